Source: an optimization exercise on an open RTL-to-GDS flow (aim: small area, a short achievable clock period and few clock cycles). Production flows keep margins and buffers that such runs may drop. At most, simulation tests tie the RTL to the original design; equivalence was not proved. The runs stand in the order in which they began. Some may have run side by side, so a run need not build on the results above it, and the first need not be the original design. Not every run is shown, and edits may drop behaviour that the tests do not exercise. The RTL of runs 3 to 9 and 12 was laid out without a check of its function. Power figures rest on the tool's default switching activity, not on a simulated workload.

==> flow/design.v <==
module pool_tx (
    input  wire       clk,
    input  wire       rst,
    input  wire       cmd_valid,
    output wire       cmd_ready,
    input  wire [2:0] cmd_op,
    input  wire [7:0] cmd_data,
    output reg        rsp_valid,
    output reg  [1:0] rsp_status,
    output reg        rsp_page_done,
    output reg        tx_valid,
    output reg  [7:0] tx_data,
    output reg        tx_last,
    input  wire       tx_ready
);
    localparam OP_APPEND = 3'd0;
    localparam OP_COMMIT = 3'd1;
    localparam OP_SEND   = 3'd2;
    localparam OP_CKFAIL = 3'd3;
    localparam OP_MISSED = 3'd4;
    localparam OP_PRESET = 3'd5;
    localparam POOL_CAP    = 16;
    localparam PAYLOAD_MAX = 31;
    localparam CC_OVERFLOW = 8'h04;
    localparam S_IDLE = 3'd0;
    localparam S_SUM  = 3'd1;    
    localparam S_HDR  = 3'd2;    
    localparam S_BODY = 3'd3;    
    localparam S_CTRL = 3'd4;    
    reg [7:0] pool [0:POOL_CAP*PAYLOAD_MAX-1];    
    reg [4:0] wr   [0:POOL_CAP-1];                
    reg [4:0] slots_used;
    reg [4:0] slots_sent;
    reg       overflowed;
    reg       tx_active;
    reg       ovf_pending;
    reg [2:0] state;
    reg [3:0] cur_slot;
    reg [3:0] cur_seq;
    reg [4:0] cur_len;
    reg [4:0] idx;
    reg [2:0] sum;
    reg       page_done;
    wire [8:0] rd_addr = {5'd0, cur_slot} * 9'd31 + {4'd0, idx};
    wire [7:0] rd_byte = pool[rd_addr];
    assign cmd_ready = (state == S_IDLE);
    wire cmd_fire = cmd_valid && cmd_ready;
    wire [4:0] app_used = (slots_used == 5'd0) ? 5'd1 : slots_used;
    wire [3:0] app_last = app_used[3:0] - 4'd1;
    wire       app_full = (wr[app_last] == PAYLOAD_MAX[4:0]);
    wire       app_ovf  = app_full && (app_used == POOL_CAP[4:0]);
    wire [3:0] app_slot = app_full ? app_last + 4'd1 : app_last;
    wire [8:0] wr_addr  = {5'd0, app_slot} * 9'd31 + {4'd0, wr[app_slot]};
    wire       app_ok   = !tx_active && !overflowed && !app_ovf;
    wire       send_done = tx_active && (slots_sent == slots_used);
    wire       send_page = tx_active && (slots_sent < slots_used);
    integer i;
    always @(posedge clk) begin
        if (cmd_fire && cmd_op == OP_APPEND && app_ok)
            pool[wr_addr] <= cmd_data;
    end
    always @(posedge clk) begin
        if (rst) begin
            for (i = 0; i < POOL_CAP; i = i + 1)
                wr[i] <= 5'd0;
            slots_used    <= 5'd0;
            slots_sent    <= 5'd0;
            overflowed    <= 1'b0;
            tx_active     <= 1'b0;
            ovf_pending   <= 1'b0;
            state         <= S_IDLE;
            cur_slot      <= 4'd0;
            cur_seq       <= 4'd0;
            cur_len       <= 5'd0;
            idx           <= 5'd0;
            sum           <= 3'd0;
            page_done     <= 1'b0;
            rsp_valid     <= 1'b0;
            rsp_status    <= 2'd0;
            rsp_page_done <= 1'b0;
            tx_valid      <= 1'b0;
            tx_data       <= 8'd0;
            tx_last       <= 1'b0;
        end else begin
            rsp_valid     <= 1'b0;
            rsp_status    <= 2'd0;
            rsp_page_done <= 1'b0;
            case (state)
            S_IDLE: begin
                if (cmd_fire) begin
                    case (cmd_op)
                    OP_APPEND: begin
                        rsp_valid <= 1'b1;
                        if (tx_active) begin
                            rsp_status <= 2'd2;            
                        end else if (overflowed) begin
                            rsp_status <= 2'd1;            
                        end else if (app_ovf) begin
                            overflowed  <= 1'b1;
                            ovf_pending <= 1'b1;
                            rsp_status  <= 2'd1;           
                        end else begin
                            slots_used   <= {1'b0, app_slot} + 5'd1;
                            wr[app_slot] <= wr[app_slot] + 5'd1;
                            rsp_status   <= 2'd0;          
                        end
                    end
                    OP_COMMIT: begin
                        rsp_valid <= 1'b1;
                        if (!tx_active && slots_used != 5'd0) begin
                            tx_active  <= 1'b1;
                            rsp_status <= 2'd0;
                        end else begin
                            rsp_status <= 2'd1;
                        end
                    end
                    OP_SEND: begin
                        page_done <= send_done;
                        if (send_done) begin
                            for (i = 0; i < POOL_CAP; i = i + 1)
                                wr[i] <= 5'd0;
                            slots_used <= 5'd0;
                            slots_sent <= 5'd0;
                            overflowed <= 1'b0;
                            tx_active  <= 1'b0;
                        end
                        if (ovf_pending) begin
                            ovf_pending <= 1'b0;
                            tx_valid    <= 1'b1;
                            tx_data     <= CC_OVERFLOW;
                            tx_last     <= 1'b1;
                            state       <= S_CTRL;
                        end else if (send_page) begin
                            cur_slot   <= slots_sent[3:0];
                            cur_seq    <= slots_used[3:0] - slots_sent[3:0] - 4'd1;
                            cur_len    <= wr[slots_sent[3:0]];
                            idx        <= 5'd0;
                            sum        <= 3'd0;
                            slots_sent <= slots_sent + 5'd1;
                            state      <= S_SUM;
                        end else begin
                            rsp_valid     <= 1'b1;
                            rsp_status    <= 2'd0;         
                            rsp_page_done <= send_done;
                        end
                    end
                    OP_CKFAIL: begin
                        rsp_valid <= 1'b1;
                        if (slots_sent != 5'd0)
                            slots_sent <= slots_sent - 5'd1;
                    end
                    OP_MISSED: begin
                        rsp_valid  <= 1'b1;
                        slots_sent <= 5'd0;
                    end
                    OP_PRESET: begin
                        rsp_valid <= 1'b1;
                        for (i = 0; i < POOL_CAP; i = i + 1)
                            wr[i] <= 5'd0;
                        slots_used <= 5'd0;
                        slots_sent <= 5'd0;
                        overflowed <= 1'b0;
                        tx_active  <= 1'b0;
                    end
                    default: begin
                        rsp_valid  <= 1'b1;
                        rsp_status <= 2'd3;                
                    end
                    endcase
                end
            end
            S_SUM: begin
                sum <= sum + rd_byte[2:0];
                if (idx == cur_len - 5'd1) begin
                    idx      <= 5'd0;
                    tx_valid <= 1'b1;
                    tx_data  <= {1'b0, cur_seq, 3'd0 - (sum + rd_byte[2:0])};
                    tx_last  <= 1'b0;
                    state    <= S_HDR;
                end else begin
                    idx <= idx + 5'd1;
                end
            end
            S_HDR: begin
                if (tx_ready) begin
                    tx_data <= rd_byte;                    
                    tx_last <= (cur_len == 5'd1);
                    idx     <= 5'd1;
                    state   <= S_BODY;
                end
            end
            S_BODY: begin
                if (tx_ready) begin
                    if (tx_last) begin
                        tx_valid      <= 1'b0;
                        tx_last       <= 1'b0;
                        rsp_valid     <= 1'b1;
                        rsp_status    <= 2'd1;             
                        rsp_page_done <= page_done;
                        state         <= S_IDLE;
                    end else begin
                        tx_data <= rd_byte;
                        tx_last <= (idx == cur_len - 5'd1);
                        idx     <= idx + 5'd1;
                    end
                end
            end
            S_CTRL: begin
                if (tx_ready) begin
                    tx_valid      <= 1'b0;
                    tx_last       <= 1'b0;
                    rsp_valid     <= 1'b1;
                    rsp_status    <= 2'd2;                 
                    rsp_page_done <= page_done;
                    state         <= S_IDLE;
                end
            end
            default: state <= S_IDLE;
            endcase
        end
    end
endmodule
==> flow/run.sh <==
#!/bin/bash
# synth_recipe.tcl (not shown) runs the flow's synth.tcl, then flattens the netlist and writes it again
# the make line also repeats each setting of config.mk as NAME=value (left out here)
make -C /OpenROAD-flow-scripts/flow DESIGN_CONFIG=/design/flow/config.mk WORK_HOME=/design/flow/orfs CLKGATE_MAP_FILE= SYNTH_SCRIPT=/design/flow/synth_recipe.tcl finish
==> flow/config.mk <==
export PLATFORM = sky130hd
export DESIGN_NAME = pool_tx
export DESIGN_NICKNAME = pool_tx
export VERILOG_FILES = /design/flow/design.v
export SDC_FILE = /design/flow/constraint.sdc
export NUM_CORES = 4
export LEC_CHECK = 0
export CAP_MARGIN = 20
export CORE_MARGIN = 2
export CORE_UTILIZATION = 30
export SLEW_MARGIN = 20
==> flow/constraint.sdc <==
create_clock -name core_clock -period 12.0 [get_ports {clk}]
set_input_delay 2.4000 -clock core_clock [delete_from_list [all_inputs] [get_ports {clk}]]
set_output_delay 2.4000 -clock core_clock [all_outputs]
set_load 0.01 [all_outputs]
==> results of run 1 <==
-- logic make-up (layout without fill, tap and decap cells) --
family / Yosys count / after routing / share of synthesized area, %
muxes: 1290 / 1290 / 17.5
AOI/OAI and AO/OA: 384 / 384 / 1.67
buffers and inverters: 534 / 1215 / 1.31
DFF: 4100 / 4100 / 75.0
adders and majority gates: 81 / 81 / 0.712
xor gates and xnor gates: 34 / 34 / 0.196
and+or+nand+nor: 1384 / 1384 / 3.63
other: 0 / 8 / 0
-- worst max-delay path, delay by kind of cell (launching register included) --
kind / cells / cell delay [ps]
compound gates: 6 / 1740
buf+inv: 4 / 680
xor+xnor: 2 / 930
simple gates: 10 / 4030
flops: 1 / 500
fa+ha+maj: 5 / 2860
-- layout make-up --
type	instances	area, sq um
antenna	8	20.0
clock buffer	470	10400
clock inverter	281	3290
fill	49940	356000
inverter	68	258
multi-input combinational	3173	39100
sequential	4100	123000
tap	7234	9050
timing repair buffer	396	3530
-- per-layer routing --
layer  global-route usage [%]  wire length [um]  vias up
met5                        0                27        -
met4                     4.41             13400        4
met3                     3.17             42500      697
met2                     25.0            210000     4549
met1                     22.1            182000    44356
li1                         -                 -    33146
-- sequential cells by signal, summed over array words and instances, names as in the netlist --
register / cells
sum: 3
ovf_pending: 1
cur_seq: 4
tx_last: 1
rsp_page_done: 1
rsp_status: 2
pool: 3968
idx: 5
overflowed: 1
tx_active: 1
rsp_valid: 1
tx_valid: 1
state: 3
cur_len: 5
slots_used: 5
cur_slot: 4
tx_data: 8
page_done: 1
wr: 80
slots_sent: 5
-- synth_stat cells (23+ instances only) --
cell,number,area share (%)
nor3_1,32,0.098
dfxtp_1,52,0.64
a31oi_1,38,0.15
buf_2,78,0.24
a311oi_1,33,0.18
a211oi_1,41,0.19
clkbuf_1,301,0.69
a21oi_1,67,0.21
mux4_2,1258,17
edfxtp_1,4048,74
ha_1,61,0.47
mux2i_1,29,0.18
nor2_1,669,1.5
buf_1,82,0.19
inv_1,66,0.15
nand2b_1,23,0.088
nand3_1,87,0.27
nand2_1,389,0.89
o21ai_0,48,0.15
and3_1,73,0.28
-- metrics by stage --
stage / power (mW) / utilization (%)
3_3_place_gp: 17.6 / 32.1
5_1_grt: 31.1 / 34.6
2_1_floorplan: 16.9 / -
4_1_cts: 30.6 / 34.6
6_report: 30.3 / 34.6
3_5_place_dp: 17.6 / 32.1
-- worst paths after layout --
check,endpoint
setup reg to reg,pool[453][2]
hold / removal,tx_data[7]
setup / recovery,pool[453][2]
hold reg to reg,tx_data[7]
-- power by group through the flow --
stage	clock network (mW)	registers, mW	logic [mW]
4_1_cts	13.3	15.8	1.50
6_report	13.1	15.8	1.47
5_1_grt	13.8	15.8	1.56
3_3_place_gp	0	16.1	1.48
3_5_place_dp	0	16.1	1.49
2_1_floorplan	0	16.1	0.865
==> run notes, run 1 <==
Die Height=~740 um; Sequential Power Share=between 50% and 60%; first drt pass iteration count=7; Total GRT Usage=between 10% and 20%; first-pass GRT wire length=between 600,000 and 700,000 um; R2R depth=27; CP arrival=roughly 12,000 ps; Psw=6.43 mW; Synth Cell Area=164,000 sq um; Site Rows=roughly 270; critical-path maximum fanout=30; synth-to-layout area growth=15.1%; Worst setup EP type=flip-flop; Synth Register Bits=just over 4,000; Routed Wire Length=~450,000 um; fin. max-slew vios=0; final worst setup slack=839 ps; DRT iter0 DRCs=around 11,000; initial antenna violation count=30; Sw Ratio=21.2%; later-pin clock latency in the skew report=1000 ps; Clock Power Share=around 43%; share of layout cells above drive strength 1=~27%; asr flop ratio synth=0%; most frequent cells in the layout=edfxtp_1 (4,048), mux4_2 (1,258), nor2_1 (664), clkbuf_16 (404), nand2_1 (375); Worst VDD drop=around 0.12 mV; max cap viols=0; post-synth cell types=87; final net count=~8,200; Synth Instances=7,807; combinational share of power=under 10%; remaining antenna violation count after routing=0; fmax=0.0896 GHz; setup violators final=0; Tcrit/Tclk final=93.0%; status=finished clean; Int Power=about 24 mW; Post-synth top flop=edfxtp_1; pwr dens=161 nW/um^2; PostCTS Resize Cnt=0; RR Startpoint=slots_used[2]; clock buffer depth=4; Syn. warnings=1; max incr delay on CP=960 ps; routability cong.=about 0.92; Placement Setup Slack=around 1200 ps; Vias=around 83,000; Root Buffer=clkbuf_16; largest net degree at the start of global routing=roughly 170; startpoint types=flip-flop; Die Area=approximately 550,000 sq um; Clk pin slew, worst setup/hold paths=about 60 ps; register area share after synthesis=75.0%; fin area=188,000 sq um; Post-synth EDFFs=just over 4,000; hold_buf cts=0; cts bufs inserted=approximately 400; worst reg2reg setup slack=approximately 840 ps; final hold vios=0; min-delay src=tx_data[7]; # H-tree levels=5; worst slew pin tran=1340 ps; setup bufs post-CTS=0; Post-Syn Nets=between 7,000 and 8,000; CTS tree=built; commonest non-fill, non-tap cell in the layout=edfxtp_1; DR WL/cell=approximately 28 um; Final min period=11,160 ps; Non-Filler Instances=15,730; vias in the first global route=around 83,000; die width=about 740 um; hold depth=2; placed cell area=between 150,000 and 200,000 sq um; initial cell density of the core=30.1%; Buffers on Ports=29; worst path required time=roughly 13,000 ps; area of the core=around 540,000 sq um; Detail Placement HPWL=between 200,000 and 300,000 um; Layout Skew=90.9 ps; vias per cell=between 5 and 6; hold_ws=a little under 500 ps; Setup TNS=0 ps; crit path max-delay cell type=ha_1; RSZ-0062 raised after global routing=false; clock sinks=4,100; total grt overflow=0; mean post-synth cell area=approximately 21 sq um; drt drc=0; Relative slew margins=a little over a tenth; # IOs=30; Post-Place Cells=roughly 15,000; crit path kind=flip-flop to flip-flop; Worst Setup SP=slots_used[2]; Worst Hold Class=flip-flop to flip-flop; Leak Pwr=around 57 nW
Testbench counts, summed over its fixed seeds: cycles 123,856.
==> inputs of run 2 (changes only) <==
==> flow/design.v (replaced) <==
module pool_tx (
    input  wire       clk,
    input  wire       rst,
    input  wire       cmd_valid,
    output wire       cmd_ready,
    input  wire [2:0] cmd_op,
    input  wire [7:0] cmd_data,
    output reg        rsp_valid,
    output reg  [1:0] rsp_status,
    output reg        rsp_page_done,
    output reg        tx_valid,
    output reg  [7:0] tx_data,
    output reg        tx_last,
    input  wire       tx_ready
);
    localparam OP_APPEND = 3'd0;
    localparam OP_COMMIT = 3'd1;
    localparam OP_SEND   = 3'd2;
    localparam OP_CKFAIL = 3'd3;
    localparam OP_MISSED = 3'd4;
    localparam OP_PRESET = 3'd5;
    localparam FD  = 16;          
    localparam FAW = 4;           
    reg [4:0] ph;
    reg       a_v, b_v;
    reg [2:0] a_op, b_op;
    reg [7:0] a_d, b_d;
    reg       rdy;
    assign cmd_ready = rdy;
    wire accept = cmd_valid && rdy;
    reg [4:0] used;         
    reg [4:0] sent;         
    reg [4:0] last_len;     
    reg       overflowed;
    reg       tx_active;
    reg       ovf_pending;
    reg [2:0] ncks [0:15];  
    reg [7:0]     fifo [0:FD-1];
    reg [FAW:0]   f_wa, f_rp;
    reg [4:0]     w_g;      
    reg [4:0]     w_j;      
    reg [3:0]     w_s;      
    reg           wr_v;     
    reg [3:0]     wr_s;
    reg [7:0]     wr_d;
    wire [FAW:0] f_cnt   = f_wa - f_rp;
    wire         f_empty = (f_cnt == 0);
    wire         f_full  = f_cnt[FAW];
    wire [7:0] tap [0:15];
    genvar gs;
    generate
        for (gs = 0; gs < 16; gs = gs + 1) begin : g_slot
            reg  [255:0] r;
            wire [7:0]   d0 = (wr_v && wr_s == gs) ? wr_d : r[255:248];
            always @(posedge clk)
                r <= {r[247:0], d0};
            if (gs == 0) begin : g_t0
                assign tap[gs] = d0;
            end else begin : g_tn
                assign tap[gs] = r[8*gs-1 -: 8];
            end
        end
    endgenerate
    reg       c_v, c_ovf, c_hdr;    
    reg [3:0] c_slot;
    reg [4:0] c_lst;                
    reg [4:0] c_j;
    reg [7:0] c_h;
    reg       n_v, n_ovf;
    reg [3:0] n_slot;
    reg [4:0] n_lst;
    reg [7:0] n_h;
    wire      out_free = !tx_valid || tx_ready;
    wire      ld_ovf   = c_v && c_ovf;
    wire      ld_hdr   = c_v && !c_ovf && !c_hdr && ph == 5'd31 && f_empty;
    wire      ld_body  = c_v && !c_ovf &&  c_hdr && ph == c_j;
    wire      c_lastb  = (c_j == c_lst);
    wire      c_done   = out_free && (ld_ovf || (ld_body && c_lastb));
    wire      c_free   = !c_v || c_done;
    wire       a_full   = (last_len == 5'd31);
    wire       a_ovf    = a_full && used == 5'd16;
    wire [3:0] a_slot   = a_full ? used[3:0] : used[3:0] - 4'd1;
    wire       app_wr   = !tx_active && !overflowed && !a_ovf;
    wire       s_done   = tx_active && (sent == used);
    wire       s_page   = tx_active && !s_done;
    wire       s_frame  = ovf_pending || s_page;
    wire [3:0] s_slot   = sent[3:0];
    wire       s_lastsl = (sent + 5'd1 == used);
    wire       x_app    = a_op == OP_APPEND;
    wire       x_send   = a_op == OP_SEND;
    wire       can_exec = !(x_app && app_wr &&
                            (f_full || c_v || n_v || (used == 5'd0 && !f_empty))) &&
                          !(x_send && s_frame && n_v);
    wire       exec     = a_v && can_exec;
    wire       push     = exec && x_send && s_frame;
    integer i;
    always @(posedge clk) begin
        if (rst) begin
            ph <= 5'd0;
            a_v <= 1'b0;
            b_v <= 1'b0;
            rdy <= 1'b0;
            used <= 5'd0;
            sent <= 5'd0;
            last_len <= 5'd31;
            overflowed <= 1'b0;
            tx_active <= 1'b0;
            ovf_pending <= 1'b0;
            f_wa <= 0;
            f_rp <= 0;
            w_g <= 5'd0;
            w_j <= 5'd0;
            w_s <= 4'd0;
            wr_v <= 1'b0;
            c_v <= 1'b0;
            n_v <= 1'b0;
            rsp_valid <= 1'b0;
            rsp_status <= 2'd0;
            rsp_page_done <= 1'b0;
            tx_valid <= 1'b0;
            tx_last <= 1'b0;
        end else begin
            ph <= ph + 5'd1;
            if (!a_v || can_exec) begin
                if (b_v) begin
                    a_v <= 1'b1; a_op <= b_op; a_d <= b_d;
                    b_v <= 1'b0;
                end else begin
                    a_v <= accept; a_op <= cmd_op; a_d <= cmd_data;
                end
                rdy <= 1'b1;
            end else if (accept) begin
                b_v <= 1'b1; b_op <= cmd_op; b_d <= cmd_data;
                rdy <= 1'b0;
            end
            wr_v <= 1'b0;
            wr_s <= w_s;
            wr_d <= fifo[f_rp[FAW-1:0]];
            if (!f_empty && ph + 5'd1 == w_g) begin
                wr_v <= 1'b1;
                f_rp <= f_rp + 1'b1;
                w_g  <= w_g + 5'd1;
                if (w_j == 5'd30) begin
                    w_j <= 5'd0;
                    w_s <= w_s + 4'd1;
                end else
                    w_j <= w_j + 5'd1;
            end
            rsp_valid <= exec;
            rsp_status <= 2'd0;
            rsp_page_done <= 1'b0;
            if (exec) begin
                case (a_op)
                OP_APPEND: begin
                    if (tx_active) rsp_status <= 2'd2;
                    else if (overflowed) rsp_status <= 2'd1;
                    else if (a_ovf) begin
                        overflowed <= 1'b1;
                        ovf_pending <= 1'b1;
                        rsp_status <= 2'd1;
                    end else begin
                        if (a_full) begin
                            used <= used + 5'd1;
                            last_len <= 5'd1;
                            ncks[a_slot] <= 3'd0 - a_d[2:0];
                        end else begin
                            last_len <= last_len + 5'd1;
                            ncks[a_slot] <= ncks[a_slot] - a_d[2:0];
                        end
                        f_wa <= f_wa + 1'b1;
                        if (used == 5'd0) begin
                            w_g <= 5'd0;
                            w_j <= 5'd0;
                            w_s <= 4'd0;
                        end
                    end
                end
                OP_COMMIT: begin
                    if (!tx_active && used != 5'd0) tx_active <= 1'b1;
                    else rsp_status <= 2'd1;
                end
                OP_SEND: begin
                    rsp_page_done <= s_done;
                    if (s_done) begin
                        used <= 5'd0;
                        sent <= 5'd0;
                        last_len <= 5'd31;
                        overflowed <= 1'b0;
                        tx_active <= 1'b0;
                    end
                    if (ovf_pending) begin
                        ovf_pending <= 1'b0;
                        rsp_status <= 2'd2;
                    end else if (s_page) begin
                        sent <= sent + 5'd1;
                        rsp_status <= 2'd1;
                    end
                end
                OP_CKFAIL: begin
                    if (sent != 5'd0) sent <= sent - 5'd1;
                end
                OP_MISSED: begin
                    sent <= 5'd0;
                end
                OP_PRESET: begin
                    used <= 5'd0;
                    sent <= 5'd0;
                    last_len <= 5'd31;
                    overflowed <= 1'b0;
                    tx_active <= 1'b0;
                end
                default: rsp_status <= 2'd3;
                endcase
            end
            if (out_free) begin
                if (ld_ovf) begin
                    tx_valid <= 1'b1;
                    tx_data  <= 8'h04;
                    tx_last  <= 1'b1;
                end else if (ld_hdr) begin
                    tx_valid <= 1'b1;
                    tx_data  <= c_h;
                    tx_last  <= 1'b0;
                    c_hdr    <= 1'b1;
                    c_j      <= 5'd0;
                end else if (ld_body) begin
                    tx_valid <= 1'b1;
                    tx_data  <= tap[c_slot];
                    tx_last  <= c_lastb;
                    c_j      <= c_j + 5'd1;
                end else begin
                    tx_valid <= 1'b0;
                    tx_last  <= 1'b0;
                end
            end
            if (c_free) begin
                if (n_v) begin
                    c_v <= 1'b1; c_ovf <= n_ovf; c_hdr <= 1'b0;
                    c_slot <= n_slot; c_lst <= n_lst; c_h <= n_h;
                end else if (push) begin
                    c_v <= 1'b1; c_ovf <= ovf_pending; c_hdr <= 1'b0;
                    c_slot <= s_slot; c_lst <= s_lastsl ? last_len - 5'd1 : 5'd30;
                    c_h <= {1'b0, used[3:0] - sent[3:0] - 4'd1, ncks[s_slot]};
                end else
                    c_v <= 1'b0;
            end
            if (push && (n_v || !c_free)) begin
                n_v <= 1'b1; n_ovf <= ovf_pending;
                n_slot <= s_slot; n_lst <= s_lastsl ? last_len - 5'd1 : 5'd30;
                n_h <= {1'b0, used[3:0] - sent[3:0] - 4'd1, ncks[s_slot]};
            end else if (c_free)
                n_v <= 1'b0;
        end
        if (!rst && exec && x_app && app_wr)
            fifo[f_wa[FAW-1:0]] <= a_d;
    end
endmodule
==> run notes, run 2 <==
max cap viols=0 (unchanged); Syn. warnings=1 (unchanged); top cell type's share of synthesized area=83.9% (was 74.3%); Die Height=579 um (was 742 um); post-synth cell types=83 (was 87); RSZ-0062 raised after global routing=false (unchanged); setup violators final=0 (unchanged); commonest non-fill, non-tap cell in the layout=dfxtp_1 (was edfxtp_1); top cells by count, synth=dfxtp_1 (4,159), edfxtp_1 (258), mux2_2 (165) (was edfxtp_1 (4,048), mux4_2 (1,258), nor2_1 (669)); Routed Wire Length=146,000 um (was 447,000 um); Relative slew margins=27.4% (was 10.5%); fillcell total=30,095 (was 49,940); crit path kind=input port to flip-flop (was flip-flop to flip-flop); initial antenna violation count=18 (was 30); later-pin clock latency in the skew report=940 ps (was 1000 ps); initial cell density of the core=30.1% (about the same); Leak Pwr=45.4 nW (was 56.8 nW); Root Buffer=clkbuf_16 (unchanged); # IOs=30 (unchanged); max reg flops=4,096 (was 3,968); worst slew pin tran=1090 ps (was 1340 ps); fmax=0.187 GHz (was 0.0896 GHz); setup bufs post-CTS=0 (unchanged); final hold vios=0 (unchanged); critical-path maximum fanout=44 (was 30); Synth Register Bits=4,417 (was 4,100); largest area contributor in the netlist=dfxtp_1 (was edfxtp_1); largest cells by area after synthesis=dfxtp_1 (84%), edfxtp_1 (7.8%), mux2_2 (1.9%) (was edfxtp_1 (74%), mux4_2 (17%), nor2_1 (1.5%)); pwr dens=236 nW/um^2 (was 161 nW/um^2); Detail Placement HPWL=83,100 um (was 274,000 um); startpoint types=input port (was flip-flop); total grt overflow=0 (unchanged); cts bufs inserted=399 (was 401); placed cell area=105,000 sq um (was 175,000 sq um); Final min period=5340 ps (was 11,160 ps); PostCTS Resize Cnt=0 (unchanged); remaining antenna violation count after routing=0 (unchanged); Buffers on Ports=29 (unchanged); DRT iter0 DRCs=2,270 (was 11,131); Post-synth top flop=dfxtp_1 (was edfxtp_1); hold_buf cts=0 (unchanged); fin util=35.9% (was 34.6%); Die Area=335,000 sq um (was 551,000 sq um); Largest Register=g_slot.r (was pool); Vias=38,459 (was 82,752); synth-to-layout area growth=19.1% (was 15.1%); drt drc=0 (unchanged); CP arrival=5940 ps (was 11,760 ps); most frequent cells in the layout=dfxtp_1 (4,158), clkbuf_16 (409), edfxtp_1 (258), mux2_2 (165), nor2_1 (96) (was edfxtp_1 (4,048), mux4_2 (1,258), nor2_1 (664), clkbuf_16 (404), nand2_1 (375)); Clk pin slew, worst setup/hold paths=60 ps (about the same); Tcrit/Tclk final=44.5% (was 93.0%); Site Rows=211 (was 271); Worst VDD drop=0.179 mV (was 0.120 mV); Synth Instances=5,432 (was 7,807); Synth Cell Area=99,200 sq um (was 164,000 sq um); share of layout cells above drive strength 1=15.3% (was 27.3%); Post-synth EDFFs=258 (was 4,048); largest net degree at the start of global routing=45 (was 165); Worst setup EP type=flip-flop (unchanged); hold_ws=260 ps (was 481 ps); mean post-synth cell area=18.3 sq um (was 20.9 sq um); clock buffer depth=4 (unchanged); fin area=118,000 sq um (was 188,000 sq um); Total GRT Usage=8.68% (was 15.8%); routability cong.=0.788 (was 0.919); first drt pass iteration count=6 (was 7); first-pass GRT wire length=227,000 um (was 639,000 um); vias in the first global route=39,382 (was 82,714); clock sinks=4,417 (was 4,100); count leader, synth=dfxtp_1 (was edfxtp_1); # H-tree levels=5 (unchanged); worst path required time=12,600 ps (about the same); fin. max-slew vios=0 (unchanged); CTS tree=built (unchanged); status=finished clean (unchanged); asr flop ratio synth=0% (unchanged); Post-Syn Nets=5,479 (was 7,903); DR WL/cell=14.0 um (was 28.4 um); final net count=5,855 (was 8,236); register area share after synthesis=91.7% (was 75.0%); Setup TNS=0 ps (unchanged); vias per cell=3.67 (was 5.26); Layout Skew=66.2 ps (was 90.9 ps); die width=579 um (was 742 um); Worst Hold Class=flip-flop to flip-flop (unchanged); area of the core=330,000 sq um (was 544,000 sq um)
-- run 2: changes by cell type after synthesis, sizes merged, moves of 162 or more --
cell    before   now
mux4      1258    71
edfxtp    4048   258
mux2         3   165
nor2       669   103
dfxtp       52  4159
clkbuf     301    53
nand2      390    65
-- run 2: area by class of cell --
type	instances	area, sq um	share of cell area [%]
Clock inverter	140	1650	1.39
Sequential cell	4417	91000	77.0
Inverter	29	109	0.0921
Timing Repair Buffer	62	541	0.457
Multi-Input combinational cell	899	7790	6.59
Clock buffer	570	11700	9.86
Tap cell	4366	5460	4.62
Antenna cell	6	15.0	0.0127
-- run 2: final timing paths --
check / from / endpoint / slack [ps] / cells past startpoint
hold / removal: g_slot[12].r[73] / g_slot[12].r[81] / 260 / 0
hold reg to reg: g_slot[12].r[73] / g_slot[12].r[81] / 260 / 0
setup reg to reg: f_rp[0] / ncks[3][2] / 7120 / 15
setup / recovery: rst / ncks[3][2] / 6660 / 11
-- run 2: worst max-delay path: stages --
cell      delay, ps
buf_2           100
buf_4           280
inv_1           630
nand2_1         350
nand4b_2        330
nor3_1          230
nand2_1         120
ha_1            220
fa_1            400
xor2_1          180
xnor2_2         670
-- run 2: routing by layer --
metal | vias up | routed length, um | GRT usage [%]
met4 | 4 | 4370 | 3.45
li1 | 18596 | - | -
met1 | 18635 | 71600 | 11.9
met3 | 338 | 7740 | 2.14
met2 | 886 | 62600 | 13.1
met5 | - | 21 | 0
-- run 2: cells by family (layout without fill, tap and decap cells) --
group,count (synthesis),in the layout,synth area share [%]
flops,4417,4417,91.7
simple gates,372,372,1.95
mux,254,254,3.68
compound gates,191,191,1.30
buf+inv,116,801,0.488
xor+xnor,50,50,0.449
fa+ha+maj,32,32,0.426
other cells,0,6,0
-- run 2: per-stage QoR --
step | worst slack (ps) | cells | power (mW)
after floorplan | 6480 | 5432 | 15.5
after global placement | 5460 | 9772 | 15.7
after detailed placement | 5260 | 9773 | 15.7
after CTS | 6190 | 10483 | 28.2
after global routing | 6340 | 10483 | 28.8
final | 6660 | 10489 | 27.9
-- run 2: where the power goes --
part           internal, mW  switching, mW  total (mW)
logic                 0.134          0.220       0.354
clock network          7.41           5.10        12.5
registers              14.9         0.0577        15.0
Testbench counts for the RTL of run 2, summed over its fixed seeds: cycles 83,958.
==> inputs of run 3 (changes only) <==
==> flow/design.v (replaced) <==
module pool_tx (
    input  wire       clk,
    input  wire       rst,
    input  wire       cmd_valid,
    output wire       cmd_ready,
    input  wire [2:0] cmd_op,
    input  wire [7:0] cmd_data,
    output reg        rsp_valid,
    output reg  [1:0] rsp_status,
    output reg        rsp_page_done,
    output reg        tx_valid,
    output reg  [7:0] tx_data,
    output reg        tx_last,
    input  wire       tx_ready
);
    localparam FD  = 16;          
    localparam FAW = 4;           
    reg [4:0] ph;
    reg       a_v, b_v;
    reg [6:0] a_op, b_op;
    reg [7:0] a_d, b_d;
    reg       rdy;
    assign cmd_ready = rdy;
    wire accept = cmd_valid && rdy;
    wire [6:0] in_op = (cmd_op == 3'd0) ? 7'b0000001 :
                       (cmd_op == 3'd1) ? 7'b0000010 :
                       (cmd_op == 3'd2) ? 7'b0000100 :
                       (cmd_op == 3'd3) ? 7'b0001000 :
                       (cmd_op == 3'd4) ? 7'b0010000 :
                       (cmd_op == 3'd5) ? 7'b0100000 : 7'b1000000;
    wire x_app  = a_op[0];
    wire x_com  = a_op[1];
    wire x_send = a_op[2];
    wire x_ck   = a_op[3];
    wire x_mis  = a_op[4];
    wire x_pre  = a_op[5];
    reg [4:0] used;         
    reg [4:0] sent;         
    reg [4:0] last_len;     
    reg       overflowed;
    reg       tx_active;
    reg       ovf_pending;
    reg [2:0] ncks [0:15];  
    reg [2:0] run_ck;       
    reg [4:0] po;           
    reg [3:0] base;         
    reg [3:0] cur_p;        
    reg [3:0] nxt_p;        
    reg [7:0]     fifo [0:FD-1];
    reg [FAW-1:0] f_wa, f_rp;
    reg [FAW:0]   f_cnt;
    reg           f_empty, f_full;
    reg [4:0]     w_dist;   
    reg [4:0]     w_j;      
    reg [3:0]     w_s;      
    reg           wr_v;     
    reg [3:0]     wr_s;
    reg [7:0]     wr_d;
    wire          w_go = !f_empty && w_dist == 5'd0;
    wire [7:0] tap [0:15];
    genvar gs;
    generate
        for (gs = 0; gs < 16; gs = gs + 1) begin : g_slot
            reg  [255:0] r;
            wire [7:0]   d0 = (wr_v && wr_s == gs) ? wr_d : r[255:248];
            always @(posedge clk)
                r <= {r[247:0], d0};
            if (gs == 0) begin : g_t0
                assign tap[gs] = d0;
            end else begin : g_tn
                assign tap[gs] = r[8*gs-1 -: 8];
            end
        end
    endgenerate
    reg       c_v, c_ovf, c_hdr;    
    reg [3:0] c_slot;
    reg [4:0] c_lst;                
    reg [4:0] c_j;
    reg [7:0] c_h;
    reg [4:0] c_rel;
    reg       n_v, n_ovf;
    reg [3:0] n_slot;
    reg [4:0] n_lst;
    reg [7:0] n_h;
    reg [4:0] n_rel;
    wire      out_free = !tx_valid || tx_ready;
    wire      c_wait   = !f_empty && (c_slot == w_s || c_slot == w_s + 4'd1);
    wire      ld_ovf   = c_v && c_ovf;
    wire      ld_hdr   = c_v && !c_ovf && !c_hdr && c_rel == 5'd31 && !c_wait;
    wire      ld_body  = c_v && !c_ovf &&  c_hdr && c_rel == c_j;
    wire      c_lastb  = (c_j == c_lst);
    wire      c_done   = out_free && (ld_ovf || (ld_body && c_lastb));
    wire      c_free   = !c_v || c_done;
    wire       a_full   = (last_len == 5'd31);
    wire       a_ovf    = a_full && used[4];
    wire [3:0] a_slot   = a_full ? nxt_p : cur_p;
    wire       app_wr   = !tx_active && !overflowed && !a_ovf;
    wire       a_conf   = (c_v && !c_ovf && c_slot == a_slot) ||
                          (n_v && !n_ovf && n_slot == a_slot);
    wire       app_stall = app_wr &&
                          (f_full || (used == 5'd0 && !f_empty) || a_conf);
    wire       s_done   = tx_active && (sent == used);
    wire       s_page   = tx_active && !s_done;
    wire       send_stall = (ovf_pending || s_page) && n_v;
    wire       s_wrap;
    wire [3:0] s_slot;
    assign {s_wrap, s_slot} = {1'b0, base} + {1'b0, sent[3:0]};
    wire [4:0] s_rel    = ph - po - {s_wrap, base} + 5'd1;    
    wire       s_lastsl = (sent + 5'd1 == used);
    wire [4:0] s_lst    = s_lastsl ? last_len - 5'd1 : 5'd30;
    wire [7:0] s_h      = {1'b0, used[3:0] - sent[3:0] - 4'd1, ncks[s_slot]};
    wire       can_exec = !(x_app && app_stall) && !(x_send && send_stall);
    wire       exec     = a_v && can_exec;
    wire       push     = exec && x_send && (ovf_pending || s_page);
    wire       up       = exec && x_app && app_wr;
    wire       page_rst = exec && ((x_send && s_done) || x_pre);
    wire [2:0] new_ck   = (a_full ? 3'd0 : run_ck) - a_d[2:0];
    always @(posedge clk) begin
        if (up)
            fifo[f_wa] <= a_d;
        if (up) begin
            ncks[a_slot] <= new_ck;
            run_ck <= new_ck;
        end
    end
    always @(posedge clk) begin
        if (rst) begin
            ph <= 5'd0;
            a_v <= 1'b0;
            b_v <= 1'b0;
            rdy <= 1'b0;
            used <= 5'd0;
            sent <= 5'd0;
            last_len <= 5'd31;
            overflowed <= 1'b0;
            tx_active <= 1'b0;
            ovf_pending <= 1'b0;
            po <= 5'd0;
            base <= 4'd0;
            cur_p <= 4'd15;
            nxt_p <= 4'd0;
            f_wa <= 0;
            f_rp <= 0;
            f_cnt <= 0;
            f_empty <= 1'b1;
            f_full <= 1'b0;
            w_dist <= 5'd0;
            w_j <= 5'd0;
            w_s <= 4'd0;
            wr_v <= 1'b0;
            c_v <= 1'b0;
            n_v <= 1'b0;
            rsp_valid <= 1'b0;
            rsp_status <= 2'd0;
            rsp_page_done <= 1'b0;
            tx_valid <= 1'b0;
            tx_last <= 1'b0;
        end else begin
            ph <= ph + 5'd1;
            if (!a_v || can_exec) begin
                if (b_v) begin
                    a_v <= 1'b1; a_op <= b_op; a_d <= b_d;
                    b_v <= 1'b0;
                end else begin
                    a_v <= accept; a_op <= in_op; a_d <= cmd_data;
                end
                rdy <= 1'b1;
            end else if (accept) begin
                b_v <= 1'b1; b_op <= in_op; b_d <= cmd_data;
                rdy <= 1'b0;
            end
            wr_v <= w_go;
            wr_s <= w_s;
            wr_d <= fifo[f_rp];
            w_dist <= w_dist + 5'd1 - {4'd0, w_go};
            if (w_go) begin
                f_rp <= f_rp + 1'b1;
                if (w_j == 5'd30) begin
                    w_j <= 5'd0;
                    w_s <= w_s + 4'd1;
                end else
                    w_j <= w_j + 5'd1;
            end
            if (up) f_wa <= f_wa + 1'b1;
            f_cnt <= f_cnt + {4'd0, up} - {4'd0, w_go};
            f_empty <= (f_cnt == 0 && !up) || (f_cnt == 1 && w_go && !up);
            f_full  <= (f_cnt == FD && !(w_go && !up)) || (f_cnt == FD-1 && up && !w_go);
            if (up && used == 5'd0) begin
                po <= ph + FD;
                w_dist <= 5'd2 - FD;
                w_j <= 5'd0;
                w_s <= base;
            end
            rsp_valid <= exec;
            rsp_status <= 2'd0;
            rsp_page_done <= 1'b0;
            if (exec) begin
                if (x_app) begin
                    if (tx_active) rsp_status <= 2'd2;
                    else if (overflowed) rsp_status <= 2'd1;
                    else if (a_ovf) begin
                        overflowed <= 1'b1;
                        ovf_pending <= 1'b1;
                        rsp_status <= 2'd1;
                    end else if (a_full) begin
                        used <= used + 5'd1;
                        last_len <= 5'd1;
                        cur_p <= nxt_p;
                        nxt_p <= nxt_p + 4'd1;
                    end else
                        last_len <= last_len + 5'd1;
                end
                if (x_com) begin
                    if (!tx_active && used != 5'd0) tx_active <= 1'b1;
                    else rsp_status <= 2'd1;
                end
                if (x_send) begin
                    rsp_page_done <= s_done;
                    if (ovf_pending) begin
                        ovf_pending <= 1'b0;
                        rsp_status <= 2'd2;
                    end else if (s_page) begin
                        sent <= sent + 5'd1;
                        rsp_status <= 2'd1;
                    end
                end
                if (x_ck && sent != 5'd0) sent <= sent - 5'd1;
                if (x_mis) sent <= 5'd0;
                if (a_op[6]) rsp_status <= 2'd3;
            end
            if (page_rst) begin
                base <= nxt_p;
                used <= 5'd0;
                sent <= 5'd0;
                last_len <= 5'd31;
                overflowed <= 1'b0;
                tx_active <= 1'b0;
            end
            if (out_free) begin
                if (ld_ovf) begin
                    tx_valid <= 1'b1;
                    tx_data  <= 8'h04;
                    tx_last  <= 1'b1;
                end else if (ld_hdr) begin
                    tx_valid <= 1'b1;
                    tx_data  <= c_h;
                    tx_last  <= 1'b0;
                    c_hdr    <= 1'b1;
                    c_j      <= 5'd0;
                end else if (ld_body) begin
                    tx_valid <= 1'b1;
                    tx_data  <= tap[c_slot];
                    tx_last  <= c_lastb;
                    c_j      <= c_j + 5'd1;
                end else begin
                    tx_valid <= 1'b0;
                    tx_last  <= 1'b0;
                end
            end
            c_rel <= c_rel + 5'd1;
            n_rel <= n_rel + 5'd1;
            if (c_free) begin
                if (n_v) begin
                    c_v <= 1'b1; c_ovf <= n_ovf; c_hdr <= 1'b0;
                    c_slot <= n_slot; c_lst <= n_lst; c_h <= n_h;
                    c_rel <= n_rel + 5'd1;
                end else if (push) begin
                    c_v <= 1'b1; c_ovf <= ovf_pending; c_hdr <= 1'b0;
                    c_slot <= s_slot; c_lst <= s_lst; c_h <= s_h;
                    c_rel <= s_rel;
                end else
                    c_v <= 1'b0;
            end
            if (push && !c_free) begin
                n_v <= 1'b1; n_ovf <= ovf_pending;
                n_slot <= s_slot; n_lst <= s_lst; n_h <= s_h;
                n_rel <= s_rel;
            end else if (c_free)
                n_v <= 1'b0;
        end
    end
endmodule
==> run notes, run 3 <==
status=finished clean (unchanged); Relative slew margins=21.7% (was 27.4%); Site Rows=212 (was 211); synth-to-layout area growth=18.8% (was 19.1%); final net count=6,040 (was 5,855); initial antenna violation count=11 (was 18); setup bufs post-CTS=0 (unchanged); die width=584 um (was 579 um); fin util=35.9% (about the same); DRT iter0 DRCs=2,030 (was 2,270); area of the core=334,000 sq um (was 330,000 sq um); largest cells by area after synthesis=dfxtp_1 (83%), edfxtp_1 (8.3%), mux2_2 (1.7%) (was dfxtp_1 (84%), edfxtp_1 (7.8%), mux2_2 (1.9%)); Vias=39,291 (was 38,459); Worst setup EP type=flip-flop (unchanged); Total GRT Usage=9.08% (was 8.68%); Non-Filler Instances=10,665 (was 10,489); vias in the first global route=40,364 (was 39,382); commonest non-fill, non-tap cell in the layout=dfxtp_1 (unchanged); worst path required time=12,510 ps (was 12,600 ps); mean post-synth cell area=18.1 sq um (was 18.3 sq um); Routed Wire Length=155,000 um (was 146,000 um); max cap viols=0 (unchanged); top cells by count, synth=dfxtp_1 (4,177), edfxtp_1 (279), mux2_2 (155) (was dfxtp_1 (4,159), edfxtp_1 (258), mux2_2 (165)); Leak Pwr=46.2 nW (was 45.4 nW); Clk pin slew, worst setup/hold paths=60 ps (about the same); top cell type's share of synthesized area=82.9% (was 83.9%); Root Buffer=clkbuf_16 (unchanged); max reg flops=4,096 (unchanged); total grt overflow=0 (unchanged); post-synth cell types=83 (unchanged); # IOs=30 (unchanged); Die Height=584 um (was 579 um); register area share after synthesis=91.2% (was 91.7%); # H-tree levels=5 (unchanged); final worst setup slack=7300 ps (was 6660 ps); first-pass GRT wire length=240,000 um (was 227,000 um); worst slew pin tran=1170 ps (was 1090 ps); Final min period=4700 ps (was 5340 ps); asr flop ratio synth=0% (unchanged); Synth Register Bits=4,456 (was 4,417); Setup TNS=0 ps (unchanged); final hold vios=0 (unchanged); critical-path maximum fanout=24 (was 44); crit path kind=flip-flop to flip-flop (was input port to flip-flop); remaining antenna violation count after routing=0 (unchanged); Detail Placement HPWL=89,000 um (was 83,100 um); initial cell density of the core=30.2% (was 30.1%); drt drc=0 (unchanged); Synth Instances=5,584 (was 5,432); first drt pass iteration count=5 (was 6); largest net degree at the start of global routing=65 (was 45); cts bufs inserted=400 (was 399); Synth Cell Area=101,000 sq um (was 99,200 sq um); CTS tree=built (unchanged); Layout Skew=93.3 ps (was 66.2 ps); Syn. warnings=1 (unchanged); Die Area=341,000 sq um (was 335,000 sq um); Post-Syn Nets=5,659 (was 5,479); fillcell total=30,810 (was 30,095); Post-synth top flop=dfxtp_1 (unchanged); routability cong.=0.766 (was 0.788); DR WL/cell=14.5 um (was 14.0 um); clock buffer depth=4 (unchanged); PostCTS Resize Cnt=0 (unchanged); Buffers on Ports=29 (unchanged); setup violators final=0 (unchanged); Post-Place Cells=9,950 (was 9,773); most frequent cells in the layout=dfxtp_1 (4,176), clkbuf_16 (404), edfxtp_1 (279), mux2_2 (155), nor2_1 (91) (was dfxtp_1 (4,158), clkbuf_16 (409), edfxtp_1 (258), mux2_2 (165), nor2_1 (96)); later-pin clock latency in the skew report=950 ps (was 940 ps); Post-synth EDFFs=279 (was 258); vias per cell=3.68 (was 3.67); Largest Register=g_slot.r (unchanged); RSZ-0062 raised after global routing=false (unchanged); clock sinks=4,456 (was 4,417); largest area contributor in the netlist=dfxtp_1 (unchanged); startpoint types=flip-flop (was input port); Placement Setup Slack=6770 ps (was 5260 ps); fmax=0.213 GHz (was 0.187 GHz); Worst Hold Class=flip-flop to flip-flop (unchanged); CP arrival=5210 ps (was 5940 ps); Tcrit/Tclk final=39.2% (was 44.5%); hold_buf cts=0 (unchanged); fin. max-slew vios=0 (unchanged); count leader, synth=dfxtp_1 (unchanged); pwr dens=236 nW/um^2 (about the same); share of layout cells above drive strength 1=14.5% (was 15.3%); Worst VDD drop=0.150 mV (was 0.179 mV)
==> run 3: changes by cell type after synthesis, sizes merged, moves of 9 or more <==
| cell | before | now |
|---|---|---|
| inv | 29 | 56 |
| nand3 | 60 | 36 |
| ha | 29 | 52 |
| edfxtp | 258 | 279 |
| dfxtp | 4159 | 4177 |
| nand4 | 5 | 21 |
| xor2 | 20 | 36 |
| nor4 | 25 | 10 |
| mux4 | 71 | 57 |
| nand2 | 65 | 79 |
| mux2i | 18 | 31 |
| nor3 | 28 | 37 |
==> run 3: through the flow <==
stage               hold slack (ps)  cell area, sq um  power (mW)
floorplan                       310            101000        15.9
global placement                310            107000        16.1
detailed placement              312            107000        16.1
CTS                             245            120000        28.6
global route                    252            120000        29.3
finish                          262            120000        28.3
==> run 3: worst paths after layout <==
path                      end  cells past startpoint  slack (ps)            start
max                fifo[3][0]                     11        7300      last_len[0]
min          g_slot[2].r[101]                      0         260  g_slot[2].r[93]
max reg2reg        fifo[3][0]                     11        7300      last_len[0]
min reg2reg  g_slot[2].r[101]                      0         260  g_slot[2].r[93]
==> run 3: logic make-up after synthesis <==
| logic type | count (synthesis) | synth area share, % |
|---|---|---|
| muxes | 246 | 3.37 |
| buffers and inverters | 143 | 0.557 |
| AOI/OAI and AO/OA | 216 | 1.49 |
| xor gates and xnor gates | 73 | 0.634 |
| and+or+nand+nor | 390 | 1.99 |
| DFF | 4456 | 91.2 |
| adders and majority gates | 60 | 0.803 |
==> run 3: power by group <==
group          total (mW)  switching (mW)  internal [mW]
registers            15.3          0.0937           15.2
clock network        12.5            5.16           7.36
logic               0.516           0.318          0.198
==> run 3: per-layer routing <==
layer | GRT usage (%) | wire length (um) | vias up
met4 | 3.88 | 5400 | 0
met1 | 12.5 | 75700 | 18992
met5 | 0 | 0 | -
met3 | 2.19 | 7750 | 365
met2 | 13.6 | 66100 | 818
li1 | - | - | 19116
==> run 3: worst max-delay path, cell delays in order, from the launching register on <==
cell and delay, ps:
dfxtp_1 410, ha_1 210, and3_1 180, ha_1 680, mux2i_2 520, xnor2_1 150
nand4_1 200, nand4_1 120, buf_4 240, inv_2 400, nand2_1 310, nor3_1 900
==> run 3: layout make-up <==
cell class                      count  area, sq um  share of cell area (%)
Sequential cell                  4456        92000                    76.7
Multi-Input combinational cell    985         8430                    7.03
Clock inverter                    151         1790                    1.49
Antenna cell                        9         22.5                  0.0188
Timing Repair Buffer               63          541                   0.451
Clock buffer                      555        11400                    9.54
Tap cell                         4387         5490                    4.58
Inverter                           59          221                   0.185
==> inputs of run 4 (changes only) <==
--- a/flow/config.mk
+++ b/flow/config.mk
@@ -9,3 +9,5 @@
 export CORE_MARGIN = 2
 export CORE_UTILIZATION = 30
+export CTS_BUF_LIST = sky130_fd_sc_hd__clkbuf_4 sky130_fd_sc_hd__clkbuf_8
+export CTS_CLUSTER_SIZE = 32
 export SLEW_MARGIN = 20
==> run notes, run 4 <==
drt drc=0 (unchanged); first-pass GRT wire length=244,000 um (was 240,000 um); CTS tree=built (unchanged); Clock Power Share=43.0% (was 44.2%); Multi-input gate area=8430 sq um (unchanged); Post-synth top flop=dfxtp_1 (unchanged); Post-Syn Nets=5,659 (unchanged); clock buffer depth=4 (unchanged); DR WL/cell=14.2 um (was 14.5 um); CP arrival=5250 ps (was 5210 ps); cts bufs inserted=643 (was 400); final hold vios=0 (unchanged); # H-tree levels=6 (was 5); share of layout cells above drive strength 1=20.5% (was 14.5%); final net count=6,283 (was 6,040); Syn. warnings=1 (unchanged); register area share after synthesis=91.2% (unchanged); PostCTS Resize Cnt=0 (unchanged); Die Area=341,000 sq um (unchanged); Sequential Power Share=55.1% (was 53.9%); min-delay src=g_slot[6].r[150] (was g_slot[2].r[93]); Sw Ratio=20.2% (was 19.7%); DRT iter0 DRCs=2,046 (was 2,030); setup violators final=0 (unchanged); Buffers on Ports=29 (unchanged); Int Power=22.1 mW (was 22.7 mW); hold depth=0 (unchanged); Placement Setup Slack=6770 ps (unchanged); routability cong.=0.766 (unchanged); vias per cell=3.67 (was 3.68); synth-to-layout area growth=18.8% (about the same); commonest non-fill, non-tap cell in the layout=dfxtp_1 (unchanged); Tcrit/Tclk final=38.8% (was 39.2%); top cells by count, synth=dfxtp_1 (4,177), edfxtp_1 (279), mux2_2 (155) (unchanged); count leader, synth=dfxtp_1 (unchanged); Worst setup EP type=flip-flop (unchanged); Die Height=584 um (unchanged); Post-synth EDFFs=279 (unchanged); top cell type's share of synthesized area=82.9% (unchanged); Worst VDD drop=0.128 mV (was 0.150 mV); post-synth cell types=83 (unchanged); Detail Placement HPWL=89,000 um (unchanged); mean post-synth cell area=18.1 sq um (unchanged); area of the core=334,000 sq um (unchanged); Synth Instances=5,584 (unchanged); Reg area=92,000 sq um (unchanged); Total GRT Usage=9.21% (was 9.08%); worst reg2reg setup slack=7340 ps (was 7300 ps); status=finished clean (unchanged); worst slew pin tran=1170 ps (about the same); RR Startpoint=last_len[0] (unchanged); largest net degree at the start of global routing=65 (unchanged); later-pin clock latency in the skew report=1040 ps (was 950 ps); Root Buffer=clkbuf_8 (was clkbuf_16); remaining antenna violation count after routing=0 (unchanged); pwr dens=231 nW/um^2 (was 236 nW/um^2); most frequent cells in the layout=dfxtp_1 (4,176), clkbuf_8 (778), edfxtp_1 (279), clkbuf_4 (210), mux2_2 (155) (was dfxtp_1 (4,176), clkbuf_16 (404), edfxtp_1 (279), mux2_2 (155), nor2_1 (91)); Worst R2R End=fifo[3][4] (was fifo[3][0]); Site Rows=212 (unchanged); Final min period=4660 ps (was 4700 ps); RSZ-0062 raised after global routing=false (unchanged); asr flop ratio synth=0% (unchanged); combinational share of power=1.9% (was 1.8%); fillcell total=30,894 (was 30,810); final worst setup slack=7340 ps (was 7300 ps); hold_buf cts=0 (unchanged); fmax=0.215 GHz (was 0.213 GHz); setup bufs post-CTS=0 (unchanged); R2R depth=11 (unchanged); Routed Wire Length=157,000 um (was 155,000 um); Min-Delay Endpoint=g_slot[6].r[158] (was g_slot[2].r[101]); Layout Skew=103 ps (was 93.3 ps); first drt pass iteration count=5 (unchanged); Synth Register Bits=4,456 (unchanged); startpoint types=flip-flop (unchanged); Worst Hold Class=flip-flop to flip-flop (unchanged); Vias=40,548 (was 39,291); total grt overflow=0 (unchanged); largest cells by area after synthesis=dfxtp_1 (83%), edfxtp_1 (8.3%), mux2_2 (1.7%) (unchanged); Leak Pwr=46.7 nW (was 46.2 nW); Synth Cell Area=101,000 sq um (unchanged); max cap viols=0 (unchanged); initial antenna violation count=10 (was 11); fin area=120,000 sq um (about the same); critical-path maximum fanout=24 (unchanged); fin. max-slew vios=0 (unchanged); # IOs=30 (unchanged); Relative slew margins=21.8% (was 21.7%); vias in the first global route=42,666 (was 40,364); Clk pin slew, worst setup/hold paths=60 ps (about the same); worst path required time=12,600 ps (was 12,510 ps); Psw=5.60 mW (was 5.57 mW); Largest Register=g_slot.r (unchanged); die width=584 um (unchanged); Setup TNS=0 ps (unchanged); clock sinks=4,456 (unchanged); placed cell area=107,000 sq um (unchanged); crit path kind=flip-flop to flip-flop (unchanged); largest area contributor in the netlist=dfxtp_1 (unchanged); max reg flops=4,096 (unchanged); initial cell density of the core=30.2% (unchanged)
## run 4: worst max path at each step
stage | startpoint | end | slack (ps)
2_1_floorplan | tx_ready | n_h[0] | 6810
3_3_place_gp | tx_ready | n_lst[4] | 6830
3_5_place_dp | tx_ready | n_lst[1] | 6770
4_1_cts | last_len[0] | fifo[0][5] | 7260
5_1_grt | last_len[0] | fifo[3][2] | 6850
6_report | last_len[0] | fifo[3][4] | 7340
## run 4: per-stage QoR
step / total power [mW] / cells / utilization (%) / hold slack (ps)
finish: 27.7 / 11052 / 35.9 / 252
floorplan: 15.9 / 5584 / - / 310
detailed placement: 16.1 / 9950 / 31.9 / 312
global placement: 16.1 / 9950 / 31.9 / 310
CTS: 28.1 / 11047 / 35.9 / 246
global route: 28.8 / 11048 / 35.9 / 268
## run 4: layout make-up
| cell class | instances | share of cell area, % |
|---|---|---|
| clock buffer | 988 | 10.2 |
| antenna | 5 | 0.0104 |
| inverter | 59 | 0.185 |
| clock inverter | 109 | 0.787 |
| tap | 4387 | 4.58 |
| timing repair buffer | 63 | 0.451 |
| multi-input combinational | 985 | 7.03 |
| sequential | 4456 | 76.7 |
## run 4: per-layer routing
layer / up-vias / GRT usage, % / wire length (um)
met1: 19541 / 12.6 / 76800
met4: 0 / 3.94 / 4490
met3: 353 / 2.64 / 8520
met2: 956 / 13.6 / 67000
li1: 19698 / - / -
met5: - / 0 / 0
## run 4: cells by family after synthesis
| logic type | after synthesis | synth area share, % |
|---|---|---|
| xor gates and xnor gates | 73 | 0.634 |
| muxes | 246 | 3.37 |
| AOI/OAI and AO/OA | 216 | 1.49 |
| adders and majority gates | 60 | 0.803 |
| DFF | 4456 | 91.2 |
| buffers and inverters | 143 | 0.557 |
| and+or+nand+nor | 390 | 1.99 |
## run 4: power groups by stage
stage / combinational (mW) / clock [mW] / sequential [mW]
after global routing: 0.561 / 13.0 / 15.3
after global placement: 0.524 / 0 / 15.6
after detailed placement: 0.527 / 0 / 15.6
after CTS: 0.528 / 12.3 / 15.3
final: 0.515 / 11.9 / 15.3
after floorplan: 0.325 / 0 / 15.6
## run 4: worst max-delay path: stages, from the launching register on
cell,delay (ps)
dfxtp_1,410
ha_1,220
and3_1,180
ha_1,670
mux2i_2,510
xnor2_1,150
nand4_1,200
nand4_1,110
buf_4,240
inv_2,400
nand2_1,320
nor3_1,870
==> inputs of run 5 (changes only) <==
--- a/flow/design.v
+++ b/flow/design.v
@@ -45,8 +45,12 @@
     reg [4:0] po;           
     reg [3:0] base;         
-    reg [3:0] cur_p;        
-    reg [3:0] nxt_p;        
+    reg [3:0] ap;           
+    reg       full;         
+    reg       ll30;         
+    reg       pool_empty;   
+    reg       conf;         
     reg [7:0]     fifo [0:FD-1];
-    reg [FAW-1:0] f_wa, f_rp;
+    reg [FD-1:0]  f_wa;     
+    reg [FAW-1:0] f_rp;
     reg [FAW:0]   f_cnt;
     reg           f_empty, f_full;
@@ -92,12 +96,8 @@
     wire      c_done   = out_free && (ld_ovf || (ld_body && c_lastb));
     wire      c_free   = !c_v || c_done;
-    wire       a_full   = (last_len == 5'd31);
-    wire       a_ovf    = a_full && used[4];
-    wire [3:0] a_slot   = a_full ? nxt_p : cur_p;
+    wire       a_ovf    = full && used[4];
+    wire [3:0] nxt_p    = full ? ap : ap + 4'd1;    
     wire       app_wr   = !tx_active && !overflowed && !a_ovf;
-    wire       a_conf   = (c_v && !c_ovf && c_slot == a_slot) ||
-                          (n_v && !n_ovf && n_slot == a_slot);
-    wire       app_stall = app_wr &&
-                          (f_full || (used == 5'd0 && !f_empty) || a_conf);
+    wire       app_stall = app_wr && (f_full || (pool_empty && !f_empty) || conf);
     wire       s_done   = tx_active && (sent == used);
     wire       s_page   = tx_active && !s_done;
@@ -115,10 +115,12 @@
     wire       up       = exec && x_app && app_wr;
     wire       page_rst = exec && ((x_send && s_done) || x_pre);
-    wire [2:0] new_ck   = (a_full ? 3'd0 : run_ck) - a_d[2:0];
+    wire [2:0] new_ck   = (full ? 3'd0 : run_ck) - a_d[2:0];
+    integer k;
     always @(posedge clk) begin
-        if (up)
-            fifo[f_wa] <= a_d;
+        for (k = 0; k < FD; k = k + 1)
+            if (up && f_wa[k])
+                fifo[k] <= a_d;
         if (up) begin
-            ncks[a_slot] <= new_ck;
+            ncks[ap] <= new_ck;
             run_ck <= new_ck;
         end
@@ -138,7 +140,10 @@
             po <= 5'd0;
             base <= 4'd0;
-            cur_p <= 4'd15;
-            nxt_p <= 4'd0;
-            f_wa <= 0;
+            ap <= 4'd0;
+            full <= 1'b1;
+            ll30 <= 1'b0;
+            pool_empty <= 1'b1;
+            conf <= 1'b0;
+            f_wa <= 1;
             f_rp <= 0;
             f_cnt <= 0;
@@ -182,9 +187,9 @@
                     w_j <= w_j + 5'd1;
             end
-            if (up) f_wa <= f_wa + 1'b1;
+            if (up) f_wa <= {f_wa[FD-2:0], f_wa[FD-1]};
             f_cnt <= f_cnt + {4'd0, up} - {4'd0, w_go};
             f_empty <= (f_cnt == 0 && !up) || (f_cnt == 1 && w_go && !up);
             f_full  <= (f_cnt == FD && !(w_go && !up)) || (f_cnt == FD-1 && up && !w_go);
-            if (up && used == 5'd0) begin
+            if (up && pool_empty) begin
                 po <= ph + FD;
                 w_dist <= 5'd2 - FD;
@@ -203,11 +208,18 @@
                         ovf_pending <= 1'b1;
                         rsp_status <= 2'd1;
-                    end else if (a_full) begin
-                        used <= used + 5'd1;
-                        last_len <= 5'd1;
-                        cur_p <= nxt_p;
-                        nxt_p <= nxt_p + 4'd1;
-                    end else
-                        last_len <= last_len + 5'd1;
+                    end else begin
+                        pool_empty <= 1'b0;
+                        if (full) begin
+                            used <= used + 5'd1;
+                            last_len <= 5'd1;
+                            full <= 1'b0;
+                            ll30 <= 1'b0;
+                        end else begin
+                            last_len <= last_len + 5'd1;
+                            full <= ll30;
+                            ll30 <= last_len == 5'd29;
+                            if (ll30) ap <= ap + 4'd1;
+                        end
+                    end
                 end
                 if (x_com) begin
@@ -231,4 +243,8 @@
             if (page_rst) begin
                 base <= nxt_p;
+                ap <= nxt_p;
+                full <= 1'b1;
+                ll30 <= 1'b0;
+                pool_empty <= 1'b1;
                 used <= 5'd0;
                 sent <= 5'd0;
@@ -237,4 +253,6 @@
                 tx_active <= 1'b0;
             end
+            conf <= (c_v && !c_ovf && (c_slot == ap || c_slot == ap + 4'd1)) ||
+                    (n_v && !n_ovf && (n_slot == ap || n_slot == ap + 4'd1));
             if (out_free) begin
                 if (ld_ovf) begin
--- a/flow/config.mk
+++ b/flow/config.mk
@@ -9,5 +9,3 @@
 export CORE_MARGIN = 2
 export CORE_UTILIZATION = 30
-export CTS_BUF_LIST = sky130_fd_sc_hd__clkbuf_4 sky130_fd_sc_hd__clkbuf_8
-export CTS_CLUSTER_SIZE = 32
 export SLEW_MARGIN = 20
==> run notes, run 5 <==
status=finished clean (unchanged); critical-path maximum fanout=1 (was 24); simple-gate portion of the synthesized area=1.88% (was 1.99%); Adder-Cell Fraction of Synth Area=0.814% (was 0.803%); Final min period=4540 ps (was 4660 ps); Non-Filler Instances=10,888 (was 11,052); CP Cell Sequence=clkdlybuf4s50_1 (was ha_1 > and3_1 > ha_1 > mux2i_2 > xnor2_1 > nand4_1 > nand4_1 > buf_4 > inv_2 > nand2_1 > nor3_1); remaining antenna violation count after routing=0 (unchanged); min-delay src=g_slot[7].r[218] (was g_slot[6].r[150]); first-pass GRT wire length=239,000 um (was 244,000 um); most frequent cells in the layout=dfxtp_1 (4,189), clkbuf_16 (402), edfxtp_1 (279), mux2_2 (161), nand2_1 (113) (was dfxtp_1 (4,176), clkbuf_8 (778), edfxtp_1 (279), clkbuf_4 (210), mux2_2 (155)); Die Height=585 um (was 584 um); initial antenna violation count=19 (was 10); fin util=35.9% (about the same); final worst setup slack=7460 ps (was 7340 ps); Tcrit/Tclk final=37.8% (was 38.8%); Die Area=342,000 sq um (was 341,000 sq um); Site Rows=213 (was 212); crit path kind=flip-flop to output pin (was flip-flop to flip-flop); worst path required time=9600 ps (was 12,600 ps); top cells by count, synth=dfxtp_1 (4,189), edfxtp_1 (279), mux2_2 (161) (was dfxtp_1 (4,177), edfxtp_1 (279), mux2_2 (155)); RR Startpoint=sent[2] (was last_len[0]); synth-to-layout area growth=19.3% (was 18.8%); total grt overflow=0 (unchanged); share of layout cells above drive strength 1=14.1% (was 20.5%); Layout Skew=81.2 ps (was 103 ps); cts bufs inserted=389 (was 643); Synth Cell Area=101,000 sq um (about the same); DR WL/cell=14.1 um (was 14.2 um); largest net degree at the start of global routing=43 (was 65); Leak Pwr=46.7 nW (about the same); Synth Register Bits=4,468 (was 4,456); XOR/XNOR share of the synthesized area=0.728% (was 0.634%); largest area contributor in the netlist=dfxtp_1 (unchanged); max reg flops=4,096 (unchanged); area of the core=336,000 sq um (was 334,000 sq um); setup violators final=0 (unchanged); Largest Register=g_slot.r (unchanged); hold depth=0 (unchanged); fin. max-slew vios=0 (unchanged); DRT iter0 DRCs=2,513 (was 2,046); startpoint types=flip-flop (unchanged); Total GRT Usage=8.98% (was 9.21%); vias in the first global route=40,800 (was 42,666); asr flop ratio synth=0% (unchanged); # IOs=30 (unchanged); routability cong.=0.810 (was 0.766); Vias=39,682 (was 40,548); fin area=121,000 sq um (was 120,000 sq um); Synth Instances=5,696 (was 5,584); mean post-synth cell area=17.8 sq um (was 18.1 sq um); Compound-Gate Fraction of Synth Area=2.14% (was 1.49%); setup bufs post-CTS=0 (unchanged); Post-Syn Nets=5,772 (was 5,659); count leader, synth=dfxtp_1 (unchanged); post-synth cell types=84 (was 83); die width=585 um (was 584 um); largest cells by area after synthesis=dfxtp_1 (83%), edfxtp_1 (8.3%), mux2_2 (1.8%) (was dfxtp_1 (83%), edfxtp_1 (8.3%), mux2_2 (1.7%)); CP top delay family=buffers and inverters (was simple AND/OR/NAND/NOR gates); RSZ-0062 raised after global routing=false (unchanged); Detail Placement HPWL=88,700 um (was 89,000 um); Root Buffer=clkbuf_16 (was clkbuf_8); Sw Ratio=19.5% (was 20.2%); CTS tree=built (unchanged); post-synthesis mux area share=2.57% (was 3.37%); fmax=0.220 GHz (was 0.215 GHz); hold_buf cts=0 (unchanged); Clock Power Share=44.9% (was 43.0%); hold_ws=248 ps (was 252 ps); Clk pin slew, worst setup/hold paths=70 ps (was 60 ps); Buffers on Ports=29 (unchanged); worst reg2reg setup slack=7600 ps (was 7340 ps); max cap viols=0 (unchanged); Placement Setup Slack=6960 ps (was 6770 ps); clock sinks=4,468 (was 4,456); clock buffer depth=4 (unchanged); worst slew pin tran=1160 ps (was 1170 ps); Post-synth top flop=dfxtp_1 (unchanged); R2R depth=14 (was 11); critical path depth=1 (was 11); max incr delay on CP=620 ps (was 870 ps); pwr dens=237 nW/um^2 (was 231 nW/um^2); Worst Hold Class=flip-flop to flip-flop (unchanged); CP arrival=2140 ps (was 5250 ps); PostCTS Resize Cnt=0 (unchanged); final hold vios=0 (unchanged); top cell type's share of synthesized area=82.9% (about the same); Routed Wire Length=153,000 um (was 157,000 um); Post-Place Cells=10,178 (was 9,950); commonest non-fill, non-tap cell in the layout=dfxtp_1 (unchanged); placed cell area=107,000 sq um (about the same); crit path max-delay cell type=clkdlybuf4s50_1 (was nor3_1); vias per cell=3.64 (was 3.67); later-pin clock latency in the skew report=970 ps (was 1040 ps); Worst R2R End=f_cnt[4] (was fifo[3][4]); Worst VDD drop=0.157 mV (was 0.128 mV); Min-Delay Endpoint=g_slot[7].r[226] (was g_slot[6].r[158]); CP Buf/Inv Count=1 (was 2); total power=28.6 mW (was 27.7 mW); Relative slew margins=22.1% (was 21.8%); Setup TNS=0 ps (unchanged); Sequential Power Share=53.5% (was 55.1%); largest family of logic cells by synthesized area=multiplexers (unchanged); register area share after synthesis=91.2% (about the same); Psw=5.57 mW (was 5.60 mW); Int Power=23.0 mW (was 22.1 mW); drt drc=0 (unchanged); initial cell density of the core=30.1% (was 30.2%); Post-synth EDFFs=279 (unchanged); Syn. warnings=2 (was 1); final net count=6,130 (was 6,283); Worst setup EP type=output pin (was flip-flop); combinational share of power=1.6% (was 1.9%); # H-tree levels=5 (was 6); first drt pass iteration count=6 (was 5)
-- run 5: cell count changes in the layout (fill, tap and decap cells not counted), moves of 20 or more --
cell,previous run,this run
a21oi_1,48,88
clkbuf_8,778,70
nand2_1,79,113
clkinv_2,46,66
clkbuf_1,0,54
clkbuf_16,0,402
bufinv_16,10,52
mux4_2,57,24
clkbuf_4,210,0
-- run 5: logic make-up after synthesis --
logic type	count (synthesis)
DFF	4468
buffers and inverters	175
AOI/OAI and AO/OA	307
muxes	209
adders and majority gates	61
xor gates and xnor gates	82
and+or+nand+nor	394
-- run 5: layer usage --
metal / track usage (%) / routed length (um) / vias up
met3: 1.86 / 7000 / 386
li1: - / - / 19397
met5: 0 / 0 / -
met2: 13.3 / 65000 / 866
met1: 12.6 / 76100 / 19033
met4: 3.83 / 5270 / 0
-- run 5: power groups by stage --
stage	clock network (mW)	logic (mW)	registers, mW
floorplan	0	0.271	15.6
global placement	0	0.454	15.6
detailed placement	0	0.460	15.6
CTS	13.2	0.463	15.3
global route	13.8	0.499	15.3
finish	12.9	0.458	15.3
-- run 5: layout make-up --
cell class | instances | area [sq um]
Multi-Input combinational cell | 1053 | 8320
Sequential cell | 4468 | 92200
Antenna cell | 10 | 25.0
Clock inverter | 174 | 2370
Inverter | 78 | 293
Tap cell | 4515 | 5650
Timing Repair Buffer | 64 | 548
Fill cell | 30784 | 215000
Clock buffer | 526 | 11200
-- run 5: worst max path at each step --
| stage | slack [ps] | end | start |
|---|---|---|---|
| after global placement | 7050 | c_h[0] | tx_ready |
| final | 7460 | tx_data[4] | tx_data[4] |
| after global routing | 7350 | f_cnt[4] | sent[1] |
| after CTS | 7340 | tx_data[7] | tx_data[7] |
| after detailed placement | 6960 | c_h[0] | tx_ready |
| after floorplan | 7430 | c_h[0] | tx_ready |
-- run 5: worst reg2reg max path, delay by kind of cell, from the launching register on --
| family | cells | cell delay (ps) |
|---|---|---|
| adders and majority gates | 4 | 1430 |
| and+or+nand+nor | 4 | 930 |
| AOI/OAI and AO/OA | 3 | 860 |
| buffers and inverters | 3 | 560 |
| DFF | 1 | 540 |
==> inputs of run 6 (changes only) <==
==> flow/flow/run.sh (new file) <==
#!/bin/bash
# The standard layout (standard.sh: the standard flow's synthesis, floorplan, placement,
# CTS and routing, unchanged), with two placement/repair knobs:
#  - ports are buffered with buf_4 cells rather than the default choice;
set -euo pipefail
export SETUP_SLACK_MARGIN=8.4
export BUFFER_PORTS_ARGS="-buffer_cell sky130_fd_sc_hd__buf_4"
bash standard.sh > standard.log 2>&1
==> flow/standard.sh (new file) <==
#!/bin/bash
# synth_recipe.tcl (not shown) runs the flow's synth.tcl, then flattens the netlist and writes it again
# the make line also repeats each setting of config.mk as NAME=value (left out here)
make -C /OpenROAD-flow-scripts/flow DESIGN_CONFIG=/design/flow/config.mk WORK_HOME=/design/flow/orfs CLKGATE_MAP_FILE= SYNTH_SCRIPT=/design/flow/synth_recipe.tcl "${@:-finish}"
removed: flow/run.sh
==> run notes, run 6 <==
Root Buffer=clkbuf_16 (unchanged); fin. max-slew vios=0 (unchanged); # IOs=30 (unchanged); Clock Power Share=43.9% (was 44.9%); Die Height=585 um (unchanged); largest net degree at the start of global routing=44 (was 43); Psw=5.59 mW (was 5.57 mW); first drt pass iteration count=5 (was 6); largest cells by area after synthesis=dfxtp_1 (83%), edfxtp_1 (8.3%), mux2_2 (1.8%) (unchanged); Worst setup EP type=output pin (unchanged); Multi-input gate area=8400 sq um (was 8320 sq um); combinational share of power=1.6% (about the same); CP Buf/Inv Count=1 (unchanged); Buffers on Ports=29 (unchanged); fin area=120,000 sq um (was 121,000 sq um); clock sinks=4,468 (unchanged); CTS tree=built (unchanged); count leader, synth=dfxtp_1 (unchanged); Post-Place Cells=10,172 (was 10,178); synth-to-layout area growth=18.7% (was 19.3%); CP Cell Sequence=buf_6 (was clkdlybuf4s50_1); DRT iter0 DRCs=2,414 (was 2,513); commonest non-fill, non-tap cell in the layout=dfxtp_1 (unchanged); share of layout cells above drive strength 1=14.4% (was 14.1%); post-synthesis mux area share=2.57% (unchanged); Site Rows=213 (unchanged); post-synth cell types=84 (unchanged); placed cell area=107,000 sq um (about the same); status=finished clean (unchanged); hold_buf cts=0 (unchanged); total grt overflow=0 (unchanged); Synth Instances=5,696 (unchanged); critical-path maximum fanout=1 (unchanged); Reg area=92,300 sq um (was 92,200 sq um); Layout Skew=58.8 ps (was 81.2 ps); most frequent cells in the layout=dfxtp_1 (4,178), clkbuf_16 (386), edfxtp_1 (279), mux2_2 (161), nand2_1 (113) (was dfxtp_1 (4,189), clkbuf_16 (402), edfxtp_1 (279), mux2_2 (161), nand2_1 (113)); CP top delay family=flip-flops (was buffers and inverters); max cap viols=0 (unchanged); die width=585 um (unchanged); worst path required time=9600 ps (about the same); Compound-Gate Fraction of Synth Area=2.14% (unchanged); mean post-synth cell area=17.8 sq um (unchanged); RSZ-0062 raised after global routing=true (was false); initial antenna violation count=10 (was 19); XOR/XNOR share of the synthesized area=0.728% (unchanged); register area share after synthesis=91.2% (unchanged); Post-synth EDFFs=279 (unchanged); Relative slew margins=22.3% (was 22.1%); remaining antenna violation count after routing=0 (unchanged); CP arrival=1660 ps (was 2140 ps); fmax=0.246 GHz (was 0.220 GHz); Syn. warnings=2 (unchanged); Largest Register=g_slot.r (unchanged); Tcrit/Tclk final=33.9% (was 37.8%); Total GRT Usage=8.76% (was 8.98%); worst slew pin tran=1160 ps (about the same); Worst Hold Class=flip-flop to flip-flop (unchanged); max reg flops=4,096 (unchanged); Synth Register Bits=4,468 (unchanged); Adder-Cell Fraction of Synth Area=0.814% (unchanged); largest area contributor in the netlist=dfxtp_1 (unchanged); Post-synth top flop=dfxtp_1 (unchanged); Leak Pwr=46.5 nW (was 46.7 nW); Routed Wire Length=152,000 um (was 153,000 um); final net count=6,120 (was 6,130); vias in the first global route=39,793 (was 40,800); fillcell total=30,939 (was 30,784); initial cell density of the core=30.1% (unchanged); cts bufs inserted=380 (was 389); crit path kind=flip-flop to output pin (unchanged); Setup TNS=0 ps (unchanged); Sequential Power Share=54.5% (was 53.5%); drt drc=0 (unchanged); Final min period=4060 ps (was 4540 ps); Clk pin slew, worst setup/hold paths=70 ps (about the same); startpoint types=flip-flop (unchanged); simple-gate portion of the synthesized area=1.88% (unchanged); pwr dens=234 nW/um^2 (was 237 nW/um^2); Post-Syn Nets=5,772 (unchanged); DR WL/cell=14.0 um (was 14.1 um); Vias=39,516 (was 39,682); setup violators final=0 (unchanged); vias per cell=3.63 (was 3.64); largest family of logic cells by synthesized area=multiplexers (unchanged); Sw Ratio=19.9% (was 19.5%); Non-Filler Instances=10,874 (was 10,888); area of the core=336,000 sq um (unchanged); asr flop ratio synth=0% (unchanged); first-pass GRT wire length=234,000 um (was 239,000 um); top cell type's share of synthesized area=82.9% (unchanged); Die Area=342,000 sq um (unchanged); routability cong.=0.803 (was 0.810); final hold vios=0 (unchanged); Worst VDD drop=0.144 mV (was 0.157 mV); max incr delay on CP=580 ps (was 620 ps); clock buffer depth=4 (unchanged); Detail Placement HPWL=86,600 um (was 88,700 um); Int Power=22.5 mW (was 23.0 mW); fin util=35.7% (was 35.9%); later-pin clock latency in the skew report=870 ps (was 970 ps); crit path max-delay cell type=edfxtp_1 (was clkdlybuf4s50_1); top cells by count, synth=dfxtp_1 (4,189), edfxtp_1 (279), mux2_2 (161) (unchanged); # H-tree levels=5 (unchanged); Synth Cell Area=101,000 sq um (unchanged)
run 6: cell counts after synthesis:
Identical to the previous run, type by type.
run 6: what timing repair did:
| item | CTS | global route |
|---|---|---|
| setup buffers | 3 | 1 |
| gates cloned | 1 | 0 |
| gates resized for setup | 25 | 11 |
| hold endpoints to repair | 0 | 0 |
| pin swaps | 2 | 1 |
| setup endpoints to repair | 19 | 52 |
run 6: final timing paths:
kind | from | endpoint | slack, ps | cells past startpoint
setup / recovery | tx_data[7] | tx_data[7] | 7940 | 1
hold / removal | g_slot[10].r[212] | g_slot[10].r[220] | 280 | 0
setup reg to reg | c_slot[3] | tx_data[2] | 8600 | 7
hold reg to reg | g_slot[10].r[212] | g_slot[10].r[220] | 280 | 0
run 6: cell type report:
| cell class | instances | share of cell area, % |
|---|---|---|
| Tap cell | 4515 | 4.70 |
| Clock buffer | 536 | 9.18 |
| Multi-Input combinational cell | 1054 | 6.99 |
| Antenna cell | 6 | 0.0125 |
| Inverter | 78 | 0.246 |
| Sequential cell | 4468 | 76.8 |
| Timing Repair Buffer | 62 | 0.434 |
| Clock inverter | 155 | 1.61 |
run 6: logic make-up (layout without fill, tap and decap cells):
| group | count (synthesis) | in the layout |
|---|---|---|
| AOI/OAI and AO/OA | 307 | 308 |
| xor gates and xnor gates | 82 | 82 |
| other | 0 | 6 |
| DFF | 4468 | 4468 |
| and+or+nand+nor | 394 | 394 |
| buffers and inverters | 175 | 831 |
| adders and majority gates | 61 | 61 |
| muxes | 209 | 209 |
run 6: worst reg2reg max path: cells and delay by family (launching register included):
| family | cells | cell delay [ps] |
|---|---|---|
| simple gates | 1 | 650 |
| compound gates | 5 | 1650 |
| buf+inv | 1 | 510 |
| flops | 1 | 430 |
run 6: layer usage:
layer | vias up | share of wire (%) | track usage (%)
met4 | 0 | 3.0 | 3.21
met1 | 18934 | 49 | 12.5
met3 | 316 | 4.9 | 1.89
met5 | - | 0 | 0
met2 | 884 | 43 | 13.0
li1 | 19382 | - | -
run 6: power groups by stage:
stage                     logic (mW)  clock network [mW]  registers [mW]
after floorplan                0.272                   0            15.6
after global placement         0.455                   0            15.6
after detailed placement       0.457                   0            15.6
after CTS                      0.464                12.6            15.3
after global routing           0.506                13.2            15.3
final                          0.456                12.3            15.3
run 6: metrics by stage:
| step | hold slack, ps | total power [mW] | worst slack [ps] |
|---|---|---|---|
| 3_3_place_gp | 310 | 16.1 | 7690 |
| 4_1_cts | 279 | 28.4 | 7800 |
| 6_report | 281 | 28.1 | 7940 |
| 2_1_floorplan | 310 | 15.9 | 8300 |
| 5_1_grt | 288 | 29.0 | 7870 |
| 3_5_place_dp | 312 | 16.1 | 7590 |
==> inputs of run 7 (changes only) <==
--- a/flow/config.mk
+++ b/flow/config.mk
@@ -9,3 +9,5 @@
 export CORE_MARGIN = 2
 export CORE_UTILIZATION = 30
+export CTS_CLUSTER_DIAMETER = 50
+export CTS_CLUSTER_SIZE = 30
 export SLEW_MARGIN = 20
==> run notes, run 7 <==
CTS tree=built (unchanged); startpoint types=flip-flop (unchanged); final hold vios=0 (unchanged); later-pin clock latency in the skew report=900 ps (was 870 ps); routability cong.=0.803 (unchanged); worst slew pin tran=1280 ps (was 1160 ps); first drt pass iteration count=7 (was 5); Syn. warnings=2 (unchanged); Final min period=4090 ps (was 4060 ps); register area share after synthesis=91.2% (unchanged); Die Height=585 um (unchanged); fin. max-slew vios=0 (unchanged); status=finished clean (unchanged); Post-Syn Nets=5,772 (unchanged); most frequent cells in the layout=dfxtp_1 (4,178), edfxtp_1 (279), clkbuf_16 (222), mux2_2 (161), nand2_1 (113) (was dfxtp_1 (4,178), clkbuf_16 (386), edfxtp_1 (279), mux2_2 (161), nand2_1 (113)); Post-synth EDFFs=279 (unchanged); Setup crit end=tx_data[7] (unchanged); metal1 wirelength=74,800 um (was 75,300 um); worst path required time=9600 ps (about the same); largest family of logic cells by synthesized area=multiplexers (unchanged); routed length on met2=61,900 um (was 65,000 um); first-pass GRT wire length=225,000 um (was 234,000 um); # H-tree levels=4 (was 5); top cell type's share of synthesized area=82.9% (unchanged); clock buffer depth=4 (unchanged); max incr delay on CP=580 ps (about the same); Synth Instances=5,696 (unchanged); cts bufs inserted=221 (was 380); post-synthesis mux area share=2.57% (unchanged); commonest non-fill, non-tap cell in the layout=dfxtp_1 (unchanged); placed cell area=107,000 sq um (unchanged); total grt overflow=0 (unchanged); Largest Register=g_slot.r (unchanged); top cells by count, synth=dfxtp_1 (4,189), edfxtp_1 (279), mux2_2 (161) (unchanged); Adder-Cell Fraction of Synth Area=0.814% (unchanged); Worst Setup SP=tx_data[7] (unchanged); CP Cell Sequence=buf_6 (unchanged); CP arrival=1690 ps (was 1660 ps); Detail Placement HPWL=86,600 um (unchanged); asr flop ratio synth=0% (unchanged); Tcrit/Tclk final=34.1% (was 33.9%); area of the core=336,000 sq um (unchanged); largest net degree at the start of global routing=44 (unchanged); Site Rows=213 (unchanged); DRT iter0 DRCs=2,444 (was 2,414); Layout Skew=59.6 ps (was 58.8 ps); simple-gate portion of the synthesized area=1.88% (unchanged); fin area=115,000 sq um (was 120,000 sq um); drt drc=0 (unchanged); largest area contributor in the netlist=dfxtp_1 (unchanged); Synth Cell Area=101,000 sq um (unchanged); Synth Register Bits=4,468 (unchanged); Buffers on Ports=29 (unchanged); DR WL/cell=14.0 um (about the same); remaining antenna violation count after routing=0 (unchanged); share of layout cells above drive strength 1=10.9% (was 14.4%); Worst Hold Class=flip-flop to flip-flop (unchanged); post-synth cell types=84 (unchanged); Clk pin slew, worst setup/hold paths=100 ps (was 70 ps); Post-synth top flop=dfxtp_1 (unchanged); pwr dens=214 nW/um^2 (was 234 nW/um^2); vias per cell=3.62 (was 3.63); CP Buf/Inv Count=1 (unchanged); Root Buffer=clkbuf_16 (unchanged); # IOs=30 (unchanged); Routed Wire Length=147,000 um (was 152,000 um); largest cells by area after synthesis=dfxtp_1 (83%), edfxtp_1 (8.3%), mux2_2 (1.8%) (unchanged); fillcell total=31,437 (was 30,939); Worst R2R End=tx_data[2] (unchanged); CP top delay family=flip-flops (unchanged); crit path kind=flip-flop to output pin (unchanged); final net count=5,962 (was 6,120); worst reg2reg setup slack=8540 ps (was 8600 ps); critical-path maximum fanout=1 (unchanged); RSZ-0062 raised after global routing=true (unchanged); Die Area=342,000 sq um (unchanged); Relative slew margins=14.2% (was 22.3%); critical path depth=1 (unchanged); Worst VDD drop=0.120 mV (was 0.144 mV); mean post-synth cell area=17.8 sq um (unchanged); Leak Pwr=43.8 nW (was 46.5 nW); max cap viols=0 (unchanged); metal3 WL=6250 um (was 7530 um); top routing layer used=met4 (unchanged); initial cell density of the core=30.1% (unchanged); die width=585 um (unchanged); vias in the first global route=37,633 (was 39,793); crit path max-delay cell type=edfxtp_1 (unchanged); Setup TNS=0 ps (unchanged); setup violators final=0 (unchanged); clock sinks=4,468 (unchanged); R2R depth=7 (unchanged); fmax=0.245 GHz (was 0.246 GHz); XOR/XNOR share of the synthesized area=0.728% (unchanged); Worst setup EP type=output pin (unchanged); initial antenna violation count=12 (was 10); max reg flops=4,096 (unchanged); Vias=38,139 (was 39,516); synth-to-layout area growth=13.4% (was 18.7%); RR Startpoint=c_slot[3] (unchanged); Total GRT Usage=8.45% (was 8.76%); Compound-Gate Fraction of Synth Area=2.14% (unchanged); count leader, synth=dfxtp_1 (unchanged)
-- run 7: how the worst min path moves through the flow --
stage                           startpoint          endpoint  slack [ps]  depth (start not counted)
after global routing      g_slot[2].r[239]  g_slot[2].r[247]         270                          0
after CTS                 g_slot[2].r[167]  g_slot[2].r[175]         280                          0
after floorplan            g_slot[0].r[92]  g_slot[0].r[100]         310                          0
after detailed placement  g_slot[0].r[226]  g_slot[0].r[234]         310                          0
final                     g_slot[7].r[213]  g_slot[7].r[221]         280                          0
after global placement     g_slot[2].r[43]   g_slot[2].r[51]         310                          0
-- run 7: repair_timing --
item,in CTS,in global routing
pin swaps,3,1
hold buffers,0,0
setup buffers,4,1
endpoints found under the setup margin,22,43
gates cloned,1,0
gates resized for setup,25,11
-- run 7: worst reg2reg max path: cells and delay by family (launching register included) --
family                 cells  cell delay, ps
AOI/OAI and AO/OA          5            1750
buffers and inverters      1             510
DFF                        1             440
and+or+nand+nor            1             650
-- run 7: report_power, final --
group | leakage (nW) | internal (mW) | total [mW] | switching [mW]
combinational | 3.83 | 0.153 | 0.457 | 0.304
clock | 3.68 | 3.92 | 8.78 | 4.85
sequential | 36.3 | 15.2 | 15.3 | 0.0967
total | 43.8 | 19.3 | 24.5 | 5.25
-- run 7: final cells by class --
type                       count  area, sq um  share of cell area, %
multi-input combinational   1054         8400                   7.32
clock buffer                 240         5710                   4.98
sequential                  4468        92300                   80.4
clock inverter               122         1890                   1.64
timing repair buffer          63          542                  0.472
tap                         4515         5650                   4.92
antenna                        6         15.0                 0.0131
inverter                      78          295                  0.257
-- run 7: kinds of logic (layout without fill, tap and decap cells) --
group / Yosys count / in the layout
xor gates and xnor gates: 82 / 82
adders and majority gates: 61 / 61
buffers and inverters: 175 / 503
AOI/OAI and AO/OA: 307 / 308
muxes: 209 / 209
other: 0 / 6
and+or+nand+nor: 394 / 394
DFF: 4468 / 4468
-- run 7: layer usage --
layer	vias up	GRT usage, %
met2	728	12.5
met4	0	2.76
li1	18909	-
met5	-	0
met1	18202	12.3
met3	300	1.66
-- run 7: through the flow --
stage / total power, mW / util (%) / cells / worst slack (ps) / hold slack, ps
after floorplan: 15.9 / - / 5696 / 8300 / 310
after global placement: 16.1 / 31.8 / 10172 / 7690 / 310
after detailed placement: 16.1 / 31.8 / 10172 / 7590 / 312
after CTS: 24.8 / 34.1 / 10539 / 7760 / 277
after global routing: 25.3 / 34.1 / 10540 / 7830 / 269
final: 24.5 / 34.1 / 10546 / 7910 / 278
==> inputs of run 8 (changes only) <==
--- a/flow/design.v
+++ b/flow/design.v
@@ -50,4 +50,5 @@
     reg       pool_empty;   
     reg       conf;         
+    reg       s_eq;         
     reg [7:0]     fifo [0:FD-1];
     reg [FD-1:0]  f_wa;     
@@ -100,6 +101,6 @@
     wire       app_wr   = !tx_active && !overflowed && !a_ovf;
     wire       app_stall = app_wr && (f_full || (pool_empty && !f_empty) || conf);
-    wire       s_done   = tx_active && (sent == used);
-    wire       s_page   = tx_active && !s_done;
+    wire       s_done   = tx_active && s_eq;
+    wire       s_page   = tx_active && !s_eq;
     wire       send_stall = (ovf_pending || s_page) && n_v;
     wire       s_wrap;
@@ -145,4 +146,5 @@
             pool_empty <= 1'b1;
             conf <= 1'b0;
+            s_eq <= 1'b1;
             f_wa <= 1;
             f_rp <= 0;
@@ -188,5 +190,8 @@
             end
             if (up) f_wa <= {f_wa[FD-2:0], f_wa[FD-1]};
-            f_cnt <= f_cnt + {4'd0, up} - {4'd0, w_go};
+            if (up)
+                f_cnt <= w_go ? f_cnt : f_cnt + 1'b1;
+            else
+                f_cnt <= w_go ? f_cnt - 1'b1 : f_cnt;
             f_empty <= (f_cnt == 0 && !up) || (f_cnt == 1 && w_go && !up);
             f_full  <= (f_cnt == FD && !(w_go && !up)) || (f_cnt == FD-1 && up && !w_go);
@@ -212,4 +217,5 @@
                         if (full) begin
                             used <= used + 5'd1;
+                            s_eq <= 1'b0;
                             last_len <= 5'd1;
                             full <= 1'b0;
@@ -234,12 +240,20 @@
                     end else if (s_page) begin
                         sent <= sent + 5'd1;
+                        s_eq <= s_lastsl;
                         rsp_status <= 2'd1;
                     end
                 end
-                if (x_ck && sent != 5'd0) sent <= sent - 5'd1;
-                if (x_mis) sent <= 5'd0;
+                if (x_ck && sent != 5'd0) begin
+                    sent <= sent - 5'd1;
+                    s_eq <= 1'b0;
+                end
+                if (x_mis) begin
+                    sent <= 5'd0;
+                    s_eq <= pool_empty;
+                end
                 if (a_op[6]) rsp_status <= 2'd3;
             end
             if (page_rst) begin
+                s_eq <= 1'b1;
                 base <= nxt_p;
                 ap <= nxt_p;
--- a/flow/config.mk
+++ b/flow/config.mk
@@ -8,5 +8,5 @@
 export CAP_MARGIN = 20
 export CORE_MARGIN = 2
-export CORE_UTILIZATION = 30
+export CORE_UTILIZATION = 60
 export CTS_CLUSTER_DIAMETER = 50
 export CTS_CLUSTER_SIZE = 30
==> run notes, run 8 <==
post-synth cell types=80 (was 84); Psw=5.12 mW (was 5.25 mW); Die Height=415 um (was 585 um); count leader, synth=dfxtp_1 (unchanged); asr flop ratio synth=0% (unchanged); largest net degree at the start of global routing=42 (was 44); first drt pass iteration count=6 (was 7); crit path max-delay cell type=edfxtp_1 (unchanged); hold_ws=307 ps (was 278 ps); Largest Register=g_slot.r (unchanged); top cell type's share of synthesized area=82.9% (about the same); CTS tree=built (unchanged); remaining antenna violation count after routing=0 (unchanged); Clock Power Share=36.2% (was 35.8%); Die Area=172,000 sq um (was 342,000 sq um); Leak Pwr=43.8 nW (about the same); initial antenna violation count=19 (was 12); largest cells by area after synthesis=dfxtp_1 (83%), edfxtp_1 (8.3%), mux2_2 (1.8%) (unchanged); Worst Setup SP=tx_data[2] (was tx_data[7]); final worst setup slack=8070 ps (was 7910 ps); Placement Setup Slack=7670 ps (was 7590 ps); clock buffer depth=3 (was 4); total grt overflow=0 (unchanged); top cells by count, synth=dfxtp_1 (4,190), edfxtp_1 (279), mux2_2 (163) (was dfxtp_1 (4,189), edfxtp_1 (279), mux2_2 (161)); mean post-synth cell area=17.7 sq um (was 17.8 sq um); # H-tree levels=4 (unchanged); Final min period=3930 ps (was 4090 ps); vias in the first global route=37,228 (was 37,633); CP Buf/Inv Count=1 (unchanged); max reg flops=4,096 (unchanged); Clk pin slew, worst setup/hold paths=100 ps (about the same); startpoint types=flip-flop (unchanged); total power=24.3 mW (was 24.5 mW); worst slew pin tran=959 ps (was 1280 ps); CP arrival=1530 ps (was 1690 ps); pwr dens=217 nW/um^2 (was 214 nW/um^2); Int Power=19.2 mW (was 19.3 mW); status=finished clean (unchanged); routability cong.=0.815 (was 0.803); critical-path maximum fanout=1 (unchanged); Post-synth top flop=dfxtp_1 (unchanged); Root Buffer=clkbuf_16 (unchanged); max incr delay on CP=500 ps (was 580 ps); Syn. warnings=2 (unchanged); worst path required time=9600 ps (about the same); CP Cell Sequence=buf_6 (unchanged); # IOs=30 (unchanged); DRT iter0 DRCs=2,322 (was 2,444); Total GRT Usage=17.1% (was 8.45%); vias per cell=4.61 (was 3.62); Site Rows=150 (was 213); Sequential Power Share=62.4% (was 62.3%); cts bufs inserted=214 (was 221); final net count=5,959 (was 5,962); Vias=38,073 (was 38,139); area of the core=167,000 sq um (was 336,000 sq um); Synth Register Bits=4,469 (was 4,468); Post-synth EDFFs=279 (unchanged); Non-Filler Instances=8,260 (was 10,546); Post-Place Cells=7,870 (was 10,172); first-pass GRT wire length=223,000 um (was 225,000 um); fmax=0.255 GHz (was 0.245 GHz); min-delay src=g_slot[9].r[192] (was g_slot[7].r[213]); Layout Skew=31.1 ps (was 59.6 ps); Routed Wire Length=146,000 um (was 147,000 um); fin area=112,000 sq um (was 115,000 sq um); crit path kind=flip-flop to output pin (unchanged); Worst setup EP type=output pin (unchanged); register area share after synthesis=91.2% (about the same); Setup TNS=0 ps (unchanged); synth-to-layout area growth=10.7% (was 13.4%); share of layout cells above drive strength 1=10.8% (was 10.9%); Relative slew margins=36.0% (was 14.2%); Post-Syn Nets=5,774 (was 5,772); Buffers on Ports=29 (unchanged); Tcrit/Tclk final=32.7% (was 34.1%); DR WL/cell=17.7 um (was 14.0 um); fin. max-slew vios=0 (unchanged); Sw Ratio=21.0% (was 21.4%); combinational share of power=1.4% (was 1.9%); placed cell area=104,000 sq um (was 107,000 sq um); final hold vios=0 (unchanged); Detail Placement HPWL=88,800 um (was 86,600 um); max cap viols=0 (unchanged); drt drc=0 (unchanged); largest area contributor in the netlist=dfxtp_1 (unchanged); initial cell density of the core=60.5% (was 30.1%); Worst VDD drop=0.174 mV (was 0.120 mV); clock sinks=4,469 (was 4,468); Synth Instances=5,700 (was 5,696); RSZ-0062 raised after global routing=true (unchanged); commonest non-fill, non-tap cell in the layout=dfxtp_1 (unchanged); Worst Hold Class=flip-flop to flip-flop (unchanged); later-pin clock latency in the skew report=860 ps (was 900 ps); setup violators final=0 (unchanged); RR Startpoint=full (was c_slot[3]); fin util=66.9% (was 34.1%); most frequent cells in the layout=dfxtp_1 (4,183), edfxtp_1 (279), clkbuf_16 (224), mux2_2 (163), nand2_1 (106) (was dfxtp_1 (4,178), edfxtp_1 (279), clkbuf_16 (222), mux2_2 (161), nand2_1 (113)); CP top delay family=flip-flops (unchanged); fillcell total=11,401 (was 31,437); Synth Cell Area=101,000 sq um (about the same); die width=415 um (was 585 um)
## run 8: changes by cell type after synthesis, sizes merged, moves of 6 or more
cell | before | now
nor2 | 103 | 115
inv | 77 | 71
clkbuf | 68 | 60
mux2 | 164 | 170
buf | 29 | 35
nand2 | 113 | 107
and2 | 21 | 7
a31oi | 23 | 14
nor3 | 26 | 32
mux2i | 21 | 28
## run 8: area by class of cell
type                       count  area [sq um]  area share, %
multi-input combinational   1063          8320           7.43
clock inverter               139          1980           1.77
inverter                      73           279          0.249
timing repair buffer          64           537          0.479
antenna                        7          17.5         0.0156
tap                         2204          2760           2.46
sequential                  4469         92300           82.4
clock buffer                 241          5790           5.17
## run 8: metal layers
| layer | routed length, um | track usage (%) |
|---|---|---|
| met1 | 74100 | 25.9 |
| met4 | 4090 | 5.74 |
| met2 | 61500 | 25.2 |
| met3 | 6320 | 3.02 |
| met5 | 0 | 0 |
## run 8: repair_timing
action / CTS / global route
gates resized for setup: 24 / 4
pin swaps: 0 / 0
hold buffers: 0 / 0
endpoints found under the setup margin: 68 / 88
setup buffers: 2 / 1
## run 8: final timing paths
check                           slack, ps          endpoint  cells after the start
worst max-delay path                 8070        tx_data[2]                      1
worst min register to register        310  g_slot[9].r[200]                      0
worst min-delay path                  310  g_slot[9].r[200]                      0
worst max register to register       8830            c_h[2]                      5
## run 8: cell families after synthesis
kind of cell,after synthesis,synth area share [%]
AO/OA/AOI/OAI,306,2.07
adder cells (fa/ha/maj),59,0.782
XOR/XNOR,85,0.736
AND/OR/NAND/NOR,395,1.88
buffers and inverters,168,0.663
flip-flops,4469,91.2
multiplexers,218,2.65
## run 8: power groups by stage
stage / sequential (mW) / combinational, mW / clock, mW
after CTS: 15.2 / 0.340 / 9.04
after global routing: 15.2 / 0.368 / 9.58
final: 15.2 / 0.332 / 8.81
after detailed placement: 15.5 / 0.338 / 0
after floorplan: 15.5 / 0.199 / 0
after global placement: 15.5 / 0.332 / 0
==> inputs of run 9 (changes only) <==
--- a/flow/config.mk
+++ b/flow/config.mk
@@ -8,5 +8,5 @@
 export CAP_MARGIN = 20
 export CORE_MARGIN = 2
-export CORE_UTILIZATION = 60
+export CORE_UTILIZATION = 45
 export CTS_CLUSTER_DIAMETER = 50
 export CTS_CLUSTER_SIZE = 30
==> run notes, run 9 <==
Synth Cell Area=101,000 sq um (unchanged); Post-synth top flop=dfxtp_1 (unchanged); CP arrival=1550 ps (was 1530 ps); count leader, synth=dfxtp_1 (unchanged); Buffers on Ports=29 (unchanged); Routed Wire Length=146,000 um (about the same); later-pin clock latency in the skew report=880 ps (was 860 ps); setup violators final=0 (unchanged); Clk pin slew, worst setup/hold paths=100 ps (about the same); Final min period=3950 ps (was 3930 ps); clock buffer depth=3 (unchanged); Relative slew margins=28.3% (was 36.0%); clock sinks=4,469 (unchanged); CP top delay family=flip-flops (unchanged); top cell type's share of synthesized area=82.9% (unchanged); Post-synth EDFFs=279 (unchanged); # H-tree levels=4 (unchanged); Worst Hold Class=flip-flop to flip-flop (unchanged); placed cell area=105,000 sq um (was 104,000 sq um); # IOs=30 (unchanged); largest area contributor in the netlist=dfxtp_1 (unchanged); post-synthesis mux area share=2.65% (unchanged); hold_ws=281 ps (was 307 ps); register area share after synthesis=91.2% (unchanged); worst slew pin tran=1070 ps (was 959 ps); total grt overflow=0 (unchanged); first-pass GRT wire length=224,000 um (was 223,000 um); fin. max-slew vios=0 (unchanged); startpoint types=flip-flop (unchanged); initial antenna violation count=16 (was 19); Compound-Gate Fraction of Synth Area=2.07% (unchanged); max reg flops=4,096 (unchanged); asr flop ratio synth=0% (unchanged); Worst VDD drop=0.156 mV (was 0.174 mV); cts bufs inserted=225 (was 214); post-synth cell types=80 (unchanged); worst path required time=9600 ps (about the same); Post-Syn Nets=5,774 (unchanged); Largest Register=g_slot.r (unchanged); routability cong.=0.777 (was 0.815); fin area=113,000 sq um (was 112,000 sq um); RSZ-0062 raised after global routing=true (unchanged); Tcrit/Tclk final=32.9% (was 32.7%); most frequent cells in the layout=dfxtp_1 (4,183), edfxtp_1 (279), clkbuf_16 (228), mux2_2 (163), nand2_1 (106) (was dfxtp_1 (4,183), edfxtp_1 (279), clkbuf_16 (224), mux2_2 (163), nand2_1 (106)); area of the core=224,000 sq um (was 167,000 sq um); Total GRT Usage=12.8% (was 17.1%); max incr delay on CP=510 ps (was 500 ps); top cells by count, synth=dfxtp_1 (4,190), edfxtp_1 (279), mux2_2 (163) (unchanged); Vias=38,142 (was 38,073); synth-to-layout area growth=12.2% (was 10.7%); Die Area=229,000 sq um (was 172,000 sq um); CTS tree=built (unchanged); fmax=0.253 GHz (was 0.255 GHz); largest net degree at the start of global routing=60 (was 42); Root Buffer=clkbuf_16 (unchanged); vias per cell=4.21 (was 4.61); CP Buf/Inv Count=1 (unchanged); Leak Pwr=44.0 nW (was 43.8 nW); simple-gate portion of the synthesized area=1.88% (unchanged); crit path kind=flip-flop to output pin (unchanged); Layout Skew=57.4 ps (was 31.1 ps); final hold vios=0 (unchanged); CP Cell Sequence=buf_6 (unchanged); max cap viols=0 (unchanged); remaining antenna violation count after routing=0 (unchanged); DRT iter0 DRCs=2,370 (was 2,322); XOR/XNOR share of the synthesized area=0.736% (unchanged); initial cell density of the core=45.1% (was 60.5%); Synth Register Bits=4,469 (unchanged); DR WL/cell=16.1 um (was 17.7 um); commonest non-fill, non-tap cell in the layout=dfxtp_1 (unchanged); critical-path maximum fanout=1 (unchanged); mean post-synth cell area=17.7 sq um (unchanged); die width=478 um (was 415 um); Die Height=478 um (was 415 um); largest family of logic cells by synthesized area=multiplexers (unchanged); largest cells by area after synthesis=dfxtp_1 (83%), edfxtp_1 (8.3%), mux2_2 (1.8%) (unchanged); vias in the first global route=37,589 (was 37,228); hold_buf cts=0 (unchanged); Worst setup EP type=output pin (unchanged); crit path max-delay cell type=edfxtp_1 (unchanged); Detail Placement HPWL=87,100 um (was 88,800 um); Adder-Cell Fraction of Synth Area=0.782% (unchanged); drt drc=0 (unchanged); first drt pass iteration count=5 (was 6); share of layout cells above drive strength 1=11.0% (was 10.8%); Site Rows=174 (was 150); Syn. warnings=2 (unchanged); pwr dens=218 nW/um^2 (was 217 nW/um^2); worst reg2reg setup slack=8790 ps (was 8830 ps); final net count=5,962 (was 5,959); status=finished clean (unchanged); Synth Instances=5,700 (unchanged); Setup TNS=0 ps (unchanged)
-- run 9: cell counts after synthesis --
Identical to the previous run, type by type.
-- run 9: what timing repair did --
item / CTS / global route
gates resized for setup: 26 / 3
setup buffers: 0 / 1
endpoints found under the setup margin: 98 / 101
hold endpoints to repair: 0 / 0
-- run 9: logic make-up (layout without fill, tap and decap cells) --
logic type / after synthesis / count (layout)
simple gates: 395 / 395
compound gates: 306 / 306
buf+inv: 168 / 538
flops: 4469 / 4469
fa+ha+maj: 59 / 59
xor+xnor: 85 / 85
other cells: 0 / 6
mux: 218 / 218
-- run 9: report_power, final --
part	internal, mW	switching (mW)	total, mW
Sequential	15.1	0.0755	15.2
Clock	4.24	4.97	9.20
Combinational	0.109	0.231	0.340
-- run 9: cell type report --
class / count / area, sq um
diodes: 6 / 15.0
clock buffers: 248 / 5850
clock inverters: 161 / 2510
fillers: 18070 / 111000
inverters: 73 / 279
multi-input cells: 1063 / 8330
flip-flops and latches: 4469 / 92300
well taps: 2992 / 3740
repair buffers: 56 / 477
-- run 9: final timing paths --
kind                          from                to  depth (start not counted)
setup reg to reg              full         c_slot[1]                          5
hold / removal    g_slot[9].r[241]  g_slot[9].r[249]                          0
setup / recovery        tx_data[1]        tx_data[1]                          1
hold reg to reg   g_slot[9].r[241]  g_slot[9].r[249]                          0
-- run 9: through the flow --
| stage | setup slack (ps) | power [mW] | utilization (%) | instances |
|---|---|---|---|---|
| global route | 7970 | 25.6 | 50.6 | 9063 |
| finish | 8050 | 24.7 | 50.7 | 9068 |
| CTS | 7950 | 25.0 | 50.6 | 9061 |
| floorplan | 8350 | 15.7 | - | 5700 |
| detailed placement | 7640 | 15.9 | 46.9 | 8652 |
| global placement | 7710 | 15.9 | 46.9 | 8652 |
-- run 9: routing by layer --
metal / GRT usage, % / part of all wire [%] / vias up
li1: - / - / 18999
met1: 18.8 / 50 / 18255
met2: 18.8 / 42 / 615
met3: 2.64 / 4.7 / 273
met4: 4.46 / 3.1 / 0
met5: 0 / 0 / -
==> inputs of run 10 (changes only) <==
--- a/flow/design.v
+++ b/flow/design.v
@@ -89,5 +89,11 @@
     reg [7:0] n_h;
     reg [4:0] n_rel;
-    wire      out_free = !tx_valid || tx_ready;
+    reg       i_v, i_last;
+    reg [7:0] i_d;
+    wire      o_free   = !tx_valid || tx_ready;
+    wire      out_free = !i_v || o_free;
+    reg [7:0] o_copy;
+    always @(posedge clk)
+        tx_data <= o_free ? i_d : o_copy;
     wire      c_wait   = !f_empty && (c_slot == w_s || c_slot == w_s + 4'd1);
     wire      ld_ovf   = c_v && c_ovf;
@@ -163,4 +169,7 @@
             tx_valid <= 1'b0;
             tx_last <= 1'b0;
+            i_v <= 1'b0;
+            i_last <= 1'b0;
+            o_copy <= 8'd0;
         end else begin
             ph <= ph + 5'd1;
@@ -269,23 +278,28 @@
             conf <= (c_v && !c_ovf && (c_slot == ap || c_slot == ap + 4'd1)) ||
                     (n_v && !n_ovf && (n_slot == ap || n_slot == ap + 4'd1));
+            if (o_free) begin
+                tx_valid <= i_v;
+                o_copy   <= i_d;
+                tx_last  <= i_last;
+            end
             if (out_free) begin
                 if (ld_ovf) begin
-                    tx_valid <= 1'b1;
-                    tx_data  <= 8'h04;
-                    tx_last  <= 1'b1;
+                    i_v    <= 1'b1;
+                    i_d    <= 8'h04;
+                    i_last <= 1'b1;
                 end else if (ld_hdr) begin
-                    tx_valid <= 1'b1;
-                    tx_data  <= c_h;
-                    tx_last  <= 1'b0;
-                    c_hdr    <= 1'b1;
-                    c_j      <= 5'd0;
+                    i_v    <= 1'b1;
+                    i_d    <= c_h;
+                    i_last <= 1'b0;
+                    c_hdr  <= 1'b1;
+                    c_j    <= 5'd0;
                 end else if (ld_body) begin
-                    tx_valid <= 1'b1;
-                    tx_data  <= tap[c_slot];
-                    tx_last  <= c_lastb;
-                    c_j      <= c_j + 5'd1;
+                    i_v    <= 1'b1;
+                    i_d    <= tap[c_slot];
+                    i_last <= c_lastb;
+                    c_j    <= c_j + 5'd1;
                 end else begin
-                    tx_valid <= 1'b0;
-                    tx_last  <= 1'b0;
+                    i_v    <= 1'b0;
+                    i_last <= 1'b0;
                 end
             end
--- a/flow/config.mk
+++ b/flow/config.mk
@@ -8,5 +8,5 @@
 export CAP_MARGIN = 20
 export CORE_MARGIN = 2
-export CORE_UTILIZATION = 45
+export CORE_UTILIZATION = 75
 export CTS_CLUSTER_DIAMETER = 50
 export CTS_CLUSTER_SIZE = 30
==> run notes, run 10 <==
status=finished clean (unchanged); asr flop ratio synth=0% (unchanged); Psw=5.00 mW (was 5.27 mW); max incr delay on CP=370 ps (was 510 ps); largest cells by area after synthesis=dfxtp_1 (83%), edfxtp_1 (8.2%), mux2_2 (2.0%) (was dfxtp_1 (83%), edfxtp_1 (8.3%), mux2_2 (1.8%)); fmax=0.269 GHz (was 0.253 GHz); first-pass GRT wire length=255,000 um (was 224,000 um); setup violators final=0 (unchanged); total power=24.1 mW (was 24.7 mW); routability cong.=0.849 (was 0.777); Sequential Power Share=63.3% (was 61.4%); fillcell total=6,059 (was 18,070); CP arrival=1310 ps (was 1550 ps); clock sinks=4,487 (was 4,469); RSZ-0062 raised after global routing=true (unchanged); Vias=39,459 (was 38,142); pwr dens=217 nW/um^2 (was 218 nW/um^2); fin. max-slew vios=0 (unchanged); mean post-synth cell area=17.7 sq um (about the same); Synth Cell Area=102,000 sq um (was 101,000 sq um); Sw Ratio=20.8% (was 21.3%); CP Cell Sequence=buf_6 (unchanged); DRT iter0 DRCs=3,032 (was 2,370); max reg flops=4,096 (unchanged); combinational share of power=1.2% (was 1.4%); Worst R2R End=ncks[1][0] (was c_slot[1]); area of the core=135,000 sq um (was 224,000 sq um); Worst setup EP type=output pin (unchanged); vias in the first global route=41,180 (was 37,589); DR WL/cell=21.7 um (was 16.1 um); Root Buffer=clkbuf_16 (unchanged); R2R depth=6 (was 5); hold_ws=317 ps (was 281 ps); Relative slew margins=28.3% (about the same); crit path max-delay cell type=dfxtp_4 (was edfxtp_1); count leader, synth=dfxtp_1 (unchanged); CTS tree=built (unchanged); Die Area=139,000 sq um (was 229,000 sq um); Final min period=3710 ps (was 3950 ps); top cells by count, synth=dfxtp_1 (4,208), edfxtp_1 (279), mux2_2 (179) (was dfxtp_1 (4,190), edfxtp_1 (279), mux2_2 (163)); CP Buf/Inv Count=1 (unchanged); worst slew pin tran=1070 ps (about the same); Clock Power Share=35.6% (was 37.2%); drt drc=0 (unchanged); first drt pass iteration count=6 (was 5); fin area=111,000 sq um (was 113,000 sq um); worst path required time=9600 ps (about the same); register area share after synthesis=91.1% (was 91.2%); Clk pin slew, worst setup/hold paths=100 ps (about the same); RR Startpoint=tx_active (was full); Die Height=372 um (was 478 um); worst reg2reg setup slack=8760 ps (was 8790 ps); Largest Register=g_slot.r (unchanged); Worst Hold Class=flip-flop to flip-flop (unchanged); # IOs=30 (unchanged); Post-Syn Nets=5,803 (was 5,774); remaining antenna violation count after routing=0 (unchanged); Layout Skew=33.4 ps (was 57.4 ps); CP top delay family=flip-flops (unchanged); synth-to-layout area growth=9.45% (was 12.2%); commonest non-fill, non-tap cell in the layout=dfxtp_1 (unchanged); hold depth=0 (unchanged); Buffers on Ports=29 (unchanged); Syn. warnings=2 (unchanged); Setup TNS=0 ps (unchanged); hold_buf cts=0 (unchanged); placed cell area=104,000 sq um (was 105,000 sq um); Worst VDD drop=0.181 mV (was 0.156 mV); min-delay src=g_slot[0].r[162] (was g_slot[9].r[241]); post-synth cell types=84 (was 80); Total GRT Usage=25.0% (was 12.8%); die width=372 um (was 478 um); Routed Wire Length=170,000 um (was 146,000 um); Min-Delay Endpoint=g_slot[0].r[170] (was g_slot[9].r[249]); # H-tree levels=4 (unchanged); initial cell density of the core=75.4% (was 45.1%); critical-path maximum fanout=4 (was 1); cts bufs inserted=200 (was 225); top cell type's share of synthesized area=82.8% (was 82.9%); later-pin clock latency in the skew report=840 ps (was 880 ps); crit path kind=flip-flop to output pin (unchanged); Int Power=19.1 mW (was 19.5 mW); Post-synth EDFFs=279 (unchanged); largest area contributor in the netlist=dfxtp_1 (unchanged); largest net degree at the start of global routing=47 (was 60); final net count=5,972 (was 5,962); max cap viols=0 (unchanged); Detail Placement HPWL=92,600 um (was 87,100 um); clock buffer depth=3 (unchanged); initial antenna violation count=22 (was 16); share of layout cells above drive strength 1=10.7% (was 11.0%); Synth Instances=5,730 (was 5,700); Tcrit/Tclk final=30.9% (was 32.9%); vias per cell=5.04 (was 4.21); Leak Pwr=43.7 nW (was 44.0 nW); Synth Register Bits=4,487 (was 4,469); startpoint types=flip-flop (unchanged); Site Rows=135 (was 174); total grt overflow=0 (unchanged); Post-synth top flop=dfxtp_1 (unchanged); final hold vios=0 (unchanged); most frequent cells in the layout=dfxtp_1 (4,193), edfxtp_1 (279), clkbuf_16 (212), mux2_2 (179) (was dfxtp_1 (4,183), edfxtp_1 (279), clkbuf_16 (228), mux2_2 (163), nand2_1 (106))
## run 10: metal layers
metal	GRT usage (%)	vias up	wire length, um
li1	-	18939	-
met1	34.8	19368	76400
met2	41.2	876	81700
met3	3.66	272	6930
met4	7.85	4	5040
met5	0	-	27
## run 10: worst max-delay path by stage
stage | endpoint | cells after the start | start | slack (ps)
finish | cmd_ready | 1 | rdy | 8290
global route | cmd_ready | 1 | rdy | 8230
CTS | cmd_ready | 1 | rdy | 8230
detailed placement | n_h[0] | 6 | tx_ready | 7360
global placement | n_h[0] | 6 | tx_ready | 7420
floorplan | c_h[0] | 5 | tx_ready | 8220
## run 10: area by class of cell
class                   count  area [sq um]  area share [%]
flip-flops and latches   4487         92600            83.2
multi-input cells        1072          8470            7.61
clock buffers             230          5440            4.89
well taps                1781          2230            2.00
clock inverters           118          1690            1.52
repair buffers             65           557           0.500
inverters                  73           275           0.247
diodes                      4          10.0         0.00899
## run 10: stage by stage
stage | util [%] | instances | setup slack, ps
floorplan | - | 5730 | 8220
detailed placement | 77.1 | 7477 | 7360
finish | 82.5 | 7830 | 8290
CTS | 82.5 | 7826 | 8230
global route | 82.5 | 7826 | 8230
global placement | 77.1 | 7477 | 7420
## run 10: logic make-up (layout without fill, tap and decap cells)
group | after synthesis | after routing | share of synthesized area, %
AND/OR/NAND/NOR | 418 | 418 | 2.06
flip-flops | 4487 | 4487 | 91.1
AO/OA/AOI/OAI | 282 | 282 | 1.94
multiplexers | 225 | 225 | 2.72
XOR/XNOR | 89 | 89 | 0.766
other | 0 | 4 | 0
buffers and inverters | 171 | 486 | 0.683
adder cells (fa/ha/maj) | 58 | 58 | 0.765
## run 10: timing repair
action | CTS | global route
setup endpoints to repair | 32 | 47
resized for setup | 29 | 4
pin swaps | 1 | 0
setup buffers | 1 | 0
## run 10: power by group through the flow
stage          Combinational, mW  Clock, mW  Sequential (mW)
6_report                   0.284       8.57             15.2
5_1_grt                    0.309       9.16             15.3
4_1_cts                    0.285       8.67             15.2
3_5_place_dp               0.279          0             15.6
3_3_place_gp               0.271          0             15.6
2_1_floorplan              0.170          0             15.5
Testbench counts for the RTL of run 10, summed over its fixed seeds: cycles 77,774.
==> inputs of run 11 (changes only) <==
--- a/flow/config.mk
+++ b/flow/config.mk
@@ -8,5 +8,5 @@
 export CAP_MARGIN = 20
 export CORE_MARGIN = 2
-export CORE_UTILIZATION = 75
+export CORE_UTILIZATION = 60
 export CTS_CLUSTER_DIAMETER = 50
 export CTS_CLUSTER_SIZE = 30
==> run notes, run 11 <==
crit path kind=flip-flop to output pin (unchanged); post-synth cell types=84 (unchanged); first-pass GRT wire length=220,000 um (was 255,000 um); Sw Ratio=20.8% (about the same); Relative slew margins=32.3% (was 28.3%); Site Rows=151 (was 135); top cells by count, synth=dfxtp_1 (4,208), edfxtp_1 (279), mux2_2 (179) (unchanged); Routed Wire Length=145,000 um (was 170,000 um); Root Buffer=clkbuf_16 (unchanged); DR WL/cell=17.5 um (was 21.7 um); vias in the first global route=36,788 (was 41,180); worst slew pin tran=1010 ps (was 1070 ps); Detail Placement HPWL=87,900 um (was 92,600 um); initial cell density of the core=60.2% (was 75.4%); final hold vios=0 (unchanged); CTS tree=built (unchanged); RSZ-0062 raised after global routing=true (unchanged); register area share after synthesis=91.1% (unchanged); Post-synth EDFFs=279 (unchanged); Clk pin slew, worst setup/hold paths=100 ps (about the same); Leak Pwr=43.9 nW (was 43.7 nW); Clock Power Share=36.0% (was 35.6%); max cap viols=0 (unchanged); Sequential Power Share=62.9% (was 63.3%); max reg flops=4,096 (unchanged); count leader, synth=dfxtp_1 (unchanged); Buffers on Ports=29 (unchanged); fin. max-slew vios=0 (unchanged); Worst Hold Class=flip-flop to flip-flop (unchanged); cts bufs inserted=213 (was 200); Largest Register=g_slot.r (unchanged); Die Area=173,000 sq um (was 139,000 sq um); mean post-synth cell area=17.7 sq um (unchanged); status=finished clean (unchanged); hold_buf cts=0 (unchanged); CP Cell Sequence=buf_6 (unchanged); setup violators final=0 (unchanged); # IOs=30 (unchanged); Tcrit/Tclk final=30.9% (about the same); Worst setup EP type=output pin (unchanged); critical-path maximum fanout=2 (was 4); Post-Syn Nets=5,803 (unchanged); min-delay src=g_slot[0].r[13] (was g_slot[0].r[162]); asr flop ratio synth=0% (unchanged); final net count=5,990 (was 5,972); area of the core=169,000 sq um (was 135,000 sq um); startpoint types=flip-flop (unchanged); commonest non-fill, non-tap cell in the layout=dfxtp_1 (unchanged); CP arrival=1310 ps (about the same); first drt pass iteration count=5 (was 6); Int Power=19.2 mW (was 19.1 mW); crit path max-delay cell type=dfxtp_2 (was dfxtp_4); Vias=38,103 (was 39,459); Worst Setup SP=tx_valid (was rdy); Layout Skew=30.3 ps (was 33.4 ps); Total GRT Usage=16.8% (was 25.0%); Worst VDD drop=0.150 mV (was 0.181 mV); total grt overflow=0 (unchanged); DRT iter0 DRCs=2,310 (was 3,032); Psw=5.03 mW (was 5.00 mW); RR Startpoint=tx_active (unchanged); share of layout cells above drive strength 1=11.3% (was 10.7%); Synth Instances=5,730 (unchanged); max incr delay on CP=370 ps (about the same); routability cong.=0.793 (was 0.849); fmax=0.270 GHz (was 0.269 GHz); initial antenna violation count=12 (was 22); remaining antenna violation count after routing=0 (unchanged); Reg area=92,600 sq um (about the same); die width=416 um (was 372 um); combinational share of power=1.2% (about the same); Final min period=3710 ps (about the same); Post-synth top flop=dfxtp_1 (unchanged); top cell type's share of synthesized area=82.8% (unchanged); pwr dens=216 nW/um^2 (was 217 nW/um^2); most frequent cells in the layout=dfxtp_1 (4,193), edfxtp_1 (279), clkbuf_16 (217), mux2_2 (179) (was dfxtp_1 (4,193), edfxtp_1 (279), clkbuf_16 (212), mux2_2 (179)); Die Height=416 um (was 372 um); total power=24.2 mW (was 24.1 mW); fillcell total=11,574 (was 6,059); CP Buf/Inv Count=1 (unchanged); largest cells by area after synthesis=dfxtp_1 (83%), edfxtp_1 (8.2%), mux2_2 (2.0%) (unchanged); drt drc=0 (unchanged); Setup TNS=0 ps (unchanged); Synth Cell Area=102,000 sq um (unchanged); vias per cell=4.59 (was 5.04); later-pin clock latency in the skew report=840 ps (about the same); largest area contributor in the netlist=dfxtp_1 (unchanged); worst path required time=9600 ps (about the same); synth-to-layout area growth=10.5% (was 9.45%); Synth Register Bits=4,487 (unchanged); # H-tree levels=4 (unchanged); CP top delay family=flip-flops (unchanged); clock buffer depth=3 (unchanged); clock sinks=4,487 (unchanged); Multi-input gate area=8460 sq um (was 8470 sq um); Syn. warnings=2 (unchanged); largest net degree at the start of global routing=47 (unchanged)
-- run 11: cell types whose count changed in the layout (fill, tap and decap cells not counted), sizes merged, moves of 3 or more --
cell | previous run | this run
buf | 65 | 70
bufinv | 18 | 15
clkbuf | 230 | 234
clkinvlp | 8 | 11
inv | 125 | 153
-- run 11: final timing paths --
kind	to	slack [ps]	depth (start not counted)
worst max-delay path	tx_valid	8290	1
worst min-delay path	g_slot[0].r[21]	320	0
worst max register to register	ncks[1][0]	8830	6
worst min register to register	g_slot[0].r[21]	320	0
-- run 11: per-layer routing --
metal | share of wire (%) | track usage, %
met2 | 43 | 25.0
met5 | 0 | 0
met4 | 2.5 | 5.12
met3 | 3.6 | 2.97
met1 | 51 | 25.5
-- run 11: final cells by class --
cell class / instances / share of cell area [%]
Inverter: 73 / 0.246
Tap cell: 2218 / 2.47
Clock inverter: 147 / 1.76
Multi-Input combinational cell: 1072 / 7.53
Timing Repair Buffer: 70 / 0.532
Sequential cell: 4487 / 82.5
Antenna cell: 3 / 0.00668
Clock buffer: 234 / 4.99
-- run 11: cell families (layout without fill, tap and decap cells) --
| group | count (synthesis) | after routing | synth area share, % |
|---|---|---|---|
| AOI/OAI and AO/OA | 282 | 282 | 1.94 |
| xor gates and xnor gates | 89 | 89 | 0.766 |
| adders and majority gates | 58 | 58 | 0.765 |
| buffers and inverters | 171 | 524 | 0.683 |
| DFF | 4487 | 4487 | 91.1 |
| muxes | 225 | 225 | 2.72 |
| other | 0 | 3 | 0 |
| and+or+nand+nor | 418 | 418 | 2.06 |
-- run 11: through the flow --
step	instances	hold slack [ps]	instance area (sq um)	worst slack, ps	util (%)
finish	8304	316	112000	8290	66.5
global route	8302	314	112000	8210	66.5
CTS	8301	308	112000	8200	66.5
detailed placement	7918	312	105000	7330	62.0
global placement	7917	309	105000	7360	61.9
floorplan	5730	310	102000	8220	-
-- run 11: power by group through the flow --
| stage | logic (mW) | clock network, mW | registers (mW) |
|---|---|---|---|
| after floorplan | 0.170 | 0 | 15.5 |
| after global placement | 0.286 | 0 | 15.6 |
| after detailed placement | 0.289 | 0 | 15.6 |
| after CTS | 0.290 | 8.95 | 15.2 |
| after global routing | 0.313 | 9.48 | 15.3 |
| final | 0.284 | 8.71 | 15.2 |
-- run 11: repair_timing --
action,4_1_cts,5_1_grt
gates resized for setup,29,4
setup buffers,2,0
pin swaps,1,0
setup endpoints to repair,32,47
==> inputs of run 12 (changes only) <==
--- a/flow/design.v
+++ b/flow/design.v
@@ -78,4 +78,6 @@
         end
     endgenerate
+    localparam QD = 16;
+    localparam QW = 4;
     reg       c_v, c_ovf, c_hdr;    
     reg [3:0] c_slot;
@@ -84,9 +86,18 @@
     reg [7:0] c_h;
     reg [4:0] c_rel;
-    reg       n_v, n_ovf;
-    reg [3:0] n_slot;
-    reg [4:0] n_lst;
-    reg [7:0] n_h;
-    reg [4:0] n_rel;
+    reg [QD-1:0] q_v;               
+    reg [QD-1:0] q_ovf;             
+    reg [1:0]    q_tag  [0:QD-1];
+    reg [3:0]    q_ring [0:QD-1];
+    reg [QW-1:0] q_wp, q_rp;
+    reg [QW:0]   q_cnt;
+    wire         q_empty = (q_cnt == 0);
+    wire         q_full  = q_cnt[QW];
+    reg [1:0]    t_cur;             
+    reg [3:0]    pg_base [0:3];
+    reg [4:0]    pg_po   [0:3];
+    reg [3:0]    pg_last [0:3];     
+    reg [3:0]    pg_top  [0:3];     
+    reg [4:0]    pg_lst  [0:3];     
     reg       i_v, i_last;
     reg [7:0] i_d;
@@ -109,5 +120,5 @@
     wire       s_done   = tx_active && s_eq;
     wire       s_page   = tx_active && !s_eq;
-    wire       send_stall = (ovf_pending || s_page) && n_v;
+    wire       send_stall = (ovf_pending || s_page) && q_full;
     wire       s_wrap;
     wire [3:0] s_slot;
@@ -117,7 +128,32 @@
     wire [4:0] s_lst    = s_lastsl ? last_len - 5'd1 : 5'd30;
     wire [7:0] s_h      = {1'b0, used[3:0] - sent[3:0] - 4'd1, ncks[s_slot]};
-    wire       can_exec = !(x_app && app_stall) && !(x_send && send_stall);
+    wire [3:0] h_ring   = q_ring[q_rp];
+    wire [1:0] h_tag    = q_tag[q_rp];
+    wire [3:0] h_base   = pg_base[h_tag];
+    wire [4:0] h_lst    = (h_ring == pg_last[h_tag]) ? pg_lst[h_tag] : 5'd30;
+    wire [7:0] h_h      = {1'b0, pg_top[h_tag] - (h_ring - h_base), ncks[h_ring]};
+    wire [4:0] h_org    = pg_po[h_tag] + {h_ring < h_base, h_base};
+    wire [4:0] h_rel    = ph - h_org + 5'd1;
+    reg        q_conf;
+    reg [3:0]  q_tags;
+    integer    qi;
+    always @(*) begin
+        q_conf = 1'b0;
+        q_tags = 4'b0000;
+        for (qi = 0; qi < QD; qi = qi + 1)
+            if (q_v[qi] && !q_ovf[qi]) begin
+                if (q_ring[qi] == ap || q_ring[qi] == ap + 4'd1)
+                    q_conf = 1'b1;
+                q_tags[q_tag[qi]] = 1'b1;
+            end
+    end
+    wire       com_ok   = !tx_active && used != 5'd0;
+    wire       com_stall = com_ok && q_tags[t_cur + 2'd1];
+    wire       can_exec = !(x_app && app_stall) && !(x_send && send_stall) &&
+                          !(x_com && com_stall);
     wire       exec     = a_v && can_exec;
     wire       push     = exec && x_send && (ovf_pending || s_page);
+    wire       q_push   = push && !(c_free && q_empty);
+    wire       commit_ok = exec && x_com && com_ok;
     wire       up       = exec && x_app && app_wr;
     wire       page_rst = exec && ((x_send && s_done) || x_pre);
@@ -163,5 +199,9 @@
             wr_v <= 1'b0;
             c_v <= 1'b0;
-            n_v <= 1'b0;
+            q_v <= 0;
+            q_wp <= 0;
+            q_rp <= 0;
+            q_cnt <= 0;
+            t_cur <= 2'd0;
             rsp_valid <= 1'b0;
             rsp_status <= 2'd0;
@@ -239,5 +279,5 @@
                 end
                 if (x_com) begin
-                    if (!tx_active && used != 5'd0) tx_active <= 1'b1;
+                    if (com_ok) tx_active <= 1'b1;
                     else rsp_status <= 2'd1;
                 end
@@ -276,6 +316,5 @@
                 tx_active <= 1'b0;
             end
-            conf <= (c_v && !c_ovf && (c_slot == ap || c_slot == ap + 4'd1)) ||
-                    (n_v && !n_ovf && (n_slot == ap || n_slot == ap + 4'd1));
+            conf <= (c_v && !c_ovf && (c_slot == ap || c_slot == ap + 4'd1)) || q_conf;
             if (o_free) begin
                 tx_valid <= i_v;
@@ -305,10 +344,9 @@
             end
             c_rel <= c_rel + 5'd1;
-            n_rel <= n_rel + 5'd1;
             if (c_free) begin
-                if (n_v) begin
-                    c_v <= 1'b1; c_ovf <= n_ovf; c_hdr <= 1'b0;
-                    c_slot <= n_slot; c_lst <= n_lst; c_h <= n_h;
-                    c_rel <= n_rel + 5'd1;
+                if (!q_empty) begin
+                    c_v <= 1'b1; c_ovf <= q_ovf[q_rp]; c_hdr <= 1'b0;
+                    c_slot <= h_ring; c_lst <= h_lst; c_h <= h_h;
+                    c_rel <= h_rel;
                 end else if (push) begin
                     c_v <= 1'b1; c_ovf <= ovf_pending; c_hdr <= 1'b0;
@@ -318,10 +356,27 @@
                     c_v <= 1'b0;
             end
-            if (push && !c_free) begin
-                n_v <= 1'b1; n_ovf <= ovf_pending;
-                n_slot <= s_slot; n_lst <= s_lst; n_h <= s_h;
-                n_rel <= s_rel;
-            end else if (c_free)
-                n_v <= 1'b0;
+            if (c_free && !q_empty) begin
+                q_v[q_rp] <= 1'b0;
+                q_rp <= q_rp + 1'b1;
+            end
+            if (q_push) begin
+                q_v[q_wp] <= 1'b1;
+                q_ovf[q_wp] <= ovf_pending;
+                q_tag[q_wp] <= t_cur;
+                q_ring[q_wp] <= s_slot;
+                q_wp <= q_wp + 1'b1;
+            end
+            if (q_push && !(c_free && !q_empty))
+                q_cnt <= q_cnt + 1'b1;
+            else if (!q_push && (c_free && !q_empty))
+                q_cnt <= q_cnt - 1'b1;
+            if (commit_ok) begin
+                t_cur <= t_cur + 2'd1;
+                pg_base[t_cur + 2'd1] <= base;
+                pg_po[t_cur + 2'd1]   <= po;
+                pg_last[t_cur + 2'd1] <= ap;
+                pg_top[t_cur + 2'd1]  <= used[3:0] - 4'd1;
+                pg_lst[t_cur + 2'd1]  <= last_len - 5'd1;
+            end
         end
     end
==> run notes, run 12 <==
Post-Syn Nets=6,895 (was 5,803); final hold vios=0 (unchanged); fin. max-slew vios=0 (unchanged); hold_buf cts=0 (unchanged); final worst setup slack=7800 ps (was 8290 ps); Worst setup EP type=flip-flop (was output pin); Detail Placement HPWL=127,000 um (was 87,900 um); Site Rows=160 (was 151); mean post-synth cell area=16.8 sq um (was 17.7 sq um); status=finished clean (unchanged); final net count=7,225 (was 5,990); routability cong.=0.884 (was 0.793); later-pin clock latency in the skew report=920 ps (was 840 ps); asr flop ratio synth=0% (unchanged); commonest non-fill, non-tap cell in the layout=dfxtp_1 (unchanged); Routed Wire Length=203,000 um (was 145,000 um); Multi-input gate area=15,600 sq um (was 8460 sq um); max reg flops=4,096 (unchanged); Leak Pwr=49.8 nW (was 43.9 nW); RSZ-0062 raised after global routing=true (unchanged); Die Height=440 um (was 416 um); fin util=68.2% (was 66.5%); top cells by count, synth=dfxtp_1 (4,242), edfxtp_1 (457), mux2_2 (211) (was dfxtp_1 (4,208), edfxtp_1 (279), mux2_2 (179)); CP arrival=4820 ps (was 1310 ps); Clk pin slew, worst setup/hold paths=100 ps (about the same); Placement Setup Slack=6560 ps (was 7330 ps); clock sinks=4,699 (was 4,487); register area share after synthesis=86.5% (was 91.1%); total power=29.0 mW (was 24.2 mW); initial cell density of the core=60.2% (about the same); fmax=0.238 GHz (was 0.270 GHz); CTS tree=built (unchanged); # H-tree levels=5 (was 4); DR WL/cell=20.7 um (was 17.5 um); vias per cell=4.90 (was 4.59); Die Area=194,000 sq um (was 173,000 sq um); clock buffer depth=4 (was 3); Synth Cell Area=114,000 sq um (was 102,000 sq um); largest net degree at the start of global routing=69 (was 47); vias in the first global route=47,035 (was 36,788); largest area contributor in the netlist=dfxtp_1 (unchanged); share of layout cells above drive strength 1=15.4% (was 11.3%); Total GRT Usage=20.9% (was 16.8%); worst path required time=12,620 ps (was 9600 ps); hold_ws=296 ps (was 316 ps); initial antenna violation count=16 (was 12); Layout Skew=58.4 ps (was 30.3 ps); critical-path maximum fanout=11 (was 2); fillcell total=12,737 (was 11,574); largest cells by area after synthesis=dfxtp_1 (74%), edfxtp_1 (12%), mux2_2 (2.1%) (was dfxtp_1 (83%), edfxtp_1 (8.2%), mux2_2 (2.0%)); Syn. warnings=2 (unchanged); die width=440 um (was 416 um); synth-to-layout area growth=13.3% (was 10.5%); first-pass GRT wire length=300,000 um (was 220,000 um); post-synth cell types=87 (was 84); Synth Register Bits=4,699 (was 4,487); Vias=48,089 (was 38,103); Post-synth top flop=dfxtp_1 (unchanged); worst slew pin tran=1120 ps (was 1010 ps); CP Buf/Inv Count=2 (was 1); # IOs=30 (unchanged); crit path kind=flip-flop to flip-flop (was flip-flop to output pin); placed cell area=118,000 sq um (was 105,000 sq um); Worst VDD drop=0.146 mV (was 0.150 mV); Non-Filler Instances=9,824 (was 8,304); cts bufs inserted=280 (was 213); Setup TNS=0 ps (unchanged); CP Cell Sequence=buf_12 > mux4_2 > a22oi_2 > nand2_4 > buf_12 > mux2_4 > o21ai_4 > fa_1 > ha_4 > ha_1 > a21o_1 > a21oi_2 > xnor2_2 > xnor2_2 > xnor2_1 > o221ai_1 (was buf_6); startpoint types=flip-flop (unchanged); count leader, synth=dfxtp_1 (unchanged); Largest Register=g_slot.r (unchanged); setup violators final=0 (unchanged); DRT iter0 DRCs=3,278 (was 2,310); total grt overflow=0 (unchanged); Relative slew margins=25.3% (was 32.3%); drt drc=0 (unchanged); most frequent cells in the layout=dfxtp_1 (4,220), edfxtp_1 (457), clkbuf_16 (291), mux2_2 (207), nor2_1 (173) (was dfxtp_1 (4,193), edfxtp_1 (279), clkbuf_16 (217), mux2_2 (179)); Post-Place Cells=9,244 (was 7,918); area of the core=190,000 sq um (was 169,000 sq um); crit path max-delay cell type=mux4_2 (was dfxtp_2); worst reg2reg setup slack=7800 ps (was 8830 ps); Post-synth EDFFs=457 (was 279); Final min period=4200 ps (was 3710 ps); fin area=129,000 sq um (was 112,000 sq um); Tcrit/Tclk final=35.0% (was 30.9%); top cell type's share of synthesized area=74.4% (was 82.8%); Root Buffer=clkbuf_16 (unchanged); max incr delay on CP=560 ps (was 370 ps); CP top delay family=adder cells (was flip-flops); remaining antenna violation count after routing=0 (unchanged); Worst Hold Class=flip-flop to flip-flop (unchanged); Synth Instances=6,784 (was 5,730); Reg area=98,700 sq um (was 92,600 sq um); first drt pass iteration count=5 (unchanged); Buffers on Ports=29 (unchanged); max cap viols=0 (unchanged); pwr dens=224 nW/um^2 (was 216 nW/um^2)
-- run 12: cell types whose count changed after synthesis, sizes merged, moves of 37 or more --
cell    previous run  this run
nand3             36        80
o21ai             36       115
nor3              26        63
xnor2             43       124
edfxtp           279       457
mux2i             23        76
nor2             117       203
-- run 12: report_power, final --
group / total, mW / switching, mW / internal [mW]
logic: 2.38 / 1.42 / 0.964
clock network: 10.4 / 5.32 / 5.09
registers: 16.2 / 0.149 / 16.1
-- run 12: kinds of logic (layout without fill, tap and decap cells) --
group | count (synthesis) | after routing | share of synthesized area [%]
adders and majority gates | 96 | 96 | 1.14
and+or+nand+nor | 722 | 735 | 3.32
other | 0 | 6 | 0
buffers and inverters | 254 | 764 | 0.865
muxes | 343 | 343 | 3.85
DFF | 4699 | 4699 | 86.5
xor gates and xnor gates | 207 | 207 | 1.60
AOI/OAI and AO/OA | 463 | 463 | 2.75
-- run 12: worst reg2reg max path: stages, from the launching register on --
cell and delay, ps:
dfxtp_4 350, buf_12 130, mux4_2 570, a22oi_2 260
nand2_4 110, buf_12 170, mux2_4 320, o21ai_4 140
fa_1 470, ha_4 300, ha_1 220, a21o_1 170
a21oi_2 180, xnor2_2 150, xnor2_2 140, xnor2_1 140
o221ai_1 120
-- run 12: layout make-up --
class	count	share of cell area, %
Inverter	111	0.338
Timing Repair inverter	1	0.00484
Sequential cell	4699	76.3
Clock buffer	316	5.78
Multi-Input combinational cell	1844	12.0
Tap cell	2511	2.43
Clock inverter	159	1.75
Timing Repair Buffer	177	1.30
Antenna cell	6	0.0116
-- run 12: worst paths after layout --
path                            cells after the start           endpoint              start
worst max-delay path                               16           c_rel[4]          flip-flop
worst min-delay path                                0  g_slot[15].r[252]  g_slot[15].r[244]
worst max register to register                     16           c_rel[4]          flip-flop
worst min register to register                      0  g_slot[15].r[252]  g_slot[15].r[244]
-- run 12: layer usage --
layer,up-vias,share of wire [%],track usage [%]
met5,-,0.0054,0
met2,945,45,32.9
met3,357,3.9,3.01
met1,23375,48,30.1
met4,2,2.9,6.81
li1,23410,-,-
-- run 12: repair_timing --
action / in CTS / in global routing
gates resized for setup: 138 / 62
setup buffers: 63 / 18
pin swaps: 30 / 33
setup endpoints to repair: 496 / 350
cloned: 10 / 8
endpoints found under the hold margin: 0 / 0
==> inputs of run 13 (changes only) <==
--- a/flow/design.v
+++ b/flow/design.v
@@ -63,5 +63,6 @@
     reg [7:0]     wr_d;
     wire          w_go = !f_empty && w_dist == 5'd0;
-    wire [7:0] tap [0:15];
+    wire [7:0] tap  [0:15];     
+    wire [7:0] tapb [0:15];     
     genvar gs;
     generate
@@ -76,4 +77,5 @@
                 assign tap[gs] = r[8*gs-1 -: 8];
             end
+            assign tapb[gs] = r[8*(gs+16)-1 -: 8];
         end
     endgenerate
@@ -86,4 +88,5 @@
     reg [7:0] c_h;
     reg [4:0] c_rel;
+    reg       c_b;                  
     reg [QD-1:0] q_v;               
     reg [QD-1:0] q_ovf;             
@@ -96,8 +99,8 @@
     reg [1:0]    t_cur;             
     reg [3:0]    pg_base [0:3];
-    reg [4:0]    pg_po   [0:3];
-    reg [3:0]    pg_last [0:3];     
-    reg [3:0]    pg_top  [0:3];     
+    reg [4:0]    pg_rel  [0:3];     
+    reg [3:0]    pg_tb   [0:3];     
     reg [4:0]    pg_lst  [0:3];     
+    reg [3:0]    q_tags;            
     reg       i_v, i_last;
     reg [7:0] i_d;
@@ -109,5 +112,5 @@
     wire      c_wait   = !f_empty && (c_slot == w_s || c_slot == w_s + 4'd1);
     wire      ld_ovf   = c_v && c_ovf;
-    wire      ld_hdr   = c_v && !c_ovf && !c_hdr && c_rel == 5'd31 && !c_wait;
+    wire      ld_hdr   = c_v && !c_ovf && !c_hdr && c_rel[3:0] == 4'd15 && !c_wait;
     wire      ld_body  = c_v && !c_ovf &&  c_hdr && c_rel == c_j;
     wire      c_lastb  = (c_j == c_lst);
@@ -124,5 +127,5 @@
     wire [3:0] s_slot;
     assign {s_wrap, s_slot} = {1'b0, base} + {1'b0, sent[3:0]};
-    wire [4:0] s_rel    = ph - po - {s_wrap, base} + 5'd1;    
+    wire [4:0] s_rel    = {pg_rel[t_cur][4] ^ s_wrap, pg_rel[t_cur][3:0]};
     wire       s_lastsl = (sent + 5'd1 == used);
     wire [4:0] s_lst    = s_lastsl ? last_len - 5'd1 : 5'd30;
@@ -131,19 +134,19 @@
     wire [1:0] h_tag    = q_tag[q_rp];
     wire [3:0] h_base   = pg_base[h_tag];
-    wire [4:0] h_lst    = (h_ring == pg_last[h_tag]) ? pg_lst[h_tag] : 5'd30;
-    wire [7:0] h_h      = {1'b0, pg_top[h_tag] - (h_ring - h_base), ncks[h_ring]};
-    wire [4:0] h_org    = pg_po[h_tag] + {h_ring < h_base, h_base};
-    wire [4:0] h_rel    = ph - h_org + 5'd1;
+    wire [3:0] h_seq    = pg_tb[h_tag] - h_ring;
+    wire [4:0] h_lst    = (h_seq == 4'd0) ? pg_lst[h_tag] : 5'd30;
+    wire [7:0] h_h      = {1'b0, h_seq, ncks[h_ring]};
+    wire [4:0] h_rel    = {pg_rel[h_tag][4] ^ (h_ring < h_base), pg_rel[h_tag][3:0]};
     reg        q_conf;
-    reg [3:0]  q_tags;
+    reg [3:0]  q_tagc;
     integer    qi;
     always @(*) begin
         q_conf = 1'b0;
-        q_tags = 4'b0000;
+        q_tagc = 4'b0000;
         for (qi = 0; qi < QD; qi = qi + 1)
             if (q_v[qi] && !q_ovf[qi]) begin
                 if (q_ring[qi] == ap || q_ring[qi] == ap + 4'd1)
                     q_conf = 1'b1;
-                q_tags[q_tag[qi]] = 1'b1;
+                q_tagc[q_tag[qi]] = 1'b1;
             end
     end
@@ -333,7 +336,8 @@
                     c_hdr  <= 1'b1;
                     c_j    <= 5'd0;
+                    c_b    <= !c_rel[4];
                 end else if (ld_body) begin
                     i_v    <= 1'b1;
-                    i_d    <= tap[c_slot];
+                    i_d    <= c_b ? tapb[c_slot] : tap[c_slot];
                     i_last <= c_lastb;
                     c_j    <= c_j + 5'd1;
@@ -344,4 +348,6 @@
             end
             c_rel <= c_rel + 5'd1;
+            if (out_free && !ld_ovf && ld_hdr)
+                c_rel <= 5'd0;
             if (c_free) begin
                 if (!q_empty) begin
@@ -371,10 +377,13 @@
             else if (!q_push && (c_free && !q_empty))
                 q_cnt <= q_cnt - 1'b1;
+            q_tags <= q_tagc;
+            for (qi = 0; qi < 4; qi = qi + 1)
+                pg_rel[qi] <= pg_rel[qi] + 5'd1;
+            if (commit_ok)
+                pg_rel[t_cur + 2'd1] <= ph + 5'd2 - po - {1'b0, base};
             if (commit_ok) begin
                 t_cur <= t_cur + 2'd1;
                 pg_base[t_cur + 2'd1] <= base;
-                pg_po[t_cur + 2'd1]   <= po;
-                pg_last[t_cur + 2'd1] <= ap;
-                pg_top[t_cur + 2'd1]  <= used[3:0] - 4'd1;
+                pg_tb[t_cur + 2'd1]   <= full ? ap - 4'd1 : ap;
                 pg_lst[t_cur + 2'd1]  <= last_len - 5'd1;
             end
--- a/flow/config.mk
+++ b/flow/config.mk
@@ -9,5 +9,5 @@
 export CORE_MARGIN = 2
 export CORE_UTILIZATION = 60
-export CTS_CLUSTER_DIAMETER = 50
+export CTS_CLUSTER_DIAMETER = 65
 export CTS_CLUSTER_SIZE = 30
 export SLEW_MARGIN = 20
==> run notes, run 13 <==
crit path kind=flip-flop to output pin (was flip-flop to flip-flop); Total GRT Usage=21.3% (was 20.9%); final hold vios=0 (unchanged); status=finished clean (unchanged); area of the core=188,000 sq um (was 190,000 sq um); Clk pin slew, worst setup/hold paths=100 ps (about the same); fmax=0.267 GHz (was 0.238 GHz); Int Power=20.0 mW (was 22.1 mW); drt drc=0 (unchanged); total grt overflow=0 (unchanged); initial cell density of the core=60.6% (was 60.2%); Sequential Power Share=62.7% (was 55.9%); CP Cell Sequence=buf_6 (was buf_12 > mux4_2 > a22oi_2 > nand2_4 > buf_12 > mux2_4 > o21ai_4 > fa_1 > ha_4 > ha_1 > a21o_1 > a21oi_2 > xnor2_2 > xnor2_2 > xnor2_1 > o221ai_1); RR Startpoint=t_cur[0]; first-pass GRT wire length=303,000 um (was 300,000 um); Routed Wire Length=206,000 um (was 203,000 um); Detail Placement HPWL=130,000 um (was 127,000 um); largest net degree at the start of global routing=55 (was 69); worst slew pin tran=1130 ps (was 1120 ps); Compound-Gate Fraction of Synth Area=3.27% (was 2.75%); cts bufs inserted=193 (was 280); top cell type's share of synthesized area=74.5% (was 74.4%); Psw=5.89 mW (was 6.89 mW); later-pin clock latency in the skew report=860 ps (was 920 ps); Setup TNS=0 ps (unchanged); most frequent cells in the layout=dfxtp_1 (4,223), edfxtp_1 (446), clkbuf_16 (200), mux2_2 (183), nand2_1 (182) (was dfxtp_1 (4,220), edfxtp_1 (457), clkbuf_16 (291), mux2_2 (207), nor2_1 (173)); XOR/XNOR share of the synthesized area=1.71% (was 1.60%); largest family of logic cells by synthesized area=multiplexers (unchanged); Die Height=440 um (about the same); top cells by count, synth=dfxtp_1 (4,244), edfxtp_1 (446), mux2_2 (191) (was dfxtp_1 (4,242), edfxtp_1 (457), mux2_2 (211)); CP arrival=1350 ps (was 4820 ps); Site Rows=159 (was 160); routability cong.=0.863 (was 0.884); critical-path maximum fanout=3 (was 11); Synth Register Bits=4,690 (was 4,699); remaining antenna violation count after routing=0 (unchanged); commonest non-fill, non-tap cell in the layout=dfxtp_1 (unchanged); Final min period=3750 ps (was 4200 ps); Clock Power Share=30.3% (was 35.9%); vias per cell=5.05 (was 4.90); synth-to-layout area growth=9.00% (was 13.3%); Largest Register=g_slot.r (unchanged); CP top delay family=flip-flops (was adder cells); Tcrit/Tclk final=31.3% (was 35.0%); Worst VDD drop=0.166 mV (was 0.146 mV); mean post-synth cell area=16.7 sq um (was 16.8 sq um); # H-tree levels=4 (was 5); Worst R2R End=q_cnt[4] (was c_rel[4]); Buffers on Ports=29 (unchanged); clock sinks=4,690 (was 4,699); setup violators final=0 (unchanged); combinational share of power=7.1% (was 8.2%); max reg flops=4,096 (unchanged); Relative slew margins=24.4% (was 25.3%); initial antenna violation count=12 (was 16); worst path required time=9600 ps (was 12,620 ps); RSZ-0062 raised after global routing=true (unchanged); DRT iter0 DRCs=3,866 (was 3,278); fin. max-slew vios=0 (unchanged); # IOs=30 (unchanged); first drt pass iteration count=6 (was 5); Synth Cell Area=114,000 sq um (about the same); Post-Syn Nets=6,935 (was 6,895); R2R depth=14 (was 16); Min-Delay Endpoint=g_slot[13].r[240] (was g_slot[15].r[252]); post-synth cell types=89 (was 87); crit path max-delay cell type=dfxtp_4 (was mux4_2); Worst Hold Class=flip-flop to flip-flop (unchanged); largest area contributor in the netlist=dfxtp_1 (unchanged); worst reg2reg setup slack=8410 ps (was 7800 ps); share of layout cells above drive strength 1=10.7% (was 15.4%); Leak Pwr=47.8 nW (was 49.8 nW); Die Area=193,000 sq um (was 194,000 sq um); max incr delay on CP=370 ps (was 560 ps); simple-gate portion of the synthesized area=3.18% (was 3.32%); Worst setup EP type=output pin (was flip-flop); Adder-Cell Fraction of Synth Area=0.999% (was 1.14%); Synth Instances=6,835 (was 6,784); clock buffer depth=3 (was 4); final net count=7,100 (was 7,225); DR WL/cell=21.5 um (was 20.7 um); Post-synth top flop=dfxtp_1 (unchanged); largest cells by area after synthesis=dfxtp_1 (75%), edfxtp_1 (12%), mux2_2 (1.9%) (was dfxtp_1 (74%), edfxtp_1 (12%), mux2_2 (2.1%)); Syn. warnings=2 (unchanged); asr flop ratio synth=0% (unchanged); Sw Ratio=22.8% (was 23.8%); fin util=66.0% (was 68.2%); max cap viols=0 (unchanged); hold depth=0 (unchanged); min-delay src=g_slot[13].r[232] (was g_slot[15].r[244]); Post-synth EDFFs=446 (was 457); die width=440 um (about the same); startpoint types=flip-flop (unchanged); count leader, synth=dfxtp_1 (unchanged); CP Buf/Inv Count=1 (was 2); CTS tree=built (unchanged); Root Buffer=clkbuf_16 (unchanged); post-synthesis mux area share=3.65% (was 3.85%); register area share after synthesis=86.3% (was 86.5%); vias in the first global route=46,789 (was 47,035); Layout Skew=29.8 ps (was 58.4 ps); Vias=48,419 (was 48,089); pwr dens=208 nW/um^2 (was 224 nW/um^2); fillcell total=13,126 (was 12,737)
==> run 13: metrics by stage <==
| stage | worst slack [ps] | total power, mW | std cells | cell area, sq um | hold slack [ps] |
|---|---|---|---|---|---|
| 2_1_floorplan | 7700 | 17.6 | 6835 | 114000 | 310 |
| 3_3_place_gp | 7040 | 18.2 | 9258 | 118000 | 310 |
| 3_5_place_dp | 7020 | 18.3 | 9260 | 118000 | 312 |
| 4_1_cts | 8170 | 26.0 | 9556 | 124000 | 312 |
| 5_1_grt | 8190 | 26.8 | 9571 | 124000 | 319 |
| 6_report | 8250 | 25.9 | 9579 | 124000 | 317 |
==> run 13: worst max-delay path by stage <==
stage | from | end | slack [ps] | cells after the start
CTS | tx_valid | tx_valid | 8170 | 1
detailed placement | tx_ready | q_ring[1][2] | 7020 | 8
global placement | tx_ready | q_tag[1][1] | 7040 | 8
floorplan | tx_ready | q_cnt[4] | 7700 | 10
finish | tx_valid | tx_valid | 8250 | 1
global route | tx_valid | tx_valid | 8190 | 1
==> run 13: final cells by class <==
type | count | area, sq um | area share, %
sequential | 4690 | 98400 | 79.2
multi-input combinational | 1881 | 15200 | 12.2
clock buffer | 221 | 5140 | 4.14
tap | 2495 | 3120 | 2.51
timing repair buffer | 136 | 1240 | 0.998
clock inverter | 49 | 763 | 0.614
inverter | 98 | 377 | 0.303
antenna | 9 | 22.5 | 0.0181
==> run 13: logic make-up after synthesis <==
| family | count (synthesis) |
|---|---|
| and+or+nand+nor | 718 |
| muxes | 330 |
| buffers and inverters | 265 |
| adders and majority gates | 85 |
| AOI/OAI and AO/OA | 531 |
| xor gates and xnor gates | 216 |
| DFF | 4690 |
==> run 13: per-layer routing <==
layer	vias up	track usage, %	wire [um]
met1	23951	32.3	102000
met3	309	3.08	8700
met2	996	32.3	90000
li1	23163	-	-
met5	-	0	0
met4	0	5.68	5100
==> run 13: what timing repair did <==
action	4_1_cts	5_1_grt
setup endpoints to repair	438	64
pin swaps	8	7
hold buffers	0	0
gates cloned	3	0
setup buffers	23	14
gates resized for setup	69	17
==> run 13: power groups by stage <==
stage / Clock [mW] / Sequential (mW) / Combinational (mW)
after global routing: 8.57 / 16.2 / 1.95
after global placement: 0 / 16.6 / 1.68
after detailed placement: 0 / 16.6 / 1.69
final: 7.84 / 16.2 / 1.82
after floorplan: 0 / 16.5 / 1.08
after CTS: 8.02 / 16.2 / 1.79
Testbench counts for the RTL of run 13, summed over its fixed seeds: cycles 51,443.
==> inputs of run 14 (changes only) <==
--- a/flow/config.mk
+++ b/flow/config.mk
@@ -9,5 +9,5 @@
 export CORE_MARGIN = 2
 export CORE_UTILIZATION = 60
-export CTS_CLUSTER_DIAMETER = 65
+export CTS_CLUSTER_DIAMETER = 50
 export CTS_CLUSTER_SIZE = 30
 export SLEW_MARGIN = 20
==> run notes, run 14 <==
Reg area=98,400 sq um (unchanged); largest cells by area after synthesis=dfxtp_1 (75%), edfxtp_1 (12%), mux2_2 (1.9%) (unchanged); Vias=48,940 (was 48,419); max reg flops=4,096 (unchanged); largest family of logic cells by synthesized area=multiplexers (unchanged); area of the core=188,000 sq um (unchanged); Die Height=440 um (unchanged); max cap viols=0 (unchanged); Final min period=3750 ps (about the same); max incr delay on CP=360 ps (was 370 ps); Placement Setup Slack=7020 ps (unchanged); most frequent cells in the layout=dfxtp_1 (4,223), edfxtp_1 (446), clkbuf_16 (244), nand2_1 (182), mux2_2 (181) (was dfxtp_1 (4,223), edfxtp_1 (446), clkbuf_16 (200), mux2_2 (183), nand2_1 (182)); synth-to-layout area growth=11.3% (was 9.00%); cts bufs inserted=239 (was 193); fmax=0.267 GHz (about the same); Worst Hold Class=flip-flop to flip-flop (unchanged); Synth Instances=6,835 (unchanged); CTS tree=built (unchanged); crit path max-delay cell type=dfxtp_4 (unchanged); Post-synth EDFFs=446 (unchanged); later-pin clock latency in the skew report=900 ps (was 860 ps); Worst setup EP type=output pin (unchanged); worst slew pin tran=1150 ps (was 1130 ps); post-synthesis mux area share=3.65% (unchanged); commonest non-fill, non-tap cell in the layout=dfxtp_1 (unchanged); Die Area=193,000 sq um (unchanged); share of layout cells above drive strength 1=12.9% (was 10.7%); remaining antenna violation count after routing=0 (unchanged); Clk pin slew, worst setup/hold paths=100 ps (about the same); CP top delay family=flip-flops (unchanged); fin. max-slew vios=0 (unchanged); CP Cell Sequence=buf_6 (unchanged); asr flop ratio synth=0% (unchanged); # IOs=30 (unchanged); Detail Placement HPWL=130,000 um (unchanged); clock sinks=4,690 (unchanged); Layout Skew=51.3 ps (was 29.8 ps); final net count=7,153 (was 7,100); status=finished clean (unchanged); post-synth cell types=89 (unchanged); largest net degree at the start of global routing=55 (unchanged); Synth Cell Area=114,000 sq um (unchanged); Site Rows=159 (unchanged); crit path kind=flip-flop to output pin (unchanged); register area share after synthesis=86.3% (unchanged); hold_buf cts=0 (unchanged); Compound-Gate Fraction of Synth Area=3.27% (unchanged); # H-tree levels=4 (unchanged); Multi-input gate area=15,200 sq um (about the same); Post-Syn Nets=6,935 (unchanged); fillcell total=12,864 (was 13,126); drt drc=0 (unchanged); Total GRT Usage=21.5% (was 21.3%); Routed Wire Length=207,000 um (was 206,000 um); DR WL/cell=21.3 um (was 21.5 um); pwr dens=217 nW/um^2 (was 208 nW/um^2); total grt overflow=0 (unchanged); Adder-Cell Fraction of Synth Area=0.999% (unchanged); clock buffer depth=3 (unchanged); Root Buffer=clkbuf_16 (unchanged); CP arrival=1350 ps (about the same); initial antenna violation count=12 (unchanged); Worst VDD drop=0.185 mV (was 0.166 mV); routability cong.=0.863 (unchanged); top cell type's share of synthesized area=74.5% (unchanged); final worst setup slack=8250 ps (about the same); DRT iter0 DRCs=3,645 (was 3,866); worst path required time=9600 ps (about the same); Buffers on Ports=29 (unchanged); Syn. warnings=2 (unchanged); final hold vios=0 (unchanged); startpoint types=flip-flop (unchanged); XOR/XNOR share of the synthesized area=1.71% (unchanged); Tcrit/Tclk final=31.2% (was 31.3%); top cells by count, synth=dfxtp_1 (4,244), edfxtp_1 (446), mux2_2 (191) (unchanged); initial cell density of the core=60.6% (unchanged); vias per cell=5.02 (was 5.05); Leak Pwr=49.1 nW (was 47.8 nW); CP Buf/Inv Count=1 (unchanged); count leader, synth=dfxtp_1 (unchanged); critical-path maximum fanout=3 (unchanged); largest area contributor in the netlist=dfxtp_1 (unchanged); Setup TNS=0 ps (unchanged); die width=440 um (unchanged); mean post-synth cell area=16.7 sq um (unchanged); Largest Register=g_slot.r (unchanged); vias in the first global route=47,599 (was 46,789); RSZ-0062 raised after global routing=true (unchanged); first-pass GRT wire length=307,000 um (was 303,000 um); Relative slew margins=23.0% (was 24.4%); Post-synth top flop=dfxtp_1 (unchanged); Synth Register Bits=4,690 (unchanged); first drt pass iteration count=8 (was 6); setup violators final=0 (unchanged); simple-gate portion of the synthesized area=3.18% (unchanged)
==> run 14: cell types whose count changed in the layout (fill, tap and decap cells not counted), moves of 4 or more <==
cell	delta
inv_8	+27
clkbuf_8	+6
buf_4	+10
clkinv_2	+10
bufinv_16	+9
inv_6	+24
clkinv_8	+21
clkinvlp_4	+14
clkinv_4	+12
clkbuf_1	-4
clkbuf_16	+44
==> run 14: logic make-up after synthesis <==
group / after synthesis
XOR/XNOR: 216
adder cells (fa/ha/maj): 85
flip-flops: 4690
buffers and inverters: 265
AO/OA/AOI/OAI: 531
AND/OR/NAND/NOR: 718
multiplexers: 330
==> run 14: per-layer routing <==
metal | global-route usage (%) | vias up | routed length, um | part of all wire, %
li1 | - | 23419 | - | -
met1 | 32.2 | 24110 | 101000 | 49
met2 | 32.8 | 1065 | 91000 | 44
met3 | 3.37 | 346 | 9770 | 4.7
met4 | 5.73 | 0 | 5450 | 2.6
met5 | 0 | - | 0 | 0
==> run 14: path summary, 6_finish.rpt <==
path / from / to / slack, ps / cells after the start
max: tx_valid / tx_valid / 8250 / 1
min: g_slot[10].r[55] / g_slot[10].r[63] / 280 / 0
max reg2reg: t_cur[0] / q_cnt[4] / 8420 / 14
min reg2reg: g_slot[10].r[55] / g_slot[10].r[63] / 280 / 0
==> run 14: stage by stage <==
step | hold WS (ps) | util, % | std cells | instance area [sq um] | power (mW)
6_report | 281 | 67.4 | 9753 | 127000 | 27.6
3_5_place_dp | 312 | 62.5 | 9260 | 118000 | 18.3
4_1_cts | 287 | 67.3 | 9722 | 127000 | 27.7
5_1_grt | 273 | 67.4 | 9747 | 127000 | 28.5
2_1_floorplan | 310 | - | 6835 | 114000 | 17.6
3_3_place_gp | 310 | 62.5 | 9258 | 118000 | 18.2
==> run 14: final cells by class <==
cell class / instances / share of cell area (%)
sequential: 4690 / 77.5
multi-input combinational: 1881 / 12.0
clock buffer: 267 / 4.97
tap: 2495 / 2.46
clock inverter: 172 / 1.76
timing repair buffer: 143 / 1.00
inverter: 98 / 0.297
antenna: 7 / 0.0138
==> run 14: power by group <==
group / total [mW] / switching, mW / internal, mW
Combinational: 1.82 / 1.13 / 0.689
Clock: 9.55 / 5.21 / 4.34
Sequential: 16.2 / 0.171 / 16.0
==> run 14: timing repair <==
item                                    4_1_cts  5_1_grt
gates cloned                                  3        0
setup buffers                                20       24
endpoints found under the setup margin      448       78
pin swaps                                     7        8
gates resized for setup                      64       19
==> inputs of run 15 (changes only) <==
--- a/flow/design.v
+++ b/flow/design.v
@@ -93,8 +93,9 @@
     reg [1:0]    q_tag  [0:QD-1];
     reg [3:0]    q_ring [0:QD-1];
-    reg [QW-1:0] q_wp, q_rp;
-    reg [QW:0]   q_cnt;
-    wire         q_empty = (q_cnt == 0);
-    wire         q_full  = q_cnt[QW];
+    reg [QW:0]   q_wp, q_rp;        
+    wire         q_empty = (q_wp == q_rp);
+    wire         q_full  = (q_wp[QW-1:0] == q_rp[QW-1:0]) && (q_wp[QW] != q_rp[QW]);
+    wire [QW-1:0] q_ri   = q_rp[QW-1:0];
+    wire [QW-1:0] q_wi   = q_wp[QW-1:0];
     reg [1:0]    t_cur;             
     reg [3:0]    pg_base [0:3];
@@ -131,6 +132,6 @@
     wire [4:0] s_lst    = s_lastsl ? last_len - 5'd1 : 5'd30;
     wire [7:0] s_h      = {1'b0, used[3:0] - sent[3:0] - 4'd1, ncks[s_slot]};
-    wire [3:0] h_ring   = q_ring[q_rp];
-    wire [1:0] h_tag    = q_tag[q_rp];
+    wire [3:0] h_ring   = q_ring[q_ri];
+    wire [1:0] h_tag    = q_tag[q_ri];
     wire [3:0] h_base   = pg_base[h_tag];
     wire [3:0] h_seq    = pg_tb[h_tag] - h_ring;
@@ -205,5 +206,4 @@
             q_wp <= 0;
             q_rp <= 0;
-            q_cnt <= 0;
             t_cur <= 2'd0;
             rsp_valid <= 1'b0;
@@ -352,5 +352,5 @@
             if (c_free) begin
                 if (!q_empty) begin
-                    c_v <= 1'b1; c_ovf <= q_ovf[q_rp]; c_hdr <= 1'b0;
+                    c_v <= 1'b1; c_ovf <= q_ovf[q_ri]; c_hdr <= 1'b0;
                     c_slot <= h_ring; c_lst <= h_lst; c_h <= h_h;
                     c_rel <= h_rel;
@@ -363,18 +363,14 @@
             end
             if (c_free && !q_empty) begin
-                q_v[q_rp] <= 1'b0;
+                q_v[q_ri] <= 1'b0;
                 q_rp <= q_rp + 1'b1;
             end
             if (q_push) begin
-                q_v[q_wp] <= 1'b1;
-                q_ovf[q_wp] <= ovf_pending;
-                q_tag[q_wp] <= t_cur;
-                q_ring[q_wp] <= s_slot;
+                q_v[q_wi] <= 1'b1;
+                q_ovf[q_wi] <= ovf_pending;
+                q_tag[q_wi] <= t_cur;
+                q_ring[q_wi] <= s_slot;
                 q_wp <= q_wp + 1'b1;
             end
-            if (q_push && !(c_free && !q_empty))
-                q_cnt <= q_cnt + 1'b1;
-            else if (!q_push && (c_free && !q_empty))
-                q_cnt <= q_cnt - 1'b1;
             q_tags <= q_tagc;
             for (qi = 0; qi < 4; qi = qi + 1)
==> run notes, run 15 <==
hold_ws=296 ps (was 281 ps); Detail Placement HPWL=133,000 um (was 130,000 um); first-pass GRT wire length=308,000 um (was 307,000 um); status=finished clean (unchanged); combinational share of power=2.4% (was 6.6%); Placement Setup Slack=7100 ps (was 7020 ps); fin util=67.3% (was 67.4%); # H-tree levels=4 (unchanged); routability cong.=0.875 (was 0.863); CP arrival=1360 ps (was 1350 ps); Leak Pwr=48.7 nW (was 49.1 nW); CP top delay family=flip-flops (unchanged); Sequential Power Share=61.4% (was 58.8%); crit path max-delay cell type=dfxtp_2 (was dfxtp_4); Routed Wire Length=210,000 um (was 207,000 um); largest cells by area after synthesis=dfxtp_1 (75%), edfxtp_1 (12%), mux2_2 (1.7%) (was dfxtp_1 (75%), edfxtp_1 (12%), mux2_2 (1.9%)); count leader, synth=dfxtp_1 (unchanged); Clk pin slew, worst setup/hold paths=100 ps (about the same); setup violators final=0 (unchanged); Worst setup EP type=output pin (unchanged); first drt pass iteration count=7 (was 8); CP Cell Sequence=buf_6 (unchanged); critical-path maximum fanout=1 (was 3); Die Area=193,000 sq um (about the same); most frequent cells in the layout=dfxtp_1 (4,219), edfxtp_1 (446), clkbuf_16 (242), nand2_1 (222), mux2_2 (167) (was dfxtp_1 (4,223), edfxtp_1 (446), clkbuf_16 (244), nand2_1 (182), mux2_2 (181)); Synth Register Bits=4,687 (was 4,690); Largest Register=g_slot.r (unchanged); Final min period=3760 ps (was 3750 ps); Worst Hold Class=flip-flop to flip-flop (unchanged); worst path required time=9600 ps (about the same); Int Power=20.4 mW (was 21.1 mW); post-synth cell types=102 (was 89); asr flop ratio synth=0% (unchanged); max reg flops=4,096 (unchanged); drt drc=0 (unchanged); Post-synth EDFFs=446 (unchanged); mean post-synth cell area=16.6 sq um (was 16.7 sq um); Vias=48,736 (was 48,940); largest area contributor in the netlist=dfxtp_1 (unchanged); Total GRT Usage=21.8% (was 21.5%); Site Rows=159 (unchanged); Clock Power Share=36.2% (was 34.6%); initial cell density of the core=60.5% (was 60.6%); Relative slew margins=23.9% (was 23.0%); vias per cell=4.98 (was 5.02); vias in the first global route=46,983 (was 47,599); Layout Skew=62.6 ps (was 51.3 ps); worst slew pin tran=1140 ps (was 1150 ps); initial antenna violation count=22 (was 12); Post-Syn Nets=6,978 (was 6,935); total power=26.2 mW (was 27.6 mW); pwr dens=207 nW/um^2 (was 217 nW/um^2); clock buffer depth=3 (unchanged); Synth Cell Area=114,000 sq um (about the same); die width=440 um (about the same); largest net degree at the start of global routing=61 (was 55); later-pin clock latency in the skew report=900 ps (about the same); commonest non-fill, non-tap cell in the layout=dfxtp_1 (unchanged); total grt overflow=0 (unchanged); clock sinks=4,687 (was 4,690); # IOs=30 (unchanged); hold_buf cts=0 (unchanged); startpoint types=flip-flop (unchanged); DRT iter0 DRCs=3,416 (was 3,645); DR WL/cell=21.5 um (was 21.3 um); Tcrit/Tclk final=31.3% (was 31.2%); Post-synth top flop=dfxtp_1 (unchanged); top cell type's share of synthesized area=74.5% (about the same); Sw Ratio=21.9% (was 23.6%); RSZ-0062 raised after global routing=true (unchanged); Die Height=440 um (about the same); max cap viols=0 (unchanged); fmax=0.266 GHz (was 0.267 GHz); register area share after synthesis=86.3% (about the same); area of the core=188,000 sq um (unchanged); cts bufs inserted=233 (was 239); share of layout cells above drive strength 1=12.5% (was 12.9%); Worst VDD drop=0.170 mV (was 0.185 mV); Root Buffer=clkbuf_16 (unchanged); final worst setup slack=8240 ps (was 8250 ps); CP Buf/Inv Count=1 (unchanged); CTS tree=built (unchanged); crit path kind=flip-flop to output pin (unchanged); fin. max-slew vios=0 (unchanged); max incr delay on CP=350 ps (was 360 ps); Syn. warnings=2 (unchanged); Buffers on Ports=29 (unchanged); final hold vios=0 (unchanged); Setup TNS=0 ps (unchanged); Synth Instances=6,881 (was 6,835); final net count=7,178 (was 7,153); remaining antenna violation count after routing=0 (unchanged); fillcell total=12,955 (was 12,864); top cells by count, synth=dfxtp_1 (4,241), edfxtp_1 (446), nand2_1 (226) (was dfxtp_1 (4,244), edfxtp_1 (446), mux2_2 (191)); synth-to-layout area growth=11.2% (was 11.3%); Psw=5.74 mW (was 6.51 mW)
==> run 15: changes by cell type after synthesis, sizes merged, moves of 9 or more <==
cell,change
a211oi,+9
a21oi,+15
a22o,+10
buf,+11
mux2,-20
mux2i,-33
nand2,+38
nor3,+19
o21bai,+14
o22ai,-11
xnor2,+28
xor2,-32
==> run 15: layout make-up <==
| cell class | instances | area, sq um | share of cell area, % |
|---|---|---|---|
| Timing Repair inverter | 1 | 5.00 | 0.00395 |
| Clock buffer | 261 | 6210 | 4.90 |
| Inverter | 95 | 363 | 0.287 |
| Timing Repair Buffer | 135 | 1280 | 1.01 |
| Tap cell | 2495 | 3120 | 2.47 |
| Multi-Input combinational cell | 1928 | 15100 | 11.9 |
| Clock inverter | 169 | 2240 | 1.77 |
| Sequential cell | 4687 | 98300 | 77.6 |
| Antenna cell | 7 | 17.5 | 0.0138 |
==> run 15: per-stage QoR <==
stage,area [sq um],cells
3_3_place_gp,117000,9310
6_report,127000,9778
3_5_place_dp,117000,9310
5_1_grt,127000,9772
2_1_floorplan,114000,6881
4_1_cts,126000,9756
==> run 15: routing by layer <==
layer	GRT usage [%]	share of wire [%]
met1	33.1	49
met2	32.7	44
met3	3.01	4.2
met4	6.82	2.9
met5	0	0
==> run 15: cells by family after synthesis <==
| kind of cell | Yosys count | synth area share (%) |
|---|---|---|
| flip-flops | 4687 | 86.3 |
| AND/OR/NAND/NOR | 797 | 3.45 |
| AO/OA/AOI/OAI | 557 | 3.42 |
| multiplexers | 281 | 3.25 |
| buffers and inverters | 266 | 0.964 |
| XOR/XNOR | 211 | 1.67 |
| adder cells (fa/ha/maj) | 82 | 0.960 |
==> run 15: path summary, 6_finish.rpt <==
check / from / end / slack, ps / cells after the start
worst min register to register: g_slot[5].r[219] / g_slot[5].r[227] / 300 / 0
worst max register to register: flip-flop / c_lst[4] / 8430 / 14
worst min-delay path: g_slot[5].r[219] / g_slot[5].r[227] / 300 / 0
worst max-delay path: tx_data[0] / tx_data[0] / 8240 / 1
==> run 15: repair_timing <==
| item | CTS | global route |
|---|---|---|
| gates cloned | 5 | 0 |
| pin swaps | 9 | 15 |
| resized for setup | 65 | 28 |
| setup endpoints to repair | 193 | 131 |
| setup buffers | 11 | 15 |
==> run 15: worst register-to-register path, stage by stage, from the launching register on <==
cell and delay, ps:
dfxtp_4 380, buf_12 140, mux4_2 540, mux2i_4 230, and2_4 200, nor2_4 50
buf_12 150, mux2i_4 180, mux2i_2 180, ha_1 260, a21o_1 170, a21oi_2 170
xnor2_2 100, xnor2_2 210, o32a_1 370
==> run 15: power groups by stage <==
| stage | Combinational, mW | Sequential (mW) | Clock (mW) |
|---|---|---|---|
| after floorplan | 0.382 | 16.4 | 0 |
| after global placement | 0.592 | 16.4 | 0 |
| after detailed placement | 0.599 | 16.4 | 0 |
| after CTS | 0.632 | 16.1 | 9.67 |
| after global routing | 0.687 | 16.1 | 10.2 |
| final | 0.637 | 16.1 | 9.48 |
Testbench counts for the RTL of run 15, summed over its fixed seeds: cycles 51,443.
==> inputs of run 16 (changes only) <==
--- a/flow/config.mk
+++ b/flow/config.mk
@@ -9,5 +9,5 @@
 export CORE_MARGIN = 2
 export CORE_UTILIZATION = 60
-export CTS_CLUSTER_DIAMETER = 50
+export CTS_CLUSTER_DIAMETER = 80
 export CTS_CLUSTER_SIZE = 30
 export SLEW_MARGIN = 20
==> run notes, run 16 <==
hold_ws=309 ps (was 296 ps); count leader, synth=dfxtp_1 (unchanged); drt drc=0 (unchanged); # H-tree levels=4 (unchanged); Routed Wire Length=209,000 um (was 210,000 um); max reg flops=4,096 (unchanged); fin. max-slew vios=0 (unchanged); combinational share of power=2.6% (was 2.4%); startpoint types=flip-flop (unchanged); asr flop ratio synth=0% (unchanged); Sw Ratio=20.6% (was 21.9%); Post-Syn Nets=6,978 (unchanged); crit path kind=flip-flop to output pin (unchanged); Site Rows=159 (unchanged); Relative slew margins=25.4% (was 23.9%); Synth Instances=6,881 (unchanged); Detail Placement HPWL=133,000 um (unchanged); Post-synth EDFFs=446 (unchanged); RSZ-0062 raised after global routing=true (unchanged); Clk pin slew, worst setup/hold paths=110 ps (was 100 ps); Die Area=193,000 sq um (unchanged); Sequential Power Share=66.3% (was 61.4%); synth-to-layout area growth=8.60% (was 11.2%); Vias=48,273 (was 48,736); status=finished clean (unchanged); CP arrival=1320 ps (was 1360 ps); first drt pass iteration count=5 (was 7); CP top delay family=flip-flops (unchanged); Int Power=19.2 mW (was 20.4 mW); CP Buf/Inv Count=1 (unchanged); # IOs=30 (unchanged); max cap viols=0 (unchanged); post-synth cell types=102 (unchanged); Synth Register Bits=4,687 (unchanged); Psw=4.99 mW (was 5.74 mW); Die Height=440 um (unchanged); critical-path maximum fanout=1 (unchanged); Final min period=3720 ps (was 3760 ps); crit path max-delay cell type=dfxtp_2 (unchanged); DRT iter0 DRCs=3,431 (was 3,416); setup violators final=0 (unchanged); DR WL/cell=21.8 um (was 21.5 um); Layout Skew=54.6 ps (was 62.6 ps); routability cong.=0.875 (unchanged); min-delay src=g_slot[5].r[46] (was g_slot[5].r[219]); area of the core=188,000 sq um (unchanged); final hold vios=0 (unchanged); Clock Power Share=31.1% (was 36.2%); Syn. warnings=2 (unchanged); mean post-synth cell area=16.6 sq um (unchanged); worst slew pin tran=1120 ps (was 1140 ps); Total GRT Usage=21.6% (was 21.8%); total grt overflow=0 (unchanged); share of layout cells above drive strength 1=10.2% (was 12.5%); Buffers on Ports=29 (unchanged); Root Buffer=clkbuf_16 (unchanged); clock sinks=4,687 (unchanged); CP Cell Sequence=buf_6 (unchanged); vias in the first global route=46,552 (was 46,983); first-pass GRT wire length=305,000 um (was 308,000 um); most frequent cells in the layout=dfxtp_1 (4,220), edfxtp_1 (446), nand2_1 (218), clkbuf_16 (195), mux2_2 (166) (was dfxtp_1 (4,219), edfxtp_1 (446), clkbuf_16 (242), nand2_1 (222), mux2_2 (167)); cts bufs inserted=185 (was 233); fin util=65.7% (was 67.3%); final net count=7,132 (was 7,178); fmax=0.269 GHz (was 0.266 GHz); CTS tree=built (unchanged); initial antenna violation count=23 (was 22); initial cell density of the core=60.5% (unchanged); Worst setup EP type=output pin (unchanged); Worst VDD drop=0.152 mV (was 0.170 mV); Synth Cell Area=114,000 sq um (unchanged); commonest non-fill, non-tap cell in the layout=dfxtp_1 (unchanged); Setup TNS=0 ps (unchanged); worst path required time=9600 ps (about the same); largest area contributor in the netlist=dfxtp_1 (unchanged); Post-synth top flop=dfxtp_1 (unchanged); remaining antenna violation count after routing=0 (unchanged); register area share after synthesis=86.3% (unchanged); pwr dens=196 nW/um^2 (was 207 nW/um^2); hold_buf cts=0 (unchanged); clock buffer depth=3 (unchanged); Leak Pwr=47.3 nW (was 48.7 nW); top cell type's share of synthesized area=74.5% (unchanged); Tcrit/Tclk final=31.0% (was 31.3%); Worst Hold Class=flip-flop to flip-flop (unchanged); Largest Register=g_slot.r (unchanged); later-pin clock latency in the skew report=860 ps (was 900 ps); vias per cell=5.03 (was 4.98); die width=440 um (unchanged); max incr delay on CP=350 ps (about the same); top cells by count, synth=dfxtp_1 (4,241), edfxtp_1 (446), nand2_1 (226) (unchanged); Worst Setup SP=tx_data[0] (unchanged); largest net degree at the start of global routing=61 (unchanged); largest cells by area after synthesis=dfxtp_1 (75%), edfxtp_1 (12%), mux2_2 (1.7%) (unchanged)
-- run 16: cell counts after synthesis --
Identical to the previous run, type by type.
-- run 16: path summary, 6_finish.rpt --
check               endpoint  slack [ps]  cells after the start
max               tx_data[0]        8280                      1
min          g_slot[5].r[54]         310                      0
min reg2reg  g_slot[5].r[54]         310                      0
max reg2reg         c_lst[3]        8360                     12
-- run 16: logic make-up after synthesis --
group	count (synthesis)	synth area share [%]
XOR/XNOR	211	1.67
flip-flops	4687	86.3
AO/OA/AOI/OAI	557	3.42
AND/OR/NAND/NOR	797	3.45
buffers and inverters	266	0.964
adder cells (fa/ha/maj)	82	0.960
multiplexers	281	3.25
-- run 16: repair_timing --
item / CTS / global route
pin swaps: 10 / 23
setup buffers: 11 / 17
setup endpoints to repair: 177 / 132
gates cloned: 4 / 1
resized for setup: 67 / 34
-- run 16: stage by stage --
stage                     std cells  instance area, sq um  setup WS [ps]  total power [mW]
final                          9589                124000           8280              24.2
after global routing           9586                124000           8210              25.0
after CTS                      9568                123000           8200              24.4
after detailed placement       9310                117000           7100              17.0
after global placement         9310                117000           7140              17.0
after floorplan                6881                114000           7610              16.7
-- run 16: layout make-up --
type	count	area, sq um
Clock buffer	214	4940
Timing Repair Buffer	137	1310
Multi-Input combinational cell	1928	15100
Antenna cell	3	7.51
Timing Repair inverter	1	5.00
Fill cell	13270	64500
Sequential cell	4687	98300
Inverter	95	360
Tap cell	2495	3120
Clock inverter	29	536
-- run 16: power by group through the flow --
stage	logic [mW]	clock network, mW	registers (mW)
after floorplan	0.382	0	16.4
after global placement	0.592	0	16.4
after detailed placement	0.599	0	16.4
after CTS	0.627	7.72	16.1
after global routing	0.694	8.25	16.1
final	0.642	7.53	16.1
-- run 16: per-layer routing --
layer | routed length, um | global-route usage, % | up-vias
li1 | - | - | 23192
met1 | 103000 | 32.8 | 23756
met2 | 90400 | 32.2 | 1040
met3 | 8970 | 3.01 | 285
met4 | 6210 | 6.69 | 0
met5 | 0 | 0 | -
==> inputs of run 17 (changes only) <==
--- a/flow/config.mk
+++ b/flow/config.mk
@@ -9,5 +9,5 @@
 export CORE_MARGIN = 2
 export CORE_UTILIZATION = 60
-export CTS_CLUSTER_DIAMETER = 80
+export CTS_CLUSTER_DIAMETER = 100
 export CTS_CLUSTER_SIZE = 30
 export SLEW_MARGIN = 20
==> run notes, run 17 <==
status=finished clean (unchanged); Synth Instances=6,881 (unchanged); CP arrival=1340 ps (was 1320 ps); Post-Syn Nets=6,978 (unchanged); fin. max-slew vios=0 (unchanged); later-pin clock latency in the skew report=880 ps (was 860 ps); vias in the first global route=46,373 (was 46,552); vias per cell=5.04 (was 5.03); simple-gate portion of the synthesized area=3.45% (unchanged); initial cell density of the core=60.5% (unchanged); routability cong.=0.875 (unchanged); Site Rows=159 (unchanged); asr flop ratio synth=0% (unchanged); total grt overflow=0 (unchanged); Placement Setup Slack=7100 ps (unchanged); Setup TNS=0 ps (unchanged); Post-Place Cells=9,310 (unchanged); Leak Pwr=47.0 nW (was 47.3 nW); Worst Hold Class=flip-flop to flip-flop (unchanged); max incr delay on CP=360 ps (was 350 ps); max reg flops=4,096 (unchanged); most frequent cells in the layout=dfxtp_1 (4,219), edfxtp_1 (446), nand2_1 (221), clkbuf_16 (179), mux2_2 (167) (was dfxtp_1 (4,220), edfxtp_1 (446), nand2_1 (218), clkbuf_16 (195), mux2_2 (166)); fmax=0.267 GHz (was 0.269 GHz); initial antenna violation count=23 (unchanged); # H-tree levels=4 (unchanged); CTS tree=built (unchanged); largest cells by area after synthesis=dfxtp_1 (75%), edfxtp_1 (12%), mux2_2 (1.7%) (unchanged); first-pass GRT wire length=306,000 um (was 305,000 um); top cell type's share of synthesized area=74.5% (unchanged); CP Cell Sequence=buf_6 (unchanged); largest area contributor in the netlist=dfxtp_1 (unchanged); mean post-synth cell area=16.6 sq um (unchanged); Post-synth top flop=dfxtp_1 (unchanged); Die Height=440 um (unchanged); final worst setup slack=8260 ps (was 8280 ps); XOR/XNOR share of the synthesized area=1.67% (unchanged); startpoint types=flip-flop (unchanged); Detail Placement HPWL=133,000 um (unchanged); Die Area=193,000 sq um (unchanged); Routed Wire Length=209,000 um (about the same); Root Buffer=clkbuf_16 (unchanged); Relative slew margins=26.3% (was 25.4%); share of layout cells above drive strength 1=9.82% (was 10.2%); Worst VDD drop=0.175 mV (was 0.152 mV); count leader, synth=dfxtp_1 (unchanged); Post-synth EDFFs=446 (unchanged); worst slew pin tran=1100 ps (was 1120 ps); post-synthesis mux area share=3.25% (unchanged); synth-to-layout area growth=8.04% (was 8.60%); remaining antenna violation count after routing=0 (unchanged); Clk pin slew, worst setup/hold paths=110 ps (about the same); largest net degree at the start of global routing=61 (unchanged); drt drc=0 (unchanged); Tcrit/Tclk final=31.2% (was 31.0%); max cap viols=0 (unchanged); DRT iter0 DRCs=3,436 (was 3,431); critical-path maximum fanout=1 (unchanged); Synth Register Bits=4,687 (unchanged); crit path max-delay cell type=dfxtp_2 (unchanged); Vias=48,221 (was 48,273); # IOs=30 (unchanged); commonest non-fill, non-tap cell in the layout=dfxtp_1 (unchanged); cts bufs inserted=176 (was 185); pwr dens=194 nW/um^2 (was 196 nW/um^2); final net count=7,130 (was 7,132); worst path required time=9600 ps (about the same); Synth Cell Area=114,000 sq um (unchanged); area of the core=188,000 sq um (unchanged); fillcell total=13,356 (was 13,270); Worst setup EP type=output pin (unchanged); Compound-Gate Fraction of Synth Area=3.42% (unchanged); Largest Register=g_slot.r (unchanged); CP top delay family=flip-flops (unchanged); register area share after synthesis=86.3% (unchanged); DR WL/cell=21.8 um (about the same); first drt pass iteration count=7 (was 5); total power=23.8 mW (was 24.2 mW); clock buffer depth=3 (unchanged); clock sinks=4,687 (unchanged); Layout Skew=50.4 ps (was 54.6 ps); post-synth cell types=102 (unchanged); CP Buf/Inv Count=1 (unchanged); Final min period=3740 ps (was 3720 ps); die width=440 um (unchanged); top cells by count, synth=dfxtp_1 (4,241), edfxtp_1 (446), nand2_1 (226) (unchanged); largest family of logic cells by synthesized area=simple AND/OR/NAND/NOR gates (unchanged); setup violators final=0 (unchanged); Buffers on Ports=29 (unchanged); Non-Filler Instances=9,577 (was 9,589); RSZ-0062 raised after global routing=true (unchanged); Adder-Cell Fraction of Synth Area=0.960% (unchanged); Syn. warnings=2 (unchanged); hold_buf cts=0 (unchanged); Total GRT Usage=21.6% (about the same); crit path kind=flip-flop to output pin (unchanged); final hold vios=0 (unchanged)
==> run 17: timing repair <==
| item | in CTS | in global routing |
|---|---|---|
| gates cloned | 5 | 0 |
| resized for setup | 67 | 26 |
| endpoints found under the setup margin | 214 | 136 |
| pin swaps | 9 | 16 |
| setup buffers | 21 | 14 |
==> run 17: power by group <==
part | switching, mW | internal (mW) | total [mW]
registers | 0.109 | 15.9 | 16.1
clock network | 4.35 | 2.78 | 7.13
logic | 0.399 | 0.236 | 0.636
==> run 17: stage by stage <==
step | instance area [sq um] | util (%) | hold WS (ps)
3_5_place_dp | 117000 | 62.4 | 312
4_1_cts | 123000 | 65.3 | 314
6_report | 123000 | 65.4 | 316
2_1_floorplan | 114000 | - | 310
3_3_place_gp | 117000 | 62.4 | 310
5_1_grt | 123000 | 65.4 | 317
==> run 17: area by class of cell <==
cell class	count	area, sq um	share of cell area [%]
multi-input combinational	1928	15100	12.2
tap	2495	3120	2.54
antenna	4	10.0	0.00813
timing repair inverter	1	5.00	0.00407
sequential	4687	98300	79.9
inverter	95	368	0.299
clock buffer	204	4580	3.72
timing repair buffer	144	1330	1.08
clock inverter	19	262	0.212
==> run 17: path summary, 6_finish.rpt <==
| kind | start | endpoint | slack [ps] | cells after the start |
|---|---|---|---|---|
| hold / removal | g_slot[7].r[111] | g_slot[7].r[119] | 320 | 0 |
| setup reg to reg | flip-flop | c_lst[4] | 8430 | 10 |
| setup / recovery | tx_data[0] | tx_data[0] | 8260 | 1 |
| hold reg to reg | g_slot[7].r[111] | g_slot[7].r[119] | 320 | 0 |
==> run 17: logic make-up after synthesis <==
group / Yosys count
AO/OA/AOI/OAI: 557
XOR/XNOR: 211
adder cells (fa/ha/maj): 82
buffers and inverters: 266
flip-flops: 4687
multiplexers: 281
AND/OR/NAND/NOR: 797
==> run 17: routing by layer <==
layer | vias to the layer above | wire (um) | GRT usage [%]
met3 | 264 | 8440 | 2.86
met5 | - | 0 | 0
met4 | 0 | 5660 | 6.31
met2 | 979 | 90700 | 32.4
li1 | 23167 | - | -
met1 | 23811 | 104000 | 33.1
==> inputs of run 18 (changes only) <==
--- a/flow/config.mk
+++ b/flow/config.mk
@@ -6,8 +6,9 @@
 export NUM_CORES = 4
 export LEC_CHECK = 0
+export ABC_AREA = 1
 export CAP_MARGIN = 20
 export CORE_MARGIN = 2
 export CORE_UTILIZATION = 60
-export CTS_CLUSTER_DIAMETER = 100
+export CTS_CLUSTER_DIAMETER = 80
 export CTS_CLUSTER_SIZE = 30
 export SLEW_MARGIN = 20
==> run notes, run 18 <==
status=finished clean (unchanged); Total GRT Usage=21.3% (was 21.6%); top cell type's share of synthesized area=74.6% (was 74.5%); max cap viols=0 (unchanged); CP Buf/Inv Count=1 (unchanged); DRT iter0 DRCs=3,585 (was 3,436); Site Rows=159 (unchanged); fmax=0.263 GHz (was 0.267 GHz); commonest non-fill, non-tap cell in the layout=dfxtp_1 (unchanged); max incr delay on CP=430 ps (was 360 ps); CTS tree=built (unchanged); max reg flops=4,096 (unchanged); Worst setup EP type=output pin (unchanged); Root Buffer=clkbuf_16 (unchanged); asr flop ratio synth=0% (unchanged); Die Height=440 um (about the same); Syn. warnings=2 (unchanged); first drt pass iteration count=6 (was 7); setup violators final=0 (unchanged); R2R depth=13 (was 10); Clk pin slew, worst setup/hold paths=110 ps (about the same); share of layout cells above drive strength 1=6.43% (was 9.82%); fin util=65.5% (was 65.4%); count leader, synth=dfxtp_1 (unchanged); clock sinks=4,687 (unchanged); Setup TNS=0 ps (unchanged); final hold vios=0 (unchanged); Die Area=193,000 sq um (about the same); first-pass GRT wire length=308,000 um (was 306,000 um); Detail Placement HPWL=133,000 um (about the same); Synth Instances=7,689 (was 6,881); total grt overflow=0 (unchanged); Post-synth EDFFs=446 (unchanged); routability cong.=0.862 (was 0.875); cts bufs inserted=185 (was 176); Post-Syn Nets=7,786 (was 6,978); pwr dens=204 nW/um^2 (was 194 nW/um^2); CP top delay family=flip-flops (unchanged); later-pin clock latency in the skew report=850 ps (was 880 ps); Leak Pwr=48.6 nW (was 47.0 nW); Worst VDD drop=0.145 mV (was 0.175 mV); Synth Register Bits=4,687 (unchanged); remaining antenna violation count after routing=0 (unchanged); vias per cell=4.92 (was 5.04); startpoint types=flip-flop (unchanged); initial antenna violation count=8 (was 23); critical path depth=1 (unchanged); Relative slew margins=34.1% (was 26.3%); largest area contributor in the netlist=dfxtp_1 (unchanged); Reg area=98,300 sq um (unchanged); Synth Cell Area=114,000 sq um (about the same); synth-to-layout area growth=8.32% (was 8.04%); Vias=51,204 (was 48,221); largest cells by area after synthesis=dfxtp_1 (75%), edfxtp_1 (12%), nand2_1 (2.5%) (was dfxtp_1 (75%), edfxtp_1 (12%), mux2_2 (1.7%)); critical-path maximum fanout=2 (was 1); Post-synth top flop=dfxtp_1 (unchanged); Layout Skew=30.7 ps (was 50.4 ps); hold depth=0 (unchanged); drt drc=0 (unchanged); Tcrit/Tclk final=31.6% (was 31.2%); largest net degree at the start of global routing=61 (unchanged); vias in the first global route=49,619 (was 46,373); hold_buf cts=0 (unchanged); # H-tree levels=4 (unchanged); CP Cell Sequence=buf_6 (unchanged); Final min period=3800 ps (was 3740 ps); top cells by count, synth=dfxtp_1 (4,241), nand2_1 (750), edfxtp_1 (446) (was dfxtp_1 (4,241), edfxtp_1 (446), nand2_1 (226)); worst slew pin tran=989 ps (was 1100 ps); Routed Wire Length=206,000 um (was 209,000 um); die width=440 um (about the same); fillcell total=13,623 (was 13,356); Worst Hold Class=flip-flop to flip-flop (unchanged); post-synth cell types=63 (was 102); RSZ-0062 raised after global routing=true (unchanged); crit path max-delay cell type=dfxtp_4 (was dfxtp_2); Buffers on Ports=29 (unchanged); fin. max-slew vios=0 (unchanged); Largest Register=g_slot.r (unchanged); final net count=7,951 (was 7,130); mean post-synth cell area=14.8 sq um (was 16.6 sq um); register area share after synthesis=86.3% (about the same); worst path required time=9600 ps (about the same); area of the core=188,000 sq um (unchanged); clock buffer depth=3 (unchanged); most frequent cells in the layout=dfxtp_1 (4,221), nand2_1 (745), edfxtp_1 (446), inv_1 (352), o21ai_0 (337) (was dfxtp_1 (4,219), edfxtp_1 (446), nand2_1 (221), clkbuf_16 (179), mux2_2 (167)); # IOs=30 (unchanged); CP arrival=1400 ps (was 1340 ps); Multi-input gate area=14,000 sq um (was 15,100 sq um); crit path kind=flip-flop to output pin (unchanged); DR WL/cell=19.9 um (was 21.8 um); initial cell density of the core=60.5% (about the same)
## run 18: cell types whose count changed after synthesis, sizes merged, moves of 87 or more
cell	before	now
nand3	84	202
o21ai	89	356
nand2	226	763
nor2	183	301
mux2	172	3
inv	94	383
a22oi	90	3
## run 18: cells by family (layout without fill, tap and decap cells)
logic type	count (synthesis)	after routing	synth area share, %
AND/OR/NAND/NOR	1413	1417	5.29
other	0	4	0
XOR/XNOR	163	163	1.25
flip-flops	4687	4687	86.3
multiplexers	3	3	0.0297
buffers and inverters	531	739	1.85
adder cells (fa/ha/maj)	82	82	0.961
AO/OA/AOI/OAI	810	810	4.28
## run 18: final timing paths
kind                             to  slack, ps               from
setup / recovery            tx_last       8200            tx_last
hold reg to reg   g_slot[14].r[204]        310  g_slot[14].r[196]
setup reg to reg             i_d[0]       8520          c_slot[1]
hold / removal    g_slot[14].r[204]        310  g_slot[14].r[196]
## run 18: cell type report
cell class                      instances  area share [%]
Antenna cell                            4         0.00812
Clock buffer                          195            3.84
Clock inverter                         39           0.464
Inverter                              383            1.23
Tap cell                             2495            2.53
Sequential cell                      4687            79.7
Timing Repair Buffer                  122           0.869
Multi-Input combinational cell       2475            11.3
## run 18: timing repair
action,in CTS,in global routing
setup buffers,18,13
endpoints found under the setup margin,330,148
pin swaps,10,10
resized for setup,78,31
gates cloned,2,4
## run 18: metrics by stage
step           setup slack [ps]  power (mW)  cells  area (sq um)  hold WS (ps)
2_1_floorplan              7920        17.4   7689        114000           310
3_3_place_gp               6660        18.0  10125        117000           310
3_5_place_dp               6550        18.0  10125        117000           312
4_1_cts                    8130        25.3  10379        123000           307
5_1_grt                    8130        26.1  10397        123000           307
6_report                   8200        25.2  10400        123000           311
## run 18: where the power goes
group	internal (mW)	total, mW	switching, mW	leakage (nW)
combinational	0.456	1.56	1.10	7.70
clock	2.94	7.43	4.49	2.59
sequential	16.0	16.2	0.138	38.3
## run 18: per-layer routing
| layer | track usage, % | routed length (um) | vias up |
|---|---|---|---|
| met5 | 0 | 13 | - |
| li1 | - | - | 25163 |
| met3 | 2.71 | 7720 | 303 |
| met2 | 33.5 | 92200 | 936 |
| met1 | 31.1 | 100000 | 24800 |
| met4 | 6.49 | 6320 | 2 |
==> inputs of run 19 (changes only) <==
--- a/flow/config.mk
+++ b/flow/config.mk
@@ -6,8 +6,7 @@
 export NUM_CORES = 4
 export LEC_CHECK = 0
-export ABC_AREA = 1
 export CAP_MARGIN = 20
 export CORE_MARGIN = 2
-export CORE_UTILIZATION = 60
+export CORE_UTILIZATION = 70
 export CTS_CLUSTER_DIAMETER = 80
 export CTS_CLUSTER_SIZE = 30
==> run notes, run 19 <==
cts bufs inserted=182 (was 185); # H-tree levels=4 (unchanged); CP top delay family=flip-flops (unchanged); final hold vios=0 (unchanged); Setup TNS=0 ps (unchanged); max cap viols=0 (unchanged); startpoint types=flip-flop (unchanged); drt drc=0 (unchanged); R2R depth=12 (was 13); CP Buf/Inv Count=1 (unchanged); routability cong.=0.906 (was 0.862); Routed Wire Length=227,000 um (was 206,000 um); Vias=49,766 (was 51,204); Relative slew margins=23.1% (was 34.1%); vias in the first global route=50,167 (was 49,619); register area share after synthesis=86.3% (about the same); CP Cell Sequence=buf_6 (unchanged); Die Area=166,000 sq um (was 193,000 sq um); Synth Instances=6,881 (was 7,689); Worst setup EP type=output pin (unchanged); max incr delay on CP=370 ps (was 430 ps); crit path max-delay cell type=dfxtp_4 (unchanged); total power=24.1 mW (was 25.2 mW); Tcrit/Tclk final=31.1% (was 31.6%); Clk pin slew, worst setup/hold paths=110 ps (about the same); metal1 wirelength=102,000 um (was 100,000 um); max reg flops=4,096 (unchanged); # IOs=30 (unchanged); Total GRT Usage=27.3% (was 21.3%); Root Buffer=clkbuf_16 (unchanged); asr flop ratio synth=0% (unchanged); Worst R2R End=c_lst[0] (was i_d[0]); Post-Syn Nets=6,978 (was 7,786); worst reg2reg setup slack=8450 ps (was 8520 ps); area of the core=162,000 sq um (was 188,000 sq um); largest area contributor in the netlist=dfxtp_1 (unchanged); top cells by count, synth=dfxtp_1 (4,241), edfxtp_1 (446), nand2_1 (226) (was dfxtp_1 (4,241), nand2_1 (750), edfxtp_1 (446)); Detail Placement HPWL=142,000 um (was 133,000 um); commonest non-fill, non-tap cell in the layout=dfxtp_1 (unchanged); first-pass GRT wire length=330,000 um (was 308,000 um); routed length on met2=103,000 um (was 92,200 um); Die Height=407 um (was 440 um); Setup crit end=rsp_valid (was tx_last); DRT iter0 DRCs=4,628 (was 3,585); Worst VDD drop=0.196 mV (was 0.145 mV); RR Startpoint=q_tag[2][0] (was c_slot[1]); synth-to-layout area growth=8.26% (was 8.32%); status=finished clean (unchanged); critical path depth=1 (unchanged); Leak Pwr=47.3 nW (was 48.6 nW); Syn. warnings=2 (unchanged); clock sinks=4,687 (unchanged); initial cell density of the core=70.2% (was 60.5%); final net count=7,144 (was 7,951); CP arrival=1340 ps (was 1400 ps); fmax=0.268 GHz (was 0.263 GHz); most frequent cells in the layout=dfxtp_1 (4,217), edfxtp_1 (446), nand2_1 (221), clkbuf_16 (189), mux2_2 (167) (was dfxtp_1 (4,221), nand2_1 (745), edfxtp_1 (446), inv_1 (352), o21ai_0 (337)); Post-synth top flop=dfxtp_1 (unchanged); initial antenna violation count=43 (was 8); worst path required time=9600 ps (about the same); remaining antenna violation count after routing=0 (unchanged); post-synth cell types=102 (was 63); Synth Register Bits=4,687 (unchanged); first drt pass iteration count=6 (unchanged); die width=407 um (was 440 um); Synth Cell Area=114,000 sq um (about the same); worst slew pin tran=1150 ps (was 989 ps); Final min period=3740 ps (was 3800 ps); total grt overflow=0 (unchanged); Post-synth EDFFs=446 (unchanged); largest net degree at the start of global routing=52 (was 61); fin. max-slew vios=0 (unchanged); largest cells by area after synthesis=dfxtp_1 (75%), edfxtp_1 (12%), mux2_2 (1.7%) (was dfxtp_1 (75%), edfxtp_1 (12%), nand2_1 (2.5%)); clock buffer depth=3 (unchanged); Placement Setup Slack=6850 ps (was 6550 ps); share of layout cells above drive strength 1=10.3% (was 6.43%); RSZ-0062 raised after global routing=true (unchanged); DR WL/cell=24.4 um (was 19.9 um); Buffers on Ports=29 (unchanged); Worst Hold Class=flip-flop to flip-flop (unchanged); later-pin clock latency in the skew report=870 ps (was 850 ps); Largest Register=g_slot.r (unchanged); vias per cell=5.36 (was 4.92); critical-path maximum fanout=1 (was 2); top cell type's share of synthesized area=74.5% (was 74.6%); Worst Setup SP=rsp_valid (was tx_last); crit path kind=flip-flop to output pin (unchanged); final worst setup slack=8260 ps (was 8200 ps); hold_buf cts=0 (unchanged); pwr dens=196 nW/um^2 (was 204 nW/um^2); count leader, synth=dfxtp_1 (unchanged); setup violators final=0 (unchanged); mean post-synth cell area=16.6 sq um (was 14.8 sq um); Site Rows=148 (was 159); metal3 WL=15,100 um (was 7720 um); CTS tree=built (unchanged); top routing layer used=met5 (unchanged); Layout Skew=36.2 ps (was 30.7 ps); fin util=76.0% (was 65.5%)
run 19: cell type report:
cell class              count  area [sq um]
fillers                  9172         38900
clock inverters            35           532
well taps                2175          2720
flip-flops and latches   4687         98300
diodes                      7          17.5
inverters                  95           368
repair buffers            152          1510
multi-input cells        1928         15100
repair inverters            1          5.00
clock buffers             202          4710
run 19: metal layers:
layer	track usage, %	up-vias
met5	0	-
met4	7.55	8
met3	4.73	370
met2	42.5	1669
met1	40.1	24504
li1	-	23215
run 19: report_power, final:
part,internal (mW),leakage (nW),total [mW],switching [mW]
combinational,0.243,6.52,0.621,0.379
clock,2.91,2.54,7.44,4.53
sequential,15.9,38.2,16.1,0.130
run 19: worst min-delay path by stage:
stage | startpoint | end | slack, ps | cells past startpoint
floorplan | g_slot[0].r[92] | g_slot[0].r[100] | 310 | 0
CTS | g_slot[4].r[86] | g_slot[4].r[94] | 310 | 0
finish | g_slot[14].r[228] | g_slot[14].r[236] | 310 | 0
global route | g_slot[13].r[190] | g_slot[13].r[198] | 330 | 0
detailed placement | g_slot[10].r[67] | g_slot[10].r[75] | 310 | 0
global placement | g_slot[2].r[174] | g_slot[2].r[182] | 310 | 0
run 19: what timing repair did:
action                                  in CTS  in global routing
setup buffers                               21                 26
cloned                                       5                  3
endpoints found under the setup margin     294                 86
gates resized for setup                     77                 29
pin swaps                                   10                 20
run 19: kinds of logic after synthesis:
family          count (synthesis)  share of synthesized area, %
fa+ha+maj                      82                         0.960
compound gates                557                          3.42
xor+xnor                      211                          1.67
buf+inv                       266                         0.964
flops                        4687                          86.3
mux                           281                          3.25
simple gates                  797                          3.45
run 19: per-stage QoR:
| step | hold slack (ps) | cells | cell area [sq um] |
|---|---|---|---|
| 2_1_floorplan | 310 | 6881 | 114000 |
| 6_report | 314 | 9282 | 123000 |
| 3_3_place_gp | 309 | 8982 | 117000 |
| 4_1_cts | 313 | 9246 | 123000 |
| 5_1_grt | 326 | 9275 | 123000 |
| 3_5_place_dp | 312 | 8983 | 117000 |
==> inputs of run 20 (changes only) <==
--- a/flow/config.mk
+++ b/flow/config.mk
@@ -6,8 +6,8 @@
 export NUM_CORES = 4
 export LEC_CHECK = 0
-export CAP_MARGIN = 20
+export CAP_MARGIN = 0
 export CORE_MARGIN = 2
-export CORE_UTILIZATION = 70
+export CORE_UTILIZATION = 60
 export CTS_CLUSTER_DIAMETER = 80
 export CTS_CLUSTER_SIZE = 30
-export SLEW_MARGIN = 20
+export SLEW_MARGIN = 0
==> run notes, run 20 <==
GRT met3 Usage=3.01% (was 4.73%); critical-path maximum fanout=1 (unchanged); RSZ-0062 raised after global routing=true (unchanged); final worst setup slack=8280 ps (was 8260 ps); commonest non-fill, non-tap cell in the layout=dfxtp_1 (unchanged); post-synth cell types=102 (unchanged); worst slew pin tran=1120 ps (was 1150 ps); Die Area=193,000 sq um (was 166,000 sq um); Vias=48,273 (was 49,766); Synth Cell Area=114,000 sq um (unchanged); worst path required time=9600 ps (about the same); crit path max-delay cell type=dfxtp_2 (was dfxtp_4); fin. max-slew vios=0 (unchanged); max cap viols=0 (unchanged); synth-to-layout area growth=8.60% (was 8.26%); Setup TNS=0 ps (unchanged); first drt pass iteration count=5 (was 6); share of layout cells above drive strength 1=10.2% (was 10.3%); first-pass GRT wire length=305,000 um (was 330,000 um); top cell type's share of synthesized area=74.5% (unchanged); initial cell density of the core=60.5% (was 70.2%); Layout Skew=54.6 ps (was 36.2 ps); drt drc=0 (unchanged); Buffers on Ports=29 (unchanged); hold_buf cts=0 (unchanged); crit path kind=flip-flop to output pin (unchanged); vias per cell=5.03 (was 5.36); max incr delay on CP=350 ps (was 370 ps); Tcrit/Tclk final=31.0% (was 31.1%); startpoint types=flip-flop (unchanged); DR WL/cell=21.8 um (was 24.4 um); Syn. warnings=2 (unchanged); Total GRT Usage=21.6% (was 27.3%); die width=440 um (was 407 um); asr flop ratio synth=0% (unchanged); Die Height=440 um (was 407 um); # H-tree levels=4 (unchanged); final hold vios=0 (unchanged); Placement Setup Slack=7100 ps (was 6850 ps); CP top delay family=flip-flops (unchanged); Root Buffer=clkbuf_16 (unchanged); Worst VDD drop=0.152 mV (was 0.196 mV); vias in the first global route=46,552 (was 50,167); Largest Register=g_slot.r (unchanged); status=finished clean (unchanged); met2 global-route usage=32.2% (was 42.5%); most frequent cells in the layout=dfxtp_1 (4,220), edfxtp_1 (446), nand2_1 (218), clkbuf_16 (195), mux2_2 (166) (was dfxtp_1 (4,217), edfxtp_1 (446), nand2_1 (221), clkbuf_16 (189), mux2_2 (167)); CP Buf/Inv Count=1 (unchanged); total grt overflow=0 (unchanged); cts bufs inserted=185 (was 182); max reg flops=4,096 (unchanged); pwr dens=196 nW/um^2 (about the same); count leader, synth=dfxtp_1 (unchanged); layer with the highest usage=met1 (was met2); register area share after synthesis=86.3% (unchanged); # IOs=30 (unchanged); final net count=7,132 (was 7,144); Post-Syn Nets=6,978 (unchanged); Final min period=3720 ps (was 3740 ps); initial antenna violation count=23 (was 43); largest area contributor in the netlist=dfxtp_1 (unchanged); clock buffer depth=3 (unchanged); CTS tree=built (unchanged); Synth Instances=6,881 (unchanged); largest cells by area after synthesis=dfxtp_1 (75%), edfxtp_1 (12%), mux2_2 (1.7%) (unchanged); Routed Wire Length=209,000 um (was 227,000 um); Clk pin slew, worst setup/hold paths=110 ps (about the same); Synth Register Bits=4,687 (unchanged); Relative slew margins=25.4% (was 23.1%); Post-synth top flop=dfxtp_1 (unchanged); top cells by count, synth=dfxtp_1 (4,241), edfxtp_1 (446), nand2_1 (226) (unchanged); setup violators final=0 (unchanged); mean post-synth cell area=16.6 sq um (unchanged); Worst setup EP type=output pin (unchanged); area of the core=188,000 sq um (was 162,000 sq um); Post-synth EDFFs=446 (unchanged); Leak Pwr=47.3 nW (about the same); met1 Resource Use GR=32.8% (was 40.1%); later-pin clock latency in the skew report=860 ps (was 870 ps); clock sinks=4,687 (unchanged); Site Rows=159 (was 148); Detail Placement HPWL=133,000 um (was 142,000 um); Worst Hold Class=flip-flop to flip-flop (unchanged); largest net degree at the start of global routing=61 (was 52); routability cong.=0.875 (was 0.906); CP Cell Sequence=buf_6 (unchanged); remaining antenna violation count after routing=0 (unchanged); CP arrival=1320 ps (was 1340 ps); DRT iter0 DRCs=3,431 (was 4,628); fmax=0.269 GHz (was 0.268 GHz)
run 20: cell counts after synthesis:
Identical to the previous run, type by type.
run 20: repair_timing:
item | in CTS | in global routing
pin swaps | 10 | 23
resized for setup | 67 | 34
cloned | 4 | 1
setup buffers | 11 | 17
setup endpoints to repair | 177 | 132
run 20: logic make-up after synthesis:
group                    Yosys count  synth area share [%]
buffers and inverters            266                 0.964
multiplexers                     281                  3.25
adder cells (fa/ha/maj)           82                 0.960
XOR/XNOR                         211                  1.67
AO/OA/AOI/OAI                    557                  3.42
flip-flops                      4687                  86.3
AND/OR/NAND/NOR                  797                  3.45
run 20: layout make-up:
type                            instances  area [sq um]
Clock inverter                         29           536
Timing Repair Buffer                  137          1310
Inverter                               95           360
Fill cell                           13270         64500
Clock buffer                          214          4940
Sequential cell                      4687         98300
Antenna cell                            3          7.51
Timing Repair inverter                  1          5.00
Multi-Input combinational cell       1928         15100
Tap cell                             2495          3120
run 20: final timing paths:
kind,depth (start not counted),to,startpoint,slack [ps]
setup / recovery,1,tx_data[0],tx_data[0],8280
hold / removal,0,g_slot[5].r[54],g_slot[5].r[46],310
setup reg to reg,12,c_lst[3],flip-flop,8360
hold reg to reg,0,g_slot[5].r[54],g_slot[5].r[46],310
run 20: through the flow:
stage          power (mW)  util (%)  area (sq um)  instances  hold slack [ps]
3_5_place_dp         17.0      62.4        117000       9310              312
3_3_place_gp         17.0      62.4        117000       9310              310
5_1_grt              25.0      65.7        124000       9586              312
2_1_floorplan        16.7         -        114000       6881              310
6_report             24.2      65.7        124000       9589              309
4_1_cts              24.4      65.5        123000       9568              312
run 20: metal layers:
metal,wire length (um),up-vias,part of all wire [%]
met4,6210,0,3.0
li1,-,23192,-
met3,8970,285,4.3
met1,103000,23756,49
met5,0,-,0
met2,90400,1040,43
run 20: power by group:
part	internal [mW]	leakage (nW)	total, mW	switching [mW]
registers	15.9	38.2	16.1	0.111
clock network	3.05	2.66	7.53	4.48
logic	0.238	6.41	0.642	0.404
total	19.2	47.3	24.2	4.99

==> what the ideal ports hide <==
No port has a modelled driver above. Below, the same layouts with a new extraction and two added sets of constraints.
Step 1 assumes that a clkbuf_16 drives the clock port and a buf_2 every other input.
Step 2 times the ports against the registers' clock, not the clock port: input delays grow and output delays shrink by t, the midpoint of the rising clock arrivals with the driver on.
a / b / c = ideal / step 1 / step 2; a / b = the first two.
run	shift t [ns]	slack for setup (ns)	worst setup path at the end	pins driven straight from the clock port
run 1	1.062	0.839 / 0.839 / 0.839	register to register	1
run 2	0.997	6.662 / 6.729 / 5.732	input to register	1
run 3	1.002	7.301 / 7.301 / 7.023	input to register	1
run 4	1.078	7.343 / 7.343 / 7.023	input to register	1
run 5	1.024	7.459 / 7.364 / 7.228	input to register	1
run 6	0.924	7.936 / 7.843 / 7.728	input to register	1
run 7	0.959	7.913 / 7.820 / 7.757	input to register	1
run 8	0.922	8.072 / 7.989 / 7.657	input to register	1
run 9	0.935	8.047 / 7.960 / 7.642	input to register	1
run 10	0.902	8.289 / 8.209 / 7.687	input to register	1
run 11	0.909	8.294 / 8.210 / 7.752	input to register	1
run 12	0.988	7.802 / 7.802 / 7.510	input to register	1
run 13	0.927	8.249 / 8.170 / 7.445	input to register	1
run 14	0.954	8.252 / 8.172 / 7.403	input to register	1
run 15	0.955	8.241 / 8.155 / 7.510	input to register	1
run 16	0.925	8.279 / 8.188 / 7.566	input to register	1
run 17	0.933	8.261 / 8.178 / 7.513	input to register	1
run 18	0.923	8.203 / 8.117 / 7.548	input to register	1
run 19	0.939	8.263 / 8.175 / 7.479	input to register	1
run 20	0.925	8.279 / 8.188 / 7.566	input to register	1
After both steps every run listed still meets setup and hold. The setup slack of run 2, which loses most, moves by +0.067 ns with the drivers and by -0.930 ns with both steps.
